Background: an optimization exercise with open tools, aiming at small area. Do not read the settings as production practice. RTL that was checked went through simulation tests only; none was proved equivalent to the original. The runs stand in the order in which they began. Some may have run side by side, so a run need not build on the results above it, and the first need not be the original design. The series may have gaps, and a smaller design here may also do less where the tests do not look. The RTL of runs 2 to 4 was laid out without a check of its function.

### design/flow/config.mk
export PLATFORM = sky130hd
export DESIGN_NAME = spi_unit
export DESIGN_NICKNAME = spi_unit
export VERILOG_FILES = /design/flow/design.v
export SDC_FILE = /design/flow/constraint.sdc
export NUM_CORES = 4
export LEC_CHECK = 0
export CAP_MARGIN = 20
export CORE_MARGIN = 2
export CORE_UTILIZATION = 40
export SLEW_MARGIN = 20
### design/flow/constraint.sdc
create_clock -name core_clock -period 10.0 [get_ports {clk}]
set_input_delay 2.0000 -clock core_clock [delete_from_list [all_inputs] [get_ports {clk}]]
set_output_delay 2.0000 -clock core_clock [all_outputs]
set_load 0.01 [all_outputs]
### design/flow/design.v
module spi_unit #(
    parameter integer CLKFREQ = 80000000
) (
    input  wire        clk,
    input  wire        rst,          
    input  wire        mb_we,
    input  wire [31:0] mb_wdata,
    output wire [31:0] mb_rdata,
    output reg         sclk,
    output reg         mosi,
    input  wire        miso,
    output wire        mem_we,
    output wire [14:0] mem_addr,
    output wire [7:0]  mem_wdata
);
    localparam [31:0] IDLE  = 32'hFFFF_FFFF;
    localparam [31:0] OPREQ = 32'hFFFF_FFFE;
    localparam [31:0] BUSY  = 32'hFFFF_FFFD;
    localparam [3:0] F_SEND        = 4'd0;
    localparam [3:0] F_READ        = 4'd1;
    localparam [3:0] F_SEND_FAST   = 4'd2;
    localparam [3:0] F_READ_FAST   = 4'd3;
    localparam [3:0] F_READ_SECTOR = 4'd4;
    localparam [3:0] F_SET_MODE    = 4'd5;
    localparam [3:0] F_SET_BITMODE = 4'd6;
    localparam [3:0] F_SET_FREQ    = 4'd7;
    localparam [3:0] F_GET_FREQ    = 4'd8;
    localparam [2:0] S_WAIT_CMD  = 3'd0;
    localparam [2:0] S_WAIT_OPND = 3'd1;
    localparam [2:0] S_SHIFT     = 3'd2;
    localparam [2:0] S_STORE     = 3'd3;
    localparam [2:0] S_DONE      = 3'd4;
    localparam [8:0] LAST_BYTE = 9'd511;    
    reg [31:0] mb;           
    reg        cpol;
    reg        cpha;
    reg        bitorder;     
    reg [30:0] freq;         
    reg [2:0]  state;
    reg [3:0]  func;         
    reg [4:0]  nbits;        
    reg [30:0] opnd;         
    reg [30:0] sh;           
    reg [4:0]  bitidx;       
    reg        phase;        
    reg [31:0] acc;          
    reg [14:0] addr;         
    reg [8:0]  byte_cnt;     
    assign mb_rdata  = mb;
    assign mem_we    = (state == S_STORE);
    assign mem_addr  = addr;
    assign mem_wdata = sh[7:0];
    wire        mb_is_data  = ~mb[31];
    wire        mb_is_token = (mb == IDLE) || (mb == OPREQ) || (mb == BUSY);
    wire        mb_is_cmd   = mb[31] && !mb_is_token && (mb[7:0] <= 8'd8);
    wire [3:0]  mb_func     = mb[3:0];
    wire [4:0]  mb_n        = mb[12:8];
    wire is_send = (func == F_SEND) || (func == F_SEND_FAST);
    wire is_read = (func == F_READ) || (func == F_READ_FAST) || (func == F_READ_SECTOR);
    wire [4:0] cur_pos  = bitorder ? (nbits - 5'd1 - bitidx) : bitidx;
    wire [4:0] next_pos = bitorder ? (nbits - 5'd2 - bitidx) : (bitidx + 5'd1);
    wire [4:0] first_pos_mb = bitorder ? (nbits - 5'd1) : 5'd0;
    wire       last_bit = (bitidx == nbits - 5'd1);
    wire [32:0] acc_sum = {1'b0, acc} + {1'b0, freq, 1'b0};
    wire        tick    = (acc_sum >= CLKFREQ);
    wire [32:0] acc_nxt = tick ? (acc_sum - CLKFREQ) : acc_sum;
    always @(posedge clk) begin
        if (rst) begin
            mb       <= IDLE;
            cpol     <= 1'b0;
            cpha     <= 1'b0;
            bitorder <= 1'b0;
            freq     <= 31'd0;
            sclk     <= 1'b0;
            mosi     <= 1'b0;
            state    <= S_WAIT_CMD;
            func     <= 4'd0;
            nbits    <= 5'd0;
            opnd     <= 31'd0;
            sh       <= 31'd0;
            bitidx   <= 5'd0;
            phase    <= 1'b0;
            acc      <= 32'd0;
            addr     <= 15'd0;
            byte_cnt <= 9'd0;
        end else begin
            case (state)
                S_WAIT_CMD: begin
                    if (mb_is_cmd) begin
                        func  <= mb_func;
                        nbits <= mb_n;
                        case (mb_func)
                            F_SEND, F_SEND_FAST, F_READ_SECTOR, F_SET_FREQ: begin
                                mb    <= OPREQ;
                                state <= S_WAIT_OPND;
                            end
                            F_READ, F_READ_FAST: begin
                                mb     <= BUSY;
                                sh     <= 31'd0;
                                bitidx <= 5'd0;
                                phase  <= 1'b0;
                                acc    <= 32'd0;
                                state  <= (mb_n == 5'd0) ? S_DONE : S_SHIFT;
                            end
                            F_SET_MODE: begin
                                cpha <= mb[8];
                                cpol <= mb[9];
                                sclk <= mb[9];
                                mb   <= IDLE;
                            end
                            F_SET_BITMODE: begin
                                bitorder <= mb[10];
                                mb       <= IDLE;
                            end
                            default: begin    
                                mb <= {1'b0, freq};
                            end
                        endcase
                    end else if (mb[31] && !mb_is_token) begin
                        mb <= IDLE;           
                    end
                end
                S_WAIT_OPND: begin
                    if (mb_is_data) begin
                        opnd <= mb[30:0];
                        case (func)
                            F_SET_FREQ: begin
                                freq  <= mb[30:0];
                                mb    <= IDLE;
                                state <= S_WAIT_CMD;
                            end
                            F_READ_SECTOR: begin
                                mb       <= BUSY;
                                nbits    <= 5'd8;
                                addr     <= mb[14:0];
                                byte_cnt <= 9'd0;
                                sh       <= 31'd0;
                                bitidx   <= 5'd0;
                                phase    <= 1'b0;
                                acc      <= 32'd0;
                                state    <= S_SHIFT;
                            end
                            default: begin    
                                mb     <= BUSY;
                                bitidx <= 5'd0;
                                phase  <= 1'b0;
                                acc    <= 32'd0;
                                if (nbits == 5'd0) begin
                                    state <= S_DONE;
                                end else begin
                                    state <= S_SHIFT;
                                    if (!cpha)
                                        mosi <= mb[first_pos_mb];
                                end
                            end
                        endcase
                    end
                end
                S_SHIFT: begin
                    acc <= acc_nxt[31:0];
                    if (tick) begin
                        if (!phase) begin
                            sclk  <= ~cpol;
                            phase <= 1'b1;
                            if (is_send && cpha)
                                mosi <= opnd[cur_pos];
                            if (is_read && !cpha)
                                sh[cur_pos] <= miso;
                        end else begin
                            sclk   <= cpol;
                            phase  <= 1'b0;
                            bitidx <= bitidx + 5'd1;
                            if (is_read && cpha)
                                sh[cur_pos] <= miso;
                            if (is_send && !cpha && !last_bit)
                                mosi <= opnd[next_pos];
                            if (last_bit)
                                state <= (func == F_READ_SECTOR) ? S_STORE : S_DONE;
                        end
                    end
                end
                S_STORE: begin
                    addr     <= addr + 15'd1;
                    byte_cnt <= byte_cnt + 9'd1;
                    if (byte_cnt == LAST_BYTE) begin
                        state <= S_DONE;
                    end else begin
                        sh     <= 31'd0;
                        bitidx <= 5'd0;
                        state  <= S_SHIFT;
                    end
                end
                default: begin    
                    if (func == F_READ || func == F_READ_FAST)
                        mb <= {1'b0, sh};
                    else
                        mb <= IDLE;
                    state <= S_WAIT_CMD;
                end
            endcase
            if (mb_we)
                mb <= mb_wdata;
        end
    end
endmodule
### design/flow/run.sh
#!/bin/bash
# synth_recipe.tcl (not shown) runs the flow's synth.tcl, then flattens the netlist and writes it again
# the make line also repeats each setting of config.mk as NAME=value (left out here)
make -C /OpenROAD-flow-scripts/flow DESIGN_CONFIG=/design/flow/config.mk WORK_HOME=/design/flow/orfs CLKGATE_MAP_FILE= SYNTH_SCRIPT=/design/flow/synth_recipe.tcl finish
==> results.sh, run 1 <==
export IMPL_slew_violations=0
export IMPL_skew_ns=0.0139
export IMPL_fin_nets=1837
export IMPL_syn2layout_area_growth_pct=15.8
export IMPL_yosys_area_top_type="dfxtp_1"
export IMPL_holdWs_ns=0.452
export IMPL_grt_pass1_vias=12100
export IMPL_vias=13100
export IMPL_insertion_delay_ns=0.54
export IMPL_tightest_slew_ns=1.11
export IMPL_die_x_um=184
export IMPL_cts_sinks=203
export IMPL_clk_pin_slew_ns=0.06
export IMPL_diodes=0
export IMPL_period_needed_ns=5.88
export IMPL_grt_pass1_wl_um=72200
export IMPL_ff2ff_path_depth=19
export IMPL_cp_start_kind="flop"
export IMPL_gp_congestion=0.950
export IMPL_status="no timing/DRC/antenna violations"
export IMPL_syn_num_nets=1806
export IMPL_cts_buffer_depth=3
export IMPL_r2r_slack_ns=4.12
export IMPL_synth_area_leaders="dfxtp_1 31%, a21oi_1 8.1%, nand2_1 8.0%"
export IMPL_yosysSeqAreaShare_pct=31.4
export IMPL_yosysWarnings=1
export IMPL_r2r_end="sh[13]$_SDFFE_PP0P_"
export IMPL_gr_usage_all_layers_pct=27.7
export IMPL_slowest_stage="nor3_4"
export IMPL_start_util_pct=40.8
export IMPL_max_cap_violations=0
export IMPL_synth_most_common_cell="nand2_1"
export IMPL_core_area_mm2=0.0317
export IMPL_grt_max_degree=76
export IMPL_setup_viol=0
export IMPL_syn_avg_cell_area_um2=7.54
export IMPL_numPortBuffers=93
export IMPL_crit_family="simple AND/OR/NAND/NOR gates"
export IMPL_hold_path_end="acc[14]$_SDFFE_PP0P_"
export IMPL_worstPathCellList="ha_1 -> fa_1 -> a21o_1 -> a221o_1 -> mux2i_1 -> a211oi_1 -> inv_1 -> ha_1 -> or4b_1 -> or3_1 -> or4_1 -> nor4_2 -> nand4_1 -> nor3_4 -> buf_8 -> o31ai_4 -> buf_4 -> or4_1 -> a31oi_1"
export IMPL_rows=65
export IMPL_reg2reg_from="freq[0]$_SDFFE_PP0P_"
export IMPL_drt_wl_total_um=47900
export IMPL_postRouteAntennaNets=0
export IMPL_antenna_found_initial=1
export IMPL_dp_hpwl_um=35100
export IMPL_nFillCells=3206
export IMPL_path_buf_inv=3
export IMPL_ios=94
export IMPL_overflow=0
export IMPL_route_detailed_drc=0
export IMPL_cts_buffers=25
export IMPL_relSlewSlack_pct=26.2
export IMPL_ys_seq_elements=203
export IMPL_dp_cells=2119
export IMPL_cts_hold_buf=0
export IMPL_die_h_um=184
export IMPL_die_area_mm2=0.0338
export IMPL_viasPerCell=6.06
export IMPL_syn_inst=1715
export IMPL_cts_resized=0
export IMPL_hold_viol=0
export IMPL_path_class="flop to flop"
export IMPL_hp_start="acc[14]$_SDFFE_PP0P_"
export IMPL_ys_flop_type="dfxtp_1"
export IMPL_rsz0062_at_grt="no"
export IMPL_timing_fmax_mhz=170
export IMPL_cts_root_buf="clkbuf_16"
export IMPL_cts_setup_buffers=0
export IMPL_cts_tree="built"
export IMPL_arrival_ns=6.33
export IMPL_drt_iter0_markers=1385
export IMPL_max_stage_delay_ns=0.57
export IMPL_synth_top_area_share_pct=31.4
export IMPL_async_flop_share_pct=0
export IMPL_synthTopCellsByCount="276 x nand2_1, 209 x a21oi_1, 203 x dfxtp_1"
export IMPL_tns_ns=0
export IMPL_min_path_type="flop to flop"
export IMPL_yosysUniqueCellTypes=86
export IMPL_drive_above_1_share_pct=7.03
export IMPL_htree_num_levels=1
export IMPL_firstDrtPassIters=8
export IMPL_wl_per_cell_um=22.1
export IMPL_synth_edf_count=0
export IMPL_crit_fanout=39
export IMPL_required_ns=10.45
export IMPL_holdPathStages=2
export IMPL_end_kind="flop"
export IMPL_synth_area_mm2=0.0129
export IMPL_utilization_pct=47.2
export IMPL_fin_cells=2167
export IMPL_fin_crit_sh_pct=58.8
[how the worst max path moves through the flow]
stage / slack, ns / cells after the start / start / end
3_3_place_gp: 4.07 / 17 / freq[0]$_SDFFE_PP0P_ / sh[7]$_SDFFE_PP0P_
6_report: 4.12 / 19 / freq[0]$_SDFFE_PP0P_ / sh[13]$_SDFFE_PP0P_
4_1_cts: 3.95 / 17 / freq[0]$_SDFFE_PP0P_ / sh[19]$_SDFFE_PP0P_
3_5_place_dp: 3.96 / 17 / freq[0]$_SDFFE_PP0P_ / sh[19]$_SDFFE_PP0P_
5_1_grt: 3.84 / 19 / freq[0]$_SDFFE_PP0P_ / sh[13]$_SDFFE_PP0P_
2_1_floorplan: 5.36 / 18 / freq[0]$_SDFFE_PP0P_ / acc[28]$_SDFFE_PP0P_
[cell type report]
cell class | count | area (um^2) | share of cell area (%)
multi-input cells | 1332 | 8170 | 54.5
flip-flops and latches | 203 | 4060 | 27.1
repair buffers | 126 | 1190 | 7.92
clock buffers | 34 | 709 | 4.74
well taps | 402 | 503 | 3.36
inverters | 58 | 218 | 1.45
clock inverters | 12 | 128 | 0.852
[through the flow]
stage,area [um^2],setup WS (ns)
after floorplan,12900,5.36
after global placement,14100,4.07
after detailed placement,14100,3.96
after CTS,14900,3.95
after global routing,15000,3.84
final,15000,4.12
[per-layer routing]
metal | track usage, % | vias to the layer above | wire length [um]
li1 | - | 6255 | -
met1 | 36.6 | 6210 | 20500
met2 | 45.9 | 552 | 21900
met3 | 3.07 | 117 | 3200
met4 | 11.8 | 0 | 2300
met5 | 0 | - | 0
[sequential cells by signal, indices dropped and copies added, names as in the netlist, 3 cells and up]
| signal | cells |
|---|---|
| sh | 31 |
| func | 4 |
| byte_cnt | 9 |
| mb | 32 |
| nbits | 5 |
| bitidx | 5 |
| opnd | 31 |
| state | 3 |
| acc | 31 |
| freq | 31 |
| addr | 15 |
[cell families after synthesis]
family                     count (synthesis)  synth area share [%]
and+or+nand+nor                          628                  22.0
AOI/OAI and AO/OA                        551                  27.2
DFF                                      203                  31.4
buffers and inverters                    180                  5.87
xor gates and xnor gates                  66                  4.47
adders and majority gates                 55                  5.50
muxes                                     32                  3.47
[worst register-to-register path, delay by kind of cell (launching register included)]
kind                     cells  cell delay [ns]
AO/OA/AOI/OAI                5             0.99
multiplexers                 1             0.18
buffers and inverters        3             0.66
flip-flops                   1             0.32
adder cells (fa/ha/maj)      3             0.78
AND/OR/NAND/NOR              7             2.86
[cells in the final DEF (no fill, tap or decap), types with 29 or more instances in the layout]
cell,netlist,final
buf_4,12,32
xnor2_1,33,33
dfxtp_1,203,203
o211ai_1,29,29
xor2_1,33,33
clkdlybuf4s50_1,0,91
inv_1,56,56
nand2_1,276,275
ha_1,52,52
a21oi_1,209,208
nor2_1,160,158
o21ai_0,74,74
o22ai_1,53,53
nand3_1,48,47
Power of run 1 is not shown: the default activity estimate is doubtful for this run.
==> run 2, diff against run 1 <==
==> design/flow/design.v (replaced) <==
module spi_unit #(
    parameter integer CLKFREQ = 80000000
) (
    input  wire        clk,
    input  wire        rst,          
    input  wire        mb_we,
    input  wire [31:0] mb_wdata,
    output wire [31:0] mb_rdata,
    output wire        sclk,
    output reg         mosi,
    input  wire        miso,
    output wire        mem_we,
    output wire [14:0] mem_addr,
    output wire [7:0]  mem_wdata
);
    localparam [31:0] IDLE  = 32'hFFFF_FFFF;
    localparam [31:0] OPREQ = 32'hFFFF_FFFE;
    localparam [31:0] BUSY  = 32'hFFFF_FFFD;
    localparam [26:0] ACC0 = 27'd67108864 - (CLKFREQ / 2);
    reg [31:0] mb;           
    reg        cpol;
    reg        cpha;
    reg        bitorder;     
    reg [30:0] freq;
    reg        s_wop;        
    reg        s_shift;      
    reg        s_store;      
    reg        s_done;       
    reg [1:0]  kd;           
    reg [4:0]  pos;          
    reg [4:0]  rem;          
    reg        phase;        
    reg [25:0] g;            
    wire busy  = s_shift | s_store | s_done;
    wire s_cmd = ~(s_wop | busy);
    assign mb_rdata  = busy ? BUSY : mb;
    assign sclk      = cpol ^ phase;
    assign mem_we    = s_store;
    assign mem_addr  = mb[14:0];
    assign mem_wdata = mb[31:24];
    wire       is_cmd = mb[31] & (mb[7:0] <= 8'd8);
    wire       is_rsv = mb[31] & (mb[7:0] >  8'd8);
    wire [3:0] fn     = mb[3:0];
    wire [4:0] nm1    = mb[12:8] - 5'd1;
    wire [25:0] s;
    wire [26:0] sc;
    assign sc[0] = 1'b0;
    genvar gi;
    generate
        for (gi = 0; gi < 26; gi = gi + 1) begin : g_add
            wire fb = (gi < 25) ? freq[gi] : 1'b0;
            assign s[gi]      = g[gi] ^ fb ^ sc[gi];
            assign sc[gi + 1] = (g[gi] & fb) | (sc[gi] & (g[gi] ^ fb));
        end
    endgenerate
    wire        tick = sc[26];
    wire [25:0] g_nxt;
    wire [26:0] kc;
    assign kc[9] = 1'b0;
    assign g_nxt[8:0] = s[8:0];
    generate
        for (gi = 9; gi < 26; gi = gi + 1) begin : g_cor
            wire kb = tick & ACC0[gi];
            assign g_nxt[gi]  = s[gi] ^ kb ^ kc[gi];
            assign kc[gi + 1] = (s[gi] & kb) | (kc[gi] & (s[gi] ^ kb));
        end
    endgenerate
    wire lead    = tick & ~phase;
    wire trail   = tick & phase;
    wire reads   = kd[0] | kd[1];
    wire samp    = reads & (cpha ? trail : lead);
    wire last    = (rem == 5'd0);
    wire [4:0] pos_adv = bitorder ? (pos - 5'd1) : (pos + 5'd1);
    wire [8:0] cnt     = mb[23:15];
    wire       cnt_z   = (cnt[7:0] == 8'd0);
    wire [8:0] cnt_nxt = {cnt[7:0], cnt[8] ^ cnt[4] ^ cnt_z};
    wire       cnt_end = cnt[8] & cnt_z;
    wire [14:0] addr_inc;
    wire [15:0] ac;
    assign ac[0] = 1'b1;
    generate
        for (gi = 0; gi < 15; gi = gi + 1) begin : g_inc
            assign addr_inc[gi] = mb[gi] ^ ac[gi];
            assign ac[gi + 1]   = mb[gi] & ac[gi];
        end
    endgenerate
    always @(posedge clk) begin
        if (rst) begin
            mb <= IDLE;
        end else if (mb_we) begin
            mb <= mb_wdata;       
        end else if (s_cmd) begin
            if (is_cmd) begin
                case (fn)
                    4'd1, 4'd3: mb <= 32'd0;
                    4'd5, 4'd6: mb <= IDLE;
                    4'd8:       mb <= {1'b0, freq};
                    default:    mb <= OPREQ;
                endcase
            end else if (is_rsv) begin
                mb <= IDLE;
            end
        end else if (s_wop) begin
            if (~mb[31]) begin
                if (kd == 2'b11)
                    mb <= IDLE;
                else if (kd == 2'b10)
                    mb[23:15] <= 9'd0;
            end
        end else if (s_shift) begin
            if (samp)
                mb[pos] <= miso;
        end else if (s_store) begin
            mb[14:0]  <= addr_inc;
            mb[23:15] <= cnt_nxt;
        end else begin
            if (~kd[0])
                mb <= IDLE;
        end
    end
    always @(posedge clk) begin
        if (rst) begin
            cpol     <= 1'b0;
            cpha     <= 1'b0;
            bitorder <= 1'b0;
            freq     <= 31'd0;
            phase    <= 1'b0;
            mosi     <= 1'b0;
            s_wop    <= 1'b0;
            s_shift  <= 1'b0;
            s_store  <= 1'b0;
            s_done   <= 1'b0;
        end else if (s_cmd) begin
            kd  <= {mb[2], mb[0]};
            rem <= mb[2] ? 5'd7 : nm1;
            pos <= bitorder ? (mb[2] ? 5'd31 : nm1) : {mb[2], mb[2], 3'b000};
            g   <= ACC0[25:0];
            if (is_cmd) begin
                case (fn)
                    4'd1, 4'd3: begin
                        if (mb[12:8] == 5'd0)
                            s_done <= 1'b1;
                        else
                            s_shift <= 1'b1;
                    end
                    4'd5: begin
                        cpha <= mb[8];
                        cpol <= mb[9];
                    end
                    4'd6: bitorder <= mb[10];
                    4'd8: ;
                    default: s_wop <= 1'b1;
                endcase
            end
        end else if (s_wop) begin
            g <= ACC0[25:0];
            if (~mb[31]) begin
                s_wop <= 1'b0;
                if (kd == 2'b11) begin
                    freq <= mb[30:0];
                end else if (kd == 2'b10) begin
                    s_shift <= 1'b1;
                end else if (rem == 5'd31) begin
                    s_done <= 1'b1;       
                end else begin
                    s_shift <= 1'b1;
                    if (!cpha) begin
                        mosi <= mb[pos];
                        pos  <= pos_adv;
                    end
                end
            end
        end else if (s_shift) begin
            g <= g_nxt;
            if (tick) begin
                phase <= ~phase;
                if (!phase) begin
                    if (!reads && cpha)
                        mosi <= mb[pos];
                end else begin
                    pos <= pos_adv;
                    rem <= rem - 5'd1;
                    if (!reads && !cpha && !last)
                        mosi <= mb[pos];
                    if (last) begin
                        s_shift <= 1'b0;
                        if (kd[1])
                            s_store <= 1'b1;
                        else
                            s_done <= 1'b1;
                    end
                end
            end
        end else if (s_store) begin
            s_store <= 1'b0;
            if (cnt_end) begin
                s_done <= 1'b1;
            end else begin
                s_shift <= 1'b1;
                pos     <= bitorder ? 5'd31 : 5'd24;
                rem     <= 5'd7;
            end
        end else begin
            s_done <= 1'b0;
        end
    end
endmodule
==> results.sh, run 2 <==
export IMPL_synth_edf_count=38
export IMPL_clk_pin_slew_ns=0.08
export IMPL_violatedChecks="negative setup slack"
export IMPL_rows=52
export IMPL_syn2layout_area_growth_pct=20.6
export IMPL_drt_wl_total_um=30200
export IMPL_largest_reg_flops=32
export IMPL_antenna_found_initial=0
export IMPL_synth_most_common_cell="nand2_1"
export IMPL_yosys_area_top_type="dfxtp_1"
export IMPL_die_area_mm2=0.0220
export IMPL_cts_sinks=110
export IMPL_numPortBuffers=93
export IMPL_drive_above_1_share_pct=12.2
export IMPL_syn_num_nets=1078
export IMPL_max_cap_violations=0
export IMPL_gr_usage_all_layers_pct=27.9
export IMPL_fin_nets=1144
export IMPL_htree_num_levels=3
export IMPL_viasPerCell=6.10
export IMPL_cts_hold_buf=0
export IMPL_die_h_um=148
export IMPL_path_class="flop to flop"
export IMPL_diodes=0
export IMPL_die_x_um=148
export IMPL_relSlewSlack_pct=37.7
export IMPL_final_cell_mix="109 x nand2_1, 92 x clkdlybuf4s50_1, 79 x a21oi_1, 70 x dfxtp_1, 67 x inv_1"
export IMPL_async_flop_share_pct=0
export IMPL_crit_fanout=3
export IMPL_skew_ns=0.0127
export IMPL_status="complete, but fails checks"
export IMPL_reg_largest_list="mb: 32 flops, freq: 31 flops, g: 26 flops"
export IMPL_rsz0062_at_grt="yes"
export IMPL_syn_inst=971
export IMPL_cts_root_buf="clkbuf_16"
export IMPL_path_buf_inv=2
export IMPL_gp_congestion=1.01
export IMPL_top_register="mb"
export IMPL_grt_pass1_vias=7776
export IMPL_dp_slack_ns=-1.86
export IMPL_ys_flop_type="dfxtp_1"
export IMPL_cpMostUsedCell="fa_2"
export IMPL_slowest_stage="fa_2"
export IMPL_syn_avg_cell_area_um2=8.57
export IMPL_timing_fmax_mhz=84.8
export IMPL_cp_start_kind="flop"
export IMPL_grt_max_degree=56
export IMPL_synthTopCellsByCount="110 x nand2_1, 79 x a21oi_1, 72 x dfxtp_1"
export IMPL_max_stage_delay_ns=0.44
export IMPL_core_area_mm2=0.0203
export IMPL_drt_iter0_markers=988
export IMPL_slew_violations=0
export IMPL_ios=94
export IMPL_cts_tree="built"
export IMPL_arrival_ns=11.91
export IMPL_synth_area_mm2=0.00832
export IMPL_yosysUniqueCellTypes=82
export IMPL_dp_hpwl_um=21600
export IMPL_crit_family="adder cells"
export IMPL_overflow=0
export IMPL_synth_top_area_share_pct=17.3
export IMPL_fin_ws_ns=-1.79
export IMPL_firstDrtPassIters=5
export IMPL_vias=8004
export IMPL_cts_buffer_depth=2
export IMPL_grt_pass1_wl_um=47000
export IMPL_yosysSeqAreaShare_pct=31.0
export IMPL_min_path_type="flop to flop"
export IMPL_yosysWarnings=1
export IMPL_setup_viol=8
export IMPL_mostFrequentLayoutCell="nand2_1"
export IMPL_required_ns=10.12
export IMPL_hold_viol=0
export IMPL_holdWs_ns=0.457
export IMPL_wl_per_cell_um=23.0
export IMPL_fin_crit_sh_pct=118
export IMPL_period_needed_ns=11.79
export IMPL_cts_buffers=9
export IMPL_cts_setup_buffers=0
export IMPL_tightest_slew_ns=0.932
export IMPL_insertion_delay_ns=0.37
export IMPL_synth_area_leaders="dfxtp_1 17%, edfxtp_1 14%, fa_1 8.2%"
export IMPL_ys_seq_elements=110
export IMPL_end_kind="flop"
export IMPL_route_detailed_drc=0
export IMPL_postRouteAntennaNets=0
export IMPL_start_util_pct=41.0
[run 2: worst min-delay path: cells and delay by family (launching register included)]
family	cells	cell delay (ns)
flops	1	0.31
simple gates	1	0.05
compound gates	1	0.05
[run 2: final cells by class]
cell class                      instances  area, um^2
Clock inverter                          7        57.6
Timing Repair Buffer                  126        1170
Multi-Input combinational cell        720        5390
Sequential cell                       110        2580
Tap cell                              270         338
Clock buffer                            9         225
Fill cell                            1961       10300
Inverter                               70         263
[run 2: repair_timing]
| action | 4_1_cts | 5_1_grt |
|---|---|---|
| gates resized for setup | 1 | 13 |
| cloned | 0 | 0 |
| pin swaps | 1 | 7 |
| setup endpoints to repair | 8 | 34 |
[run 2: through the flow]
step | util, % | std cells | cell area (um^2) | setup TNS, ns
after floorplan | - | 971 | 8460 | -6.50
after global placement | 47.7 | 1296 | 9680 | -7.51
after detailed placement | 47.7 | 1296 | 9680 | -8.14
after CTS | 49.1 | 1312 | 9970 | -8.06
after global routing | 49.4 | 1312 | 10000 | -10.56
final | 49.4 | 1312 | 10000 | -7.33
[run 2: metal layers]
| layer | up-vias | track usage [%] | part of all wire, % |
|---|---|---|---|
| met5 | - | 0 | 0 |
| met4 | 0 | 7.95 | 2.8 |
| met3 | 56 | 5.12 | 7.6 |
| met2 | 362 | 42.7 | 45 |
| met1 | 3907 | 40.3 | 45 |
| li1 | 3679 | - | - |
[run 2: logic make-up (layout without fill, tap and decap cells)]
kind of cell | after synthesis | count (layout) | share of synthesized area, %
xor+xnor | 15 | 15 | 1.58
fa+ha+maj | 71 | 71 | 13.7
simple gates | 309 | 309 | 19.0
buf+inv | 141 | 212 | 6.87
compound gates | 302 | 302 | 24.4
flops | 110 | 110 | 31.0
mux | 23 | 23 | 3.38
[run 2: final timing paths]
check,cells past startpoint,to,start,slack (ns)
worst max-delay path,45,g[24]$_SDFFCE_PP1P_,g[0]$_SDFFCE_PP0P_,-1.79
worst min-delay path,2,freq[17]$_SDFFE_PP0P_,freq[17]$_SDFFE_PP0P_,0.46
worst max register to register,45,g[24]$_SDFFCE_PP1P_,g[0]$_SDFFCE_PP0P_,-1.79
worst min register to register,2,freq[17]$_SDFFE_PP0P_,freq[17]$_SDFFE_PP0P_,0.46
Power of run 2 is not shown: the default activity estimate is doubtful for this run.
==> run 3, diff against run 2 <==
--- a/design/flow/design.v
+++ b/design/flow/design.v
@@ -17,7 +17,8 @@
     localparam [31:0] OPREQ = 32'hFFFF_FFFE;
     localparam [31:0] BUSY  = 32'hFFFF_FFFD;
     localparam [26:0] ACC0 = 27'd67108864 - (CLKFREQ / 2);
-    reg [31:0] mb;           
+    reg [31:0] mbn;          
+    wire [31:0] mb = ~mbn;
     reg        cpol;
     reg        cpha;
     reg        bitorder;     
@@ -30,7 +31,7 @@
     reg [4:0]  pos;          
     reg [4:0]  rem;          
     reg        phase;        
-    reg [25:0] g;            
+    reg [26:0] z;            
     wire busy  = s_shift | s_store | s_done;
     wire s_cmd = ~(s_wop | busy);
     assign mb_rdata  = busy ? BUSY : mb;
@@ -42,29 +43,33 @@
     wire       is_rsv = mb[31] & (mb[7:0] >  8'd8);
     wire [3:0] fn     = mb[3:0];
     wire [4:0] nm1    = mb[12:8] - 5'd1;
-    wire [25:0] s;
+    wire        tick = z[26];
+    wire        za   = ~(s_cmd | s_wop);                  
+    wire        zt   = za ? z[26] : 1'b1;
+    wire [25:0] zx   = z[25:0] & {26{za}};
+    wire [25:0] y;
+    wire [26:0] yc;
+    genvar gi;
+    assign yc[9]   = 1'b0;
+    assign y[8:0]  = zx[8:0];
+    generate
+        for (gi = 9; gi < 26; gi = gi + 1) begin : g_cor
+            wire kb = zt & ACC0[gi];
+            assign y[gi]      = zx[gi] ^ kb ^ yc[gi];
+            assign yc[gi + 1] = (zx[gi] & kb) | (yc[gi] & (zx[gi] ^ kb));
+        end
+    endgenerate
+    wire [26:0] z_nxt;
     wire [26:0] sc;
     assign sc[0] = 1'b0;
-    genvar gi;
     generate
         for (gi = 0; gi < 26; gi = gi + 1) begin : g_add
             wire fb = (gi < 25) ? freq[gi] : 1'b0;
-            assign s[gi]      = g[gi] ^ fb ^ sc[gi];
-            assign sc[gi + 1] = (g[gi] & fb) | (sc[gi] & (g[gi] ^ fb));
+            assign z_nxt[gi]  = y[gi] ^ fb ^ sc[gi];
+            assign sc[gi + 1] = (y[gi] & fb) | (sc[gi] & (y[gi] ^ fb));
         end
     endgenerate
-    wire        tick = sc[26];
-    wire [25:0] g_nxt;
-    wire [26:0] kc;
-    assign kc[9] = 1'b0;
-    assign g_nxt[8:0] = s[8:0];
-    generate
-        for (gi = 9; gi < 26; gi = gi + 1) begin : g_cor
-            wire kb = tick & ACC0[gi];
-            assign g_nxt[gi]  = s[gi] ^ kb ^ kc[gi];
-            assign kc[gi + 1] = (s[gi] & kb) | (kc[gi] & (s[gi] ^ kb));
-        end
-    endgenerate
+    assign z_nxt[26] = sc[26];
     wire lead    = tick & ~phase;
     wire trail   = tick & phase;
     wire reads   = kd[0] | kd[1];
@@ -86,37 +91,41 @@
     endgenerate
     always @(posedge clk) begin
         if (rst) begin
-            mb <= IDLE;
+            mbn <= ~IDLE;
         end else if (mb_we) begin
-            mb <= mb_wdata;       
+            mbn <= ~mb_wdata;     
         end else if (s_cmd) begin
             if (is_cmd) begin
                 case (fn)
-                    4'd1, 4'd3: mb <= 32'd0;
-                    4'd5, 4'd6: mb <= IDLE;
-                    4'd8:       mb <= {1'b0, freq};
-                    default:    mb <= OPREQ;
+                    4'd1, 4'd3: mbn <= ~32'd0;
+                    4'd5, 4'd6: mbn <= ~IDLE;
+                    4'd8:       mbn <= ~{1'b0, freq};
+                    default:    mbn <= ~OPREQ;
                 endcase
             end else if (is_rsv) begin
-                mb <= IDLE;
+                mbn <= ~IDLE;
             end
         end else if (s_wop) begin
             if (~mb[31]) begin
                 if (kd == 2'b11)
-                    mb <= IDLE;
+                    mbn <= ~IDLE;
                 else if (kd == 2'b10)
-                    mb[23:15] <= 9'd0;
+                    mbn[23:15] <= ~9'd0;
             end
         end else if (s_shift) begin
             if (samp)
-                mb[pos] <= miso;
+                mbn[pos] <= ~miso;
         end else if (s_store) begin
-            mb[14:0]  <= addr_inc;
-            mb[23:15] <= cnt_nxt;
+            mbn[14:0]  <= ~addr_inc;
+            mbn[23:15] <= ~cnt_nxt;
         end else begin
             if (~kd[0])
-                mb <= IDLE;
-        end
+                mbn <= ~IDLE;
+        end
+    end
+    always @(posedge clk) begin
+        if (!s_store)
+            z <= z_nxt;
     end
     always @(posedge clk) begin
         if (rst) begin
@@ -134,7 +143,6 @@
             kd  <= {mb[2], mb[0]};
             rem <= mb[2] ? 5'd7 : nm1;
             pos <= bitorder ? (mb[2] ? 5'd31 : nm1) : {mb[2], mb[2], 3'b000};
-            g   <= ACC0[25:0];
             if (is_cmd) begin
                 case (fn)
                     4'd1, 4'd3: begin
@@ -153,7 +161,6 @@
                 endcase
             end
         end else if (s_wop) begin
-            g <= ACC0[25:0];
             if (~mb[31]) begin
                 s_wop <= 1'b0;
                 if (kd == 2'b11) begin
@@ -171,7 +178,6 @@
                 end
             end
         end else if (s_shift) begin
-            g <= g_nxt;
             if (tick) begin
                 phase <= ~phase;
                 if (!phase) begin
==> results.sh, run 3 <==
export IMPL_numPortBuffers=93
export IMPL_path_class="flop to flop"
export IMPL_relSlewSlack_pct=30.7
export IMPL_top_register="mbn"
export IMPL_mostFrequentLayoutCell="inv_1"
export IMPL_end_kind="flop"
export IMPL_required_ns=10.12
export IMPL_cpMostUsedCell="fa_2"
export IMPL_largest_reg_flops=32
export IMPL_grt_max_degree=52
export IMPL_crit_fanout=2
export IMPL_final_cell_mix="101 x inv_1, 96 x nand2_1, 92 x a21oi_1, 91 x clkdlybuf4s50_1, 86 x nor2_1"
export IMPL_cts_buffer_depth=2
export IMPL_cts_setup_buffers=0
export IMPL_postRouteAntennaNets=0
export IMPL_ios=94
export IMPL_antenna_found_initial=0
export IMPL_yosys_area_top_type="dfxtp_1"
export IMPL_min_path_type="flop to flop"
export IMPL_yosysSeqAreaShare_pct=31.9
export IMPL_setup_viol=0
export IMPL_nFillCells=1977
export IMPL_rsz0062_at_grt="no"
export IMPL_tns_ns=0
export IMPL_syn_avg_cell_area_um2=8.44
export IMPL_start_util_pct=40.6
export IMPL_grt_pass1_vias=7152
export IMPL_insertion_delay_ns=0.36
export IMPL_synth_edf_count=39
export IMPL_overflow=0
export IMPL_ys_seq_elements=111
export IMPL_synth_area_mm2=0.00819
export IMPL_grt_pass1_wl_um=41500
export IMPL_core_area_mm2=0.0202
export IMPL_max_stage_delay_ns=0.42
export IMPL_reg_largest_list="mbn: 32 flops, freq: 31 flops, z: 27 flops"
export IMPL_synth_most_common_cell="inv_1"
export IMPL_htree_num_levels=3
export IMPL_hold_viol=0
export IMPL_syn_inst=970
export IMPL_clk_pin_slew_ns=0.08
export IMPL_wl_per_cell_um=20.3
export IMPL_synth_top_area_share_pct=17.6
export IMPL_cts_tree="built"
export IMPL_drive_above_1_share_pct=8.24
export IMPL_yosysUniqueCellTypes=70
export IMPL_fin_nets=1132
export IMPL_vias=7478
export IMPL_gp_congestion=0.946
export IMPL_status="no timing/DRC/antenna violations"
export IMPL_cts_root_buf="clkbuf_16"
export IMPL_cts_buffers=9
export IMPL_route_detailed_drc=0
export IMPL_fin_crit_sh_pct=95.2
export IMPL_diodes=0
export IMPL_timing_fmax_mhz=105
export IMPL_synthTopCellsByCount="101 x inv_1, 96 x nand2_1, 92 x a21oi_1"
export IMPL_async_flop_share_pct=0
export IMPL_skew_ns=0.00438
export IMPL_arrival_ns=9.64
export IMPL_firstDrtPassIters=6
export IMPL_syn_num_nets=1076
export IMPL_period_needed_ns=9.52
export IMPL_cp_start_kind="flop"
export IMPL_viasPerCell=5.75
export IMPL_die_h_um=147
export IMPL_gr_usage_all_layers_pct=24.6
export IMPL_cts_sinks=111
export IMPL_rows=52
export IMPL_max_cap_violations=0
export IMPL_drt_wl_total_um=26400
export IMPL_cts_hold_buf=0
export IMPL_slew_violations=0
export IMPL_yosysWarnings=1
export IMPL_die_area_mm2=0.0216
export IMPL_cts_resized=2
export IMPL_syn2layout_area_growth_pct=17.6
export IMPL_slowest_stage="fa_1"
export IMPL_ys_flop_type="dfxtp_1"
export IMPL_dp_hpwl_um=19200
export IMPL_synth_area_leaders="dfxtp_1 18%, edfxtp_1 14%, fa_1 8.3%"
export IMPL_die_x_um=147
export IMPL_tightest_slew_ns=1.04
export IMPL_drt_iter0_markers=824
run 3: cell count changes in the layout (fill, tap and decap cells not counted), sizes merged, moves of 9 or more:
cell	previous run	this run
o21ai	61	37
o22ai	21	6
a21oi	79	96
buf	34	22
nor2	41	87
a22oi	20	1
mux2i	18	9
o32ai	0	9
a211oi	8	31
o211ai	13	4
or3	41	5
inv	72	103
nand2	110	96
run 3: through the flow:
| step | hold slack [ns] | worst slack, ns | cells | area [um^2] | utilization, % |
|---|---|---|---|---|---|
| after detailed placement | 0.478 | 0.0119 | 1285 | 9340 | 46.3 |
| final | 0.490 | 0.480 | 1301 | 9630 | 47.8 |
| after global placement | 0.468 | 0.0559 | 1285 | 9340 | 46.3 |
| after global routing | 0.539 | 0.00553 | 1301 | 9630 | 47.8 |
| after floorplan | 0.455 | 0.00434 | 970 | 8230 | - |
| after CTS | 0.495 | 0.0461 | 1301 | 9610 | 47.6 |
run 3: final cells by class:
type / count / area (um^2) / share of cell area, %
inverter: 102 / 383 / 3.97
sequential: 111 / 2620 / 27.2
tap: 270 / 338 / 3.51
timing repair buffer: 113 / 1070 / 11.2
clock buffer: 10 / 229 / 2.38
multi-input combinational: 689 / 4950 / 51.4
clock inverter: 6 / 35.0 / 0.364
run 3: final timing paths:
check	cells past startpoint	end	startpoint	slack (ns)
hold reg to reg	2	freq[30]$_SDFFE_PP0P_	freq[30]$_SDFFE_PP0P_	0.49
hold / removal	2	freq[30]$_SDFFE_PP0P_	freq[30]$_SDFFE_PP0P_	0.49
setup reg to reg	35	z[25]$_DFFE_PN_	s_store$_SDFFE_PP0P_	0.48
setup / recovery	35	z[25]$_DFFE_PN_	s_store$_SDFFE_PP0P_	0.48
run 3: cell families (layout without fill, tap and decap cells):
kind of cell	count (synthesis)	count (layout)	synth area share [%]
AND/OR/NAND/NOR	303	303	17.6
multiplexers	19	19	3.85
flip-flops	111	111	31.9
buffers and inverters	170	231	8.10
XOR/XNOR	15	15	1.60
adder cells (fa/ha/maj)	70	70	13.8
AO/OA/AOI/OAI	282	282	23.1
run 3: per-layer routing:
layer / global-route usage, % / part of all wire [%] / vias to the layer above
met4: 8.94 / 2.7 / 0
li1: - / - / 3569
met5: 0 / 0 / -
met3: 2.70 / 6.3 / 43
met1: 36.4 / 47 / 3557
met2: 37.0 / 44 / 309
run 3: critical path: cells and delay by family, from the launching register on:
family        cells  cell delay [ns]
buf+inv           6             0.38
fa+ha+maj        26             8.21
simple gates      3             0.32
flops             1             0.35
Power of run 3 is not shown: the default activity estimate is doubtful for this run.
==> run 4, diff against run 3 <==
--- a/design/flow/design.v
+++ b/design/flow/design.v
@@ -44,9 +44,8 @@
     wire [3:0] fn     = mb[3:0];
     wire [4:0] nm1    = mb[12:8] - 5'd1;
     wire        tick = z[26];
-    wire        za   = ~(s_cmd | s_wop);                  
-    wire        zt   = za ? z[26] : 1'b1;
-    wire [25:0] zx   = z[25:0] & {26{za}};
+    wire        zt   = z[26];
+    wire [25:0] zx   = z[25:0];
     wire [25:0] y;
     wire [26:0] yc;
     genvar gi;
@@ -56,7 +55,7 @@
         for (gi = 9; gi < 26; gi = gi + 1) begin : g_cor
             wire kb = zt & ACC0[gi];
             assign y[gi]      = zx[gi] ^ kb ^ yc[gi];
-            assign yc[gi + 1] = (zx[gi] & kb) | (yc[gi] & (zx[gi] ^ kb));
+            assign yc[gi + 1] = (zx[gi] & kb) | (zx[gi] & yc[gi]) | (kb & yc[gi]);
         end
     endgenerate
     wire [26:0] z_nxt;
@@ -66,7 +65,7 @@
         for (gi = 0; gi < 26; gi = gi + 1) begin : g_add
             wire fb = (gi < 25) ? freq[gi] : 1'b0;
             assign z_nxt[gi]  = y[gi] ^ fb ^ sc[gi];
-            assign sc[gi + 1] = (y[gi] & fb) | (sc[gi] & (y[gi] ^ fb));
+            assign sc[gi + 1] = (y[gi] & fb) | (y[gi] & sc[gi]) | (fb & sc[gi]);
         end
     endgenerate
     assign z_nxt[26] = sc[26];
@@ -123,8 +122,11 @@
                 mbn <= ~IDLE;
         end
     end
+    wire start = (s_cmd & is_cmd & (fn[3:1] == 3'b000 || fn == 4'd3)) | (s_wop & ~mb[31]);
     always @(posedge clk) begin
-        if (!s_store)
+        if ((s_cmd | s_wop) & ~start)
+            z <= {1'b1, 26'd0};
+        else if (!s_store)
             z <= z_nxt;
     end
     always @(posedge clk) begin
==> design/flow/flow/run.sh (new file) <==
#!/bin/bash
# Standard ORFS layout, with the port buffers made from the smallest buffer cell
# and a clock tree of clkbuf_8 without dummy loads.
set -euo pipefail
bash standard.sh \
  BUFFER_PORTS_ARGS="-buffer_cell sky130_fd_sc_hd__buf_1" \
  CTS_ARGS="-sink_clustering_enable -repair_clock_nets -buf_list sky130_fd_sc_hd__clkbuf_8 -dont_use_dummy_load" \
  finish > standard_flow.log 2>&1
==> design/flow/standard.sh (new file) <==
#!/bin/bash
# synth_recipe.tcl (not shown) runs the flow's synth.tcl, then flattens the netlist and writes it again
# the make line also repeats each setting of config.mk as NAME=value (left out here)
make -C /OpenROAD-flow-scripts/flow DESIGN_CONFIG=/design/flow/config.mk WORK_HOME=/design/flow/orfs CLKGATE_MAP_FILE= SYNTH_SCRIPT=/design/flow/synth_recipe.tcl "${@:-finish}"
removed: design/flow/run.sh
==> results.sh, run 4 <==
export IMPL_status="no timing/DRC/antenna violations"
export IMPL_ys_flop_type="dfxtp_1"
export IMPL_insertion_delay_ns=0.41
export IMPL_min_path_type="flop to flop"
export IMPL_timing_fmax_mhz=106
export IMPL_path_buf_inv=2
export IMPL_grt_max_degree=67
export IMPL_synth_area_mm2=0.00808
export IMPL_skew_ns=0.0328
export IMPL_synth_area_leaders="dfxtp_1 25%, fa_1 8.2%, ha_1 5.9%"
export IMPL_syn_num_nets=1095
export IMPL_async_flop_share_pct=0
export IMPL_relSlewSlack_pct=27.0
export IMPL_syn_inst=988
export IMPL_htree_num_levels=3
export IMPL_fin_nets=1140
export IMPL_synth_mux_area_share_pct=4.94
export IMPL_clk_pin_slew_ns=0.12
export IMPL_cp_start_kind="flop"
export IMPL_synth_most_common_cell="nor2_1"
export IMPL_cts_buffer_depth=2
export IMPL_syn_avg_cell_area_um2=8.17
export IMPL_firstDrtPassIters=5
export IMPL_cpMostUsedCell="fa_1"
export IMPL_synth_edf_count=12
export IMPL_dp_hpwl_um=19600
export IMPL_arrival_ns=9.72
export IMPL_cts_buffers=9
export IMPL_yosysUniqueCellTypes=75
export IMPL_hold_viol=0
export IMPL_overflow=0
export IMPL_die_x_um=146
export IMPL_vias=7682
export IMPL_core_area_mm2=0.0197
export IMPL_die_area_mm2=0.0213
export IMPL_synth_comb_area_leader="compound AO/OA/AOI/OAI gates"
export IMPL_synth_compound_area_share_pct=24.8
export IMPL_route_detailed_drc=0
export IMPL_synth_xor_area_share_pct=1.84
export IMPL_synthSimpleGateAreaFrac_pct=17.9
export IMPL_period_needed_ns=9.44
export IMPL_setup_viol=0
export IMPL_required_ns=10.28
export IMPL_numPortBuffers=93
export IMPL_grt_pass1_wl_um=42100
export IMPL_yosysSeqAreaShare_pct=29.0
export IMPL_grt_pass1_vias=7200
export IMPL_largest_reg_flops=32
export IMPL_cts_hold_buf=0
export IMPL_final_cell_mix="124 x nor2_1, 97 x dfxtp_1, 93 x a21oi_1, 91 x buf_1, 80 x nand2_1"
export IMPL_crit_family="adder cells"
export IMPL_drive_above_1_share_pct=5.53
export IMPL_postRouteAntennaNets=0
export IMPL_antenna_found_initial=0
export IMPL_viasPerCell=5.93
export IMPL_slew_violations=0
export IMPL_die_h_um=146
export IMPL_start_util_pct=41.1
export IMPL_diodes=0
export IMPL_fin_crit_sh_pct=94.4
export IMPL_end_kind="flop"
export IMPL_tns_ns=0
export IMPL_drt_wl_total_um=27000
export IMPL_synthTopCellsByCount="125 x nor2_1, 99 x dfxtp_1, 93 x a21oi_1"
export IMPL_cts_root_buf="clkbuf_8"
export IMPL_crit_fanout=3
export IMPL_syn2layout_area_growth_pct=7.79
export IMPL_reg_largest_list="mbn: 32 flops, freq: 31 flops, z: 27 flops"
export IMPL_synth_top_area_share_pct=24.5
export IMPL_synthAdderAreaFrac_pct=14.1
export IMPL_max_cap_violations=0
export IMPL_cts_tree="built"
export IMPL_wl_per_cell_um=20.9
export IMPL_cts_sinks=111
export IMPL_gr_usage_all_layers_pct=25.3
export IMPL_mostFrequentLayoutCell="nor2_1"
export IMPL_yosys_area_top_type="dfxtp_1"
export IMPL_tightest_slew_ns=1.09
export IMPL_drt_iter0_markers=618
export IMPL_yosysWarnings=1
export IMPL_path_class="flop to flop"
export IMPL_rows=51
export IMPL_max_stage_delay_ns=0.44
export IMPL_gp_congestion=0.964
export IMPL_rsz0062_at_grt="no"
export IMPL_top_register="mbn"
export IMPL_slowest_stage="fa_1"
export IMPL_ys_seq_elements=111
export IMPL_ios=94
## run 4: changes by cell type after synthesis, moves of 4 or more
cell / change
a2111oi_0: +6
a211oi_1: +6
dfxtp_1: +27
mux2i_1: +14
a31o_2: -4
edfxtp_1: -27
a221oi_1: +5
and2_1: -17
clkbuf_1: +4
o311ai_0: -4
inv_1: -25
nor2_1: +38
nand2_1: -16
a21oi_2: -4
## run 4: final timing paths
path	from	end	slack, ns	depth (start not counted)
max	freq[0]$_SDFFE_PP0P_	z[25]$_SDFFE_PP0N_	0.56	30
min	freq[26]$_SDFFE_PP0P_	freq[26]$_SDFFE_PP0P_	0.49	2
max reg2reg	freq[0]$_SDFFE_PP0P_	z[25]$_SDFFE_PP0N_	0.56	30
min reg2reg	freq[26]$_SDFFE_PP0P_	freq[26]$_SDFFE_PP0P_	0.49	2
## run 4: repair_timing
action / CTS / global route
gates resized for setup: 0 / 3
endpoints found under the setup margin: 0 / 1
setup buffers: 0 / 0
## run 4: layer usage
metal	wire length [um]	vias up	part of all wire [%]	GRT usage [%]
li1	-	3642	-	-
met2	11800	314	44	37.9
met1	12200	3670	45	35.4
met3	2020	56	7.5	5.91
met5	0	-	0	0
met4	1060	0	3.9	10.1
## run 4: kinds of logic (layout without fill, tap and decap cells)
family	Yosys count	count (layout)
and+or+nand+nor	308	308
AOI/OAI and AO/OA	298	298
buffers and inverters	152	195
DFF	111	111
adders and majority gates	71	71
muxes	31	31
xor gates and xnor gates	17	17
## run 4: metrics by stage
stage | utilization [%] | cells | hold WS, ns | area, um^2 | worst slack (ns)
2_1_floorplan | - | 988 | 0.454 | 8080 | 0.910
3_3_place_gp | 43.6 | 1287 | 0.466 | 8580 | 0.525
3_5_place_dp | 43.6 | 1287 | 0.475 | 8580 | 0.407
4_1_cts | 44.3 | 1296 | 0.498 | 8700 | 0.396
5_1_grt | 44.3 | 1296 | 0.525 | 8710 | 0.0374
6_report | 44.3 | 1296 | 0.491 | 8710 | 0.556
## run 4: tightest hold or removal path, cell delays in order (launching register included)
cell     delay (ns)
dfxtp_1        0.34
a21oi_1        0.06
nor2_1         0.07
## run 4: final cells by class
type / instances / area, um^2
clock buffers: 9 / 124
fillers: 2073 / 10900
inverters: 77 / 289
multi-input cells: 725 / 5140
flip-flops and latches: 111 / 2340
well taps: 265 / 332
repair buffers: 109 / 472
Power of run 4 is not shown: the default activity estimate is doubtful for this run.
==> run 5, diff against run 4 <==
--- a/design/flow/design.v
+++ b/design/flow/design.v
@@ -75,6 +75,16 @@
     wire samp    = reads & (cpha ? trail : lead);
     wire last    = (rem == 5'd0);
     wire [4:0] pos_adv = bitorder ? (pos - 5'd1) : (pos + 5'd1);
+    wire [3:0] pd_lo = {pos[1:0] == 2'd3, pos[1:0] == 2'd2, pos[1:0] == 2'd1, pos[1:0] == 2'd0};
+    wire [7:0] pd_hi = {pos[4:2] == 3'd7, pos[4:2] == 3'd6, pos[4:2] == 3'd5, pos[4:2] == 3'd4,
+                        pos[4:2] == 3'd3, pos[4:2] == 3'd2, pos[4:2] == 3'd1, pos[4:2] == 3'd0} & {8{samp}};
+    wire [31:0] wr;
+    genvar wi;
+    generate
+        for (wi = 0; wi < 32; wi = wi + 1) begin : g_wr
+            assign wr[wi] = pd_hi[wi / 4] & pd_lo[wi % 4];
+        end
+    endgenerate
     wire [8:0] cnt     = mb[23:15];
     wire       cnt_z   = (cnt[7:0] == 8'd0);
     wire [8:0] cnt_nxt = {cnt[7:0], cnt[8] ^ cnt[4] ^ cnt_z};
@@ -112,8 +122,7 @@
                     mbn[23:15] <= ~9'd0;
             end
         end else if (s_shift) begin
-            if (samp)
-                mbn[pos] <= ~miso;
+            mbn <= (mbn & ~wr) | ({32{~miso}} & wr);
         end else if (s_store) begin
             mbn[14:0]  <= ~addr_inc;
             mbn[23:15] <= ~cnt_nxt;
==> results.sh, run 5 <==
export IMPL_status="no timing/DRC/antenna violations"
export IMPL_ff2ff_path_depth=30
export IMPL_holdPathStages=2
export IMPL_gp_congestion=0.923
export IMPL_syn_inst=978
export IMPL_cts_root_buf="clkbuf_8"
export IMPL_clk_pin_slew_ns=0.10
export IMPL_synth_top_area_share_pct=25.7
export IMPL_largest_reg_flops=31
export IMPL_ios=94
export IMPL_relSlewSlack_pct=45.3
export IMPL_dpl_cell_area_mm2=0.00825
export IMPL_min_path_type="flop to flop"
export IMPL_syn_num_nets=1081
export IMPL_dp_cells=1273
export IMPL_cts_setup_buffers=0
export IMPL_insertion_delay_ns=0.41
export IMPL_viasPerCell=5.60
export IMPL_antenna_found_initial=0
export IMPL_grt_max_degree=71
export IMPL_fin_crit_sh_pct=94.7
export IMPL_ys_seq_elements=111
export IMPL_yosysWarnings=1
export IMPL_cts_tree="built"
export IMPL_required_ns=10.29
export IMPL_numPortBuffers=93
export IMPL_die_area_mm2=0.0204
export IMPL_hold_viol=0
export IMPL_slew_violations=0
export IMPL_tightest_slew_ns=0.820
export IMPL_fin_nets=1127
export IMPL_async_flop_share_pct=0
export IMPL_rsz0062_at_grt="no"
export IMPL_synth_area_leaders="dfxtp_1 26%, fa_1 8.6%, nor2_1 6.8%"
export IMPL_slowest_stage="fa_1"
export IMPL_syn_avg_cell_area_um2=7.90
export IMPL_syn2layout_area_growth_pct=8.46
export IMPL_cts_hold_buf=0
export IMPL_tns_ns=0
export IMPL_max_stage_delay_ns=0.44
export IMPL_synthTopCellsByCount="140 x nor2_1, 138 x nand2_1, 99 x dfxtp_1"
export IMPL_die_h_um=143
export IMPL_synth_most_common_cell="nor2_1"
export IMPL_mostFrequentLayoutCell="nor2_1"
export IMPL_nFillCells=1955
export IMPL_wl_per_cell_um=18.9
export IMPL_route_detailed_drc=0
export IMPL_cts_buffers=9
export IMPL_skew_ns=0.0327
export IMPL_top_register="freq"
export IMPL_drive_above_1_share_pct=4.89
export IMPL_htree_num_levels=3
export IMPL_diodes=0
export IMPL_final_cell_mix="140 x nor2_1, 138 x nand2_1, 98 x dfxtp_1, 91 x buf_1, 88 x a21oi_1"
export IMPL_grt_pass1_wl_um=38400
export IMPL_yosys_area_top_type="dfxtp_1"
export IMPL_gr_usage_all_layers_pct=24.5
export IMPL_yosysUniqueCellTypes=55
export IMPL_ys_flop_type="dfxtp_1"
export IMPL_cts_buffer_depth=2
export IMPL_cts_sinks=111
export IMPL_die_x_um=143
export IMPL_start_util_pct=41.0
export IMPL_cp_start_kind="flop"
export IMPL_dp_slack_ns=0.329
export IMPL_postRouteAntennaNets=0
export IMPL_path_class="flop to flop"
export IMPL_dp_hpwl_um=17400
export IMPL_firstDrtPassIters=5
export IMPL_timing_fmax_mhz=106
export IMPL_cpMostUsedCell="fa_1"
export IMPL_fin_cells=1282
export IMPL_cts_resized=0
export IMPL_grt_pass1_vias=6645
export IMPL_overflow=0
export IMPL_vias=7176
export IMPL_synth_edf_count=12
export IMPL_period_needed_ns=9.47
export IMPL_end_kind="flop"
export IMPL_max_cap_violations=0
export IMPL_crit_fanout=3
export IMPL_synth_area_mm2=0.00772
export IMPL_fin_ws_ns=0.529
export IMPL_fin_area_mm2=0.00838
export IMPL_drt_iter0_markers=656
export IMPL_drt_wl_total_um=24200
export IMPL_reg_largest_list="freq: 31 flops, z: 27 flops, mbn: 23 flops"
export IMPL_core_area_mm2=0.0188
export IMPL_setup_viol=0
export IMPL_rows=50
export IMPL_yosysSeqAreaShare_pct=30.3
export IMPL_arrival_ns=9.76
-- run 5: metal layers --
metal / wire length [um] / global-route usage (%) / vias up
met2: 10700 / 37.0 / 313
met1: 10900 / 35.1 / 3360
li1: - / - / 3461
met4: 669 / 9.07 / 0
met3: 1990 / 4.39 / 42
met5: 0 / 0 / -
-- run 5: final cells by class --
type / count / area [um^2] / share of cell area (%)
inverters: 72 / 270 / 3.23
well taps: 260 / 325 / 3.88
clock buffers: 9 / 124 / 1.48
repair buffers: 108 / 468 / 5.59
multi-input cells: 722 / 4850 / 57.8
flip-flops and latches: 111 / 2340 / 28.0
-- run 5: worst max-delay path: cells and delay by family, from the launching register on --
family / cells / cell delay, ns
fa+ha+maj: 26 / 8.71
flops: 1 / 0.37
buf+inv: 2 / 0.12
mux: 1 / 0.12
simple gates: 1 / 0.05
-- run 5: cells by family (layout without fill, tap and decap cells) --
| family | Yosys count | count (layout) | share of synthesized area (%) |
|---|---|---|---|
| compound gates | 227 | 227 | 19.0 |
| buf+inv | 145 | 189 | 7.22 |
| mux | 43 | 43 | 7.21 |
| fa+ha+maj | 67 | 67 | 14.1 |
| xor+xnor | 16 | 16 | 1.81 |
| flops | 111 | 111 | 30.3 |
| simple gates | 369 | 369 | 20.3 |
-- run 5: per-stage QoR --
step / hold slack, ns / utilization, %
floorplan: 0.454 / -
global placement: 0.470 / 43.7
detailed placement: 0.472 / 43.8
CTS: 0.497 / 44.4
global route: 0.530 / 44.5
finish: 0.491 / 44.5
-- run 5: final timing paths --
| check | start | endpoint | slack [ns] |
|---|---|---|---|
| worst max-delay path | freq[0]$_SDFFE_PP0P_ | z[25]$_SDFFE_PP0N_ | 0.53 |
| worst min register to register | z[24]$_SDFFE_PP0N_ | z[24]$_SDFFE_PP0N_ | 0.49 |
| worst max register to register | freq[0]$_SDFFE_PP0P_ | z[25]$_SDFFE_PP0N_ | 0.53 |
| worst min-delay path | z[24]$_SDFFE_PP0N_ | z[24]$_SDFFE_PP0N_ | 0.49 |
Power of run 5 is not shown: the default activity estimate is doubtful for this run.
==> run 6, diff against run 5 <==
==> design/flow/design.v (replaced) <==
module spi_unit #(
    parameter integer CLKFREQ = 80000000
) (
    input  wire        clk,
    input  wire        rst,          
    input  wire        mb_we,
    input  wire [31:0] mb_wdata,
    output wire [31:0] mb_rdata,
    output wire        sclk,
    output reg         mosi,
    input  wire        miso,
    output wire        mem_we,
    output wire [14:0] mem_addr,
    output wire [7:0]  mem_wdata
);
    localparam [31:0] BUSY = 32'hFFFF_FFFD;
    localparam [26:0] ACC0 = 27'd67108864 - (CLKFREQ / 2);
    reg [31:0] mbn;          
    reg        cpol;
    reg        cpha;
    reg        bitorder;     
    reg [30:0] freq;
    reg        s_wop;        
    reg        s_shift;      
    reg        s_store;      
    reg        s_done;       
    reg [1:0]  kd;           
    reg [4:0]  pos;          
    reg [4:0]  rem;          
    reg        phase;        
    reg [26:0] z;            
    wire [31:0] mb   = ~mbn;
    wire        busy = s_shift | s_store | s_done;
    wire        s_cmd = ~(s_wop | busy);
    assign mb_rdata  = busy ? BUSY : mb;
    assign sclk      = cpol ^ phase;
    assign mem_we    = s_store;
    assign mem_addr  = mb[14:0];
    assign mem_wdata = mb[31:24];
    wire       fn_ok  = (mb[7:4] == 4'd0) & (~mb[3] | (mb[2:0] == 3'd0));    
    wire [3:0] fn     = mb[3:0];
    wire       cmd    = s_cmd & mb[31] & fn_ok;
    wire       rsv    = s_cmd & mb[31] & ~fn_ok;    
    wire       f_rd   = (fn == 4'd1) | (fn == 4'd3);
    wire       f_mode = (fn == 4'd5);
    wire       f_bits = (fn == 4'd6);
    wire       f_get  = fn[3];
    wire       f_opr  = ~f_rd & ~f_mode & ~f_bits & ~f_get;    
    wire       opnd   = s_wop & ~mb[31];                        
    wire [4:0] nm1;
    wire [5:0] nb;
    assign nb[0] = 1'b1;
    genvar gi;
    generate
        for (gi = 0; gi < 5; gi = gi + 1) begin : g_nm1
            assign nm1[gi]    = mb[8 + gi] ^ nb[gi];
            assign nb[gi + 1] = nb[gi] & ~mb[8 + gi];
        end
    endgenerate
    wire        tick = z[26];
    wire [25:0] y;                        
    wire [26:0] yc;
    assign yc[9]  = 1'b0;
    assign y[8:0] = z[8:0];
    generate
        for (gi = 9; gi < 26; gi = gi + 1) begin : g_cor
            wire kb = tick & ACC0[gi];
            assign y[gi]      = z[gi] ^ kb ^ yc[gi];
            assign yc[gi + 1] = (z[gi] & kb) | (z[gi] & yc[gi]) | (kb & yc[gi]);
        end
    endgenerate
    wire [26:0] z_nxt;                    
    wire [26:0] sc;
    assign sc[0] = 1'b0;
    generate
        for (gi = 0; gi < 26; gi = gi + 1) begin : g_add
            wire fb = (gi < 25) ? freq[gi] : 1'b0;
            assign z_nxt[gi]  = y[gi] ^ fb ^ sc[gi];
            assign sc[gi + 1] = (y[gi] & fb) | (y[gi] & sc[gi]) | (fb & sc[gi]);
        end
    endgenerate
    assign z_nxt[26] = sc[26];
    wire start = (cmd & f_rd) | (opnd & ~kd[0]);
    always @(posedge clk) begin
        if ((s_cmd | s_wop) & ~start)
            z <= {1'b1, 26'd0};
        else if (!s_store)
            z <= z_nxt;
    end
    wire lead  = s_shift & tick & ~phase;
    wire trail = s_shift & tick & phase;
    wire reads = kd[0] | kd[1];
    wire samp  = reads & (cpha ? trail : lead);
    wire last  = (rem == 5'd0);
    wire [4:0] pos_adv;
    wire [5:0] pt;
    assign pt[0] = 1'b1;
    generate
        for (gi = 0; gi < 5; gi = gi + 1) begin : g_pos
            assign pos_adv[gi] = pos[gi] ^ pt[gi];
            assign pt[gi + 1]  = pt[gi] & (pos[gi] ^ bitorder);
        end
    endgenerate
    wire [4:0] rem_dec;
    wire [5:0] rb;
    assign rb[0] = 1'b1;
    generate
        for (gi = 0; gi < 5; gi = gi + 1) begin : g_rem
            assign rem_dec[gi] = rem[gi] ^ rb[gi];
            assign rb[gi + 1]  = rb[gi] & ~rem[gi];
        end
    endgenerate
    wire [3:0] pd_lo = {pos[1:0] == 2'd3, pos[1:0] == 2'd2, pos[1:0] == 2'd1, pos[1:0] == 2'd0};
    wire [7:0] pd_hi = {pos[4:2] == 3'd7, pos[4:2] == 3'd6, pos[4:2] == 3'd5, pos[4:2] == 3'd4,
                        pos[4:2] == 3'd3, pos[4:2] == 3'd2, pos[4:2] == 3'd1, pos[4:2] == 3'd0}
                       & {8{samp}};
    wire [31:0] wr;
    generate
        for (gi = 0; gi < 32; gi = gi + 1) begin : g_wr
            assign wr[gi] = pd_hi[gi / 4] & pd_lo[gi % 4];
        end
    endgenerate
    wire [8:0] cnt     = mb[23:15];
    wire       cnt_z   = (cnt[7:0] == 8'd0);
    wire       cnt_end = cnt[8] & cnt_z;
    wire [23:0] st_val;
    wire [15:0] ac;
    assign ac[0] = 1'b1;
    generate
        for (gi = 0; gi < 15; gi = gi + 1) begin : g_inc
            assign st_val[gi] = mb[gi] ^ ac[gi];
            assign ac[gi + 1] = mb[gi] & ac[gi];
        end
    endgenerate
    assign st_val[23:15] = {cnt[7:0], cnt[8] ^ cnt[4] ^ cnt_z};
    wire set_all = rsv | (cmd & (f_mode | f_bits)) | (opnd & (kd == 2'b11))
                 | (s_done & ~kd[0]);
    wire set_hi  = set_all | (cmd & f_opr);
    wire ld_all  = cmd & (f_rd | f_get);
    wire ld_0    = cmd & ~f_mode & ~f_bits;
    wire cclr    = opnd & (kd == 2'b10);
    wire [30:0] fget = freq & {31{f_get}};
    wire [31:0] mbn_d;
    generate
        for (gi = 0; gi < 32; gi = gi + 1) begin : g_mb
            wire set = (gi == 0) ? set_all : set_hi;
            wire ld  = (gi == 0) ? ld_0 : ld_all;
            wire ldv = (gi < 31) ? fget[gi] : 1'b0;
            wire stv = (gi < 24) ? st_val[gi] : 1'b0;
            wire st  = (gi < 24) ? s_store : 1'b0;
            wire clr = (gi >= 15 && gi < 24) ? cclr : 1'b0;
            assign mbn_d[gi] = mb_we  ? ~mb_wdata[gi] :    
                               set    ? 1'b0 :
                               ld     ? ~ldv :
                               wr[gi] ? ~miso :
                               st     ? ~stv :
                               clr    ? 1'b1 : mbn[gi];
        end
    endgenerate
    always @(posedge clk) begin
        if (rst)
            mbn <= 32'd0;                         
        else
            mbn <= mbn_d;
    end
    always @(posedge clk) begin
        if (rst) begin
            cpol     <= 1'b0;
            cpha     <= 1'b0;
            bitorder <= 1'b0;
            freq     <= 31'd0;
            phase    <= 1'b0;
            mosi     <= 1'b0;
            s_wop    <= 1'b0;
            s_shift  <= 1'b0;
            s_store  <= 1'b0;
            s_done   <= 1'b0;
        end else if (s_cmd) begin
            kd  <= {mb[2], mb[0]};
            rem <= mb[2] ? 5'd7 : nm1;
            pos <= bitorder ? (mb[2] ? 5'd31 : nm1) : {mb[2], mb[2], 3'b000};
            if (cmd) begin
                if (f_rd) begin
                    if (mb[12:8] == 5'd0)
                        s_done <= 1'b1;
                    else
                        s_shift <= 1'b1;
                end
                if (f_mode) begin
                    cpha <= mb[8];
                    cpol <= mb[9];
                end
                if (f_bits)
                    bitorder <= mb[10];
                if (f_opr)
                    s_wop <= 1'b1;
            end
        end else if (s_wop) begin
            if (~mb[31]) begin
                s_wop <= 1'b0;
                if (kd == 2'b11) begin
                    freq <= mb[30:0];
                end else if (kd == 2'b10) begin
                    s_shift <= 1'b1;
                end else if (rem == 5'd31) begin
                    s_done <= 1'b1;       
                end else begin
                    s_shift <= 1'b1;
                    if (!cpha) begin
                        mosi <= mb[pos];
                        pos  <= pos_adv;
                    end
                end
            end
        end else if (s_shift) begin
            if (tick) begin
                phase <= ~phase;
                if (!phase) begin
                    if (!reads && cpha)
                        mosi <= mb[pos];
                end else begin
                    pos <= pos_adv;
                    rem <= rem_dec;
                    if (!reads && !cpha && !last)
                        mosi <= mb[pos];
                    if (last) begin
                        s_shift <= 1'b0;
                        if (kd[1])
                            s_store <= 1'b1;
                        else
                            s_done <= 1'b1;
                    end
                end
            end
        end else if (s_store) begin
            s_store <= 1'b0;
            if (cnt_end) begin
                s_done <= 1'b1;
            end else begin
                s_shift <= 1'b1;
                pos     <= bitorder ? 5'd31 : 5'd24;
                rem     <= 5'd7;
            end
        end else begin
            s_done <= 1'b0;
        end
    end
endmodule
==> results.sh, run 6 <==
export IMPL_tns_ns=0
export IMPL_synthTopCellsByCount="114 x nand2_1, 100 x a21oi_1, 99 x dfxtp_1"
export IMPL_diodes=0
export IMPL_antenna_found_initial=0
export IMPL_rsz0062_at_grt="no"
export IMPL_syn2layout_area_growth_pct=7.11
export IMPL_cts_hold_buf=0
export IMPL_numPortBuffers=93
export IMPL_die_area_mm2=0.0202
export IMPL_overflow=0
export IMPL_cts_root_buf="clkbuf_8"
export IMPL_postRouteAntennaNets=0
export IMPL_ios=94
export IMPL_period_needed_ns=9.47
export IMPL_arrival_ns=9.74
export IMPL_fin_nets=1086
export IMPL_wl_per_cell_um=18.8
export IMPL_required_ns=10.27
export IMPL_path_class="flop to flop"
export IMPL_max_cap_violations=0
export IMPL_fin_crit_sh_pct=94.7
export IMPL_syn_avg_cell_area_um2=8.11
export IMPL_synth_area_mm2=0.00763
export IMPL_cts_sinks=111
export IMPL_wl_met1_um=10600
export IMPL_vias=6968
export IMPL_gp_congestion=0.876
export IMPL_firstDrtPassIters=5
export IMPL_path_buf_inv=2
export IMPL_grt_pass1_vias=6446
export IMPL_htree_num_levels=3
export IMPL_syn_num_nets=1042
export IMPL_min_path_type="flop to flop"
export IMPL_ys_flop_type="dfxtp_1"
export IMPL_cp_start_kind="flop"
export IMPL_nFillCells=1924
export IMPL_slew_violations=0
export IMPL_drt_iter0_markers=611
export IMPL_cts_resized=0
export IMPL_r2r_end="z[25]$_SDFFE_PP0N_"
export IMPL_grt_max_degree=69
export IMPL_drive_above_1_share_pct=4.98
export IMPL_r2r_slack_ns=0.53
export IMPL_setup_viol=0
export IMPL_drt_wl_total_um=22900
export IMPL_yosysSeqAreaShare_pct=30.7
export IMPL_hp_start="freq[9]$_SDFFE_PP0P_"
export IMPL_yosysWarnings=1
export IMPL_tightest_slew_ns=1.12
export IMPL_hold_viol=0
export IMPL_insertion_delay_ns=0.40
export IMPL_cts_buffer_depth=2
export IMPL_synth_top_area_share_pct=26.0
export IMPL_synth_most_common_cell="nand2_1"
export IMPL_skew_ns=0.0261
export IMPL_die_x_um=142
export IMPL_crit_fanout=3
export IMPL_ff2ff_path_depth=30
export IMPL_cpMostUsedCell="fa_1"
export IMPL_relSlewSlack_pct=24.7
export IMPL_async_flop_share_pct=0
export IMPL_timing_fmax_mhz=106
export IMPL_synth_area_leaders="dfxtp_1 26%, fa_1 8.4%, a21oi_1 6.6%"
export IMPL_max_stage_delay_ns=0.44
export IMPL_clk_pin_slew_ns=0.11
export IMPL_gr_usage_all_layers_pct=23.2
export IMPL_rows=50
export IMPL_top_layer_used="met4"
export IMPL_yosysUniqueCellTypes=69
export IMPL_synth_edf_count=12
export IMPL_largest_reg_flops=32
export IMPL_ys_seq_elements=111
export IMPL_holdPathStages=2
export IMPL_mostFrequentLayoutCell="nand2_1"
export IMPL_top_register="mbn"
export IMPL_dp_hpwl_um=16100
export IMPL_status="no timing/DRC/antenna violations"
export IMPL_start_util_pct=40.8
export IMPL_end_kind="flop"
export IMPL_route_detailed_drc=0
export IMPL_syn_inst=941
export IMPL_cts_setup_buffers=0
export IMPL_yosys_area_top_type="dfxtp_1"
export IMPL_crit_family="adder cells"
export IMPL_grt_pass1_wl_um=36100
export IMPL_slowest_stage="fa_1"
export IMPL_final_cell_mix="114 x nand2_1, 100 x a21oi_1, 98 x dfxtp_1, 92 x nor2_1, 91 x buf_1"
export IMPL_cts_tree="built"
export IMPL_hold_path_end="freq[9]$_SDFFE_PP0P_"
export IMPL_die_h_um=142
export IMPL_reg2reg_from="freq[0]$_SDFFE_PP0P_"
export IMPL_core_area_mm2=0.0187
export IMPL_cts_buffers=9
export IMPL_wl_met3_um=1860
export IMPL_wl_met2_um=9900
export IMPL_viasPerCell=5.73
export IMPL_cp_depth=30
export IMPL_reg_largest_list="mbn: 32 flops, freq: 31 flops, z: 27 flops"
## run 6: cell count changes after synthesis, moves of 10 or more
cell,before,now
buf_2,5,15
a21oi_1,88,100
clkbuf_1,63,40
nand2b_1,4,21
nand2_1,138,114
inv_1,70,84
nor2_1,140,92
a31oi_1,2,17
nor2b_1,9,22
## run 6: worst max-delay path by stage
| stage | startpoint | endpoint | slack, ns |
|---|---|---|---|
| 6_report | freq[0]$_SDFFE_PP0P_ | z[25]$_SDFFE_PP0N_ | 0.53 |
| 5_1_grt | freq[0]$_SDFFE_PP0P_ | z[25]$_SDFFE_PP0N_ | 0.002 |
| 4_1_cts | z[0]$_SDFFE_PP0N_ | z[25]$_SDFFE_PP0N_ | 0.48 |
| 3_5_place_dp | freq[0]$_SDFFE_PP0P_ | z[25]$_SDFFE_PP0N_ | 0.51 |
| 3_3_place_gp | freq[0]$_SDFFE_PP0P_ | z[25]$_SDFFE_PP0N_ | 0.62 |
| 2_1_floorplan | freq[0]$_SDFFE_PP0P_ | z[25]$_SDFFE_PP0N_ | 0.91 |
## run 6: logic make-up after synthesis
family / Yosys count / synth area share (%)
AND/OR/NAND/NOR: 332 / 20.8
AO/OA/AOI/OAI: 226 / 18.7
buffers and inverters: 154 / 8.28
flip-flops: 111 / 30.7
adder cells (fa/ha/maj): 65 / 13.8
multiplexers: 41 / 6.36
XOR/XNOR: 12 / 1.38
## run 6: per-stage QoR
stage	util, %	cell area (um^2)	setup WS, ns	hold WS, ns	instances
after global routing	43.7	8180	0.00244	0.506	1217
after global placement	43.0	8040	0.618	0.464	1207
after CTS	43.6	8160	0.483	0.481	1216
after detailed placement	43.0	8040	0.514	0.467	1207
final	43.7	8180	0.528	0.479	1217
after floorplan	-	7630	0.906	0.450	941
## run 6: worst register-to-register path: cells and delay by family (launching register included)
family                   cells  cell delay [ns]
AND/OR/NAND/NOR              1             0.05
adder cells (fa/ha/maj)     26             8.71
multiplexers                 1             0.12
buffers and inverters        2             0.12
flip-flops                   1             0.36
## run 6: area by class of cell
class / count / area (um^2) / share of cell area, %
multi-input combinational: 676 / 4670 / 57.1
sequential: 111 / 2340 / 28.7
tap: 234 / 293 / 3.58
clock buffer: 9 / 124 / 1.52
inverter: 84 / 315 / 3.86
timing repair buffer: 103 / 430 / 5.26
## run 6: metal layers
layer	up-vias	global-route usage, %
met3	37	3.20
li1	3315	-
met1	3295	34.0
met2	321	34.5
met4	0	8.84
met5	-	0
Power of run 6 is not shown: the default activity estimate is doubtful for this run.
==> run 7, diff against run 6 <==
==> design/flow/flow/run.sh (replaced) <==
#!/bin/bash
# Own layout flow: the standard flow, with three changes.
#  1. After the standard synthesis, the combinational logic is mapped again
#     by ABC with an area-oriented script (flow/resyn.abc). Flip-flops, adder
#     cells and tie cells stay exactly as the standard synthesis made them.
#  2. The port buffers use the smallest buffer cell.
#  3. The clock tree uses clkbuf_8 and no dummy loads.
# Each tool writes its full output to a log file in this folder.
set -euo pipefail
here=$(pwd)
res=$here/orfs/results/${FLOW_PLATFORM}/spi_unit/base
lib=$FLOW_HOME/platforms/${FLOW_PLATFORM}/lib/sky130_fd_sc_hd__tt_025C_1v80.lib
yosys=${YOSYS_EXE:-$FLOW_HOME/../tools/install/yosys/bin/yosys}
knobs=(
  BUFFER_PORTS_ARGS="-buffer_cell sky130_fd_sc_hd__buf_1"
  CTS_ARGS="-sink_clustering_enable -repair_clock_nets -buf_list sky130_fd_sc_hd__clkbuf_8 -dont_use_dummy_load"
)

# 1. standard synthesis
bash standard.sh "${knobs[@]}" "$res/1_2_yosys.v" > synth_flow.log 2>&1

# 2. remap the combinational logic
python3 flow/cellfunc.py "$lib" cellfunc_map.v > cellfunc.log 2>&1
cp "$res/1_2_yosys.v" standard_1_2_yosys.v
cat > resyn.ys <<EOT
read_liberty -lib $lib
read_verilog standard_1_2_yosys.v
hierarchy -check -top $FLOW_TOP
techmap -map cellfunc_map.v
opt -purge
techmap
opt -fast
abc -liberty $lib -script $here/flow/resyn.abc -dont_use *lpflow* -dont_use *probe*
opt_clean -purge
hilomap -singleton -hicell sky130_fd_sc_hd__conb_1 HI -locell sky130_fd_sc_hd__conb_1 LO
splitnets
opt_clean -purge
stat -liberty $lib
write_verilog -noattr -noexpr -nohex -nodec resyn_1_2_yosys.v
EOT
"$yosys" -s resyn.ys > resyn.log 2>&1
cp resyn_1_2_yosys.v "$res/1_2_yosys.v"

# 3. the rest of the standard flow
bash standard.sh "${knobs[@]}" finish > standard_flow.log 2>&1
==> design/flow/flow/cellfunc.py (new file) <==
#!/usr/bin/env python3
"""Write a Yosys techmap file that turns the platform's single-output
combinational cells back into logic (adders, tie cells and all cells with
state are left alone). usage: cellfunc.py LIB OUT"""
import re, sys
txt = open(sys.argv[1]).read()
out = []
for c in re.split(r'\n\s*cell\s*\(\s*"?', txt)[1:]:
    name = re.match(r'(\w+)', c).group(1)
    if re.search(r'\bff\s*\(|\blatch\s*\(|statetable', c):
        continue
    if re.search(r'__(fa|ha|fah|fahcin|fahcon|conb|tap\w*|decap|fill|diode|probe\w*|lpflow\w*)_', name + '_'):
        continue
    ins, outs = [], []
    for p, body in re.findall(r'\n\s*pin\s*\(\s*"?(\w+)"?\s*\)\s*\{(.*?)\n\s{8}\}', c, re.S):
        d = re.search(r'direction\s*:\s*"?(\w+)', body)
        if not d:
            continue
        if d.group(1) == 'input':
            ins.append(p)
        elif d.group(1) == 'output':
            f = re.search(r'function\s*:\s*"([^"]*)"', body)
            if f:
                outs.append((p, f.group(1)))
    if len(outs) != 1 or not ins:
        continue
    p, f = outs[0]
    f = f.replace('!', '~').replace('*', '&').replace('+', '|')
    f = re.sub(r'(\w|\))\s+(?=[\w(~])', r'\1&', f)
    out.append('module %s(%s);\n%s  output %s;\n  assign %s = %s;\nendmodule\n' % (
        name, ', '.join(ins + [p]), ''.join('  input %s;\n' % i for i in ins), p, p, f))
open(sys.argv[2], 'w').write(''.join(out))
==> design/flow/flow/resyn.abc (new file) <==
strash
balance -l
resub -K 6 -l
rewrite -l
resub -K 6 -N 2 -l
refactor -l
resub -K 8 -l
balance -l
resub -K 8 -N 2 -l
rewrite -l
resub -K 10 -l
rewrite -z -l
resub -K 10 -N 2 -l
balance -l
resub -K 12 -l
refactor -z -l
resub -K 12 -N 2 -l
rewrite -z -l
balance -l
dch -f
map -a
topo
==> results.sh, run 7 <==
export IMPL_crit_fanout=3
export IMPL_clk_pin_slew_ns=0.10
export IMPL_setup_viol=0
export IMPL_insertion_delay_ns=0.40
export IMPL_gr_usage_all_layers_pct=25.9
export IMPL_ios=94
export IMPL_diodes=0
export IMPL_syn2layout_area_growth_pct=12.0
export IMPL_reg_largest_list="mbn: 32 flops, freq: 31 flops, z: 27 flops"
export IMPL_numPortBuffers=93
export IMPL_ff2ff_path_depth=30
export IMPL_fin_nets=1108
export IMPL_tns_ns=0
export IMPL_die_x_um=135
export IMPL_cts_hold_buf=0
export IMPL_max_cap_violations=0
export IMPL_min_path_type="flop to flop"
export IMPL_cp_start_kind="flop"
export IMPL_rsz0062_at_grt="no"
export IMPL_gp_congestion=0.938
export IMPL_vias=6921
export IMPL_max_stage_delay_ns=0.43
export IMPL_syn_avg_cell_area_um2=7.68
export IMPL_slowest_stage="fa_1"
export IMPL_grt_pass1_vias=6324
export IMPL_top_register="mbn"
export IMPL_relSlewSlack_pct=36.4
export IMPL_synth_area_mm2=0.00688
export IMPL_arrival_ns=9.74
export IMPL_reg2reg_from="freq[0]$_SDFFE_PP0P_"
export IMPL_skew_ns=0.0246
export IMPL_fin_crit_sh_pct=94.7
export IMPL_drive_above_1_share_pct=2.29
export IMPL_cts_buffers=9
export IMPL_cpMostUsedCell="fa_1"
export IMPL_slew_violations=0
export IMPL_final_cell_mix="170 x nor2_1, 132 x clkinv_1, 99 x dfxtp_1, 93 x buf_1, 84 x a21oi_1"
export IMPL_cts_buffer_depth=2
export IMPL_crit_end="z[25]$_SDFFE_PP0N_"
export IMPL_drt_iter0_markers=704
export IMPL_start_util_pct=41.2
export IMPL_period_needed_ns=9.47
export IMPL_timing_fmax_mhz=106
export IMPL_nFillCells=1765
export IMPL_postRouteAntennaNets=0
export IMPL_mostFrequentLayoutCell="nor2_1"
export IMPL_required_ns=10.28
export IMPL_die_h_um=135
export IMPL_path_class="flop to flop"
export IMPL_viasPerCell=5.65
export IMPL_r2r_end="z[25]$_SDFFE_PP0N_"
export IMPL_grt_pass1_wl_um=36100
export IMPL_tightest_slew_ns=0.948
export IMPL_yosysWarnings=1
export IMPL_grt_max_degree=45
export IMPL_end_kind="flop"
export IMPL_route_detailed_drc=0
export IMPL_rows=47
export IMPL_cts_sinks=111
export IMPL_die_area_mm2=0.0183
export IMPL_core_area_mm2=0.0167
export IMPL_syn_num_nets=996
export IMPL_cts_tree="built"
export IMPL_hold_viol=0
export IMPL_status="no timing/DRC/antenna violations"
export IMPL_largest_reg_flops=32
export IMPL_crit_start="freq[0]$_SDFFE_PP0P_"
export IMPL_overflow=0
export IMPL_firstDrtPassIters=5
export IMPL_dp_hpwl_um=17000
export IMPL_cts_root_buf="clkbuf_8"
export IMPL_r2r_slack_ns=0.53
export IMPL_syn_inst=895
export IMPL_htree_num_levels=3
export IMPL_antenna_found_initial=0
export IMPL_drt_wl_total_um=23100
export IMPL_wl_per_cell_um=18.8
[run 7: cell count changes in the layout (fill, tap and decap cells not counted), moves of 21 or more]
cell	previous run	this run
nand2b_1	21	0
clkinv_1	0	132
nand2_1	114	78
inv_1	84	0
nor2b_1	22	0
nor2_1	92	170
mux2i_1	35	0
o21ai_0	36	65
[run 7: what timing repair did]
item / CTS / global route
setup endpoints to repair: 0 / 1
setup buffers: 0 / 0
resized for setup: 0 / 1
[run 7: worst min-delay path by stage]
stage	depth (start not counted)	endpoint	slack, ns	from
6_report	1	freq[26]$_SDFFE_PP0P_	0.47	mbn[26]$_SDFFE_PP0P_
5_1_grt	1	freq[24]$_SDFFE_PP0P_	0.49	mbn[24]$_SDFFE_PP0P_
4_1_cts	1	freq[24]$_SDFFE_PP0P_	0.47	mbn[24]$_SDFFE_PP0P_
3_5_place_dp	1	freq[26]$_SDFFE_PP0P_	0.45	mbn[26]$_SDFFE_PP0P_
3_3_place_gp	1	freq[25]$_SDFFE_PP0P_	0.45	mbn[25]$_SDFFE_PP0P_
2_1_floorplan	1	freq[17]$_SDFFE_PP0P_	0.44	mbn[17]$_SDFFE_PP0P_
[run 7: routing by layer]
metal	track usage, %	part of all wire (%)
met5	0	0
met4	9.14	2.6
met3	3.53	6.9
met2	39.6	44
met1	37.7	47
[run 7: area by class of cell]
cell class                      count  area (um^2)  share of cell area [%]
Timing Repair Buffer              101          409                    5.32
Inverter                          132          495                    6.44
Tap cell                          220          275                    3.58
Multi-Input combinational cell    652         4050                    52.6
Clock buffer                        9          124                    1.61
Sequential cell                   111         2340                    30.4
[run 7: metrics by stage]
step	setup slack [ns]	util, %	cells	cell area [um^2]	hold slack [ns]
after floorplan	0.891	-	895	6880	0.437
after global placement	0.542	45.3	1216	7570	0.451
after detailed placement	0.416	45.3	1216	7570	0.453
after CTS	0.398	46.1	1225	7690	0.467
after global routing	0.0407	46.1	1225	7700	0.487
final	0.535	46.1	1225	7700	0.466
[run 7: critical path: cells and delay by family (launching register included)]
family	cells	cell delay, ns
buffers and inverters	2	0.14
DFF	1	0.36
and+or+nand+nor	2	0.14
adders and majority gates	26	8.70
Power of run 7 is not shown: the default activity estimate is doubtful for this run.
==> run 8, diff against run 7 <==
--- a/design/flow/design.v
+++ b/design/flow/design.v
@@ -113,7 +113,7 @@
     wire [3:0] pd_lo = {pos[1:0] == 2'd3, pos[1:0] == 2'd2, pos[1:0] == 2'd1, pos[1:0] == 2'd0};
     wire [7:0] pd_hi = {pos[4:2] == 3'd7, pos[4:2] == 3'd6, pos[4:2] == 3'd5, pos[4:2] == 3'd4,
                         pos[4:2] == 3'd3, pos[4:2] == 3'd2, pos[4:2] == 3'd1, pos[4:2] == 3'd0}
-                       & {8{samp}};
+                       & {8{samp & miso}};
     wire [31:0] wr;
     generate
         for (gi = 0; gi < 32; gi = gi + 1) begin : g_wr
@@ -146,14 +146,13 @@
             wire set = (gi == 0) ? set_all : set_hi;
             wire ld  = (gi == 0) ? ld_0 : ld_all;
             wire ldv = (gi < 31) ? fget[gi] : 1'b0;
-            wire stv = (gi < 24) ? st_val[gi] : 1'b0;
-            wire st  = (gi < 24) ? s_store : 1'b0;
-            wire clr = (gi >= 15 && gi < 24) ? cclr : 1'b0;
+            wire stv = (gi < 24) ? st_val[gi] : 1'b0;    
+            wire clr = (gi >= 15) ? cclr : 1'b0;
             assign mbn_d[gi] = mb_we  ? ~mb_wdata[gi] :    
                                set    ? 1'b0 :
+                               wr[gi] ? 1'b0 :
                                ld     ? ~ldv :
-                               wr[gi] ? ~miso :
-                               st     ? ~stv :
+                               s_store ? ~stv :
                                clr    ? 1'b1 : mbn[gi];
         end
     endgenerate
==> results.sh, run 8 <==
export IMPL_cts_root_buf="clkbuf_8"
export IMPL_cts_buffer_depth=2
export IMPL_syn_avg_cell_area_um2=7.94
export IMPL_grt_pass1_wl_um=32900
export IMPL_met1_usage_pct=32.9
export IMPL_gp_congestion=0.888
export IMPL_max_cap_violations=0
export IMPL_crit_fanout=3
export IMPL_grt_pass1_vias=5972
export IMPL_firstDrtPassIters=5
export IMPL_syn_inst=816
export IMPL_numPortBuffers=93
export IMPL_syn_num_nets=917
export IMPL_min_path_type="flop to flop"
export IMPL_required_ns=10.29
export IMPL_relSlewSlack_pct=49.4
export IMPL_cts_resized=0
export IMPL_path_buf_inv=2
export IMPL_vias=6301
export IMPL_top_register="mbn"
export IMPL_cpMostUsedCell="fa_1"
export IMPL_synth_area_mm2=0.00648
export IMPL_antenna_found_initial=0
export IMPL_fin_nets=1029
export IMPL_overflow=0
export IMPL_wl_per_cell_um=18.0
export IMPL_yosysWarnings=1
export IMPL_hold_viol=0
export IMPL_dp_hpwl_um=14900
export IMPL_mostFrequentLayoutCell="nor2_1"
export IMPL_die_x_um=131
export IMPL_tns_ns=0
export IMPL_crit_family="adder cells"
export IMPL_ios=94
export IMPL_path_class="flop to flop"
export IMPL_drt_wl_total_um=20500
export IMPL_slew_violations=0
export IMPL_clk_pin_slew_ns=0.11
export IMPL_viasPerCell=5.52
export IMPL_cts_buffers=9
export IMPL_gr_usage_all_layers_pct=24.0
export IMPL_grt_max_degree=64
export IMPL_core_area_mm2=0.0158
export IMPL_largest_reg_flops=32
export IMPL_insertion_delay_ns=0.39
export IMPL_drive_above_1_share_pct=3.46
export IMPL_cts_setup_buffers=0
export IMPL_skew_ns=0.0231
export IMPL_postRouteAntennaNets=0
export IMPL_end_kind="flop"
export IMPL_tightest_slew_ns=0.754
export IMPL_rows=46
export IMPL_arrival_ns=9.69
export IMPL_max_stage_delay_ns=0.43
export IMPL_drt_iter0_markers=500
export IMPL_die_h_um=131
export IMPL_route_detailed_drc=0
export IMPL_die_area_mm2=0.0172
export IMPL_fin_crit_sh_pct=94.0
export IMPL_slowest_stage="fa_1"
export IMPL_dp_slack_ns=0.511
export IMPL_use_met2_pct=38.4
export IMPL_cts_tree="built"
export IMPL_rsz0062_at_grt="no"
export IMPL_period_needed_ns=9.40
export IMPL_cts_hold_buf=0
export IMPL_start_util_pct=40.9
export IMPL_setup_viol=0
export IMPL_busiest_layer="met2"
export IMPL_nFillCells=1654
export IMPL_syn2layout_area_growth_pct=12.6
export IMPL_diodes=0
export IMPL_timing_fmax_mhz=106
export IMPL_htree_num_levels=3
export IMPL_cp_start_kind="flop"
export IMPL_utilization_pct=46.1
export IMPL_reg_largest_list="mbn: 32 flops, freq: 31 flops, z: 27 flops"
export IMPL_fin_cells=1142
export IMPL_cts_sinks=111
export IMPL_fin_ws_ns=0.596
export IMPL_status="no timing/DRC/antenna violations"
export IMPL_final_cell_mix="129 x nor2_1, 118 x clkinv_1, 99 x dfxtp_1, 93 x buf_1, 83 x nand2_1"
export IMPL_dp_cells=1133
export IMPL_use_met3_pct=3.40
-- run 8: layout make-up --
class / instances / area, um^2 / share of cell area, %
multi-input combinational: 587 / 3700 / 50.8
clock buffer: 9 / 124 / 1.70
timing repair buffer: 101 / 409 / 5.61
inverter: 118 / 443 / 6.07
tap: 216 / 270 / 3.71
sequential: 111 / 2340 / 32.1
-- run 8: stage by stage --
stage / hold WS, ns / cell area [um^2]
final: 0.495 / 7290
after global routing: 0.514 / 7290
after CTS: 0.496 / 7290
after detailed placement: 0.472 / 7170
after global placement: 0.470 / 7170
after floorplan: 0.437 / 6480
-- run 8: metal layers --
layer / wire (um) / up-vias
met5: 0 / -
met4: 532 / 0
met3: 1460 / 33
met2: 9310 / 249
met1: 9210 / 2954
li1: - / 3065
-- run 8: worst paths after layout --
path	start	to	slack, ns	depth (start not counted)
worst max-delay path	freq[0]$_SDFFE_PP0P_	z[25]$_SDFFE_PP0N_	0.60	30
worst min-delay path	mbn[25]$_SDFFE_PP0P_	freq[25]$_SDFFE_PP0P_	0.49	1
worst max register to register	freq[0]$_SDFFE_PP0P_	z[25]$_SDFFE_PP0N_	0.60	30
worst min register to register	mbn[25]$_SDFFE_PP0P_	freq[25]$_SDFFE_PP0P_	0.49	1
-- run 8: worst register-to-register path, delay by kind of cell (launching register included) --
kind,cells,cell delay [ns]
fa+ha+maj,26,8.64
flops,1,0.37
buf+inv,2,0.14
simple gates,2,0.14
Power of run 8 is not shown: the default activity estimate is doubtful for this run.
==> run 9, diff against run 8 <==
--- a/design/flow/flow/resyn.abc
+++ b/design/flow/flow/resyn.abc
@@ -18,5 +18,5 @@
 rewrite -z -l
 balance -l
 dch -f
-map -a
+amap -m
 topo
==> results.sh, run 9 <==
export IMPL_vias=6228
export IMPL_numPortBuffers=93
export IMPL_slew_violations=0
export IMPL_drt_wl_total_um=21200
export IMPL_reg_largest_list="mbn: 32 flops, freq: 31 flops, z: 27 flops"
export IMPL_grt_pass1_wl_um=32900
export IMPL_dp_slack_ns=0.377
export IMPL_htree_num_levels=3
export IMPL_antenna_found_initial=0
export IMPL_gp_congestion=0.888
export IMPL_ios=94
export IMPL_cpMostUsedCell="fa_1"
export IMPL_fin_crit_sh_pct=95.7
export IMPL_yosysWarnings=1
export IMPL_slowest_stage="fa_1"
export IMPL_period_needed_ns=9.57
export IMPL_cts_buffers=9
export IMPL_cts_buffer_depth=2
export IMPL_hold_viol=0
export IMPL_max_cap_violations=0
export IMPL_fin_ws_ns=0.427
export IMPL_overflow=0
export IMPL_final_cell_mix="121 x nor2_1, 99 x clkinv_1, 99 x dfxtp_1, 92 x buf_1, 64 x nor3_1"
export IMPL_min_path_type="flop to flop"
export IMPL_rows=46
export IMPL_syn2layout_area_growth_pct=12.7
export IMPL_drt_iter0_markers=414
export IMPL_route_detailed_drc=0
export IMPL_grt_pass1_vias=5903
export IMPL_cts_resized=0
export IMPL_start_util_pct=40.6
export IMPL_nFillCells=1648
export IMPL_cts_setup_buffers=0
export IMPL_core_area_mm2=0.0158
export IMPL_end_kind="flop"
export IMPL_skew_ns=0.0221
export IMPL_required_ns=10.27
export IMPL_fin_nets=973
export IMPL_postRouteAntennaNets=0
export IMPL_rsz0062_at_grt="no"
export IMPL_insertion_delay_ns=0.40
export IMPL_timing_fmax_mhz=104
export IMPL_setup_viol=0
export IMPL_relSlewSlack_pct=32.5
export IMPL_max_stage_delay_ns=0.44
export IMPL_synth_area_mm2=0.00640
export IMPL_die_area_mm2=0.0170
export IMPL_cts_root_buf="clkbuf_8"
export IMPL_wl_per_cell_um=19.5
export IMPL_die_x_um=130
export IMPL_grt_max_degree=53
export IMPL_top_register="mbn"
export IMPL_cts_sinks=111
export IMPL_cts_tree="built"
export IMPL_arrival_ns=9.85
export IMPL_gr_usage_all_layers_pct=25.6
export IMPL_dp_hpwl_um=15300
export IMPL_die_h_um=130
export IMPL_diodes=0
export IMPL_largest_reg_flops=32
export IMPL_syn_avg_cell_area_um2=8.41
export IMPL_status="no timing/DRC/antenna violations"
export IMPL_cp_start_kind="flop"
export IMPL_tns_ns=0
export IMPL_crit_fanout=3
export IMPL_mostFrequentLayoutCell="nor2_1"
export IMPL_syn_num_nets=862
export IMPL_clk_pin_slew_ns=0.11
export IMPL_firstDrtPassIters=5
export IMPL_path_class="flop to flop"
export IMPL_drive_above_1_share_pct=2.64
export IMPL_viasPerCell=5.73
export IMPL_tightest_slew_ns=1.01
export IMPL_syn_inst=761
export IMPL_cts_hold_buf=0
[run 9: changes by cell type in the layout (fill, tap and decap cells not counted), moves of 13 or more]
cell | before | now
nand2_1 | 83 | 59
a21oi_1 | 80 | 40
a221oi_1 | 3 | 25
o21ai_0 | 52 | 29
or2_0 | 0 | 13
clkinv_1 | 118 | 99
[run 9: path summary, 6_finish.rpt]
path / slack (ns) / start / cells after the start / to
setup / recovery: 0.43 / freq[0]$_SDFFE_PP0P_ / 30 / z[25]$_SDFFE_PP0N_
hold / removal: 0.47 / freq[30]$_SDFFE_PP0P_ / 2 / freq[30]$_SDFFE_PP0P_
setup reg to reg: 0.43 / freq[0]$_SDFFE_PP0P_ / 30 / z[25]$_SDFFE_PP0N_
hold reg to reg: 0.47 / freq[30]$_SDFFE_PP0P_ / 2 / freq[30]$_SDFFE_PP0P_
[run 9: metal layers]
layer  share of wire (%)  vias up  global-route usage, %
met5                   0        -                      0
met4                 2.7        0                   8.82
met3                 7.6       39                   4.85
met2                  44      270                   40.5
met1                  45     2952                   35.4
li1                    -     2967                      -
[run 9: final cells by class]
cell class	instances	area, um^2	area share, %
inverter	99	372	5.15
clock buffer	9	124	1.72
sequential	111	2340	32.5
multi-input combinational	551	3700	51.3
timing repair buffer	100	403	5.58
tap	216	270	3.75
[run 9: per-stage QoR]
step	instances	hold WS [ns]	cell area, um^2	utilization (%)
2_1_floorplan	761	0.432	6400	-
3_3_place_gp	1077	0.451	7080	44.9
3_5_place_dp	1077	0.463	7080	44.9
4_1_cts	1086	0.479	7200	45.7
5_1_grt	1086	0.499	7210	45.7
6_report	1086	0.474	7210	45.7
[run 9: critical path, delay by kind of cell, from the launching register on]
| family | cells | cell delay (ns) |
|---|---|---|
| compound gates | 1 | 0.10 |
| flops | 1 | 0.36 |
| simple gates | 1 | 0.05 |
| buf+inv | 2 | 0.15 |
| fa+ha+maj | 26 | 8.79 |
Power of run 9 is not shown: the default activity estimate is doubtful for this run.
==> run 10, diff against run 9 <==
--- a/design/flow/flow/run.sh
+++ b/design/flow/flow/run.sh
@@ -1,8 +1,9 @@
 #!/bin/bash
 # Own layout flow: the standard flow, with three changes.
 #  1. After the standard synthesis, the combinational logic is mapped again
-#     by ABC with an area-oriented script (flow/resyn.abc). Flip-flops, adder
-#     cells and tie cells stay exactly as the standard synthesis made them.
+#     by ABC with an area-oriented script (flow/resyn.abc). Flip-flops, full
+#     adder cells and tie cells stay exactly as the standard synthesis made
+#     them; half adders become plain logic again.
 #  2. The port buffers use the smallest buffer cell.
 #  3. The clock tree uses clkbuf_8 and no dummy loads.
 # Each tool writes its full output to a log file in this folder.
==> design/flow/flow/cellfunc.py (replaced) <==
#!/usr/bin/env python3
"""Write a Yosys techmap file that turns the platform's combinational cells
back into logic (full adders, tie cells and all cells with state are left
alone). usage: cellfunc.py LIB OUT [KEEP_REGEX]"""
import re, sys
txt = open(sys.argv[1]).read()
out = []
for c in re.split(r'\n\s*cell\s*\(\s*"?', txt)[1:]:
    name = re.match(r'(\w+)', c).group(1)
    if re.search(r'\bff\s*\(|\blatch\s*\(|statetable', c):
        continue
    keep = sys.argv[3] if len(sys.argv) > 3 else r'fa|fah|fahcin|fahcon'
    if re.search(r'__(' + keep + r'|conb|tap\w*|decap|fill|diode|probe\w*|lpflow\w*)_', name + '_'):
        continue
    ins, outs = [], []
    for p, body in re.findall(r'\n\s*pin\s*\(\s*"?(\w+)"?\s*\)\s*\{(.*?)\n\s{8}\}', c, re.S):
        d = re.search(r'direction\s*:\s*"?(\w+)', body)
        if not d:
            continue
        if d.group(1) == 'input':
            ins.append(p)
        elif d.group(1) == 'output':
            f = re.search(r'function\s*:\s*"([^"]*)"', body)
            if f:
                outs.append((p, f.group(1)))
    if not outs or not ins:
        continue
    body = ''
    for p, f in outs:
        f = f.replace('!', '~').replace('*', '&').replace('+', '|')
        f = re.sub(r'(\w|\))\s+(?=[\w(~])', r'\1&', f)
        body += '  output %s;\n  assign %s = %s;\n' % (p, p, f)
    out.append('module %s(%s);\n%s%sendmodule\n' % (
        name, ', '.join(ins + [p for p, _ in outs]), ''.join('  input %s;\n' % i for i in ins), body))
open(sys.argv[2], 'w').write(''.join(out))
==> results.sh, run 10 <==
export IMPL_status="no timing/DRC/antenna violations"
export IMPL_drt_wl_total_um=21200
export IMPL_tightest_slew_ns=1.03
export IMPL_wl_per_cell_um=19.3
export IMPL_die_x_um=129
export IMPL_grt_max_degree=66
export IMPL_wl_met2_um=9130
export IMPL_core_area_mm2=0.0153
export IMPL_mostFrequentLayoutCell="nor2_1"
export IMPL_grt_pass1_vias=5906
export IMPL_drive_above_1_share_pct=2.59
export IMPL_dp_cells=1090
export IMPL_max_stage_delay_ns=0.44
export IMPL_firstDrtPassIters=5
export IMPL_rsz0062_at_grt="no"
export IMPL_cpMostUsedCell="fa_1"
export IMPL_syn_avg_cell_area_um2=8.06
export IMPL_syn_num_nets=846
export IMPL_route_detailed_drc=0
export IMPL_start_util_pct=41.1
export IMPL_skew_ns=0.0272
export IMPL_clk_pin_slew_ns=0.11
export IMPL_ios=94
export IMPL_arrival_ns=9.72
export IMPL_period_needed_ns=9.44
export IMPL_dpl_cell_area_mm2=0.00697
export IMPL_fin_nets=958
export IMPL_numPortBuffers=93
export IMPL_diodes=0
export IMPL_htree_num_levels=3
export IMPL_grt_pass1_wl_um=33500
export IMPL_fin_cells=1099
export IMPL_final_cell_mix="142 x nor2_1, 109 x clkinv_1, 99 x dfxtp_1, 92 x buf_1, 69 x nor3_1"
export IMPL_wl_met1_um=9800
export IMPL_tns_ns=0
export IMPL_setup_viol=0
export IMPL_drt_iter0_markers=653
export IMPL_cp_start_kind="flop"
export IMPL_yosysWarnings=1
export IMPL_cts_buffers=9
export IMPL_max_cap_violations=0
export IMPL_syn2layout_area_growth_pct=13.3
export IMPL_required_ns=10.27
export IMPL_rows=45
export IMPL_cts_hold_buf=0
export IMPL_wl_met3_um=1740
export IMPL_r2r_slack_ns=0.56
export IMPL_timing_fmax_mhz=106
export IMPL_hold_viol=0
export IMPL_end_kind="flop"
export IMPL_slew_violations=0
export IMPL_top_register="mbn"
export IMPL_synth_area_mm2=0.00627
export IMPL_dp_hpwl_um=14800
export IMPL_relSlewSlack_pct=31.7
export IMPL_insertion_delay_ns=0.40
export IMPL_cts_tree="built"
export IMPL_gp_congestion=0.885
export IMPL_fin_area_mm2=0.00710
export IMPL_syn_inst=778
export IMPL_gr_usage_all_layers_pct=26.4
export IMPL_viasPerCell=5.79
export IMPL_postRouteAntennaNets=0
export IMPL_path_class="flop to flop"
export IMPL_overflow=0
export IMPL_fin_crit_sh_pct=94.4
export IMPL_min_path_type="flop to flop"
export IMPL_die_area_mm2=0.0167
export IMPL_cts_sinks=111
export IMPL_slowest_stage="fa_1"
export IMPL_top_layer_used="met4"
export IMPL_cts_root_buf="clkbuf_8"
export IMPL_reg_largest_list="mbn: 32 flops, freq: 31 flops, z: 27 flops"
export IMPL_vias=6364
export IMPL_die_h_um=129
export IMPL_cts_buffer_depth=2
export IMPL_largest_reg_flops=32
export IMPL_crit_fanout=3
export IMPL_antenna_found_initial=0
==> run 10: final timing paths <==
kind / cells past startpoint / from / end
setup reg to reg: 31 / freq[0]$_SDFFE_PP0P_ / z[25]$_SDFFE_PP0N_
setup / recovery: 31 / freq[0]$_SDFFE_PP0P_ / z[25]$_SDFFE_PP0N_
hold reg to reg: 2 / freq[27]$_SDFFE_PP0P_ / freq[27]$_SDFFE_PP0P_
hold / removal: 2 / freq[27]$_SDFFE_PP0P_ / freq[27]$_SDFFE_PP0P_
==> run 10: what timing repair did <==
action                                 in CTS  in global routing
setup buffers                               0                  0
gates resized for setup                     0                  2
setup endpoints to repair                   0                  1
endpoints found under the hold margin       0                  0
==> run 10: final cells by class <==
class | count | area, um^2
fill | 1617 | 8160
timing repair buffer | 101 | 418
inverter | 110 | 413
tap | 211 | 264
sequential | 111 | 2340
clock buffer | 9 | 124
multi-input combinational | 557 | 3540
==> run 10: through the flow <==
stage | hold WS (ns) | worst slack, ns | utilization (%)
2_1_floorplan | 0.429 | 0.732 | -
3_3_place_gp | 0.444 | 0.475 | 45.6
3_5_place_dp | 0.447 | 0.427 | 45.7
4_1_cts | 0.467 | 0.368 | 46.5
5_1_grt | 0.491 | 0.0375 | 46.5
6_report | 0.469 | 0.557 | 46.5
==> run 10: critical path: cells and delay by family (launching register included) <==
| family | cells | cell delay (ns) |
|---|---|---|
| AOI/OAI and AO/OA | 1 | 0.20 |
| adders and majority gates | 24 | 8.26 |
| buffers and inverters | 2 | 0.14 |
| DFF | 1 | 0.37 |
| and+or+nand+nor | 4 | 0.35 |
==> run 10: metal layers <==
| metal | global-route usage (%) | vias up |
|---|---|---|
| met5 | 0 | - |
| met4 | 10.5 | 0 |
| met3 | 6.07 | 33 |
| met2 | 38.7 | 290 |
| met1 | 37.5 | 2996 |
| li1 | - | 3045 |
Power of run 10 is not shown: the default activity estimate is doubtful for this run.
==> run 11, diff against run 10 <==
==> design/flow/flow/run.sh (replaced) <==
#!/bin/bash
# Own layout flow: the standard flow, with three changes.
#  1. After the standard synthesis, the combinational logic is mapped again
#     by ABC for area. Flip-flops, tie cells and (in one variant) adder cells
#     stay exactly as the standard synthesis made them. Each ABC script in
#     flow/resyn*.abc is tried, with and without keeping the half adders, and
#     the smallest netlist is kept.
#  2. The port buffers use the smallest buffer cell.
#  3. The clock tree uses clkbuf_8 and no dummy loads.
# Each tool writes its full output to a log file in this folder.
set -euo pipefail
here=$(pwd)
res=$here/orfs/results/${FLOW_PLATFORM}/spi_unit/base
lib=$FLOW_HOME/platforms/${FLOW_PLATFORM}/lib/sky130_fd_sc_hd__tt_025C_1v80.lib
yosys=${YOSYS_EXE:-$FLOW_HOME/../tools/install/yosys/bin/yosys}
knobs=(
  BUFFER_PORTS_ARGS="-buffer_cell sky130_fd_sc_hd__buf_1"
  CTS_ARGS="-sink_clustering_enable -repair_clock_nets -buf_list sky130_fd_sc_hd__clkbuf_8 -dont_use_dummy_load"
)

# 1. standard synthesis
bash standard.sh "${knobs[@]}" "$res/1_2_yosys.v" > synth_flow.log 2>&1
cp "$res/1_2_yosys.v" standard_1_2_yosys.v

# 2. remap the combinational logic, keep the smallest result
python3 flow/cellfunc.py "$lib" map_fa.v 'fa|fah|fahcin|fahcon' > cellfunc.log 2>&1
python3 flow/cellfunc.py "$lib" map_faha.v 'fa|ha|fah|fahcin|fahcon' >> cellfunc.log 2>&1
best=""
best_area=""
for map in fa faha; do
  for abc in flow/resyn*.abc; do
    tag=${map}_$(basename "$abc" .abc)
    cat > "resyn_$tag.ys" <<EOT
read_liberty -lib $lib
read_verilog standard_1_2_yosys.v
hierarchy -check -top $FLOW_TOP
techmap -map map_$map.v
opt -purge
techmap
opt -fast
abc -liberty $lib -script $here/$abc -dont_use *lpflow* -dont_use *probe*
opt_clean -purge
hilomap -singleton -hicell sky130_fd_sc_hd__conb_1 HI -locell sky130_fd_sc_hd__conb_1 LO
splitnets
opt_clean -purge
stat -liberty $lib
write_verilog -noattr -noexpr -nohex -nodec resyn_$tag.v
EOT
    if "$yosys" -s "resyn_$tag.ys" > "resyn_$tag.log" 2>&1; then
      area=$(sed -n "s/.*Chip area for module .*: \([0-9.]*\).*/\1/p" "resyn_$tag.log" | tail -1)
      echo "$tag $area" >> resyn_areas.txt
      if [[ -n "$area" ]] && { [[ -z "$best_area" ]] || awk "BEGIN{exit !($area < $best_area)}"; }; then
        best=$tag
        best_area=$area
      fi
    fi
  done
done
echo "kept $best $best_area" >> resyn_areas.txt
cp "resyn_$best.v" "$res/1_2_yosys.v"

# 3. the rest of the standard flow
bash standard.sh "${knobs[@]}" finish > standard_flow.log 2>&1
==> design/flow/flow/resyn1.abc (new file) <==
strash
balance -l
resub -K 6 -l
rewrite -l
resub -K 6 -N 2 -l
refactor -l
resub -K 8 -l
balance -l
resub -K 8 -N 2 -l
rewrite -l
resub -K 10 -l
rewrite -z -l
resub -K 10 -N 2 -l
balance -l
resub -K 12 -l
refactor -z -l
resub -K 12 -N 2 -l
rewrite -z -l
balance -l
dch -f
amap -m
topo
==> design/flow/flow/resyn2.abc (new file) <==
strash
balance -l
resub -K 6 -l
rewrite -l
resub -K 6 -N 2 -l
refactor -l
resub -K 8 -l
balance -l
resub -K 8 -N 2 -l
rewrite -l
resub -K 10 -l
rewrite -z -l
resub -K 10 -N 2 -l
balance -l
resub -K 12 -l
refactor -z -l
resub -K 12 -N 2 -l
rewrite -z -l
balance -l
dch -f
amap
topo
==> design/flow/flow/resyn3.abc (new file) <==
strash
&get -n
&fraig -x
&put
scorr
dc2
strash
balance -l
resub -K 6 -l
rewrite -l
resub -K 6 -N 2 -l
refactor -l
resub -K 8 -l
balance -l
resub -K 8 -N 2 -l
rewrite -l
resub -K 10 -l
rewrite -z -l
resub -K 10 -N 2 -l
balance -l
resub -K 12 -l
refactor -z -l
resub -K 12 -N 2 -l
rewrite -z -l
balance -l
dch -f
amap
topo
==> design/flow/flow/resyn4.abc (new file) <==
strash
balance -l
resub -K 6 -l
rewrite -l
resub -K 6 -N 2 -l
refactor -l
resub -K 8 -l
balance -l
resub -K 8 -N 2 -l
rewrite -l
resub -K 10 -l
rewrite -z -l
resub -K 10 -N 2 -l
balance -l
resub -K 12 -l
refactor -z -l
resub -K 12 -N 2 -l
rewrite -z -l
balance -l
dch -f
map -a
topo
==> design/flow/flow/resyn5.abc (new file) <==
strash
balance -l
resub -K 6 -l
rewrite -l
resub -K 6 -N 2 -l
refactor -l
resub -K 8 -l
balance -l
resub -K 8 -N 2 -l
rewrite -l
resub -K 10 -l
rewrite -z -l
resub -K 10 -N 2 -l
balance -l
resub -K 12 -l
refactor -z -l
resub -K 12 -N 2 -l
rewrite -z -l
balance -l
balance -l
resub -K 6 -l
rewrite -l
resub -K 6 -N 2 -l
refactor -l
resub -K 8 -l
balance -l
resub -K 8 -N 2 -l
rewrite -l
resub -K 10 -l
rewrite -z -l
resub -K 10 -N 2 -l
balance -l
resub -K 12 -l
refactor -z -l
resub -K 12 -N 2 -l
rewrite -z -l
balance -l
dch -f
amap
topo
removed: design/flow/flow/resyn.abc
==> results.sh, run 11 <==
export IMPL_required_ns=10.28
export IMPL_core_area_mm2=0.0150
export IMPL_die_x_um=127
export IMPL_route_detailed_drc=0
export IMPL_rows=45
export IMPL_reg2reg_from="freq[0]$_SDFFE_PP0P_"
export IMPL_rsz0062_at_grt="no"
export IMPL_top_register="mbn"
export IMPL_min_path_type="flop to flop"
export IMPL_mostFrequentLayoutCell="clkinv_1"
export IMPL_numPortBuffers=93
export IMPL_max_cap_violations=0
export IMPL_hold_viol=0
export IMPL_period_needed_ns=9.51
export IMPL_status="no timing/DRC/antenna violations"
export IMPL_gp_congestion=0.909
export IMPL_viasPerCell=5.83
export IMPL_insertion_delay_ns=0.40
export IMPL_relSlewSlack_pct=37.9
export IMPL_hold_path_end="freq[29]$_SDFFE_PP0P_"
export IMPL_htree_num_levels=3
export IMPL_postRouteAntennaNets=0
export IMPL_ios=94
export IMPL_wl_per_cell_um=19.7
export IMPL_yosysWarnings=1
export IMPL_cts_sinks=111
export IMPL_drt_iter0_markers=443
export IMPL_dp_hpwl_um=14500
export IMPL_cts_buffer_depth=2
export IMPL_setup_viol=0
export IMPL_ff2ff_path_depth=32
export IMPL_holdPathStages=2
export IMPL_cts_tree="built"
export IMPL_drive_above_1_share_pct=3.67
export IMPL_max_stage_delay_ns=0.45
export IMPL_clk_pin_slew_ns=0.09
export IMPL_start_util_pct=40.5
export IMPL_diodes=0
export IMPL_grt_pass1_wl_um=32100
export IMPL_timing_fmax_mhz=105
export IMPL_skew_ns=0.0185
export IMPL_cpMostUsedCell="fa_1"
export IMPL_dp_slack_ns=0.380
export IMPL_arrival_ns=9.79
export IMPL_fin_nets=915
export IMPL_cts_root_buf="clkbuf_8"
export IMPL_drt_wl_total_um=20400
export IMPL_syn2layout_area_growth_pct=13.7
export IMPL_path_class="flop to flop"
export IMPL_cp_start_kind="flop"
export IMPL_firstDrtPassIters=5
export IMPL_synth_area_mm2=0.00609
export IMPL_grt_pass1_vias=5610
export IMPL_reg_largest_list="mbn: 32 flops, freq: 31 flops, z: 27 flops"
export IMPL_slew_violations=0
export IMPL_syn_avg_cell_area_um2=8.35
export IMPL_die_area_mm2=0.0162
export IMPL_end_kind="flop"
export IMPL_r2r_slack_ns=0.49
export IMPL_antenna_found_initial=0
export IMPL_crit_fanout=4
export IMPL_vias=6021
export IMPL_cts_setup_buffers=0
export IMPL_final_cell_mix="109 x clkinv_1, 106 x nor2_1, 99 x dfxtp_1, 92 x buf_1, 68 x nand2_1"
export IMPL_fin_ws_ns=0.488
export IMPL_overflow=0
export IMPL_crit_start="freq[0]$_SDFFE_PP0P_"
export IMPL_r2r_end="z[25]$_SDFFE_PP0N_"
export IMPL_tns_ns=0
export IMPL_hp_start="freq[29]$_SDFFE_PP0P_"
export IMPL_syn_num_nets=798
export IMPL_grt_max_degree=48
export IMPL_largest_reg_flops=32
export IMPL_fin_crit_sh_pct=95.1
export IMPL_cts_buffers=9
export IMPL_tightest_slew_ns=0.929
export IMPL_syn_inst=730
export IMPL_slowest_stage="fa_1"
export IMPL_die_h_um=127
export IMPL_nFillCells=1521
export IMPL_gr_usage_all_layers_pct=25.6
-- run 11: cell count changes in the layout (fill, tap and decap cells not counted), moves of 7 or more --
| cell | change |
|---|---|
| a21oi_1 | +8 |
| o32a_1 | -11 |
| nor3_1 | -52 |
| o21ai_0 | +22 |
| o32ai_1 | +13 |
| o22a_1 | +9 |
| nor2_1 | -36 |
| o21a_1 | -7 |
| a221oi_1 | -8 |
| o22ai_1 | +13 |
-- run 11: layout make-up --
type                            instances  area (um^2)  share of cell area, %
Sequential cell                       111         2340                   33.8
Tap cell                              188          235                   3.40
Multi-Input combinational cell        510         3370                   48.6
Timing Repair Buffer                  106          448                   6.47
Clock buffer                            9          124                   1.79
Inverter                              109          409                   5.91
-- run 11: repair_timing --
item,4_1_cts,5_1_grt
hold buffers,0,0
setup endpoints to repair,0,2
gates resized for setup,0,6
-- run 11: metrics by stage --
stage                     instance area, um^2  hold slack, ns  util, %  std cells
final                                    6930           0.466     46.1       1033
after global routing                     6930           0.484     46.1       1033
after CTS                                6900           0.465     45.9       1032
after detailed placement                 6780           0.448     45.1       1023
after global placement                   6780           0.446     45.1       1023
after floorplan                          6090           0.429        -        730
-- run 11: worst max path at each step --
stage / end / slack, ns / depth (start not counted)
after global routing: z[25]$_SDFFE_PP0N_ / 0.02 / 32
after detailed placement: z[25]$_SDFFE_PP0N_ / 0.38 / 32
final: z[25]$_SDFFE_PP0N_ / 0.49 / 32
after global placement: z[25]$_SDFFE_PP0N_ / 0.40 / 32
after floorplan: z[25]$_SDFFE_PP0N_ / 0.79 / 32
after CTS: z[25]$_SDFFE_PP0N_ / 0.30 / 32
-- run 11: metal layers --
metal	vias up	GRT usage (%)	part of all wire [%]
li1	2909	-	-
met1	2864	36.3	46
met2	227	38.4	45
met3	21	6.53	6.9
met4	0	8.02	2.0
met5	-	0	0
-- run 11: worst max-delay path: cells and delay by family, from the launching register on --
family                     cells  cell delay, ns
AOI/OAI and AO/OA              3            0.29
adders and majority gates     24            8.35
and+or+nand+nor                2            0.18
buffers and inverters          3            0.25
DFF                            1            0.32
Power of run 11 is not shown: the default activity estimate is doubtful for this run.
==> run 12, diff against run 11 <==
==> design/flow/flow/resyn6.abc (new file) <==
strash
&get -n
&fraig -x
&put
scorr
dc2
strash
balance -l
resub -K 6 -l
rewrite -l
resub -K 6 -N 2 -l
refactor -l
resub -K 8 -l
balance -l
resub -K 8 -N 2 -l
rewrite -l
resub -K 10 -l
rewrite -z -l
resub -K 10 -N 2 -l
balance -l
resub -K 12 -l
refactor -z -l
resub -K 12 -N 2 -l
rewrite -z -l
balance -l
dch -f
amap
strash
dch -f
amap
topo
==> design/flow/flow/resyn7.abc (new file) <==
strash
&get -n
&fraig -x
&put
scorr
dc2
strash
balance -l
resub -K 6 -l
rewrite -l
resub -K 6 -N 2 -l
refactor -l
resub -K 8 -l
balance -l
resub -K 8 -N 2 -l
rewrite -l
resub -K 10 -l
rewrite -z -l
resub -K 10 -N 2 -l
balance -l
resub -K 12 -l
refactor -z -l
resub -K 12 -N 2 -l
rewrite -z -l
balance -l
dch -f
amap -m
topo
==> design/flow/flow/resyn8.abc (new file) <==
strash
&get -n
&fraig -x
&put
scorr
dc2
strash
balance -l
resub -K 6 -l
rewrite -l
resub -K 6 -N 2 -l
refactor -l
resub -K 8 -l
balance -l
resub -K 8 -N 2 -l
rewrite -l
resub -K 10 -l
rewrite -z -l
resub -K 10 -N 2 -l
balance -l
resub -K 12 -l
refactor -z -l
resub -K 12 -N 2 -l
rewrite -z -l
balance -l
dc2
dch -f
amap
topo
==> design/flow/flow/resyn9.abc (new file) <==
strash
&get -n
&fraig -x
&put
scorr
dc2
strash
balance -l
resub -K 6 -l
rewrite -l
resub -K 6 -N 2 -l
refactor -l
resub -K 8 -l
balance -l
resub -K 8 -N 2 -l
rewrite -l
resub -K 10 -l
rewrite -z -l
resub -K 10 -N 2 -l
balance -l
resub -K 12 -l
refactor -z -l
resub -K 12 -N 2 -l
rewrite -z -l
balance -l
&get -n
&dch -f
&nf -R 1000
&put
==> results.sh, run 12 <==
export IMPL_timing_fmax_mhz=105
export IMPL_cts_setup_buffers=0
export IMPL_crit_end="z[25]$_SDFFE_PP0N_"
export IMPL_grt_pass1_vias=5554
export IMPL_dp_hpwl_um=14500
export IMPL_cts_tree="built"
export IMPL_vias=5951
export IMPL_r2r_slack_ns=0.43
export IMPL_required_ns=10.29
export IMPL_relSlewSlack_pct=33.7
export IMPL_cts_root_buf="clkbuf_8"
export IMPL_hold_viol=0
export IMPL_fin_ws_ns=0.435
export IMPL_arrival_ns=9.86
export IMPL_ios=94
export IMPL_cts_buffer_depth=2
export IMPL_firstDrtPassIters=7
export IMPL_die_h_um=127
export IMPL_syn_avg_cell_area_um2=8.23
export IMPL_mostFrequentLayoutCell="nor2_1"
export IMPL_min_path_type="flop to flop"
export IMPL_rsz0062_at_grt="no"
export IMPL_max_cap_violations=0
export IMPL_top_register="mbn"
export IMPL_clk_pin_slew_ns=0.10
export IMPL_tightest_slew_ns=0.992
export IMPL_overflow=0
export IMPL_fin_crit_sh_pct=95.7
export IMPL_max_stage_delay_ns=0.44
export IMPL_reg2reg_from="freq[0]$_SDFFE_PP0P_"
export IMPL_htree_num_levels=3
export IMPL_core_area_mm2=0.0150
export IMPL_fin_cells=1039
export IMPL_synth_area_mm2=0.00608
export IMPL_period_needed_ns=9.57
export IMPL_largest_reg_flops=32
export IMPL_grt_max_degree=45
export IMPL_fin_nets=921
export IMPL_antenna_found_initial=0
export IMPL_ff2ff_path_depth=31
export IMPL_diodes=0
export IMPL_drive_above_1_share_pct=3.06
export IMPL_postRouteAntennaNets=0
export IMPL_tns_ns=0
export IMPL_path_class="flop to flop"
export IMPL_cts_hold_buf=0
export IMPL_setup_viol=0
export IMPL_slowest_stage="fa_1"
export IMPL_nFillCells=1569
export IMPL_dp_slack_ns=0.356
export IMPL_insertion_delay_ns=0.39
export IMPL_gp_congestion=0.881
export IMPL_die_area_mm2=0.0162
export IMPL_final_cell_mix="122 x nor2_1, 106 x clkinv_1, 99 x dfxtp_1, 92 x buf_1, 68 x nand2_1"
export IMPL_start_util_pct=40.5
export IMPL_cts_sinks=111
export IMPL_die_x_um=127
export IMPL_dp_cells=1030
export IMPL_syn_inst=739
export IMPL_drt_iter0_markers=477
export IMPL_gr_usage_all_layers_pct=25.1
export IMPL_r2r_end="z[25]$_SDFFE_PP0N_"
export IMPL_route_detailed_drc=0
export IMPL_drt_wl_total_um=19900
export IMPL_yosysWarnings=1
export IMPL_end_kind="flop"
export IMPL_cp_start_kind="flop"
export IMPL_crit_start="freq[0]$_SDFFE_PP0P_"
export IMPL_wl_per_cell_um=19.2
export IMPL_numPortBuffers=93
export IMPL_grt_pass1_wl_um=31200
export IMPL_cpMostUsedCell="fa_1"
export IMPL_skew_ns=0.0242
export IMPL_viasPerCell=5.73
export IMPL_crit_fanout=3
export IMPL_slew_violations=0
export IMPL_syn_num_nets=807
export IMPL_syn2layout_area_growth_pct=13.2
export IMPL_reg_largest_list="mbn: 32 flops, freq: 31 flops, z: 27 flops"
export IMPL_status="no timing/DRC/antenna violations"
export IMPL_utilization_pct=45.8
export IMPL_cts_buffers=9
export IMPL_rows=45
[run 12: metrics by stage]
stage / area (um^2) / hold WS [ns]
after detailed placement: 6750 / 0.453
after CTS: 6880 / 0.466
final: 6890 / 0.470
after global placement: 6750 / 0.440
after global routing: 6890 / 0.493
after floorplan: 6080 / 0.428
[run 12: timing repair]
action                     CTS  global route
gates resized for setup      0             4
hold endpoints to repair     0             0
setup endpoints to repair    0             1
[run 12: cell type report]
| type | count | area (um^2) | area share (%) |
|---|---|---|---|
| Multi-Input combinational cell | 522 | 3360 | 48.8 |
| Timing Repair Buffer | 103 | 425 | 6.18 |
| Sequential cell | 111 | 2340 | 34.0 |
| Tap cell | 188 | 235 | 3.42 |
| Inverter | 106 | 398 | 5.78 |
| Clock buffer | 9 | 124 | 1.80 |
[run 12: worst min path at each step]
stage | startpoint | to | slack [ns] | depth (start not counted)
2_1_floorplan | z[0]$_SDFFE_PP0N_ | z[0]$_SDFFE_PP0N_ | 0.43 | 1
3_3_place_gp | z[0]$_SDFFE_PP0N_ | z[0]$_SDFFE_PP0N_ | 0.44 | 1
3_5_place_dp | z[0]$_SDFFE_PP0N_ | z[0]$_SDFFE_PP0N_ | 0.45 | 1
4_1_cts | z[0]$_SDFFE_PP0N_ | z[0]$_SDFFE_PP0N_ | 0.47 | 1
5_1_grt | freq[29]$_SDFFE_PP0P_ | freq[29]$_SDFFE_PP0P_ | 0.49 | 2
6_report | freq[30]$_SDFFE_PP0P_ | freq[30]$_SDFFE_PP0P_ | 0.47 | 2
[run 12: worst max-delay path: cells and delay by family (launching register included)]
family	cells	cell delay, ns
adder cells (fa/ha/maj)	24	8.40
AO/OA/AOI/OAI	1	0.18
AND/OR/NAND/NOR	4	0.38
flip-flops	1	0.34
buffers and inverters	2	0.19
[run 12: metal layers]
| layer | global-route usage, % | wire length [um] | vias to the layer above |
|---|---|---|---|
| met5 | 0 | 0 | - |
| met4 | 7.18 | 414 | 0 |
| met3 | 4.77 | 1340 | 31 |
| met2 | 38.1 | 8940 | 209 |
| met1 | 36.5 | 9240 | 2809 |
| li1 | - | - | 2902 |
Power of run 12 is not shown: the default activity estimate is doubtful for this run.
==> run 13, diff against run 12 <==
--- a/design/flow/config.mk
+++ b/design/flow/config.mk
@@ -7,5 +7,5 @@
 export LEC_CHECK = 0
 export CAP_MARGIN = 20
 export CORE_MARGIN = 2
-export CORE_UTILIZATION = 40
+export CORE_UTILIZATION = 60
 export SLEW_MARGIN = 20
==> results.sh, run 13 <==
export IMPL_status="no timing/DRC/antenna violations"
export IMPL_cpMostUsedCell="fa_1"
export IMPL_path_buf_inv=2
export IMPL_crit_fanout=3
export IMPL_syn2layout_area_growth_pct=11.8
export IMPL_fin_ws_ns=0.413
export IMPL_drt_iter0_markers=658
export IMPL_nFillCells=875
export IMPL_path_class="flop to flop"
export IMPL_cts_buffer_depth=2
export IMPL_yosysWarnings=1
export IMPL_dp_slack_ns=0.273
export IMPL_slew_violations=0
export IMPL_end_kind="flop"
export IMPL_mostFrequentLayoutCell="nor2_1"
export IMPL_utilization_pct=69.2
export IMPL_postRouteAntennaNets=0
export IMPL_syn_avg_cell_area_um2=8.23
export IMPL_rows=36
export IMPL_numPortBuffers=93
export IMPL_clk_pin_slew_ns=0.09
export IMPL_tightest_slew_ns=0.912
export IMPL_die_h_um=105
export IMPL_relSlewSlack_pct=39.1
export IMPL_max_cap_violations=0
export IMPL_cts_hold_buf=0
export IMPL_core_area_mm2=0.00982
export IMPL_fin_crit_sh_pct=95.9
export IMPL_start_util_pct=62.0
export IMPL_gp_congestion=0.936
export IMPL_cts_sinks=111
export IMPL_overflow=0
export IMPL_drt_wl_total_um=19400
export IMPL_max_stage_delay_ns=0.44
export IMPL_htree_num_levels=3
export IMPL_tns_ns=0
export IMPL_reg_largest_list="mbn: 32 flops, freq: 31 flops, z: 27 flops"
export IMPL_period_needed_ns=9.59
export IMPL_timing_fmax_mhz=104
export IMPL_wl_per_cell_um=19.8
export IMPL_die_area_mm2=0.0110
export IMPL_top_register="mbn"
export IMPL_cts_tree="built"
export IMPL_skew_ns=0.0259
export IMPL_grt_pass1_vias=6108
export IMPL_synth_area_mm2=0.00608
export IMPL_slowest_stage="fa_1"
export IMPL_cts_buffers=9
export IMPL_drive_above_1_share_pct=2.95
export IMPL_syn_inst=739
export IMPL_final_cell_mix="122 x nor2_1, 105 x clkinv_1, 99 x dfxtp_1, 92 x buf_1, 68 x nand2_1"
export IMPL_antenna_found_initial=0
export IMPL_vias=6292
export IMPL_grt_pass1_wl_um=31000
export IMPL_insertion_delay_ns=0.40
export IMPL_rsz0062_at_grt="no"
export IMPL_cts_root_buf="clkbuf_8"
export IMPL_grt_max_degree=44
export IMPL_dp_hpwl_um=14000
export IMPL_syn_num_nets=807
export IMPL_setup_viol=0
export IMPL_firstDrtPassIters=5
export IMPL_crit_family="adder cells"
export IMPL_required_ns=10.27
export IMPL_route_detailed_drc=0
export IMPL_die_x_um=105
export IMPL_diodes=0
export IMPL_min_path_type="flop to flop"
export IMPL_arrival_ns=9.85
export IMPL_cp_start_kind="flop"
export IMPL_gr_usage_all_layers_pct=36.1
export IMPL_fin_nets=918
export IMPL_largest_reg_flops=32
export IMPL_hold_viol=0
export IMPL_viasPerCell=6.41
export IMPL_cts_setup_buffers=0
export IMPL_ios=94
==> run 13: metal layers <==
metal | track usage, % | wire length (um) | share of wire (%)
met1 | 48.0 | 8070 | 42
met4 | 15.7 | 741 | 3.8
met3 | 9.23 | 1980 | 10
met2 | 55.9 | 8640 | 44
met5 | 0 | 0 | 0
==> run 13: final cells by class <==
class	count	area, um^2	share of cell area (%)
clock buffers	9	124	1.82
repair buffers	100	403	5.93
inverters	106	398	5.85
multi-input cells	522	3370	49.5
flip-flops and latches	111	2340	34.4
well taps	133	166	2.45
==> run 13: stage by stage <==
| stage | instances | hold slack, ns | cell area, um^2 |
|---|---|---|---|
| after global placement | 972 | 0.439 | 6660 |
| after CTS | 981 | 0.469 | 6790 |
| after detailed placement | 972 | 0.455 | 6660 |
| after floorplan | 739 | 0.428 | 6080 |
| after global routing | 981 | 0.490 | 6800 |
| final | 981 | 0.468 | 6800 |
==> run 13: path summary, 6_finish.rpt <==
| kind | start | endpoint | slack, ns | cells after the start |
|---|---|---|---|---|
| worst max-delay path | freq[0]$_SDFFE_PP0P_ | z[25]$_SDFFE_PP0N_ | 0.41 | 31 |
| worst min-delay path | mbn[25]$_SDFFE_PP0P_ | freq[25]$_SDFFE_PP0P_ | 0.47 | 1 |
| worst max register to register | freq[0]$_SDFFE_PP0P_ | z[25]$_SDFFE_PP0N_ | 0.41 | 31 |
| worst min register to register | mbn[25]$_SDFFE_PP0P_ | freq[25]$_SDFFE_PP0P_ | 0.47 | 1 |
==> run 13: what timing repair did <==
action                                  CTS  global route
resized for setup                         0             5
hold endpoints to repair                  0             0
endpoints found under the setup margin    0             3
Power of run 13 is not shown: the default activity estimate is doubtful for this run.
==> run 14, diff against run 13 <==
--- a/design/flow/config.mk
+++ b/design/flow/config.mk
@@ -7,5 +7,6 @@
 export LEC_CHECK = 0
 export CAP_MARGIN = 20
 export CORE_MARGIN = 2
-export CORE_UTILIZATION = 60
+export CORE_UTILIZATION = 40
+export GPL_TIMING_DRIVEN = 0
 export SLEW_MARGIN = 20
==> results.sh, run 14 <==
export IMPL_status="no timing/DRC/antenna violations"
export IMPL_start_util_pct=40.5
export IMPL_relSlewSlack_pct=37.7
export IMPL_syn_avg_cell_area_um2=8.23
export IMPL_viasPerCell=5.85
export IMPL_end_kind="flop"
export IMPL_syn2layout_area_growth_pct=13.8
export IMPL_grt_pass1_wl_um=31100
export IMPL_arrival_ns=9.71
export IMPL_insertion_delay_ns=0.40
export IMPL_reg_largest_list="mbn: 32 flops, freq: 31 flops, z: 27 flops"
export IMPL_syn_num_nets=807
export IMPL_fin_crit_sh_pct=94.4
export IMPL_reg2reg_from="freq[0]$_SDFFE_PP0P_"
export IMPL_syn_inst=739
export IMPL_ff2ff_path_depth=31
export IMPL_vias=6060
export IMPL_fin_area_mm2=0.00692
export IMPL_slew_violations=0
export IMPL_overflow=0
export IMPL_period_needed_ns=9.44
export IMPL_cts_sinks=111
export IMPL_max_stage_delay_ns=0.44
export IMPL_route_detailed_drc=0
export IMPL_min_path_type="flop to flop"
export IMPL_grt_pass1_vias=5510
export IMPL_firstDrtPassIters=5
export IMPL_max_cap_violations=0
export IMPL_antenna_found_initial=0
export IMPL_rows=45
export IMPL_required_ns=10.28
export IMPL_cts_buffers=9
export IMPL_cpMostUsedCell="fa_1"
export IMPL_gp_congestion=0.899
export IMPL_r2r_end="z[25]$_SDFFE_PP0N_"
export IMPL_postRouteAntennaNets=0
export IMPL_top_register="mbn"
export IMPL_diodes=0
export IMPL_dp_hpwl_um=14600
export IMPL_cts_tree="built"
export IMPL_tightest_slew_ns=0.932
export IMPL_crit_fanout=3
export IMPL_skew_ns=0.0246
export IMPL_yosysWarnings=1
export IMPL_setup_viol=0
export IMPL_r2r_slack_ns=0.56
export IMPL_hold_viol=0
export IMPL_clk_pin_slew_ns=0.11
export IMPL_tns_ns=0
export IMPL_drt_wl_total_um=19700
export IMPL_wl_per_cell_um=19.0
export IMPL_cp_start_kind="flop"
export IMPL_cts_root_buf="clkbuf_8"
export IMPL_holdPathStages=2
export IMPL_path_class="flop to flop"
export IMPL_die_h_um=127
export IMPL_numPortBuffers=93
export IMPL_die_area_mm2=0.0162
export IMPL_htree_num_levels=3
export IMPL_final_cell_mix="122 x nor2_1, 104 x clkinv_1, 98 x dfxtp_1, 92 x buf_1, 68 x nand2_1"
export IMPL_nFillCells=1530
export IMPL_timing_fmax_mhz=106
export IMPL_slowest_stage="fa_1"
export IMPL_die_x_um=127
export IMPL_fin_cells=1036
export IMPL_drive_above_1_share_pct=3.42
export IMPL_fin_nets=918
export IMPL_mostFrequentLayoutCell="nor2_1"
export IMPL_core_area_mm2=0.0150
export IMPL_grt_max_degree=45
export IMPL_dpl_cell_area_mm2=0.00678
export IMPL_rsz0062_at_grt="no"
export IMPL_ios=94
export IMPL_hold_path_end="freq[29]$_SDFFE_PP0P_"
export IMPL_drt_iter0_markers=524
export IMPL_synth_area_mm2=0.00608
export IMPL_dp_cells=1027
export IMPL_cts_hold_buf=0
export IMPL_cts_buffer_depth=2
export IMPL_gr_usage_all_layers_pct=24.7
export IMPL_hp_start="freq[29]$_SDFFE_PP0P_"
export IMPL_largest_reg_flops=32
==> run 14: through the flow <==
step / utilization (%) / setup WS, ns / hold WS [ns]
after global routing: 46.1 / 0.0434 / 0.486
after detailed placement: 45.1 / 0.253 / 0.446
after floorplan: - / 0.756 / 0.428
after CTS: 45.9 / 0.194 / 0.462
final: 46.1 / 0.563 / 0.466
after global placement: 44.4 / 0.0916 / 0.441
==> run 14: worst max path at each step <==
stage,start,end,cells past startpoint
after floorplan,freq[0]$_SDFFE_PP0P_,z[25]$_SDFFE_PP0N_,31
after global placement,freq[0]$_SDFFE_PP0P_,z[25]$_SDFFE_PP0N_,31
after detailed placement,freq[0]$_SDFFE_PP0P_,z[25]$_SDFFE_PP0N_,31
after CTS,freq[0]$_SDFFE_PP0P_,z[25]$_SDFFE_PP0N_,31
after global routing,freq[0]$_SDFFE_PP0P_,z[25]$_SDFFE_PP0N_,31
final,freq[0]$_SDFFE_PP0P_,z[25]$_SDFFE_PP0N_,31
==> run 14: final cells by class <==
type,instances,area [um^2],area share [%]
inverter,106,400,5.78
tap,188,235,3.40
sequential,111,2340,33.8
timing repair buffer,100,450,6.51
multi-input combinational,522,3370,48.7
clock buffer,9,124,1.79
==> run 14: timing repair <==
item	4_1_cts	5_1_grt
setup buffers	0	0
gates resized for setup	0	7
endpoints found under the setup margin	0	3
hold endpoints to repair	0	0
==> run 14: worst max-delay path: cells and delay by family, from the launching register on <==
family	cells	cell delay, ns
simple gates	4	0.37
fa+ha+maj	24	8.21
flops	1	0.34
compound gates	1	0.21
buf+inv	2	0.19
==> run 14: metal layers <==
| metal | wire length (um) | vias up | part of all wire, % | GRT usage, % |
|---|---|---|---|---|
| met1 | 9070 | 2870 | 46 | 35.2 |
| li1 | - | 2911 | - | - |
| met5 | 0 | - | 0 | 0 |
| met3 | 1210 | 32 | 6.1 | 4.82 |
| met4 | 463 | 0 | 2.4 | 6.92 |
| met2 | 8920 | 247 | 45 | 38.5 |
Power of run 14 is not shown: the default activity estimate is doubtful for this run.
==> run 15, diff against run 14 <==
==> design/flow/config.mk (replaced) <==
export PLATFORM = sky130hd
export DESIGN_NAME = spi_unit
export DESIGN_NICKNAME = spi_unit
export VERILOG_FILES = /design/flow/design.v
export SDC_FILE = /design/flow/constraint.sdc
export NUM_CORES = 4
export LEC_CHECK = 0
export CAP_MARGIN = 5
export CORE_MARGIN = 2
export CORE_UTILIZATION = 40
export SLEW_MARGIN = 5
==> results.sh, run 15 <==
export IMPL_status="no timing/DRC/antenna violations"
export IMPL_max_cap_violations=0
export IMPL_htree_num_levels=3
export IMPL_min_path_type="flop to flop"
export IMPL_viasPerCell=5.73
export IMPL_crit_family="adder cells"
export IMPL_fin_nets=921
export IMPL_gr_usage_all_layers_pct=25.1
export IMPL_timing_fmax_mhz=105
export IMPL_drt_iter0_markers=477
export IMPL_cts_root_buf="clkbuf_8"
export IMPL_dp_hpwl_um=14500
export IMPL_cts_buffer_depth=2
export IMPL_tns_ns=0
export IMPL_arrival_ns=9.86
export IMPL_cts_tree="built"
export IMPL_diodes=0
export IMPL_period_needed_ns=9.57
export IMPL_skew_ns=0.0242
export IMPL_cpMostUsedCell="fa_1"
export IMPL_cts_buffers=9
export IMPL_wl_per_cell_um=19.2
export IMPL_tightest_slew_ns=0.992
export IMPL_drt_wl_total_um=19900
export IMPL_hold_viol=0
export IMPL_largest_reg_flops=32
export IMPL_setup_viol=0
export IMPL_die_area_mm2=0.0162
export IMPL_end_kind="flop"
export IMPL_antenna_found_initial=0
export IMPL_syn_inst=739
export IMPL_gp_congestion=0.881
export IMPL_cts_sinks=111
export IMPL_required_ns=10.29
export IMPL_overflow=0
export IMPL_syn_num_nets=807
export IMPL_cts_resized=0
export IMPL_max_stage_delay_ns=0.44
export IMPL_core_area_mm2=0.0150
export IMPL_rsz0062_at_grt="no"
export IMPL_syn2layout_area_growth_pct=13.2
export IMPL_crit_fanout=3
export IMPL_die_x_um=127
export IMPL_insertion_delay_ns=0.39
export IMPL_path_class="flop to flop"
export IMPL_grt_max_degree=45
export IMPL_path_buf_inv=2
export IMPL_reg_largest_list="mbn: 32 flops, freq: 31 flops, z: 27 flops"
export IMPL_cts_hold_buf=0
export IMPL_cp_start_kind="flop"
export IMPL_clk_pin_slew_ns=0.10
export IMPL_yosysWarnings=1
export IMPL_grt_pass1_vias=5554
export IMPL_drive_above_1_share_pct=3.06
export IMPL_firstDrtPassIters=7
export IMPL_relSlewSlack_pct=33.7
export IMPL_synth_area_mm2=0.00608
export IMPL_start_util_pct=40.5
export IMPL_slowest_stage="fa_1"
export IMPL_top_register="mbn"
export IMPL_vias=5951
export IMPL_route_detailed_drc=0
export IMPL_final_cell_mix="122 x nor2_1, 106 x clkinv_1, 99 x dfxtp_1, 92 x buf_1, 68 x nand2_1"
export IMPL_mostFrequentLayoutCell="nor2_1"
export IMPL_die_h_um=127
export IMPL_grt_pass1_wl_um=31200
export IMPL_rows=45
export IMPL_ios=94
export IMPL_numPortBuffers=93
export IMPL_postRouteAntennaNets=0
export IMPL_slew_violations=0
export IMPL_syn_avg_cell_area_um2=8.23
export IMPL_fin_crit_sh_pct=95.7
export IMPL_cts_setup_buffers=0
[run 15: cell types whose count changed in the layout (fill, tap and decap cells not counted), sizes merged]
cell and change:
clkbuf +1, buf +2
[run 15: worst register-to-register path: cells and delay by family (launching register included)]
family | cells | cell delay [ns]
buf+inv | 2 | 0.19
compound gates | 1 | 0.18
flops | 1 | 0.34
simple gates | 4 | 0.38
fa+ha+maj | 24 | 8.41
[run 15: per-layer routing]
metal  GRT usage, %  up-vias  wire length [um]  share of wire (%)
met4           7.18        0               414                2.1
met5              0        -                 0                  0
met1           36.5     2809              9240                 46
li1               -     2902                 -                  -
met2           38.1      209              8940                 45
met3           4.77       31              1340                6.7
[run 15: worst paths after layout]
check	slack, ns	cells after the start	start	to
worst max-delay path	0.43	31	freq[0]$_SDFFE_PP0P_	z[25]$_SDFFE_PP0N_
worst min-delay path	0.47	2	freq[30]$_SDFFE_PP0P_	freq[30]$_SDFFE_PP0P_
worst max register to register	0.43	31	freq[0]$_SDFFE_PP0P_	z[25]$_SDFFE_PP0N_
worst min register to register	0.47	2	freq[30]$_SDFFE_PP0P_	freq[30]$_SDFFE_PP0P_
[run 15: through the flow]
stage	util, %	std cells	worst slack, ns	hold WS [ns]	instance area (um^2)
floorplan	-	739	0.756	0.428	6080
global placement	44.9	1030	0.370	0.440	6750
detailed placement	44.9	1030	0.356	0.453	6750
CTS	45.8	1039	0.325	0.466	6880
global route	45.8	1039	0.0153	0.493	6890
finish	45.8	1039	0.435	0.470	6890
[run 15: layout make-up]
class,instances,area [um^2]
inverters,106,398
multi-input cells,522,3360
well taps,188,235
flip-flops and latches,111,2340
fillers,1569,8150
clock buffers,9,124
repair buffers,103,425
Power of run 15 is not shown: the default activity estimate is doubtful for this run.
==> run 16, diff against run 15 <==
--- a/design/flow/design.v
+++ b/design/flow/design.v
@@ -148,12 +148,9 @@
             wire ldv = (gi < 31) ? fget[gi] : 1'b0;
             wire stv = (gi < 24) ? st_val[gi] : 1'b0;    
             wire clr = (gi >= 15) ? cclr : 1'b0;
-            assign mbn_d[gi] = mb_we  ? ~mb_wdata[gi] :    
-                               set    ? 1'b0 :
-                               wr[gi] ? 1'b0 :
-                               ld     ? ~ldv :
-                               s_store ? ~stv :
-                               clr    ? 1'b1 : mbn[gi];
+            wire keep = ~(ld | s_store | clr);
+            wire unit = set | wr[gi] | (ld & ldv) | (s_store & stv) | (keep & mb[gi]);
+            assign mbn_d[gi] = ~(mb_we ? mb_wdata[gi] : unit);    
         end
     endgenerate
     always @(posedge clk) begin
--- a/design/flow/config.mk
+++ b/design/flow/config.mk
@@ -5,7 +5,7 @@
 export SDC_FILE = /design/flow/constraint.sdc
 export NUM_CORES = 4
 export LEC_CHECK = 0
-export CAP_MARGIN = 5
+export CAP_MARGIN = 20
 export CORE_MARGIN = 2
 export CORE_UTILIZATION = 40
-export SLEW_MARGIN = 5
+export SLEW_MARGIN = 20
==> results.sh, run 16 <==
export IMPL_min_path_type="flop to flop"
export IMPL_syn_inst=721
export IMPL_mostFrequentLayoutCell="nor2_1"
export IMPL_syn2layout_area_growth_pct=13.5
export IMPL_multi_input_area_mm2=0.00329
export IMPL_grt_max_degree=47
export IMPL_insertion_delay_ns=0.39
export IMPL_route_detailed_drc=0
export IMPL_fin_nets=902
export IMPL_dp_hpwl_um=14700
export IMPL_die_area_mm2=0.0159
export IMPL_diodes=0
export IMPL_max_cap_violations=0
export IMPL_use_met2_pct=41.3
export IMPL_r2r_end="z[25]$_SDFFE_PP0N_"
export IMPL_synth_area_mm2=0.00597
export IMPL_path_buf_inv=2
export IMPL_hold_path_end="z[0]$_SDFFE_PP0N_"
export IMPL_cts_buffer_depth=2
export IMPL_rows=44
export IMPL_final_cell_mix="109 x nor2_1, 101 x clkinv_1, 99 x dfxtp_1, 93 x buf_1, 76 x nand2_1"
export IMPL_antenna_found_initial=0
export IMPL_crit_fanout=4
export IMPL_drive_above_1_share_pct=3.61
export IMPL_arrival_ns=9.66
export IMPL_overflow=0
export IMPL_cts_sinks=111
export IMPL_wl_per_cell_um=20.1
export IMPL_status="no timing/DRC/antenna violations"
export IMPL_die_x_um=126
export IMPL_timing_fmax_mhz=106
export IMPL_hp_start="z[0]$_SDFFE_PP0N_"
export IMPL_firstDrtPassIters=5
export IMPL_reg2reg_from="freq[0]$_SDFFE_PP0P_"
export IMPL_skew_ns=0.0368
export IMPL_r2r_slack_ns=0.61
export IMPL_largest_reg_flops=32
export IMPL_period_needed_ns=9.39
export IMPL_ios=94
export IMPL_end_kind="flop"
export IMPL_slowest_stage="fa_1"
export IMPL_fin_crit_sh_pct=93.9
export IMPL_drt_wl_total_um=20400
export IMPL_cts_root_buf="clkbuf_8"
export IMPL_rsz0062_at_grt="no"
export IMPL_gp_congestion=0.913
export IMPL_syn_avg_cell_area_um2=8.28
export IMPL_crit_family="adder cells"
export IMPL_tns_ns=0
export IMPL_cpMostUsedCell="fa_1"
export IMPL_use_met3_pct=6.20
export IMPL_numPortBuffers=93
export IMPL_path_class="flop to flop"
export IMPL_core_area_mm2=0.0145
export IMPL_clk_pin_slew_ns=0.11
export IMPL_tightest_slew_ns=1.03
export IMPL_slew_violations=0
export IMPL_reg_largest_list="mbn: 32 flops, freq: 31 flops, z: 27 flops"
export IMPL_required_ns=10.27
export IMPL_die_h_um=126
export IMPL_yosysWarnings=1
export IMPL_holdPathStages=1
export IMPL_setup_viol=0
export IMPL_cts_hold_buf=0
export IMPL_syn_num_nets=789
export IMPL_relSlewSlack_pct=30.8
export IMPL_ff2ff_path_depth=31
export IMPL_vias=6144
export IMPL_busiest_layer="met2"
export IMPL_grt_pass1_wl_um=32100
export IMPL_cts_buffers=9
export IMPL_hold_viol=0
export IMPL_drt_iter0_markers=685
export IMPL_nFillCells=1458
export IMPL_postRouteAntennaNets=0
export IMPL_cts_tree="built"
export IMPL_grt_pass1_vias=5948
export IMPL_max_stage_delay_ns=0.45
export IMPL_top_register="mbn"
export IMPL_htree_num_levels=3
export IMPL_start_util_pct=41.1
export IMPL_viasPerCell=6.05
export IMPL_cp_start_kind="flop"
export IMPL_gr_usage_all_layers_pct=25.8
export IMPL_met1_usage_pct=34.5
export IMPL_regArea_mm2=0.00234
## run 16: worst max-delay path by stage
stage | startpoint | to | slack, ns | cells after the start
finish | freq[0]$_SDFFE_PP0P_ | z[25]$_SDFFE_PP0N_ | 0.61 | 31
global route | freq[0]$_SDFFE_PP0P_ | z[25]$_SDFFE_PP0N_ | 0.05 | 31
CTS | freq[0]$_SDFFE_PP0P_ | z[25]$_SDFFE_PP0N_ | 0.26 | 31
detailed placement | freq[0]$_SDFFE_PP0P_ | z[25]$_SDFFE_PP0N_ | 0.30 | 31
global placement | freq[0]$_SDFFE_PP0P_ | z[25]$_SDFFE_PP0N_ | 0.40 | 31
floorplan | freq[0]$_SDFFE_PP0P_ | z[25]$_SDFFE_PP0N_ | 0.81 | 31
## run 16: per-stage QoR
stage | instance area (um^2) | utilization, % | hold WS (ns) | std cells | setup WS [ns]
after floorplan | 5970 | - | 0.429 | 721 | 0.807
after global placement | 6630 | 45.6 | 0.441 | 1007 | 0.396
after detailed placement | 6630 | 45.6 | 0.452 | 1007 | 0.295
after CTS | 6750 | 46.5 | 0.466 | 1016 | 0.263
after global routing | 6780 | 46.6 | 0.506 | 1016 | 0.0526
final | 6780 | 46.6 | 0.476 | 1016 | 0.610
## run 16: layout make-up
type | instances | area share (%)
clock buffers | 9 | 1.83
inverters | 101 | 5.59
multi-input cells | 509 | 48.5
flip-flops and latches | 111 | 34.6
well taps | 184 | 3.40
repair buffers | 102 | 6.15
## run 16: metal layers
| layer | vias up | routed length, um |
|---|---|---|
| li1 | 2860 | - |
| met1 | 2981 | 8790 |
| met2 | 269 | 9380 |
| met3 | 34 | 1650 |
| met4 | 0 | 568 |
| met5 | - | 0 |
## run 16: repair_timing
action | CTS | global route
setup buffers | 0 | 0
resized for setup | 0 | 10
endpoints found under the setup margin | 0 | 3
Power of run 16 is not shown: the default activity estimate is doubtful for this run.
==> run 17, diff against run 16 <==
--- a/design/flow/design.v
+++ b/design/flow/design.v
@@ -159,6 +159,13 @@
         else
             mbn <= mbn_d;
     end
+    wire send   = ~kd[1] & ~kd[0];
+    wire n0     = (rem == 5'd31);             
+    wire go_snd = opnd & send & ~n0;          
+    wire fin    = trail & last;               
+    wire adv    = (go_snd & ~cpha) | trail;
+    wire mo_en  = (go_snd & ~cpha) | (lead & send & cpha) | (trail & send & ~cpha & ~last);
+    wire nxtb   = s_store & ~cnt_end;         
     always @(posedge clk) begin
         if (rst) begin
             cpol     <= 1'b0;
@@ -171,74 +178,41 @@
             s_shift  <= 1'b0;
             s_store  <= 1'b0;
             s_done   <= 1'b0;
-        end else if (s_cmd) begin
+        end else begin
+            if (cmd & f_mode) begin
+                cpha <= mb[8];
+                cpol <= mb[9];
+            end
+            if (cmd & f_bits)
+                bitorder <= mb[10];
+            if (opnd & (kd == 2'b11))
+                freq <= mb[30:0];
+            if (s_shift & tick)
+                phase <= ~phase;
+            if (mo_en)
+                mosi <= mb[pos];
+            s_wop   <= (cmd & f_opr) | (s_wop & mb[31]);
+            s_shift <= (cmd & f_rd & (mb[12:8] != 5'd0)) | (opnd & (kd == 2'b10)) | go_snd
+                     | (s_shift & ~fin) | nxtb;
+            s_store <= fin & kd[1];
+            s_done  <= (cmd & f_rd & (mb[12:8] == 5'd0)) | (opnd & send & n0)
+                     | (fin & ~kd[1]) | (s_store & cnt_end);
+        end
+    end
+    always @(posedge clk) begin
+        if (s_cmd) begin
             kd  <= {mb[2], mb[0]};
             rem <= mb[2] ? 5'd7 : nm1;
             pos <= bitorder ? (mb[2] ? 5'd31 : nm1) : {mb[2], mb[2], 3'b000};
-            if (cmd) begin
-                if (f_rd) begin
-                    if (mb[12:8] == 5'd0)
-                        s_done <= 1'b1;
-                    else
-                        s_shift <= 1'b1;
-                end
-                if (f_mode) begin
-                    cpha <= mb[8];
-                    cpol <= mb[9];
-                end
-                if (f_bits)
-                    bitorder <= mb[10];
-                if (f_opr)
-                    s_wop <= 1'b1;
+        end else begin
+            if (adv)
+                pos <= pos_adv;
+            if (trail)
+                rem <= rem_dec;
+            if (nxtb) begin
+                pos <= bitorder ? 5'd31 : 5'd24;
+                rem <= 5'd7;
             end
-        end else if (s_wop) begin
-            if (~mb[31]) begin
-                s_wop <= 1'b0;
-                if (kd == 2'b11) begin
-                    freq <= mb[30:0];
-                end else if (kd == 2'b10) begin
-                    s_shift <= 1'b1;
-                end else if (rem == 5'd31) begin
-                    s_done <= 1'b1;       
-                end else begin
-                    s_shift <= 1'b1;
-                    if (!cpha) begin
-                        mosi <= mb[pos];
-                        pos  <= pos_adv;
-                    end
-                end
-            end
-        end else if (s_shift) begin
-            if (tick) begin
-                phase <= ~phase;
-                if (!phase) begin
-                    if (!reads && cpha)
-                        mosi <= mb[pos];
-                end else begin
-                    pos <= pos_adv;
-                    rem <= rem_dec;
-                    if (!reads && !cpha && !last)
-                        mosi <= mb[pos];
-                    if (last) begin
-                        s_shift <= 1'b0;
-                        if (kd[1])
-                            s_store <= 1'b1;
-                        else
-                            s_done <= 1'b1;
-                    end
-                end
-            end
-        end else if (s_store) begin
-            s_store <= 1'b0;
-            if (cnt_end) begin
-                s_done <= 1'b1;
-            end else begin
-                s_shift <= 1'b1;
-                pos     <= bitorder ? 5'd31 : 5'd24;
-                rem     <= 5'd7;
-            end
-        end else begin
-            s_done <= 1'b0;
         end
     end
 endmodule
==> results.sh, run 17 <==
export IMPL_drive_above_1_share_pct=3.77
export IMPL_slowest_stage="fa_1"
export IMPL_cpMostUsedCell="fa_1"
export IMPL_cts_setup_buffers=0
export IMPL_arrival_ns=9.85
export IMPL_die_h_um=126
export IMPL_cp_depth=32
export IMPL_gr_usage_all_layers_pct=26.1
export IMPL_ios=94
export IMPL_tightest_slew_ns=0.898
export IMPL_yosysWarnings=1
export IMPL_syn2layout_area_growth_pct=13.7
export IMPL_fin_nets=892
export IMPL_core_area_mm2=0.0145
export IMPL_status="no timing/DRC/antenna violations"
export IMPL_busiest_layer="met2"
export IMPL_timing_fmax_mhz=104
export IMPL_die_area_mm2=0.0158
export IMPL_cp_start_kind="flop"
export IMPL_syn_num_nets=778
export IMPL_numPortBuffers=93
export IMPL_min_path_type="flop to flop"
export IMPL_cts_resized=0
export IMPL_max_cap_violations=0
export IMPL_rsz0062_at_grt="no"
export IMPL_tns_ns=0
export IMPL_max_stage_delay_ns=0.44
export IMPL_start_util_pct=40.9
export IMPL_use_met3_pct=4.76
export IMPL_dp_hpwl_um=14500
export IMPL_synth_area_mm2=0.00592
export IMPL_cts_root_buf="clkbuf_8"
export IMPL_use_met2_pct=41.1
export IMPL_fin_crit_sh_pct=95.9
export IMPL_reg_largest_list="mbn: 32 flops, freq: 31 flops, z: 27 flops"
export IMPL_die_x_um=126
export IMPL_syn_inst=710
export IMPL_cts_tree="built"
export IMPL_mostFrequentLayoutCell="nor2_1"
export IMPL_skew_ns=0.0254
export IMPL_slew_violations=0
export IMPL_rows=44
export IMPL_path_class="flop to flop"
export IMPL_final_cell_mix="111 x nor2_1, 100 x clkinv_1, 99 x dfxtp_1, 93 x buf_1, 74 x nand2_1"
export IMPL_grt_max_degree=54
export IMPL_cts_hold_buf=0
export IMPL_clk_pin_slew_ns=0.10
export IMPL_relSlewSlack_pct=38.6
export IMPL_ff2ff_path_depth=32
export IMPL_grt_pass1_wl_um=32500
export IMPL_cts_buffer_depth=2
export IMPL_cts_sinks=111
export IMPL_insertion_delay_ns=0.40
export IMPL_largest_reg_flops=32
export IMPL_route_detailed_drc=0
export IMPL_antenna_found_initial=0
export IMPL_firstDrtPassIters=6
export IMPL_drt_iter0_markers=635
export IMPL_overflow=0
export IMPL_hold_viol=0
export IMPL_setup_viol=0
export IMPL_period_needed_ns=9.59
export IMPL_met1_usage_pct=35.5
export IMPL_diodes=0
export IMPL_holdPathStages=1
export IMPL_drt_wl_total_um=20400
export IMPL_vias=6125
export IMPL_gp_congestion=0.919
export IMPL_grt_pass1_vias=5984
export IMPL_wl_per_cell_um=20.3
export IMPL_crit_family="adder cells"
export IMPL_top_register="mbn"
export IMPL_crit_fanout=4
export IMPL_viasPerCell=6.09
export IMPL_required_ns=10.26
export IMPL_htree_num_levels=3
export IMPL_postRouteAntennaNets=0
export IMPL_end_kind="flop"
export IMPL_path_buf_inv=3
export IMPL_cts_buffers=9
export IMPL_syn_avg_cell_area_um2=8.34
-- run 17: changes by cell type in the layout (fill, tap and decap cells not counted), moves of 6 or more --
cell | previous run | this run
o32ai_1 | 32 | 15
a21oi_1 | 45 | 36
o221ai_1 | 8 | 19
nand3_1 | 4 | 12
a2111oi_0 | 2 | 10
nand4_1 | 1 | 7
-- run 17: worst paths after layout --
path | to | slack [ns] | start
hold reg to reg | z[0]$_SDFFE_PP0N_ | 0.47 | z[0]$_SDFFE_PP0N_
setup reg to reg | z[25]$_SDFFE_PP0N_ | 0.41 | freq[0]$_SDFFE_PP0P_
hold / removal | z[0]$_SDFFE_PP0N_ | 0.47 | z[0]$_SDFFE_PP0N_
setup / recovery | z[25]$_SDFFE_PP0N_ | 0.41 | freq[0]$_SDFFE_PP0P_
-- run 17: area by class of cell --
class                           count  area [um^2]
Sequential cell                   111         2340
Clock buffer                        9          124
Inverter                          100          375
Fill cell                        1490         7750
Tap cell                          184          230
Timing Repair Buffer              103          422
Multi-Input combinational cell    499         3240
-- run 17: per-stage QoR --
step                      hold WS [ns]  instance area [um^2]  setup slack [ns]  util, %  instances
final                            0.467                  6730             0.411     46.5       1006
after global routing             0.497                  6730            0.0184     46.5       1006
after CTS                        0.469                  6700             0.132     46.2       1005
after detailed placement         0.452                  6570             0.194     45.4        996
after global placement           0.441                  6570             0.396     45.4        996
after floorplan                  0.429                  5920             0.843        -        710
-- run 17: layer usage --
layer  part of all wire, %  wire length, um  up-vias
met5                     0                0        -
met4                   3.6              738        0
met3                   7.2             1480       58
met2                    46             9320      286
met1                    44             8900     2953
li1                      -                -     2828
Power of run 17 is not shown: the default activity estimate is doubtful for this run.
==> run 18, diff against run 17 <==
--- a/design/flow/design.v
+++ b/design/flow/design.v
@@ -57,16 +57,20 @@
             assign nb[gi + 1] = nb[gi] & ~mb[8 + gi];
         end
     endgenerate
-    wire        tick = z[26];
+    wire        start = (cmd & f_rd) | (opnd & ~kd[0]);
+    wire        tick  = z[26];
+    wire        zt    = tick;
+    wire [25:0] zx    = z[25:0];
+    wire [24:0] fx    = freq[24:0] & {25{~s_store}};
     wire [25:0] y;                        
     wire [26:0] yc;
     assign yc[9]  = 1'b0;
-    assign y[8:0] = z[8:0];
+    assign y[8:0] = zx[8:0];
     generate
         for (gi = 9; gi < 26; gi = gi + 1) begin : g_cor
-            wire kb = tick & ACC0[gi];
-            assign y[gi]      = z[gi] ^ kb ^ yc[gi];
-            assign yc[gi + 1] = (z[gi] & kb) | (z[gi] & yc[gi]) | (kb & yc[gi]);
+            wire kb = zt & ACC0[gi];
+            assign y[gi]      = zx[gi] ^ kb ^ yc[gi];
+            assign yc[gi + 1] = (zx[gi] & kb) | (zx[gi] & yc[gi]) | (kb & yc[gi]);
         end
     endgenerate
     wire [26:0] z_nxt;                    
@@ -74,17 +78,16 @@
     assign sc[0] = 1'b0;
     generate
         for (gi = 0; gi < 26; gi = gi + 1) begin : g_add
-            wire fb = (gi < 25) ? freq[gi] : 1'b0;
+            wire fb = (gi < 25) ? fx[gi] : 1'b0;
             assign z_nxt[gi]  = y[gi] ^ fb ^ sc[gi];
             assign sc[gi + 1] = (y[gi] & fb) | (y[gi] & sc[gi]) | (fb & sc[gi]);
         end
     endgenerate
     assign z_nxt[26] = sc[26];
-    wire start = (cmd & f_rd) | (opnd & ~kd[0]);
     always @(posedge clk) begin
         if ((s_cmd | s_wop) & ~start)
-            z <= {1'b1, 26'd0};
-        else if (!s_store)
+            z <= {1'b1, 26'd0};           
+        else
             z <= z_nxt;
     end
     wire lead  = s_shift & tick & ~phase;
==> results.sh, run 18 <==
export IMPL_regArea_mm2=0.00235
export IMPL_hp_start="freq[30]$_SDFFE_PP0P_"
export IMPL_rsz0062_at_grt="no"
export IMPL_syn_avg_cell_area_um2=8.27
export IMPL_route_detailed_drc=0
export IMPL_cts_tree="built"
export IMPL_postRouteAntennaNets=0
export IMPL_timing_fmax_mhz=104
export IMPL_cts_root_buf="clkbuf_8"
export IMPL_gp_congestion=0.951
export IMPL_multi_input_area_mm2=0.00315
export IMPL_holdPathStages=2
export IMPL_drt_wl_total_um=19200
export IMPL_dp_hpwl_um=14100
export IMPL_skew_ns=0.0289
export IMPL_hold_path_end="freq[30]$_SDFFE_PP0P_"
export IMPL_grt_pass1_vias=5624
export IMPL_gr_usage_all_layers_pct=24.5
export IMPL_end_kind="flop"
export IMPL_die_x_um=125
export IMPL_antenna_found_initial=0
export IMPL_slowest_stage="fa_1"
export IMPL_dp_cells=995
export IMPL_fin_cells=1004
export IMPL_cts_hold_buf=0
export IMPL_status="no timing/DRC/antenna violations"
export IMPL_firstDrtPassIters=6
export IMPL_setup_viol=0
export IMPL_numPortBuffers=93
export IMPL_grt_pass1_wl_um=30300
export IMPL_cp_start_kind="flop"
export IMPL_path_class="flop to flop"
export IMPL_fin_nets=890
export IMPL_synth_area_mm2=0.00583
export IMPL_dpl_cell_area_mm2=0.00654
export IMPL_wl_per_cell_um=19.2
export IMPL_tightest_slew_ns=0.877
export IMPL_die_h_um=125
export IMPL_min_path_type="flop to flop"
export IMPL_insertion_delay_ns=0.40
export IMPL_period_needed_ns=9.61
export IMPL_core_area_mm2=0.0144
export IMPL_clk_pin_slew_ns=0.10
export IMPL_rows=44
export IMPL_tns_ns=0
export IMPL_largest_reg_flops=32
export IMPL_viasPerCell=5.77
export IMPL_fin_crit_sh_pct=96.1
export IMPL_ios=94
export IMPL_slew_violations=0
export IMPL_cts_buffer_depth=2
export IMPL_syn2layout_area_growth_pct=14.9
export IMPL_htree_num_levels=3
export IMPL_drive_above_1_share_pct=5.12
export IMPL_crit_fanout=4
export IMPL_r2r_slack_ns=0.39
export IMPL_syn_inst=705
export IMPL_yosysWarnings=1
export IMPL_overflow=0
export IMPL_arrival_ns=9.90
export IMPL_cpMostUsedCell="fa_2"
export IMPL_diodes=0
export IMPL_reg2reg_from="s_store$_SDFF_PP0_"
export IMPL_die_area_mm2=0.0156
export IMPL_start_util_pct=40.6
export IMPL_mostFrequentLayoutCell="nor2_1"
export IMPL_ff2ff_path_depth=31
export IMPL_cts_setup_buffers=0
export IMPL_r2r_end="z[25]$_SDFF_PP0_"
export IMPL_syn_num_nets=773
export IMPL_required_ns=10.29
export IMPL_max_cap_violations=0
export IMPL_vias=5796
export IMPL_cts_sinks=111
export IMPL_cts_buffers=9
export IMPL_top_register="mbn"
export IMPL_fin_area_mm2=0.00670
export IMPL_reg_largest_list="mbn: 32 flops, freq: 31 flops, z: 27 flops"
export IMPL_drt_iter0_markers=565
export IMPL_relSlewSlack_pct=41.2
export IMPL_hold_viol=0
export IMPL_max_stage_delay_ns=0.46
export IMPL_nFillCells=1448
export IMPL_grt_max_degree=41
export IMPL_final_cell_mix="112 x nor2_1, 102 x clkinv_1, 98 x dfxtp_1, 93 x buf_1, 79 x nand2_1"
[run 18: worst max path at each step]
stage / slack [ns] / end / startpoint / cells after the start
finish: 0.39 / z[25]$_SDFF_PP0_ / s_store$_SDFF_PP0_ / 31
global route: 0.03 / z[25]$_SDFF_PP0_ / s_store$_SDFF_PP0_ / 31
CTS: 0.04 / z[25]$_SDFF_PP0_ / s_store$_SDFF_PP0_ / 31
detailed placement: -0.30 / z[25]$_SDFF_PP0_ / s_store$_SDFF_PP0_ / 31
global placement: -0.17 / z[25]$_SDFF_PP0_ / s_store$_SDFF_PP0_ / 31
floorplan: 0.01 / z[25]$_SDFF_PP0_ / s_store$_SDFF_PP0_ / 31
[run 18: worst max-delay path: cells and delay by family (launching register included)]
| family | cells | cell delay, ns |
|---|---|---|
| adders and majority gates | 24 | 8.47 |
| buffers and inverters | 4 | 0.28 |
| AOI/OAI and AO/OA | 2 | 0.20 |
| DFF | 1 | 0.39 |
| and+or+nand+nor | 1 | 0.17 |
[run 18: metrics by stage]
step	setup slack (ns)	utilization (%)	hold WS, ns
floorplan	0.0125	-	0.433
global placement	-0.169	45.5	0.453
detailed placement	-0.301	45.5	0.460
CTS	0.0435	46.5	0.475
global route	0.0297	46.6	0.504
finish	0.394	46.6	0.482
[run 18: timing repair]
item	4_1_cts	5_1_grt
resized for setup	7	6
pin swaps	1	0
cloned	0	0
endpoints found under the setup margin	3	3
[run 18: per-layer routing]
metal	global-route usage, %	part of all wire (%)
met1	34.0	45
met2	39.5	46
met3	4.51	7.9
met4	6.15	1.5
met5	0	0
[run 18: cell type report]
type	instances	area share (%)
clock buffer	9	1.85
timing repair buffer	106	6.67
inverter	103	5.96
sequential	111	35.0
multi-input combinational	491	47.1
tap	184	3.44
Power of run 18 is not shown: the default activity estimate is doubtful for this run.
==> run 19, diff against run 18 <==
--- a/design/flow/flow/run.sh
+++ b/design/flow/flow/run.sh
@@ -15,7 +15,7 @@
 yosys=${YOSYS_EXE:-$FLOW_HOME/../tools/install/yosys/bin/yosys}
 knobs=(
   BUFFER_PORTS_ARGS="-buffer_cell sky130_fd_sc_hd__buf_1"
-  CTS_ARGS="-sink_clustering_enable -repair_clock_nets -buf_list sky130_fd_sc_hd__clkbuf_8 -dont_use_dummy_load"
+  CTS_ARGS="-sink_clustering_enable -repair_clock_nets -buf_list sky130_fd_sc_hd__clkbuf_16 -sink_clustering_size 30 -dont_use_dummy_load"
 )
 
 # 1. standard synthesis
==> results.sh, run 19 <==
export IMPL_status="no timing/DRC/antenna violations"
export IMPL_synth_area_mm2=0.00583
export IMPL_crit_fanout=4
export IMPL_tightest_slew_ns=0.916
export IMPL_end_kind="flop"
export IMPL_clk_pin_slew_ns=0.07
export IMPL_vias=5779
export IMPL_gp_congestion=0.951
export IMPL_hp_start="freq[30]$_SDFFE_PP0P_"
export IMPL_reg_largest_list="mbn: 32 flops, freq: 31 flops, z: 27 flops"
export IMPL_fin_area_mm2=0.00680
export IMPL_cts_setup_buffers=0
export IMPL_die_x_um=125
export IMPL_mostFrequentLayoutCell="nor2_1"
export IMPL_cp_start_kind="flop"
export IMPL_wl_per_cell_um=19.2
export IMPL_timing_fmax_mhz=104
export IMPL_arrival_ns=9.86
export IMPL_reg2reg_from="s_store$_SDFF_PP0_"
export IMPL_route_detailed_drc=0
export IMPL_fin_nets=890
export IMPL_largest_reg_flops=32
export IMPL_cts_sinks=111
export IMPL_yosysWarnings=1
export IMPL_cpMostUsedCell="fa_2"
export IMPL_fin_crit_sh_pct=96.2
export IMPL_htree_num_levels=3
export IMPL_max_stage_delay_ns=0.46
export IMPL_firstDrtPassIters=5
export IMPL_cts_root_buf="clkbuf_16"
export IMPL_drt_wl_total_um=19200
export IMPL_ff2ff_path_depth=31
export IMPL_setup_viol=0
export IMPL_syn_avg_cell_area_um2=8.27
export IMPL_cts_tree="built"
export IMPL_skew_ns=0.0164
export IMPL_numPortBuffers=93
export IMPL_cts_hold_buf=0
export IMPL_path_class="flop to flop"
export IMPL_core_area_mm2=0.0144
export IMPL_max_cap_violations=0
export IMPL_cts_buffer_depth=2
export IMPL_hold_viol=0
export IMPL_rows=44
export IMPL_r2r_slack_ns=0.38
export IMPL_slew_violations=0
export IMPL_dp_hpwl_um=14100
export IMPL_postRouteAntennaNets=0
export IMPL_slowest_stage="fa_1"
export IMPL_antenna_found_initial=0
export IMPL_ios=94
export IMPL_dp_slack_ns=-0.301
export IMPL_min_path_type="flop to flop"
export IMPL_diodes=0
export IMPL_tns_ns=0
export IMPL_die_h_um=125
export IMPL_syn_inst=705
export IMPL_start_util_pct=40.6
export IMPL_r2r_end="z[25]$_SDFF_PP0_"
export IMPL_dpl_cell_area_mm2=0.00654
export IMPL_fin_ws_ns=0.381
export IMPL_holdWs_ns=0.478
export IMPL_grt_max_degree=41
export IMPL_grt_pass1_wl_um=30400
export IMPL_die_area_mm2=0.0156
export IMPL_viasPerCell=5.76
export IMPL_gr_usage_all_layers_pct=24.7
export IMPL_drt_iter0_markers=448
export IMPL_cts_buffers=9
export IMPL_required_ns=10.25
export IMPL_syn_num_nets=773
export IMPL_top_register="mbn"
export IMPL_syn2layout_area_growth_pct=16.6
export IMPL_final_cell_mix="112 x nor2_1, 102 x clkinv_1, 98 x dfxtp_1, 93 x buf_1, 79 x nand2_1"
export IMPL_overflow=0
export IMPL_drive_above_1_share_pct=5.12
export IMPL_rsz0062_at_grt="no"
export IMPL_hold_path_end="freq[30]$_SDFFE_PP0P_"
export IMPL_holdPathStages=2
export IMPL_grt_pass1_vias=5631
export IMPL_period_needed_ns=9.62
export IMPL_relSlewSlack_pct=38.6
export IMPL_insertion_delay_ns=0.36
## run 19: cell count changes in the layout (fill, tap and decap cells not counted)
cell and delta:
clkbuf_16 +9, clkbuf_8 -9
## run 19: layout make-up
| type | instances | area, um^2 |
|---|---|---|
| fillers | 1429 | 7570 |
| multi-input cells | 491 | 3150 |
| flip-flops and latches | 111 | 2350 |
| repair buffers | 106 | 447 |
| inverters | 103 | 399 |
| well taps | 184 | 230 |
| clock buffers | 9 | 225 |
## run 19: worst max path at each step
stage                       start                to  slack, ns  depth (start not counted)
2_1_floorplan  s_store$_SDFF_PP0_  z[25]$_SDFF_PP0_       0.01                         31
3_3_place_gp   s_store$_SDFF_PP0_  z[25]$_SDFF_PP0_      -0.17                         31
3_5_place_dp   s_store$_SDFF_PP0_  z[25]$_SDFF_PP0_      -0.30                         31
4_1_cts        s_store$_SDFF_PP0_  z[25]$_SDFF_PP0_       0.03                         31
5_1_grt        s_store$_SDFF_PP0_  z[25]$_SDFF_PP0_      0.009                         31
6_report       s_store$_SDFF_PP0_  z[25]$_SDFF_PP0_       0.38                         31
## run 19: repair_timing
action / in CTS / in global routing
endpoints found under the hold margin: 0 / 0
pin swaps: 1 / 0
resized for setup: 7 / 6
setup endpoints to repair: 3 / 3
## run 19: per-stage QoR
stage               utilization, %  cells
floorplan                        -    705
global placement              45.5    995
detailed placement            45.5    995
CTS                           47.2   1004
global route                  47.3   1004
finish                        47.3   1004
## run 19: metal layers
layer	GRT usage, %	wire length [um]	vias up	share of wire, %
met2	39.4	8890	232	46
met5	0	0	-	0
li1	-	-	2746	-
met3	3.99	1270	20	6.6
met4	8.39	301	0	1.6
met1	34.0	8790	2781	46
## run 19: critical path, delay by kind of cell (launching register included)
| family | cells | cell delay (ns) |
|---|---|---|
| compound gates | 2 | 0.20 |
| simple gates | 1 | 0.17 |
| buf+inv | 4 | 0.29 |
| flops | 1 | 0.38 |
| fa+ha+maj | 24 | 8.48 |
Power of run 19 is not shown: the default activity estimate is doubtful for this run.
==> run 20, diff against run 19 <==
--- a/design/flow/flow/run.sh
+++ b/design/flow/flow/run.sh
@@ -15,7 +15,7 @@
 yosys=${YOSYS_EXE:-$FLOW_HOME/../tools/install/yosys/bin/yosys}
 knobs=(
   BUFFER_PORTS_ARGS="-buffer_cell sky130_fd_sc_hd__buf_1"
-  CTS_ARGS="-sink_clustering_enable -repair_clock_nets -buf_list sky130_fd_sc_hd__clkbuf_16 -sink_clustering_size 30 -dont_use_dummy_load"
+  CTS_ARGS="-sink_clustering_enable -repair_clock_nets -buf_list sky130_fd_sc_hd__clkbuf_8 -dont_use_dummy_load"
 )
 
 # 1. standard synthesis
--- a/design/flow/config.mk
+++ b/design/flow/config.mk
@@ -7,5 +7,6 @@
 export LEC_CHECK = 0
 export CAP_MARGIN = 20
 export CORE_MARGIN = 2
-export CORE_UTILIZATION = 40
+export CORE_UTILIZATION = 55
+export PLACE_DENSITY = 0.75
 export SLEW_MARGIN = 20
==> results.sh, run 20 <==
export IMPL_ios=94
export IMPL_cpMostUsedCell="fa_2"
export IMPL_slowest_stage="fa_1"
export IMPL_status="no timing/DRC/antenna violations"
export IMPL_core_area_mm2=0.0103
export IMPL_gr_usage_all_layers_pct=33.8
export IMPL_hold_viol=0
export IMPL_nFillCells=914
export IMPL_arrival_ns=9.92
export IMPL_start_util_pct=56.5
export IMPL_route_detailed_drc=0
export IMPL_clk_pin_slew_ns=0.10
export IMPL_fin_nets=889
export IMPL_mostFrequentLayoutCell="nor2_1"
export IMPL_gp_congestion=0.978
export IMPL_drt_iter0_markers=565
export IMPL_cts_setup_buffers=0
export IMPL_min_path_type="flop to flop"
export IMPL_skew_ns=0.0216
export IMPL_setup_viol=0
export IMPL_tightest_slew_ns=0.915
export IMPL_timing_fmax_mhz=104
export IMPL_die_h_um=107
export IMPL_antenna_found_initial=0
export IMPL_postRouteAntennaNets=0
export IMPL_dp_hpwl_um=13800
export IMPL_final_cell_mix="113 x nor2_1, 102 x clkinv_1, 98 x dfxtp_1, 93 x buf_1, 78 x nand2_1"
export IMPL_tns_ns=0
export IMPL_yosysWarnings=1
export IMPL_crit_fanout=4
export IMPL_cts_buffers=9
export IMPL_grt_pass1_vias=5612
export IMPL_wl_per_cell_um=19.6
export IMPL_htree_num_levels=3
export IMPL_cts_root_buf="clkbuf_8"
export IMPL_viasPerCell=6.19
export IMPL_overflow=0
export IMPL_grt_pass1_wl_um=29500
export IMPL_diodes=0
export IMPL_syn2layout_area_growth_pct=14.0
export IMPL_multi_input_area_mm2=0.00317
export IMPL_die_x_um=107
export IMPL_end_kind="flop"
export IMPL_die_area_mm2=0.0114
export IMPL_grt_max_degree=42
export IMPL_largest_reg_flops=32
export IMPL_cts_buffer_depth=2
export IMPL_syn_avg_cell_area_um2=8.27
export IMPL_rsz0062_at_grt="no"
export IMPL_top_register="mbn"
export IMPL_fin_crit_sh_pct=96.5
export IMPL_path_class="flop to flop"
export IMPL_cts_sinks=111
export IMPL_syn_inst=705
export IMPL_cp_start_kind="flop"
export IMPL_drt_wl_total_um=18700
export IMPL_syn_num_nets=773
export IMPL_firstDrtPassIters=5
export IMPL_cts_tree="built"
export IMPL_reg_largest_list="mbn: 32 flops, freq: 31 flops, z: 27 flops"
export IMPL_insertion_delay_ns=0.39
export IMPL_max_stage_delay_ns=0.46
export IMPL_period_needed_ns=9.65
export IMPL_drive_above_1_share_pct=5.62
export IMPL_cts_hold_buf=0
export IMPL_regArea_mm2=0.00235
export IMPL_required_ns=10.27
export IMPL_numPortBuffers=93
export IMPL_relSlewSlack_pct=38.7
export IMPL_vias=5911
export IMPL_rows=37
export IMPL_synth_area_mm2=0.00583
export IMPL_slew_violations=0
export IMPL_max_cap_violations=0
## run 20: cell count changes in the layout (fill, tap and decap cells not counted)
cell,change
buf_4,-1
clkbuf_16,-9
clkbuf_8,+9
nor2_1,+1
nor2_2,-1
fa_1,-4
fa_2,+4
nor3_2,+1
nand2_2,+1
nor3_1,-1
nand2_1,-1
## run 20: repair_timing
action,4_1_cts,5_1_grt
pin swaps,2,1
gates resized for setup,10,6
setup endpoints to repair,3,3
## run 20: final cells by class
type,count,area share [%]
Multi-Input combinational cell,491,47.7
Clock buffer,9,1.86
Timing Repair Buffer,105,6.61
Sequential cell,111,35.3
Inverter,103,6.00
Tap cell,136,2.56
## run 20: worst paths after layout
kind                                             from               endpoint  slack (ns)  cells after the start
worst max-delay path               s_store$_SDFF_PP0_       z[25]$_SDFF_PP0_        0.35                     31
worst min-delay path            freq[16]$_SDFFE_PP0P_  freq[16]$_SDFFE_PP0P_        0.48                      2
worst max register to register     s_store$_SDFF_PP0_       z[25]$_SDFF_PP0_        0.35                     31
worst min register to register  freq[16]$_SDFFE_PP0P_  freq[16]$_SDFFE_PP0P_        0.48                      2
## run 20: critical path: cells and delay by family, from the launching register on
family / cells / cell delay [ns]
buffers and inverters: 4 / 0.29
flip-flops: 1 / 0.39
AND/OR/NAND/NOR: 1 / 0.17
AO/OA/AOI/OAI: 2 / 0.20
adder cells (fa/ha/maj): 24 / 8.48
## run 20: stage by stage
step                      hold slack (ns)  setup slack, ns  instance area (um^2)  cells  utilization (%)
final                               0.482            0.350                  6650    955             64.4
after floorplan                     0.433           0.0125                  5860    705                -
after global routing                0.503           0.0248                  6650    955             64.4
after detailed placement            0.466           -0.316                  6480    946             62.8
after CTS                           0.482          0.00700                  6630    955             64.2
after global placement              0.453           -0.120                  6480    946             62.8
## run 20: routing by layer
layer	part of all wire [%]	global-route usage, %
met5	0	0
met2	47	55.1
met1	41	44.5
met4	3.0	13.3
met3	9.9	6.50
Power of run 20 is not shown: the default activity estimate is doubtful for this run.
==> run 21, diff against run 20 <==
--- a/design/flow/config.mk
+++ b/design/flow/config.mk
@@ -7,6 +7,6 @@
 export LEC_CHECK = 0
 export CAP_MARGIN = 20
 export CORE_MARGIN = 2
-export CORE_UTILIZATION = 55
-export PLACE_DENSITY = 0.75
+export CORE_UTILIZATION = 40
+export PLACE_DENSITY = 0.45
 export SLEW_MARGIN = 20
==> results.sh, run 21 <==
export IMPL_status="no timing/DRC/antenna violations"
export IMPL_cts_sinks=111
export IMPL_setup_viol=0
export IMPL_required_ns=10.31
export IMPL_htree_num_levels=3
export IMPL_crit_fanout=4
export IMPL_synth_area_mm2=0.00583
export IMPL_diodes=0
export IMPL_path_class="flop to flop"
export IMPL_yosysWarnings=1
export IMPL_postRouteAntennaNets=0
export IMPL_period_needed_ns=9.59
export IMPL_end_kind="flop"
export IMPL_cts_tree="built"
export IMPL_max_stage_delay_ns=0.46
export IMPL_syn_num_nets=773
export IMPL_min_path_type="flop to flop"
export IMPL_slowest_stage="fa_1"
export IMPL_syn_inst=705
export IMPL_start_util_pct=40.6
export IMPL_dp_cells=995
export IMPL_fin_nets=890
export IMPL_grt_max_degree=41
export IMPL_r2r_slack_ns=0.41
export IMPL_largest_reg_flops=32
export IMPL_final_cell_mix="113 x nor2_1, 101 x clkinv_1, 98 x dfxtp_1, 93 x buf_1, 79 x nand2_1"
export IMPL_cts_root_buf="clkbuf_8"
export IMPL_arrival_ns=9.90
export IMPL_fin_crit_sh_pct=95.9
export IMPL_top_register="mbn"
export IMPL_hp_start="freq[30]$_SDFFE_PP0P_"
export IMPL_mostFrequentLayoutCell="nor2_1"
export IMPL_cts_hold_buf=0
export IMPL_cpMostUsedCell="fa_2"
export IMPL_holdPathStages=2
export IMPL_slew_violations=0
export IMPL_skew_ns=0.0354
export IMPL_hold_path_end="freq[30]$_SDFFE_PP0P_"
export IMPL_numPortBuffers=93
export IMPL_viasPerCell=5.74
export IMPL_rsz0062_at_grt="no"
export IMPL_cts_setup_buffers=0
export IMPL_grt_pass1_vias=5686
export IMPL_cp_start_kind="flop"
export IMPL_drt_iter0_markers=439
export IMPL_nFillCells=1495
export IMPL_overflow=0
export IMPL_reg_largest_list="mbn: 32 flops, freq: 31 flops, z: 27 flops"
export IMPL_die_area_mm2=0.0156
export IMPL_timing_fmax_mhz=104
export IMPL_gr_usage_all_layers_pct=26.6
export IMPL_die_x_um=125
export IMPL_fin_cells=1004
export IMPL_max_cap_violations=0
export IMPL_insertion_delay_ns=0.40
export IMPL_vias=5760
export IMPL_ios=94
export IMPL_cts_buffer_depth=2
export IMPL_drive_above_1_share_pct=5.37
export IMPL_clk_pin_slew_ns=0.12
export IMPL_core_area_mm2=0.0144
export IMPL_utilization_pct=46.6
export IMPL_dp_hpwl_um=14900
export IMPL_r2r_end="z[25]$_SDFF_PP0_"
export IMPL_route_detailed_drc=0
export IMPL_firstDrtPassIters=7
export IMPL_rows=44
export IMPL_drt_wl_total_um=20400
export IMPL_hold_viol=0
export IMPL_die_h_um=125
export IMPL_wl_per_cell_um=20.4
export IMPL_ff2ff_path_depth=31
export IMPL_antenna_found_initial=0
export IMPL_tightest_slew_ns=1.03
export IMPL_reg2reg_from="s_store$_SDFF_PP0_"
export IMPL_gp_congestion=0.950
export IMPL_relSlewSlack_pct=31.2
export IMPL_syn_avg_cell_area_um2=8.27
export IMPL_grt_pass1_wl_um=32000
export IMPL_cts_buffers=9
export IMPL_syn2layout_area_growth_pct=14.9
## run 21: area by class of cell
type / instances / area (um^2) / share of cell area (%)
multi-input combinational: 491 / 3160 / 47.1
sequential: 111 / 2350 / 35.0
timing repair buffer: 106 / 447 / 6.66
inverter: 103 / 399 / 5.95
tap: 184 / 230 / 3.43
clock buffer: 9 / 124 / 1.85
## run 21: timing repair
action | CTS | global route
endpoints found under the setup margin | 3 | 3
resized for setup | 7 | 7
hold endpoints to repair | 0 | 0
## run 21: metal layers
layer	track usage, %	part of all wire [%]	vias to the layer above
met5	0	0	-
met4	8.86	3.2	0
met3	5.11	5.8	42
met2	42.8	46	242
met1	36.0	45	2729
li1	-	-	2747
## run 21: worst max-delay path, delay by kind of cell, from the launching register on
family	cells	cell delay (ns)
buffers and inverters	4	0.26
AND/OR/NAND/NOR	1	0.17
AO/OA/AOI/OAI	2	0.22
flip-flops	1	0.39
adder cells (fa/ha/maj)	24	8.46
## run 21: worst max path at each step
| stage | startpoint | end | slack, ns | cells after the start |
|---|---|---|---|---|
| 4_1_cts | s_store$_SDFF_PP0_ | z[25]$_SDFF_PP0_ | 0.008 | 31 |
| 3_3_place_gp | s_store$_SDFF_PP0_ | z[25]$_SDFF_PP0_ | -0.22 | 31 |
| 6_report | s_store$_SDFF_PP0_ | z[25]$_SDFF_PP0_ | 0.41 | 31 |
| 5_1_grt | s_store$_SDFF_PP0_ | z[25]$_SDFF_PP0_ | 0.05 | 31 |
| 3_5_place_dp | s_store$_SDFF_PP0_ | z[25]$_SDFF_PP0_ | -0.31 | 31 |
| 2_1_floorplan | s_store$_SDFF_PP0_ | z[25]$_SDFF_PP0_ | 0.01 | 31 |
## run 21: through the flow
step	hold WS [ns]	cell area [um^2]	TNS [ns]	setup slack, ns
finish	0.472	6700	0	0.409
global route	0.509	6700	0	0.0479
CTS	0.473	6690	0	0.00760
detailed placement	0.457	6550	-0.771	-0.311
global placement	0.452	6550	-0.530	-0.224
floorplan	0.433	5860	0	0.0125
Power of run 21 is not shown: the default activity estimate is doubtful for this run.

[re-timing with driven ports]
The results above use ideal ports. As a check the final layouts listed here were re-extracted and re-timed, cells and wires unchanged. Step 1 assumes that a clkbuf_16 drives the clock port and a buf_2 every other input. Step 2 adds t to the input delays and takes it off the output delays; t is the mean of the earliest and latest rising clock arrival at the registers after step 1. Input paths then give back, and output paths get back, about the clock's delay inside the block. a / b / c = ideal / step 1 / step 2; a / b = the first two.
| run | t (ns) | setup WS [ns] | hold WS [ns] |
|---|---|---|---|
| run 1 | 0.583 | 4.122 / 4.122 / 4.122 | 0.452 / 0.452 / 0.452 |
| run 2 | 0.410 | -1.787 / -1.787 / -1.787 | 0.457 / 0.457 / 0.457 |
| run 3 | 0.404 | 0.480 / 0.480 / 0.480 | 0.490 / 0.490 / 0.490 |
| run 4 | 0.435 | 0.556 / 0.556 / 0.556 | 0.491 / 0.491 / 0.491 |
| run 5 | 0.434 | 0.529 / 0.529 / 0.529 | 0.491 / 0.491 / 0.491 |
| run 6 | 0.427 | 0.528 / 0.528 / 0.528 | 0.479 / 0.479 / 0.479 |
| run 7 | 0.432 | 0.535 / 0.535 / 0.535 | 0.466 / 0.466 / 0.466 |
| run 8 | 0.420 | 0.596 / 0.596 / 0.596 | 0.495 / 0.495 / 0.495 |
| run 9 | 0.421 | 0.427 / 0.427 / 0.427 | 0.474 / 0.474 / 0.474 |
| run 10 | 0.421 | 0.557 / 0.557 / 0.557 | 0.469 / 0.469 / 0.469 |
| run 11 | 0.428 | 0.488 / 0.488 / 0.488 | 0.466 / 0.466 / 0.466 |
| run 12 | 0.421 | 0.435 / 0.435 / 0.435 | 0.470 / 0.470 / 0.470 |
| run 13 | 0.427 | 0.413 / 0.413 / 0.413 | 0.468 / 0.468 / 0.468 |
| run 14 | 0.423 | 0.563 / 0.563 / 0.563 | 0.466 / 0.466 / 0.466 |
| run 15 | 0.421 | 0.435 / 0.435 / 0.435 | 0.470 / 0.470 / 0.470 |
| run 16 | 0.412 | 0.610 / 0.610 / 0.610 | 0.476 / 0.476 / 0.476 |
| run 17 | 0.431 | 0.411 / 0.411 / 0.411 | 0.467 / 0.467 / 0.467 |
| run 18 | 0.421 | 0.394 / 0.394 / 0.394 | 0.482 / 0.482 / 0.482 |
| run 19 | 0.396 | 0.381 / 0.381 / 0.381 | 0.478 / 0.478 / 0.478 |
| run 20 | 0.413 | 0.350 / 0.350 / 0.350 | 0.482 / 0.482 / 0.482 |
| run 21 | 0.425 | 0.409 / 0.409 / 0.409 | 0.472 / 0.472 / 0.472 |
